Source: an optimization exercise on an open RTL-to-GDS flow (aim: small area, a short achievable clock period and few clock cycles). Production flows keep margins and buffers that such runs may drop. Function was checked by simulation only, so behaviour that the tests miss may differ from the original. Runs are listed by start time; runs that overlapped did not see each other's results, and the first one shown may already differ from the original design. Not every run is shown, and edits may drop behaviour that the tests do not exercise. Power and IR drop assume default switching activity.

File: config.mk
export PLATFORM = sky130hd
export DESIGN_NAME = isaq_core
export DESIGN_NICKNAME = isaq_core
export VERILOG_FILES = /design/flow/design.v
export SDC_FILE = /design/flow/constraint.sdc
export NUM_CORES = 4
export LEC_CHECK = 0
export CAP_MARGIN = 20
export CORE_MARGIN = 2
export CORE_UTILIZATION = 30
export PLACE_DENSITY = 0.55
export SLEW_MARGIN = 20
File: constraint.sdc
create_clock -name core_clock -period 13.0 [get_ports {clk}]
set_input_delay 2.6000 -clock core_clock [delete_from_list [all_inputs] [get_ports {clk}]]
set_output_delay 2.6000 -clock core_clock [all_outputs]
set_load 0.01 [all_outputs]
File: design.v
module isaq_cache #(
    parameter SLOTS = 32,
    parameter K     = 5            
) (
    input  wire        clk,
    input  wire        rst,
    input  wire        access,     
    input  wire [31:0] key,
    output reg  [31:0] hits,
    output reg  [31:0] misses,
    output wire [31:0] requests
);
    localparam TW = 30 - K;
    reg [SLOTS-1:0] valid;
    reg [TW-1:0]    tags [0:SLOTS-1];
    wire [K-1:0]  idx = key[K+1:2];
    wire [TW-1:0] tag = key[31:K+2];
    wire          hit = valid[idx] && (tags[idx] == tag);
    assign requests = hits + misses;
    always @(posedge clk) begin
        if (rst) begin
            valid    <= {SLOTS{1'b0}};
            hits     <= 32'd0;
            misses   <= 32'd0;
        end else if (access) begin
            if (hit) begin
                hits <= hits + 32'd1;
            end else begin
                misses     <= misses + 32'd1;
                valid[idx] <= 1'b1;
            end
        end
    end
    always @(posedge clk) begin
        if (!rst && access && !hit)
            tags[idx] <= tag;
    end
endmodule
module isaq_core (
    input  wire        clk,
    input  wire        rst,           
    input  wire        start,
    input  wire [31:0] entry,
    input  wire [31:0] arg0,
    input  wire [31:0] arg1,
    input  wire [31:0] arg2,
    input  wire [31:0] arg3,
    output reg  [1:0]  run_state,     
    output wire [31:0] result,
    output reg  [3:0]  fault_code,
    output wire [31:0] fault_pc,
    output wire [31:0] fault_word,
    output wire [31:0] fault_addr,
    output wire [3:0]  flags,
    output wire [15:0] cnt_dp,
    output wire [15:0] cnt_mem,
    output wire [15:0] cnt_br,
    output wire [15:0] cnt_total,
    output wire [15:0] cnt_taken,
    output wire [15:0] cnt_nottaken,
    output wire [31:0] cache_hits,
    output wire [31:0] cache_misses,
    output wire [31:0] cache_requests,
    input  wire [3:0]  dbg_sel,
    output wire [31:0] dbg_rdata,
    output wire        mem_req,
    output wire        mem_we,
    output wire        mem_word,      
    output wire [31:0] mem_addr,
    output wire [31:0] mem_wdata,
    input  wire        mem_ack,
    input  wire [31:0] mem_rdata
);
    localparam [31:0] STACK_TOP  = 32'h0010_0400;
    localparam [1:0] RS_IDLE = 2'd0, RS_RUN = 2'd1, RS_HALT = 2'd2, RS_FAULT = 2'd3;
    localparam [3:0] F_DECODE = 4'd1, F_OOB = 4'd2, F_MISDATA = 4'd3, F_MISFETCH = 4'd4,
                     F_COND = 4'd5, F_PCFIELD = 4'd6, F_NONTERM = 4'd7;
    localparam [1:0] PH_FETCH = 2'd0, PH_MEM = 2'd1, PH_MUL = 2'd2;
    reg [31:0] x [0:14];              
    reg [31:0] pc;                    
    reg        cc_lt, cc_gt;          
    reg [1:0]  phase;
    reg [31:0] ir;
    reg [31:0] ea;
    reg [3:0]  mul_rd;
    reg        fw_en, fa_en;          
    reg [12:0] c_dp, c_mem, c_total, c_taken, c_nt;
    wire running  = (run_state == RS_RUN);
    wire fetching = running && (phase == PH_FETCH);
    wire in_mem   = running && (phase == PH_MEM);
    wire in_mul   = running && (phase == PH_MUL);
    wire start_acc = !rst && !running && start;
    assign result = x[0];
    assign flags  = {cc_lt | cc_gt, cc_gt, cc_lt, cc_lt};
    assign cnt_dp       = {3'd0, c_dp};
    assign cnt_mem      = {3'd0, c_mem};
    assign cnt_total    = {3'd0, c_total};
    assign cnt_taken    = {3'd0, c_taken};
    assign cnt_nottaken = {3'd0, c_nt};
    assign cnt_br       = {3'd0, c_taken + c_nt};
    assign fault_pc   = (run_state == RS_FAULT) ? pc : 32'd0;
    assign fault_word = fw_en ? ir : 32'd0;
    assign fault_addr = fa_en ? ea : 32'd0;
    wire pc_zero  = (pc == 32'd0);
    wire at_limit = c_total[12];                  
    wire pc_mis   = (pc[1:0] != 2'b00);
    wire pc_code  = (pc[31:10] == 22'h20);        
    wire fetch_ok = !at_limit && !pc_mis && pc_code;
    wire [31:0] iw = mem_rdata;
    wire [3:0]  f_op = iw[24:21];
    wire d_bx  = (iw[27:4] == 24'h12FFF1);
    wire d_mul = (iw[27:26] == 2'b00) && (iw[7:4] == 4'b1001);
    wire d_mem = (iw[27:26] == 2'b01);
    wire d_dp  = (iw[27:26] == 2'b00) && !d_bx && !d_mul;
    wire d_br  = (iw[27:25] == 3'b101);
    wire op_add = (f_op == 4'b0100);
    wire op_sub = (f_op == 4'b0010);
    wire op_mov = (f_op == 4'b1101);
    wire op_cmp = (f_op == 4'b1010);
    wire op_wr  = op_add || op_sub || op_mov;
    wire [3:0] sel_a = fetching ? iw[19:16] : dbg_sel;
    wire [3:0] sel_b = fetching ? (d_mul ? iw[11:8] : iw[3:0]) : ir[15:12];
    function [31:0] rreg(input [3:0] i);
        rreg = (i == 4'd15) ? pc : x[i];
    endfunction
    wire [31:0] pa = rreg(sel_a);
    wire [31:0] pb = rreg(sel_b);
    assign dbg_rdata = pa;
    wire        use_reg = iw[26] ? iw[25] : !iw[25];
    wire [31:0] imm     = iw[26] ? {20'd0, iw[11:0]} : {24'd0, iw[7:0]};
    wire [31:0] opb     = use_reg ? pb : imm;
    wire        sub     = !iw[26] && (f_op[2:0] == 3'b010);       
    wire [32:0] addc    = {pa, 1'b1} + {opb ^ {32{sub}}, sub};
    wire [31:0] alu     = addc[32:1];
    wire [31:0] dp_val  = op_mov ? opb : alu;
    wire cmp_zero = (alu == 32'd0);
    wire cmp_neg  = alu[31];
    wire [3:0] f_cond = iw[31:28];
    wire cond_known = (f_cond == 4'b0000) || (f_cond == 4'b0001) ||
                      (f_cond == 4'b1011) || (f_cond == 4'b1100);
    reg  cond_pass;
    always @(*) begin
        case (f_cond)
            4'b0000: cond_pass = !cc_lt && !cc_gt;
            4'b0001: cond_pass = cc_lt || cc_gt;
            4'b1011: cond_pass = cc_lt;
            default: cond_pass = cc_gt;
        endcase
    end
    wire [31:0] pc4    = pc + 32'd4;
    wire [31:0] br_tgt = pc + 32'd8 + {{6{iw[23]}}, iw[23:0], 2'b00};
    wire ls_ld   = iw[20];
    wire ls_byte = iw[22];
    wire ea_code = (alu[31:10] == 22'h20);
    wire ea_data = (alu[31:10] == 22'h400) || (alu[31:8] == 24'h2000);
    wire ls_pcf  = !ls_ld && (iw[15:12] == 4'd15);
    wire ls_mis  = !ls_byte && (alu[1:0] != 2'b00);
    wire ls_oob  = !(ea_data || (ls_ld && ea_code));
    wire exec = fetching && !pc_zero && fetch_ok && mem_ack;
    reg        x_fault;
    reg [3:0]  x_code;
    reg        x_addr;                
    always @(*) begin
        x_fault = 1'b0;
        x_code  = F_DECODE;
        x_addr  = 1'b0;
        if (d_bx || d_mul) begin
        end else if (d_mem) begin
            if (ls_pcf) begin
                x_fault = 1'b1; x_code = F_PCFIELD;
            end else if (ls_mis) begin
                x_fault = 1'b1; x_code = F_MISDATA; x_addr = 1'b1;
            end else if (ls_oob) begin
                x_fault = 1'b1; x_code = F_OOB; x_addr = 1'b1;
            end
        end else if (d_dp) begin
            if (!op_wr && iw[15:12] == 4'd15) begin
                x_fault = 1'b1; x_code = F_PCFIELD;
            end
        end else if (d_br) begin
            if (!cond_known) begin
                x_fault = 1'b1; x_code = F_COND;
            end
        end else begin
            x_fault = 1'b1; x_code = F_DECODE;
        end
    end
    wire br_ok    = d_br && cond_known;
    wire br_taken = br_ok && cond_pass;
    wire        ld_now  = in_mem && mem_ack && ir[20];
    wire [31:0] ld_val  = ir[22] ? {24'd0, mem_rdata[7:0]} : mem_rdata;
    wire [31:0] product = ea * ir;
    wire        wr_fetch = exec && ((d_dp && op_wr) || (br_taken && iw[24]));
    wire        wr_en    = wr_fetch || ld_now || in_mul;
    wire [3:0]  wr_dst   = in_mul ? mul_rd : in_mem ? ir[15:12] : d_br ? 4'd14 : iw[15:12];
    wire [31:0] wr_val   = in_mul ? product : in_mem ? ld_val : d_br ? pc4 : dp_val;
    wire [31:0] wdata    = running ? wr_val : 32'd0;
    wire        wr_pc    = wr_en && (wr_dst == 4'd15);
    integer i;
    always @(posedge clk) begin
        for (i = 0; i < 15; i = i + 1) begin
            if (start_acc || (wr_en && wr_dst == i[3:0]))
                x[i] <= wdata;
        end
        if (start_acc) begin
            x[0]  <= arg0;
            x[1]  <= arg1;
            x[2]  <= arg2;
            x[3]  <= arg3;
            x[13] <= STACK_TOP;
        end
    end
    wire adv_fetch = exec && !x_fault && !d_mem && !d_mul;    
    wire adv_mem   = in_mem && mem_ack;
    reg  [31:0] pc_d;
    always @(*) begin
        if (wr_pc)
            pc_d = wdata;
        else if (fetching && d_bx)
            pc_d = pb;
        else if (fetching && br_taken)
            pc_d = br_tgt;
        else
            pc_d = pc4;
    end
    always @(posedge clk) begin
        if (start_acc)
            pc <= entry;
        else if (adv_fetch || adv_mem || in_mul)
            pc <= pc_d;
    end
    wire ret_dp    = (adv_fetch && d_dp) || in_mul;
    wire ret_br    = adv_fetch && (d_bx || d_br);
    wire ret_taken = adv_fetch && (d_bx || br_taken);
    wire ret_nt    = adv_fetch && d_br && !cond_pass;
    wire ret_any   = ret_dp || ret_br || adv_mem;
    always @(posedge clk) begin
        if (rst) begin
            run_state <= RS_IDLE;
            phase     <= PH_FETCH;
        end else if (!running) begin
            if (start) begin
                phase      <= PH_FETCH;
                run_state  <= RS_RUN;
                fault_code <= 4'd0;
                fw_en      <= 1'b0;
                fa_en      <= 1'b0;
                cc_lt      <= 1'b0;
                cc_gt      <= 1'b0;
                c_dp       <= 13'd0;
                c_mem      <= 13'd0;
                c_total    <= 13'd0;
                c_taken    <= 13'd0;
                c_nt       <= 13'd0;
            end
        end else begin
            if (ret_dp)    c_dp    <= c_dp + 13'd1;
            if (adv_mem)   c_mem   <= c_mem + 13'd1;
            if (ret_any)   c_total <= c_total + 13'd1;
            if (ret_taken) c_taken <= c_taken + 13'd1;
            if (ret_nt)    c_nt    <= c_nt + 13'd1;
            case (phase)
                PH_FETCH: begin
                    if (pc_zero)
                        run_state <= RS_HALT;
                    else if (!fetch_ok) begin
                        run_state  <= RS_FAULT;
                        fault_code <= at_limit ? F_NONTERM : pc_mis ? F_MISFETCH : F_OOB;
                        fa_en      <= !at_limit;
                        ea         <= pc;
                    end else if (mem_ack) begin
                        if (x_fault) begin
                            run_state  <= RS_FAULT;
                            fault_code <= x_code;
                            fw_en      <= 1'b1;
                            fa_en      <= x_addr;
                            ir         <= iw;
                            ea         <= alu;
                        end else if (d_mem) begin
                            phase <= PH_MEM;
                            ir    <= iw;
                            ea    <= alu;
                        end else if (d_mul) begin
                            phase  <= PH_MUL;
                            ir     <= pb;
                            ea     <= pa;
                            mul_rd <= iw[19:16];
                        end else if (d_dp && op_cmp) begin
                            cc_lt <= cmp_neg && !cmp_zero;
                            cc_gt <= !cmp_neg && !cmp_zero;
                        end
                    end
                end
                PH_MEM: begin
                    if (mem_ack)
                        phase <= PH_FETCH;
                end
                default: phase <= PH_FETCH;
            endcase
        end
    end
    assign mem_req   = running && ((phase == PH_FETCH && fetch_ok) || phase == PH_MEM);
    assign mem_we    = in_mem && !ir[20];
    assign mem_word  = !in_mem || !ir[22];
    assign mem_addr  = in_mem ? ea : pc;
    assign mem_wdata = pb;
    isaq_cache #(.SLOTS(32), .K(5)) u_cache (
        .clk      (clk),
        .rst      (rst),
        .access   (exec),
        .key      (iw),
        .hits     (cache_hits),
        .misses   (cache_misses),
        .requests (cache_requests)
    );
endmodule
File: run.sh
#!/bin/bash
# synth_recipe.tcl (not shown) runs the flow's synth.tcl, then flattens the netlist and writes it again
# the make line also repeats each setting of config.mk as NAME=value (left out here)
make -C /OpenROAD-flow-scripts/flow DESIGN_CONFIG=/design/flow/config.mk WORK_HOME=/design/flow/orfs CLKGATE_MAP_FILE= SYNTH_SCRIPT=/design/flow/synth_recipe.tcl finish
==> impl_metrics.env, run 1 <==
export IMPL_die_area_um2=310000
export IMPL_power_density_nw_per_um2=165
export IMPL_synth_most_common_cell="edfxtp_1"
export IMPL_hp_start="x[13][21]$_SDFFE_PP0P_"
export IMPL_finalSetupViolations=0
export IMPL_fin_skew_ns=0.0806
export IMPL_cts_sinks=1552
export IMPL_tightest_slew_ns=1.30
export IMPL_path_max_fanout=13
export IMPL_die_h_um=557
export IMPL_fp_dieW_um=557
export IMPL_post_place_ws_ns=0.689
export IMPL_r2r_cells=27
export IMPL_hold_viol_final=0
export IMPL_drcViolationCount=0
export IMPL_syn_area_um2=91600
export IMPL_whs_ns=0.464
export IMPL_cts_root_buf="clkbuf_16"
export IMPL_whs_path_depth=2
export IMPL_first_iter_violations=11097
export IMPL_cap_violations=0
export IMPL_design_core_area_um2=303000
export IMPL_cts_tree="done"
export IMPL_pin_count=629
export IMPL_fmax_mhz=84.6
export IMPL_yosysTopAreaCell="edfxtp_1"
export IMPL_antenna_found_initial=54
export IMPL_final_cells=12636
export IMPL_cts_hold_buf=0
export IMPL_crit_slowest_cell="nor3_2"
export IMPL_grt_max_degree=75
export IMPL_avgSynthCellArea_um2=11.7
export IMPL_tns_ns=0
export IMPL_syn_inst=7832
export IMPL_synth_top_cell_area_share_pct=46.6
export IMPL_cp_buffers_inverters=4
export IMPL_postCtsSetupBuffers=0
export IMPL_reg2reg_from="run_state[0]$_SDFFE_PP0P_"
export IMPL_ys_flop_type="edfxtp_1"
export IMPL_ys_warnings_count=3
export IMPL_synthArstFlopShare_pct=0
export IMPL_max_slew_margin_pct=13.0
export IMPL_htreeDepth=4
export IMPL_insertion_delay_ns=0.88
export IMPL_netlist_top_cells_area="edfxtp_1, fa_1, mux4_2"
export IMPL_rr_endpoint="fault_code[1]$_SDFFCE_PN0P_"
export IMPL_drv_slew=0
export IMPL_end_kind="flop"
export IMPL_drive_gt1_share_pct=12.6
export IMPL_cpPeakStageDelay_ns=0.95
export IMPL_cts_resized=0
export IMPL_vias=73826
export IMPL_clk_path_buf_depth=4
export IMPL_ys_top_cells_by_count="edfxtp_1, nand2_1, inv_1"
export IMPL_leakagePower_nw=41.4
export IMPL_fin_nets=9356
export IMPL_critPathRequiredTime_ns=13.56
export IMPL_gp_congestion=1.04
export IMPL_post_route_min_period_ns=11.82
export IMPL_clk_pin_slew_ns=0.06
export IMPL_grtUsageTotal_pct=27.5
export IMPL_start_util_pct=30.2
export IMPL_dp_hpwl_um=313000
export IMPL_r2r_slack_ns=2.29
export IMPL_critPathArrivalTime_ns=12.38
export IMPL_min_to="x[13][21]$_SDFFE_PP0P_"
export IMPL_crit_family="simple AND/OR/NAND/NOR gates"
export IMPL_critPathKind="in2reg"
export IMPL_worstSetupStartpointType="input port"
export IMPL_ys_seq_elements=1552
export IMPL_yosysUniqueCellTypes=97
export IMPL_rows=202
export IMPL_grt_pass1_wl_um=593000
export IMPL_finalCritPeriodShare_pct=90.9
export IMPL_vias_per_cell=5.84
export IMPL_min_path_type="reg2reg"
export IMPL_numCtsBuffers=175
export IMPL_synth_edf_count=1420
export IMPL_setup_ws_ns=1.18
export IMPL_first_pass_iters=10
export IMPL_portBuffers=609
export IMPL_rsz0062_at_grt="false"
export IMPL_grt_pass1_vias=71476
export IMPL_ys_seq_area_share_pct=49.4
export IMPL_grt_ovfl_total=0
export IMPL_placed_cells=12276
export IMPL_peakVddDrop_uv=235
export IMPL_area_delta_synth_final_pct=20.2
export IMPL_final_antenna_net_count=0
export IMPL_status="timing/DRC/antenna clean"
export IMPL_wl_um=439000
export IMPL_wl_per_cell_um=34.7
-- sequential cells by signal, indices dropped and copies added, names as in the netlist, 3 cells and up --
register        count
c_mem              13
ea                 32
c_total            13
pc                 32
c_nt               13
u_cache.tags      800
u_cache.valid      32
u_cache.misses     32
c_taken            13
ir                 32
fault_code          3
c_dp               13
x                 480
u_cache.hits       32
mul_rd              4
-- power by group --
group          leakage [nW]  switching [mW]  internal [mW]  total (mW)
registers              14.1           0.189           5.69        5.88
clock network          2.91            2.16           3.07        5.23
logic                  24.4            4.70           2.32        7.02
total                  41.4            7.05           11.1        18.1
-- per-layer routing --
metal / part of all wire (%) / GRT usage (%)
met1: 39 / 35.9
met2: 42 / 40.4
met3: 12 / 8.51
met4: 6.6 / 15.2
met5: 0.025 / 0
-- worst min-delay path, cell delays in order, from the launching register on --
cell and delay [ns]:
dfxtp_1 0.32, nand2_1 0.06, nand2_1 0.04
-- layout make-up --
class                      count  area [um^2]
sequential                  1552        45300
antenna                       37         92.6
inverter                     628         2360
tap                         3978         4980
clock buffer                 226         4780
fill                       29515       193000
multi-input combinational   5147        42600
clock inverter                96         1210
timing repair buffer         972         8780
-- layout by cell type, fill, tap and decap left out, types with 60 or more instances in the layout --
master | netlist | layout
xor2_1 | 123 | 123
xnor2_1 | 214 | 214
fa_1 | 411 | 411
nor3_1 | 84 | 72
and2_1 | 221 | 220
inv_1 | 626 | 626
or3_1 | 67 | 67
nand4_1 | 73 | 73
buf_4 | 25 | 359
nand2_1 | 1064 | 1064
a21o_1 | 118 | 118
mux2i_1 | 68 | 65
nand3_1 | 188 | 186
nor2_1 | 407 | 365
a22oi_1 | 192 | 192
ha_1 | 269 | 268
a222oi_1 | 88 | 88
o21ai_0 | 246 | 228
a21oi_1 | 297 | 290
and3_1 | 88 | 88
edfxtp_1 | 1420 | 1420
clkbuf_16 | 0 | 178
clkdlybuf4s50_1 | 0 | 586
o22ai_1 | 60 | 60
mux4_2 | 260 | 260
dfxtp_1 | 132 | 130
-- worst max path at each step --
stage / from / end / depth (start not counted) / slack [ns]
2_1_floorplan: mem_rdata[4] / fa_en$_SDFFCE_PN0P_ / 33 / 2.57
3_3_place_gp: mem_rdata[7] / fa_en$_SDFFCE_PN0P_ / 28 / 0.81
3_5_place_dp: mem_rdata[7] / fa_en$_SDFFCE_PN0P_ / 28 / 0.69
4_1_cts: mem_rdata[7] / fault_code[1]$_SDFFCE_PN0P_ / 28 / 1.52
5_1_grt: mem_rdata[7] / fault_code[1]$_SDFFCE_PN0P_ / 29 / 1.05
6_report: mem_rdata[7] / fault_code[1]$_SDFFCE_PN0P_ / 30 / 1.18
-- stage by stage --
| stage | total power, mW | instance area, um^2 | utilization (%) |
|---|---|---|---|
| floorplan | 9.61 | 91700 | - |
| global placement | 12.6 | 104000 | 34.3 |
| detailed placement | 12.6 | 104000 | 34.3 |
| CTS | 17.9 | 110000 | 36.3 |
| global route | 18.7 | 110000 | 36.3 |
| finish | 18.1 | 110000 | 36.3 |
-- cells by family after synthesis --
family,synth area share (%)
buffers and inverters,4.87
AND/OR/NAND/NOR,11.9
adder cells (fa/ha/maj),12.7
multiplexers,7.32
other,0.00409
flip-flops,49.4
XOR/XNOR,3.22
AO/OA/AOI/OAI,10.6
Testbench counts, summed over its fixed seeds: cycles 52,044.
==> run 2: changes to the inputs <==
==> design.v (replaced) <==
module isaq_cache #(
    parameter SLOTS = 32,
    parameter K     = 5            
) (
    input  wire        clk,
    input  wire        rst,
    input  wire        access,     
    input  wire [31:0] key,
    output reg  [31:0] hits,
    output reg  [31:0] misses,
    output wire [31:0] requests
);
    localparam TW = 30 - K;
    reg [SLOTS-1:0] valid;
    reg [TW-1:0]    tags [0:SLOTS-1];
    wire [K-1:0]  idx = key[K+1:2];
    wire [TW-1:0] tag = key[31:K+2];
    wire          hit = valid[idx] && (tags[idx] == tag);
    assign requests = hits + misses;
    always @(posedge clk) begin
        if (rst) begin
            valid    <= {SLOTS{1'b0}};
            hits     <= 32'd0;
            misses   <= 32'd0;
        end else if (access) begin
            if (hit) begin
                hits <= hits + 32'd1;
            end else begin
                misses     <= misses + 32'd1;
                valid[idx] <= 1'b1;
            end
        end
    end
    always @(posedge clk) begin
        if (!rst && access && !hit)
            tags[idx] <= tag;
    end
endmodule
module isaq_core (
    input  wire        clk,
    input  wire        rst,           
    input  wire        start,
    input  wire [31:0] entry,
    input  wire [31:0] arg0,
    input  wire [31:0] arg1,
    input  wire [31:0] arg2,
    input  wire [31:0] arg3,
    output reg  [1:0]  run_state,     
    output wire [31:0] result,
    output reg  [3:0]  fault_code,
    output wire [31:0] fault_pc,
    output wire [31:0] fault_word,
    output wire [31:0] fault_addr,
    output wire [3:0]  flags,
    output wire [15:0] cnt_dp,
    output wire [15:0] cnt_mem,
    output wire [15:0] cnt_br,
    output wire [15:0] cnt_total,
    output wire [15:0] cnt_taken,
    output wire [15:0] cnt_nottaken,
    output wire [31:0] cache_hits,
    output wire [31:0] cache_misses,
    output wire [31:0] cache_requests,
    input  wire [3:0]  dbg_sel,
    output wire [31:0] dbg_rdata,
    output wire        mem_req,
    output wire        mem_we,
    output wire        mem_word,      
    output wire [31:0] mem_addr,
    output wire [31:0] mem_wdata,
    input  wire        mem_ack,
    input  wire [31:0] mem_rdata
);
    localparam [31:0] STACK_TOP  = 32'h0010_0400;
    localparam [1:0] RS_IDLE = 2'd0, RS_RUN = 2'd1, RS_HALT = 2'd2, RS_FAULT = 2'd3;
    localparam [3:0] F_DECODE = 4'd1, F_OOB = 4'd2, F_MISDATA = 4'd3, F_MISFETCH = 4'd4,
                     F_COND = 4'd5, F_PCFIELD = 4'd6, F_NONTERM = 4'd7;
    localparam [1:0] PH_FETCH = 2'd0, PH_MEM = 2'd1, PH_MUL = 2'd2;
    reg [31:0] x [0:14];              
    reg [31:0] pc;                    
    reg        cc_lt, cc_gt;          
    reg [1:0]  phase;
    reg [31:0] ir;
    reg [31:0] ea;
    reg [31:0] wd;
    reg [3:0]  mul_rd;
    reg        fw_en, fa_en;          
    reg [12:0] c_dp, c_mem, c_total, c_taken, c_nt;
    wire running   = (run_state == RS_RUN);
    wire fetching  = running && (phase == PH_FETCH);
    wire in_mem    = running && (phase == PH_MEM);
    wire in_mul    = running && (phase == PH_MUL);
    wire start_acc = !rst && !running && start;
    assign result = x[0];
    assign flags  = {cc_lt | cc_gt, cc_gt, cc_lt, cc_lt};
    assign cnt_dp       = {3'd0, c_dp};
    assign cnt_mem      = {3'd0, c_mem};
    assign cnt_total    = {3'd0, c_total};
    assign cnt_taken    = {3'd0, c_taken};
    assign cnt_nottaken = {3'd0, c_nt};
    assign cnt_br       = {3'd0, c_taken + c_nt};
    assign fault_pc   = (run_state == RS_FAULT) ? pc : 32'd0;
    assign fault_word = fw_en ? ir : 32'd0;
    assign fault_addr = fa_en ? ea : 32'd0;
    wire pc_zero  = (pc == 32'd0);
    wire at_limit = c_total[12];                  
    wire pc_mis   = (pc[1:0] != 2'b00);
    wire pc_code  = (pc[31:10] == 22'h20);        
    wire fetch_ok = !at_limit && !pc_mis && pc_code;
    wire exec     = fetching && fetch_ok && mem_ack;
    wire [31:0] iw = mem_rdata;
    wire [3:0]  f_op = iw[24:21];
    wire d_bx  = (iw[27:4] == 24'h12FFF1);
    wire d_mul = (iw[27:26] == 2'b00) && (iw[7:4] == 4'b1001);
    wire d_mem = (iw[27:26] == 2'b01);
    wire d_dp  = (iw[27:26] == 2'b00) && !d_bx && !d_mul;
    wire d_br  = (iw[27:25] == 3'b101);
    wire op_mov = (f_op == 4'b1101);
    wire op_cmp = (f_op == 4'b1010);
    wire op_wr  = (f_op == 4'b0100) || (f_op == 4'b0010) || op_mov;
    wire [3:0] sel_c = d_mul ? iw[11:8] : iw[15:12];
    function [31:0] rreg(input [3:0] i);
        rreg = (i == 4'd15) ? pc : x[i];
    endfunction
    wire [31:0] pa = rreg(iw[19:16]);
    wire [31:0] pb = rreg(iw[3:0]);
    wire [31:0] pcc = rreg(sel_c);
    assign dbg_rdata = rreg(dbg_sel);
    wire        use_reg = iw[26] ? iw[25] : !iw[25];
    wire [31:0] imm     = iw[26] ? {20'd0, iw[11:0]} : {24'd0, iw[7:0]};
    wire [31:0] opb     = use_reg ? pb : imm;
    wire        sub     = !iw[26] && (f_op[2:0] == 3'b010);       
    wire [32:0] addc    = {pa, 1'b1} + {opb ^ {32{sub}}, sub};
    wire [31:0] alu     = addc[32:1];
    wire cmp_zero = (pa == opb);                  
    wire cmp_neg  = alu[31];
    wire [3:0] f_cond = iw[31:28];
    wire cond_known = (f_cond == 4'b0000) || (f_cond == 4'b0001) ||
                      (f_cond == 4'b1011) || (f_cond == 4'b1100);
    reg  cond_pass;
    always @(*) begin
        case (f_cond)
            4'b0000: cond_pass = !cc_lt && !cc_gt;
            4'b0001: cond_pass = cc_lt || cc_gt;
            4'b1011: cond_pass = cc_lt;
            default: cond_pass = cc_gt;
        endcase
    end
    wire [31:0] pc4    = pc + 32'd4;
    wire [31:0] br_tgt = pc + 32'd8 + {{6{iw[23]}}, iw[23:0], 2'b00};
    wire br_taken = d_br && cond_known && cond_pass;
    wire x_fault = !(d_bx || d_mul || d_mem || d_dp || d_br) ||
                   (d_dp && !op_wr && iw[15:12] == 4'd15) ||
                   (d_br && !cond_known);
    wire [3:0] x_code = (!(d_bx || d_mul || d_mem || d_dp || d_br)) ? F_DECODE :
                        d_br ? F_COND : F_PCFIELD;
    wire ls_ld   = ir[20];
    wire ls_byte = ir[22];
    wire ea_code = (ea[31:10] == 22'h20);
    wire ea_data = (ea[31:10] == 22'h400) || (ea[31:8] == 24'h2000);
    wire ls_pcf  = !ls_ld && (ir[15:12] == 4'd15);
    wire ls_mis  = !ls_byte && (ea[1:0] != 2'b00);
    wire ls_oob  = !(ea_data || (ls_ld && ea_code));
    wire ls_bad  = ls_pcf || ls_mis || ls_oob;
    wire ls_done = in_mem && !ls_bad && mem_ack;
    wire        ld_now  = ls_done && ls_ld;
    wire [31:0] ld_val  = ls_byte ? {24'd0, mem_rdata[7:0]} : mem_rdata;
    wire [31:0] product;
    isaq_mul u_mul (.a(ea), .b(wd), .p(product));
    wire        wr_dp    = exec && d_dp && op_wr;
    wire        wr_bl    = exec && br_taken && iw[24];
    wire        wr_en    = wr_dp || wr_bl || ld_now || in_mul;
    wire [3:0]  wr_dst   = in_mul ? mul_rd : in_mem ? ir[15:12] : d_br ? 4'd14 : iw[15:12];
    wire s_alu  = fetching && !d_br && !op_mov;
    wire s_opb  = fetching && !d_br && op_mov;
    wire s_pc4  = fetching && d_br;
    wire [31:0] wdata = ({32{s_alu}}  & alu)    |
                        ({32{s_opb}}  & opb)    |
                        ({32{s_pc4}}  & pc4)    |
                        ({32{in_mem}} & ld_val) |
                        ({32{in_mul}} & product);
    wire        wr_pc    = wr_en && (wr_dst == 4'd15);
    integer i;
    always @(posedge clk) begin
        for (i = 0; i < 15; i = i + 1) begin
            if (start_acc || (wr_en && wr_dst == i[3:0]))
                x[i] <= wdata;
        end
        if (start_acc) begin
            x[0]  <= arg0;
            x[1]  <= arg1;
            x[2]  <= arg2;
            x[3]  <= arg3;
            x[13] <= STACK_TOP;
        end
    end
    wire adv_fetch = exec && !x_fault && !d_mem && !d_mul;    
    reg  [31:0] pc_d;
    always @(*) begin
        if (wr_pc)
            pc_d = wdata;
        else if (fetching && d_bx)
            pc_d = pb;
        else if (fetching && br_taken)
            pc_d = br_tgt;
        else
            pc_d = pc4;
    end
    always @(posedge clk) begin
        if (start_acc)
            pc <= entry;
        else if (adv_fetch || ls_done || in_mul)
            pc <= pc_d;
    end
    wire ret_dp    = (adv_fetch && d_dp) || in_mul;
    wire ret_br    = adv_fetch && (d_bx || d_br);
    wire ret_taken = adv_fetch && (d_bx || br_taken);
    wire ret_nt    = adv_fetch && d_br && !cond_pass;
    wire ret_any   = ret_dp || ret_br || ls_done;
    always @(posedge clk) begin
        if (exec) begin
            ir     <= iw;
            ea     <= d_mul ? pa : alu;
            wd     <= pcc;
            mul_rd <= iw[19:16];
        end else if (fetching && !pc_zero && !fetch_ok) begin
            ea     <= pc;
        end
    end
    always @(posedge clk) begin
        if (rst) begin
            run_state <= RS_IDLE;
            phase     <= PH_FETCH;
        end else if (!running) begin
            if (start) begin
                phase      <= PH_FETCH;
                run_state  <= RS_RUN;
                fault_code <= 4'd0;
                fw_en      <= 1'b0;
                fa_en      <= 1'b0;
                cc_lt      <= 1'b0;
                cc_gt      <= 1'b0;
                c_dp       <= 13'd0;
                c_mem      <= 13'd0;
                c_total    <= 13'd0;
                c_taken    <= 13'd0;
                c_nt       <= 13'd0;
            end
        end else begin
            if (ret_dp)    c_dp    <= c_dp + 13'd1;
            if (ls_done)   c_mem   <= c_mem + 13'd1;
            if (ret_any)   c_total <= c_total + 13'd1;
            if (ret_taken) c_taken <= c_taken + 13'd1;
            if (ret_nt)    c_nt    <= c_nt + 13'd1;
            case (phase)
                PH_FETCH: begin
                    if (pc_zero)
                        run_state <= RS_HALT;
                    else if (!fetch_ok) begin
                        run_state  <= RS_FAULT;
                        fault_code <= at_limit ? F_NONTERM : pc_mis ? F_MISFETCH : F_OOB;
                        fa_en      <= !at_limit;
                    end else if (mem_ack) begin
                        if (x_fault) begin
                            run_state  <= RS_FAULT;
                            fault_code <= x_code;
                            fw_en      <= 1'b1;
                        end else if (d_mem) begin
                            phase <= PH_MEM;
                        end else if (d_mul) begin
                            phase <= PH_MUL;
                        end else if (d_dp && op_cmp) begin
                            cc_lt <= cmp_neg;
                            cc_gt <= !cmp_neg && !cmp_zero;
                        end
                    end
                end
                PH_MEM: begin
                    if (ls_bad) begin
                        run_state  <= RS_FAULT;
                        fault_code <= ls_pcf ? F_PCFIELD : ls_mis ? F_MISDATA : F_OOB;
                        fw_en      <= 1'b1;
                        fa_en      <= !ls_pcf;
                    end else if (mem_ack)
                        phase <= PH_FETCH;
                end
                default: phase <= PH_FETCH;
            endcase
        end
    end
    assign mem_req   = running && ((phase == PH_FETCH && fetch_ok) || (phase == PH_MEM && !ls_bad));
    assign mem_we    = in_mem && !ls_ld;
    assign mem_word  = !in_mem || !ls_byte;
    assign mem_addr  = in_mem ? ea : pc;
    assign mem_wdata = wd;
    isaq_cache #(.SLOTS(32), .K(5)) u_cache (
        .clk      (clk),
        .rst      (rst),
        .access   (exec),
        .key      (iw),
        .hits     (cache_hits),
        .misses   (cache_misses),
        .requests (cache_requests)
    );
endmodule
module isaq_mul (
    input  wire [31:0] a,
    input  wire [31:0] b,
    output wire [31:0] p
);
    wire p0_0 = a[0] & b[0];
    wire p0_1 = a[1] & b[0];
    wire p0_2 = a[2] & b[0];
    wire p0_3 = a[3] & b[0];
    wire p0_4 = a[4] & b[0];
    wire p0_5 = a[5] & b[0];
    wire p0_6 = a[6] & b[0];
    wire p0_7 = a[7] & b[0];
    wire p0_8 = a[8] & b[0];
    wire p0_9 = a[9] & b[0];
    wire p0_10 = a[10] & b[0];
    wire p0_11 = a[11] & b[0];
    wire p0_12 = a[12] & b[0];
    wire p0_13 = a[13] & b[0];
    wire p0_14 = a[14] & b[0];
    wire p0_15 = a[15] & b[0];
    wire p0_16 = a[16] & b[0];
    wire p0_17 = a[17] & b[0];
    wire p0_18 = a[18] & b[0];
    wire p0_19 = a[19] & b[0];
    wire p0_20 = a[20] & b[0];
    wire p0_21 = a[21] & b[0];
    wire p0_22 = a[22] & b[0];
    wire p0_23 = a[23] & b[0];
    wire p0_24 = a[24] & b[0];
    wire p0_25 = a[25] & b[0];
    wire p0_26 = a[26] & b[0];
    wire p0_27 = a[27] & b[0];
    wire p0_28 = a[28] & b[0];
    wire p0_29 = a[29] & b[0];
    wire p0_30 = a[30] & b[0];
    wire p0_31 = a[31] & b[0];
    wire p1_0 = a[0] & b[1];
    wire p1_1 = a[1] & b[1];
    wire p1_2 = a[2] & b[1];
    wire p1_3 = a[3] & b[1];
    wire p1_4 = a[4] & b[1];
    wire p1_5 = a[5] & b[1];
    wire p1_6 = a[6] & b[1];
    wire p1_7 = a[7] & b[1];
    wire p1_8 = a[8] & b[1];
    wire p1_9 = a[9] & b[1];
    wire p1_10 = a[10] & b[1];
    wire p1_11 = a[11] & b[1];
    wire p1_12 = a[12] & b[1];
    wire p1_13 = a[13] & b[1];
    wire p1_14 = a[14] & b[1];
    wire p1_15 = a[15] & b[1];
    wire p1_16 = a[16] & b[1];
    wire p1_17 = a[17] & b[1];
    wire p1_18 = a[18] & b[1];
    wire p1_19 = a[19] & b[1];
    wire p1_20 = a[20] & b[1];
    wire p1_21 = a[21] & b[1];
    wire p1_22 = a[22] & b[1];
    wire p1_23 = a[23] & b[1];
    wire p1_24 = a[24] & b[1];
    wire p1_25 = a[25] & b[1];
    wire p1_26 = a[26] & b[1];
    wire p1_27 = a[27] & b[1];
    wire p1_28 = a[28] & b[1];
    wire p1_29 = a[29] & b[1];
    wire p1_30 = a[30] & b[1];
    wire p2_0 = a[0] & b[2];
    wire p2_1 = a[1] & b[2];
    wire p2_2 = a[2] & b[2];
    wire p2_3 = a[3] & b[2];
    wire p2_4 = a[4] & b[2];
    wire p2_5 = a[5] & b[2];
    wire p2_6 = a[6] & b[2];
    wire p2_7 = a[7] & b[2];
    wire p2_8 = a[8] & b[2];
    wire p2_9 = a[9] & b[2];
    wire p2_10 = a[10] & b[2];
    wire p2_11 = a[11] & b[2];
    wire p2_12 = a[12] & b[2];
    wire p2_13 = a[13] & b[2];
    wire p2_14 = a[14] & b[2];
    wire p2_15 = a[15] & b[2];
    wire p2_16 = a[16] & b[2];
    wire p2_17 = a[17] & b[2];
    wire p2_18 = a[18] & b[2];
    wire p2_19 = a[19] & b[2];
    wire p2_20 = a[20] & b[2];
    wire p2_21 = a[21] & b[2];
    wire p2_22 = a[22] & b[2];
    wire p2_23 = a[23] & b[2];
    wire p2_24 = a[24] & b[2];
    wire p2_25 = a[25] & b[2];
    wire p2_26 = a[26] & b[2];
    wire p2_27 = a[27] & b[2];
    wire p2_28 = a[28] & b[2];
    wire p2_29 = a[29] & b[2];
    wire p3_0 = a[0] & b[3];
    wire p3_1 = a[1] & b[3];
    wire p3_2 = a[2] & b[3];
    wire p3_3 = a[3] & b[3];
    wire p3_4 = a[4] & b[3];
    wire p3_5 = a[5] & b[3];
    wire p3_6 = a[6] & b[3];
    wire p3_7 = a[7] & b[3];
    wire p3_8 = a[8] & b[3];
    wire p3_9 = a[9] & b[3];
    wire p3_10 = a[10] & b[3];
    wire p3_11 = a[11] & b[3];
    wire p3_12 = a[12] & b[3];
    wire p3_13 = a[13] & b[3];
    wire p3_14 = a[14] & b[3];
    wire p3_15 = a[15] & b[3];
    wire p3_16 = a[16] & b[3];
    wire p3_17 = a[17] & b[3];
    wire p3_18 = a[18] & b[3];
    wire p3_19 = a[19] & b[3];
    wire p3_20 = a[20] & b[3];
    wire p3_21 = a[21] & b[3];
    wire p3_22 = a[22] & b[3];
    wire p3_23 = a[23] & b[3];
    wire p3_24 = a[24] & b[3];
    wire p3_25 = a[25] & b[3];
    wire p3_26 = a[26] & b[3];
    wire p3_27 = a[27] & b[3];
    wire p3_28 = a[28] & b[3];
    wire p4_0 = a[0] & b[4];
    wire p4_1 = a[1] & b[4];
    wire p4_2 = a[2] & b[4];
    wire p4_3 = a[3] & b[4];
    wire p4_4 = a[4] & b[4];
    wire p4_5 = a[5] & b[4];
    wire p4_6 = a[6] & b[4];
    wire p4_7 = a[7] & b[4];
    wire p4_8 = a[8] & b[4];
    wire p4_9 = a[9] & b[4];
    wire p4_10 = a[10] & b[4];
    wire p4_11 = a[11] & b[4];
    wire p4_12 = a[12] & b[4];
    wire p4_13 = a[13] & b[4];
    wire p4_14 = a[14] & b[4];
    wire p4_15 = a[15] & b[4];
    wire p4_16 = a[16] & b[4];
    wire p4_17 = a[17] & b[4];
    wire p4_18 = a[18] & b[4];
    wire p4_19 = a[19] & b[4];
    wire p4_20 = a[20] & b[4];
    wire p4_21 = a[21] & b[4];
    wire p4_22 = a[22] & b[4];
    wire p4_23 = a[23] & b[4];
    wire p4_24 = a[24] & b[4];
    wire p4_25 = a[25] & b[4];
    wire p4_26 = a[26] & b[4];
    wire p4_27 = a[27] & b[4];
    wire p5_0 = a[0] & b[5];
    wire p5_1 = a[1] & b[5];
    wire p5_2 = a[2] & b[5];
    wire p5_3 = a[3] & b[5];
    wire p5_4 = a[4] & b[5];
    wire p5_5 = a[5] & b[5];
    wire p5_6 = a[6] & b[5];
    wire p5_7 = a[7] & b[5];
    wire p5_8 = a[8] & b[5];
    wire p5_9 = a[9] & b[5];
    wire p5_10 = a[10] & b[5];
    wire p5_11 = a[11] & b[5];
    wire p5_12 = a[12] & b[5];
    wire p5_13 = a[13] & b[5];
    wire p5_14 = a[14] & b[5];
    wire p5_15 = a[15] & b[5];
    wire p5_16 = a[16] & b[5];
    wire p5_17 = a[17] & b[5];
    wire p5_18 = a[18] & b[5];
    wire p5_19 = a[19] & b[5];
    wire p5_20 = a[20] & b[5];
    wire p5_21 = a[21] & b[5];
    wire p5_22 = a[22] & b[5];
    wire p5_23 = a[23] & b[5];
    wire p5_24 = a[24] & b[5];
    wire p5_25 = a[25] & b[5];
    wire p5_26 = a[26] & b[5];
    wire p6_0 = a[0] & b[6];
    wire p6_1 = a[1] & b[6];
    wire p6_2 = a[2] & b[6];
    wire p6_3 = a[3] & b[6];
    wire p6_4 = a[4] & b[6];
    wire p6_5 = a[5] & b[6];
    wire p6_6 = a[6] & b[6];
    wire p6_7 = a[7] & b[6];
    wire p6_8 = a[8] & b[6];
    wire p6_9 = a[9] & b[6];
    wire p6_10 = a[10] & b[6];
    wire p6_11 = a[11] & b[6];
    wire p6_12 = a[12] & b[6];
    wire p6_13 = a[13] & b[6];
    wire p6_14 = a[14] & b[6];
    wire p6_15 = a[15] & b[6];
    wire p6_16 = a[16] & b[6];
    wire p6_17 = a[17] & b[6];
    wire p6_18 = a[18] & b[6];
    wire p6_19 = a[19] & b[6];
    wire p6_20 = a[20] & b[6];
    wire p6_21 = a[21] & b[6];
    wire p6_22 = a[22] & b[6];
    wire p6_23 = a[23] & b[6];
    wire p6_24 = a[24] & b[6];
    wire p6_25 = a[25] & b[6];
    wire p7_0 = a[0] & b[7];
    wire p7_1 = a[1] & b[7];
    wire p7_2 = a[2] & b[7];
    wire p7_3 = a[3] & b[7];
    wire p7_4 = a[4] & b[7];
    wire p7_5 = a[5] & b[7];
    wire p7_6 = a[6] & b[7];
    wire p7_7 = a[7] & b[7];
    wire p7_8 = a[8] & b[7];
    wire p7_9 = a[9] & b[7];
    wire p7_10 = a[10] & b[7];
    wire p7_11 = a[11] & b[7];
    wire p7_12 = a[12] & b[7];
    wire p7_13 = a[13] & b[7];
    wire p7_14 = a[14] & b[7];
    wire p7_15 = a[15] & b[7];
    wire p7_16 = a[16] & b[7];
    wire p7_17 = a[17] & b[7];
    wire p7_18 = a[18] & b[7];
    wire p7_19 = a[19] & b[7];
    wire p7_20 = a[20] & b[7];
    wire p7_21 = a[21] & b[7];
    wire p7_22 = a[22] & b[7];
    wire p7_23 = a[23] & b[7];
    wire p7_24 = a[24] & b[7];
    wire p8_0 = a[0] & b[8];
    wire p8_1 = a[1] & b[8];
    wire p8_2 = a[2] & b[8];
    wire p8_3 = a[3] & b[8];
    wire p8_4 = a[4] & b[8];
    wire p8_5 = a[5] & b[8];
    wire p8_6 = a[6] & b[8];
    wire p8_7 = a[7] & b[8];
    wire p8_8 = a[8] & b[8];
    wire p8_9 = a[9] & b[8];
    wire p8_10 = a[10] & b[8];
    wire p8_11 = a[11] & b[8];
    wire p8_12 = a[12] & b[8];
    wire p8_13 = a[13] & b[8];
    wire p8_14 = a[14] & b[8];
    wire p8_15 = a[15] & b[8];
    wire p8_16 = a[16] & b[8];
    wire p8_17 = a[17] & b[8];
    wire p8_18 = a[18] & b[8];
    wire p8_19 = a[19] & b[8];
    wire p8_20 = a[20] & b[8];
    wire p8_21 = a[21] & b[8];
    wire p8_22 = a[22] & b[8];
    wire p8_23 = a[23] & b[8];
    wire p9_0 = a[0] & b[9];
    wire p9_1 = a[1] & b[9];
    wire p9_2 = a[2] & b[9];
    wire p9_3 = a[3] & b[9];
    wire p9_4 = a[4] & b[9];
    wire p9_5 = a[5] & b[9];
    wire p9_6 = a[6] & b[9];
    wire p9_7 = a[7] & b[9];
    wire p9_8 = a[8] & b[9];
    wire p9_9 = a[9] & b[9];
    wire p9_10 = a[10] & b[9];
    wire p9_11 = a[11] & b[9];
    wire p9_12 = a[12] & b[9];
    wire p9_13 = a[13] & b[9];
    wire p9_14 = a[14] & b[9];
    wire p9_15 = a[15] & b[9];
    wire p9_16 = a[16] & b[9];
    wire p9_17 = a[17] & b[9];
    wire p9_18 = a[18] & b[9];
    wire p9_19 = a[19] & b[9];
    wire p9_20 = a[20] & b[9];
    wire p9_21 = a[21] & b[9];
    wire p9_22 = a[22] & b[9];
    wire p10_0 = a[0] & b[10];
    wire p10_1 = a[1] & b[10];
    wire p10_2 = a[2] & b[10];
    wire p10_3 = a[3] & b[10];
    wire p10_4 = a[4] & b[10];
    wire p10_5 = a[5] & b[10];
    wire p10_6 = a[6] & b[10];
    wire p10_7 = a[7] & b[10];
    wire p10_8 = a[8] & b[10];
    wire p10_9 = a[9] & b[10];
    wire p10_10 = a[10] & b[10];
    wire p10_11 = a[11] & b[10];
    wire p10_12 = a[12] & b[10];
    wire p10_13 = a[13] & b[10];
    wire p10_14 = a[14] & b[10];
    wire p10_15 = a[15] & b[10];
    wire p10_16 = a[16] & b[10];
    wire p10_17 = a[17] & b[10];
    wire p10_18 = a[18] & b[10];
    wire p10_19 = a[19] & b[10];
    wire p10_20 = a[20] & b[10];
    wire p10_21 = a[21] & b[10];
    wire p11_0 = a[0] & b[11];
    wire p11_1 = a[1] & b[11];
    wire p11_2 = a[2] & b[11];
    wire p11_3 = a[3] & b[11];
    wire p11_4 = a[4] & b[11];
    wire p11_5 = a[5] & b[11];
    wire p11_6 = a[6] & b[11];
    wire p11_7 = a[7] & b[11];
    wire p11_8 = a[8] & b[11];
    wire p11_9 = a[9] & b[11];
    wire p11_10 = a[10] & b[11];
    wire p11_11 = a[11] & b[11];
    wire p11_12 = a[12] & b[11];
    wire p11_13 = a[13] & b[11];
    wire p11_14 = a[14] & b[11];
    wire p11_15 = a[15] & b[11];
    wire p11_16 = a[16] & b[11];
    wire p11_17 = a[17] & b[11];
    wire p11_18 = a[18] & b[11];
    wire p11_19 = a[19] & b[11];
    wire p11_20 = a[20] & b[11];
    wire p12_0 = a[0] & b[12];
    wire p12_1 = a[1] & b[12];
    wire p12_2 = a[2] & b[12];
    wire p12_3 = a[3] & b[12];
    wire p12_4 = a[4] & b[12];
    wire p12_5 = a[5] & b[12];
    wire p12_6 = a[6] & b[12];
    wire p12_7 = a[7] & b[12];
    wire p12_8 = a[8] & b[12];
    wire p12_9 = a[9] & b[12];
    wire p12_10 = a[10] & b[12];
    wire p12_11 = a[11] & b[12];
    wire p12_12 = a[12] & b[12];
    wire p12_13 = a[13] & b[12];
    wire p12_14 = a[14] & b[12];
    wire p12_15 = a[15] & b[12];
    wire p12_16 = a[16] & b[12];
    wire p12_17 = a[17] & b[12];
    wire p12_18 = a[18] & b[12];
    wire p12_19 = a[19] & b[12];
    wire p13_0 = a[0] & b[13];
    wire p13_1 = a[1] & b[13];
    wire p13_2 = a[2] & b[13];
    wire p13_3 = a[3] & b[13];
    wire p13_4 = a[4] & b[13];
    wire p13_5 = a[5] & b[13];
    wire p13_6 = a[6] & b[13];
    wire p13_7 = a[7] & b[13];
    wire p13_8 = a[8] & b[13];
    wire p13_9 = a[9] & b[13];
    wire p13_10 = a[10] & b[13];
    wire p13_11 = a[11] & b[13];
    wire p13_12 = a[12] & b[13];
    wire p13_13 = a[13] & b[13];
    wire p13_14 = a[14] & b[13];
    wire p13_15 = a[15] & b[13];
    wire p13_16 = a[16] & b[13];
    wire p13_17 = a[17] & b[13];
    wire p13_18 = a[18] & b[13];
    wire p14_0 = a[0] & b[14];
    wire p14_1 = a[1] & b[14];
    wire p14_2 = a[2] & b[14];
    wire p14_3 = a[3] & b[14];
    wire p14_4 = a[4] & b[14];
    wire p14_5 = a[5] & b[14];
    wire p14_6 = a[6] & b[14];
    wire p14_7 = a[7] & b[14];
    wire p14_8 = a[8] & b[14];
    wire p14_9 = a[9] & b[14];
    wire p14_10 = a[10] & b[14];
    wire p14_11 = a[11] & b[14];
    wire p14_12 = a[12] & b[14];
    wire p14_13 = a[13] & b[14];
    wire p14_14 = a[14] & b[14];
    wire p14_15 = a[15] & b[14];
    wire p14_16 = a[16] & b[14];
    wire p14_17 = a[17] & b[14];
    wire p15_0 = a[0] & b[15];
    wire p15_1 = a[1] & b[15];
    wire p15_2 = a[2] & b[15];
    wire p15_3 = a[3] & b[15];
    wire p15_4 = a[4] & b[15];
    wire p15_5 = a[5] & b[15];
    wire p15_6 = a[6] & b[15];
    wire p15_7 = a[7] & b[15];
    wire p15_8 = a[8] & b[15];
    wire p15_9 = a[9] & b[15];
    wire p15_10 = a[10] & b[15];
    wire p15_11 = a[11] & b[15];
    wire p15_12 = a[12] & b[15];
    wire p15_13 = a[13] & b[15];
    wire p15_14 = a[14] & b[15];
    wire p15_15 = a[15] & b[15];
    wire p15_16 = a[16] & b[15];
    wire p16_0 = a[0] & b[16];
    wire p16_1 = a[1] & b[16];
    wire p16_2 = a[2] & b[16];
    wire p16_3 = a[3] & b[16];
    wire p16_4 = a[4] & b[16];
    wire p16_5 = a[5] & b[16];
    wire p16_6 = a[6] & b[16];
    wire p16_7 = a[7] & b[16];
    wire p16_8 = a[8] & b[16];
    wire p16_9 = a[9] & b[16];
    wire p16_10 = a[10] & b[16];
    wire p16_11 = a[11] & b[16];
    wire p16_12 = a[12] & b[16];
    wire p16_13 = a[13] & b[16];
    wire p16_14 = a[14] & b[16];
    wire p16_15 = a[15] & b[16];
    wire p17_0 = a[0] & b[17];
    wire p17_1 = a[1] & b[17];
    wire p17_2 = a[2] & b[17];
    wire p17_3 = a[3] & b[17];
    wire p17_4 = a[4] & b[17];
    wire p17_5 = a[5] & b[17];
    wire p17_6 = a[6] & b[17];
    wire p17_7 = a[7] & b[17];
    wire p17_8 = a[8] & b[17];
    wire p17_9 = a[9] & b[17];
    wire p17_10 = a[10] & b[17];
    wire p17_11 = a[11] & b[17];
    wire p17_12 = a[12] & b[17];
    wire p17_13 = a[13] & b[17];
    wire p17_14 = a[14] & b[17];
    wire p18_0 = a[0] & b[18];
    wire p18_1 = a[1] & b[18];
    wire p18_2 = a[2] & b[18];
    wire p18_3 = a[3] & b[18];
    wire p18_4 = a[4] & b[18];
    wire p18_5 = a[5] & b[18];
    wire p18_6 = a[6] & b[18];
    wire p18_7 = a[7] & b[18];
    wire p18_8 = a[8] & b[18];
    wire p18_9 = a[9] & b[18];
    wire p18_10 = a[10] & b[18];
    wire p18_11 = a[11] & b[18];
    wire p18_12 = a[12] & b[18];
    wire p18_13 = a[13] & b[18];
    wire p19_0 = a[0] & b[19];
    wire p19_1 = a[1] & b[19];
    wire p19_2 = a[2] & b[19];
    wire p19_3 = a[3] & b[19];
    wire p19_4 = a[4] & b[19];
    wire p19_5 = a[5] & b[19];
    wire p19_6 = a[6] & b[19];
    wire p19_7 = a[7] & b[19];
    wire p19_8 = a[8] & b[19];
    wire p19_9 = a[9] & b[19];
    wire p19_10 = a[10] & b[19];
    wire p19_11 = a[11] & b[19];
    wire p19_12 = a[12] & b[19];
    wire p20_0 = a[0] & b[20];
    wire p20_1 = a[1] & b[20];
    wire p20_2 = a[2] & b[20];
    wire p20_3 = a[3] & b[20];
    wire p20_4 = a[4] & b[20];
    wire p20_5 = a[5] & b[20];
    wire p20_6 = a[6] & b[20];
    wire p20_7 = a[7] & b[20];
    wire p20_8 = a[8] & b[20];
    wire p20_9 = a[9] & b[20];
    wire p20_10 = a[10] & b[20];
    wire p20_11 = a[11] & b[20];
    wire p21_0 = a[0] & b[21];
    wire p21_1 = a[1] & b[21];
    wire p21_2 = a[2] & b[21];
    wire p21_3 = a[3] & b[21];
    wire p21_4 = a[4] & b[21];
    wire p21_5 = a[5] & b[21];
    wire p21_6 = a[6] & b[21];
    wire p21_7 = a[7] & b[21];
    wire p21_8 = a[8] & b[21];
    wire p21_9 = a[9] & b[21];
    wire p21_10 = a[10] & b[21];
    wire p22_0 = a[0] & b[22];
    wire p22_1 = a[1] & b[22];
    wire p22_2 = a[2] & b[22];
    wire p22_3 = a[3] & b[22];
    wire p22_4 = a[4] & b[22];
    wire p22_5 = a[5] & b[22];
    wire p22_6 = a[6] & b[22];
    wire p22_7 = a[7] & b[22];
    wire p22_8 = a[8] & b[22];
    wire p22_9 = a[9] & b[22];
    wire p23_0 = a[0] & b[23];
    wire p23_1 = a[1] & b[23];
    wire p23_2 = a[2] & b[23];
    wire p23_3 = a[3] & b[23];
    wire p23_4 = a[4] & b[23];
    wire p23_5 = a[5] & b[23];
    wire p23_6 = a[6] & b[23];
    wire p23_7 = a[7] & b[23];
    wire p23_8 = a[8] & b[23];
    wire p24_0 = a[0] & b[24];
    wire p24_1 = a[1] & b[24];
    wire p24_2 = a[2] & b[24];
    wire p24_3 = a[3] & b[24];
    wire p24_4 = a[4] & b[24];
    wire p24_5 = a[5] & b[24];
    wire p24_6 = a[6] & b[24];
    wire p24_7 = a[7] & b[24];
    wire p25_0 = a[0] & b[25];
    wire p25_1 = a[1] & b[25];
    wire p25_2 = a[2] & b[25];
    wire p25_3 = a[3] & b[25];
    wire p25_4 = a[4] & b[25];
    wire p25_5 = a[5] & b[25];
    wire p25_6 = a[6] & b[25];
    wire p26_0 = a[0] & b[26];
    wire p26_1 = a[1] & b[26];
    wire p26_2 = a[2] & b[26];
    wire p26_3 = a[3] & b[26];
    wire p26_4 = a[4] & b[26];
    wire p26_5 = a[5] & b[26];
    wire p27_0 = a[0] & b[27];
    wire p27_1 = a[1] & b[27];
    wire p27_2 = a[2] & b[27];
    wire p27_3 = a[3] & b[27];
    wire p27_4 = a[4] & b[27];
    wire p28_0 = a[0] & b[28];
    wire p28_1 = a[1] & b[28];
    wire p28_2 = a[2] & b[28];
    wire p28_3 = a[3] & b[28];
    wire p29_0 = a[0] & b[29];
    wire p29_1 = a[1] & b[29];
    wire p29_2 = a[2] & b[29];
    wire p30_0 = a[0] & b[30];
    wire p30_1 = a[1] & b[30];
    wire p31_0 = a[0] & b[31];
    wire s0 = p0_28 ^ p1_27;
    wire c0 = p0_28 & p1_27;
    wire s1 = p0_29 ^ p1_28 ^ p2_27;
    wire c1 = (p0_29 & p1_28) | (p0_29 & p2_27) | (p1_28 & p2_27);
    wire s2 = p3_26 ^ p4_25;
    wire c2 = p3_26 & p4_25;
    wire s3 = p0_30 ^ p1_29 ^ p2_28;
    wire c3 = (p0_30 & p1_29) | (p0_30 & p2_28) | (p1_29 & p2_28);
    wire s4 = p3_27 ^ p4_26 ^ p5_25;
    wire c4 = (p3_27 & p4_26) | (p3_27 & p5_25) | (p4_26 & p5_25);
    wire s5 = p6_24 ^ p7_23;
    wire c5 = p6_24 & p7_23;
    wire s6 = p0_31 ^ p1_30 ^ p2_29;
    wire s7 = p3_28 ^ p4_27 ^ p5_26;
    wire s8 = p6_25 ^ p7_24 ^ p8_23;
    wire s9 = p9_22 ^ p10_21;
    wire s10 = p0_19 ^ p1_18;
    wire c10 = p0_19 & p1_18;
    wire s11 = p0_20 ^ p1_19 ^ p2_18;
    wire c11 = (p0_20 & p1_19) | (p0_20 & p2_18) | (p1_19 & p2_18);
    wire s12 = p3_17 ^ p4_16;
    wire c12 = p3_17 & p4_16;
    wire s13 = p0_21 ^ p1_20 ^ p2_19;
    wire c13 = (p0_21 & p1_20) | (p0_21 & p2_19) | (p1_20 & p2_19);
    wire s14 = p3_18 ^ p4_17 ^ p5_16;
    wire c14 = (p3_18 & p4_17) | (p3_18 & p5_16) | (p4_17 & p5_16);
    wire s15 = p6_15 ^ p7_14;
    wire c15 = p6_15 & p7_14;
    wire s16 = p0_22 ^ p1_21 ^ p2_20;
    wire c16 = (p0_22 & p1_21) | (p0_22 & p2_20) | (p1_21 & p2_20);
    wire s17 = p3_19 ^ p4_18 ^ p5_17;
    wire c17 = (p3_19 & p4_18) | (p3_19 & p5_17) | (p4_18 & p5_17);
    wire s18 = p6_16 ^ p7_15 ^ p8_14;
    wire c18 = (p6_16 & p7_15) | (p6_16 & p8_14) | (p7_15 & p8_14);
    wire s19 = p9_13 ^ p10_12;
    wire c19 = p9_13 & p10_12;
    wire s20 = p0_23 ^ p1_22 ^ p2_21;
    wire c20 = (p0_23 & p1_22) | (p0_23 & p2_21) | (p1_22 & p2_21);
    wire s21 = p3_20 ^ p4_19 ^ p5_18;
    wire c21 = (p3_20 & p4_19) | (p3_20 & p5_18) | (p4_19 & p5_18);
    wire s22 = p6_17 ^ p7_16 ^ p8_15;
    wire c22 = (p6_17 & p7_16) | (p6_17 & p8_15) | (p7_16 & p8_15);
    wire s23 = p9_14 ^ p10_13 ^ p11_12;
    wire c23 = (p9_14 & p10_13) | (p9_14 & p11_12) | (p10_13 & p11_12);
    wire s24 = p12_11 ^ p13_10;
    wire c24 = p12_11 & p13_10;
    wire s25 = p0_24 ^ p1_23 ^ p2_22;
    wire c25 = (p0_24 & p1_23) | (p0_24 & p2_22) | (p1_23 & p2_22);
    wire s26 = p3_21 ^ p4_20 ^ p5_19;
    wire c26 = (p3_21 & p4_20) | (p3_21 & p5_19) | (p4_20 & p5_19);
    wire s27 = p6_18 ^ p7_17 ^ p8_16;
    wire c27 = (p6_18 & p7_17) | (p6_18 & p8_16) | (p7_17 & p8_16);
    wire s28 = p9_15 ^ p10_14 ^ p11_13;
    wire c28 = (p9_15 & p10_14) | (p9_15 & p11_13) | (p10_14 & p11_13);
    wire s29 = p12_12 ^ p13_11 ^ p14_10;
    wire c29 = (p12_12 & p13_11) | (p12_12 & p14_10) | (p13_11 & p14_10);
    wire s30 = p15_9 ^ p16_8;
    wire c30 = p15_9 & p16_8;
    wire s31 = p0_25 ^ p1_24 ^ p2_23;
    wire c31 = (p0_25 & p1_24) | (p0_25 & p2_23) | (p1_24 & p2_23);
    wire s32 = p3_22 ^ p4_21 ^ p5_20;
    wire c32 = (p3_22 & p4_21) | (p3_22 & p5_20) | (p4_21 & p5_20);
    wire s33 = p6_19 ^ p7_18 ^ p8_17;
    wire c33 = (p6_19 & p7_18) | (p6_19 & p8_17) | (p7_18 & p8_17);
    wire s34 = p9_16 ^ p10_15 ^ p11_14;
    wire c34 = (p9_16 & p10_15) | (p9_16 & p11_14) | (p10_15 & p11_14);
    wire s35 = p12_13 ^ p13_12 ^ p14_11;
    wire c35 = (p12_13 & p13_12) | (p12_13 & p14_11) | (p13_12 & p14_11);
    wire s36 = p15_10 ^ p16_9 ^ p17_8;
    wire c36 = (p15_10 & p16_9) | (p15_10 & p17_8) | (p16_9 & p17_8);
    wire s37 = p18_7 ^ p19_6;
    wire c37 = p18_7 & p19_6;
    wire s38 = p0_26 ^ p1_25 ^ p2_24;
    wire c38 = (p0_26 & p1_25) | (p0_26 & p2_24) | (p1_25 & p2_24);
    wire s39 = p3_23 ^ p4_22 ^ p5_21;
    wire c39 = (p3_23 & p4_22) | (p3_23 & p5_21) | (p4_22 & p5_21);
    wire s40 = p6_20 ^ p7_19 ^ p8_18;
    wire c40 = (p6_20 & p7_19) | (p6_20 & p8_18) | (p7_19 & p8_18);
    wire s41 = p9_17 ^ p10_16 ^ p11_15;
    wire c41 = (p9_17 & p10_16) | (p9_17 & p11_15) | (p10_16 & p11_15);
    wire s42 = p12_14 ^ p13_13 ^ p14_12;
    wire c42 = (p12_14 & p13_13) | (p12_14 & p14_12) | (p13_13 & p14_12);
    wire s43 = p15_11 ^ p16_10 ^ p17_9;
    wire c43 = (p15_11 & p16_10) | (p15_11 & p17_9) | (p16_10 & p17_9);
    wire s44 = p18_8 ^ p19_7 ^ p20_6;
    wire c44 = (p18_8 & p19_7) | (p18_8 & p20_6) | (p19_7 & p20_6);
    wire s45 = p21_5 ^ p22_4;
    wire c45 = p21_5 & p22_4;
    wire s46 = p0_27 ^ p1_26 ^ p2_25;
    wire c46 = (p0_27 & p1_26) | (p0_27 & p2_25) | (p1_26 & p2_25);
    wire s47 = p3_24 ^ p4_23 ^ p5_22;
    wire c47 = (p3_24 & p4_23) | (p3_24 & p5_22) | (p4_23 & p5_22);
    wire s48 = p6_21 ^ p7_20 ^ p8_19;
    wire c48 = (p6_21 & p7_20) | (p6_21 & p8_19) | (p7_20 & p8_19);
    wire s49 = p9_18 ^ p10_17 ^ p11_16;
    wire c49 = (p9_18 & p10_17) | (p9_18 & p11_16) | (p10_17 & p11_16);
    wire s50 = p12_15 ^ p13_14 ^ p14_13;
    wire c50 = (p12_15 & p13_14) | (p12_15 & p14_13) | (p13_14 & p14_13);
    wire s51 = p15_12 ^ p16_11 ^ p17_10;
    wire c51 = (p15_12 & p16_11) | (p15_12 & p17_10) | (p16_11 & p17_10);
    wire s52 = p18_9 ^ p19_8 ^ p20_7;
    wire c52 = (p18_9 & p19_8) | (p18_9 & p20_7) | (p19_8 & p20_7);
    wire s53 = p21_6 ^ p22_5 ^ p23_4;
    wire c53 = (p21_6 & p22_5) | (p21_6 & p23_4) | (p22_5 & p23_4);
    wire s54 = p24_3 ^ p25_2;
    wire c54 = p24_3 & p25_2;
    wire s55 = s0 ^ p2_26 ^ p3_25;
    wire c55 = (s0 & p2_26) | (s0 & p3_25) | (p2_26 & p3_25);
    wire s56 = p4_24 ^ p5_23 ^ p6_22;
    wire c56 = (p4_24 & p5_23) | (p4_24 & p6_22) | (p5_23 & p6_22);
    wire s57 = p7_21 ^ p8_20 ^ p9_19;
    wire c57 = (p7_21 & p8_20) | (p7_21 & p9_19) | (p8_20 & p9_19);
    wire s58 = p10_18 ^ p11_17 ^ p12_16;
    wire c58 = (p10_18 & p11_17) | (p10_18 & p12_16) | (p11_17 & p12_16);
    wire s59 = p13_15 ^ p14_14 ^ p15_13;
    wire c59 = (p13_15 & p14_14) | (p13_15 & p15_13) | (p14_14 & p15_13);
    wire s60 = p16_12 ^ p17_11 ^ p18_10;
    wire c60 = (p16_12 & p17_11) | (p16_12 & p18_10) | (p17_11 & p18_10);
    wire s61 = p19_9 ^ p20_8 ^ p21_7;
    wire c61 = (p19_9 & p20_8) | (p19_9 & p21_7) | (p20_8 & p21_7);
    wire s62 = p22_6 ^ p23_5 ^ p24_4;
    wire c62 = (p22_6 & p23_5) | (p22_6 & p24_4) | (p23_5 & p24_4);
    wire s63 = p25_3 ^ p26_2 ^ p27_1;
    wire c63 = (p25_3 & p26_2) | (p25_3 & p27_1) | (p26_2 & p27_1);
    wire s64 = c0 ^ s1 ^ s2;
    wire c64 = (c0 & s1) | (c0 & s2) | (s1 & s2);
    wire s65 = p5_24 ^ p6_23 ^ p7_22;
    wire c65 = (p5_24 & p6_23) | (p5_24 & p7_22) | (p6_23 & p7_22);
    wire s66 = p8_21 ^ p9_20 ^ p10_19;
    wire c66 = (p8_21 & p9_20) | (p8_21 & p10_19) | (p9_20 & p10_19);
    wire s67 = p11_18 ^ p12_17 ^ p13_16;
    wire c67 = (p11_18 & p12_17) | (p11_18 & p13_16) | (p12_17 & p13_16);
    wire s68 = p14_15 ^ p15_14 ^ p16_13;
    wire c68 = (p14_15 & p15_14) | (p14_15 & p16_13) | (p15_14 & p16_13);
    wire s69 = p17_12 ^ p18_11 ^ p19_10;
    wire c69 = (p17_12 & p18_11) | (p17_12 & p19_10) | (p18_11 & p19_10);
    wire s70 = p20_9 ^ p21_8 ^ p22_7;
    wire c70 = (p20_9 & p21_8) | (p20_9 & p22_7) | (p21_8 & p22_7);
    wire s71 = p23_6 ^ p24_5 ^ p25_4;
    wire c71 = (p23_6 & p24_5) | (p23_6 & p25_4) | (p24_5 & p25_4);
    wire s72 = p26_3 ^ p27_2 ^ p28_1;
    wire c72 = (p26_3 & p27_2) | (p26_3 & p28_1) | (p27_2 & p28_1);
    wire s73 = c1 ^ c2 ^ s3;
    wire c73 = (c1 & c2) | (c1 & s3) | (c2 & s3);
    wire s74 = s4 ^ s5 ^ p8_22;
    wire c74 = (s4 & s5) | (s4 & p8_22) | (s5 & p8_22);
    wire s75 = p9_21 ^ p10_20 ^ p11_19;
    wire c75 = (p9_21 & p10_20) | (p9_21 & p11_19) | (p10_20 & p11_19);
    wire s76 = p12_18 ^ p13_17 ^ p14_16;
    wire c76 = (p12_18 & p13_17) | (p12_18 & p14_16) | (p13_17 & p14_16);
    wire s77 = p15_15 ^ p16_14 ^ p17_13;
    wire c77 = (p15_15 & p16_14) | (p15_15 & p17_13) | (p16_14 & p17_13);
    wire s78 = p18_12 ^ p19_11 ^ p20_10;
    wire c78 = (p18_12 & p19_11) | (p18_12 & p20_10) | (p19_11 & p20_10);
    wire s79 = p21_9 ^ p22_8 ^ p23_7;
    wire c79 = (p21_9 & p22_8) | (p21_9 & p23_7) | (p22_8 & p23_7);
    wire s80 = p24_6 ^ p25_5 ^ p26_4;
    wire c80 = (p24_6 & p25_5) | (p24_6 & p26_4) | (p25_5 & p26_4);
    wire s81 = p27_3 ^ p28_2 ^ p29_1;
    wire c81 = (p27_3 & p28_2) | (p27_3 & p29_1) | (p28_2 & p29_1);
    wire s82 = c3 ^ c4 ^ c5;
    wire s83 = s6 ^ s7 ^ s8;
    wire s84 = s9 ^ p11_20 ^ p12_19;
    wire s85 = p13_18 ^ p14_17 ^ p15_16;
    wire s86 = p16_15 ^ p17_14 ^ p18_13;
    wire s87 = p19_12 ^ p20_11 ^ p21_10;
    wire s88 = p22_9 ^ p23_8 ^ p24_7;
    wire s89 = p25_6 ^ p26_5 ^ p27_4;
    wire s90 = p28_3 ^ p29_2 ^ p30_1;
    wire s91 = p0_13 ^ p1_12;
    wire c91 = p0_13 & p1_12;
    wire s92 = p0_14 ^ p1_13 ^ p2_12;
    wire c92 = (p0_14 & p1_13) | (p0_14 & p2_12) | (p1_13 & p2_12);
    wire s93 = p3_11 ^ p4_10;
    wire c93 = p3_11 & p4_10;
    wire s94 = p0_15 ^ p1_14 ^ p2_13;
    wire c94 = (p0_15 & p1_14) | (p0_15 & p2_13) | (p1_14 & p2_13);
    wire s95 = p3_12 ^ p4_11 ^ p5_10;
    wire c95 = (p3_12 & p4_11) | (p3_12 & p5_10) | (p4_11 & p5_10);
    wire s96 = p6_9 ^ p7_8;
    wire c96 = p6_9 & p7_8;
    wire s97 = p0_16 ^ p1_15 ^ p2_14;
    wire c97 = (p0_16 & p1_15) | (p0_16 & p2_14) | (p1_15 & p2_14);
    wire s98 = p3_13 ^ p4_12 ^ p5_11;
    wire c98 = (p3_13 & p4_12) | (p3_13 & p5_11) | (p4_12 & p5_11);
    wire s99 = p6_10 ^ p7_9 ^ p8_8;
    wire c99 = (p6_10 & p7_9) | (p6_10 & p8_8) | (p7_9 & p8_8);
    wire s100 = p9_7 ^ p10_6;
    wire c100 = p9_7 & p10_6;
    wire s101 = p0_17 ^ p1_16 ^ p2_15;
    wire c101 = (p0_17 & p1_16) | (p0_17 & p2_15) | (p1_16 & p2_15);
    wire s102 = p3_14 ^ p4_13 ^ p5_12;
    wire c102 = (p3_14 & p4_13) | (p3_14 & p5_12) | (p4_13 & p5_12);
    wire s103 = p6_11 ^ p7_10 ^ p8_9;
    wire c103 = (p6_11 & p7_10) | (p6_11 & p8_9) | (p7_10 & p8_9);
    wire s104 = p9_8 ^ p10_7 ^ p11_6;
    wire c104 = (p9_8 & p10_7) | (p9_8 & p11_6) | (p10_7 & p11_6);
    wire s105 = p12_5 ^ p13_4;
    wire c105 = p12_5 & p13_4;
    wire s106 = p0_18 ^ p1_17 ^ p2_16;
    wire c106 = (p0_18 & p1_17) | (p0_18 & p2_16) | (p1_17 & p2_16);
    wire s107 = p3_15 ^ p4_14 ^ p5_13;
    wire c107 = (p3_15 & p4_14) | (p3_15 & p5_13) | (p4_14 & p5_13);
    wire s108 = p6_12 ^ p7_11 ^ p8_10;
    wire c108 = (p6_12 & p7_11) | (p6_12 & p8_10) | (p7_11 & p8_10);
    wire s109 = p9_9 ^ p10_8 ^ p11_7;
    wire c109 = (p9_9 & p10_8) | (p9_9 & p11_7) | (p10_8 & p11_7);
    wire s110 = p12_6 ^ p13_5 ^ p14_4;
    wire c110 = (p12_6 & p13_5) | (p12_6 & p14_4) | (p13_5 & p14_4);
    wire s111 = p15_3 ^ p16_2;
    wire c111 = p15_3 & p16_2;
    wire s112 = s10 ^ p2_17 ^ p3_16;
    wire c112 = (s10 & p2_17) | (s10 & p3_16) | (p2_17 & p3_16);
    wire s113 = p4_15 ^ p5_14 ^ p6_13;
    wire c113 = (p4_15 & p5_14) | (p4_15 & p6_13) | (p5_14 & p6_13);
    wire s114 = p7_12 ^ p8_11 ^ p9_10;
    wire c114 = (p7_12 & p8_11) | (p7_12 & p9_10) | (p8_11 & p9_10);
    wire s115 = p10_9 ^ p11_8 ^ p12_7;
    wire c115 = (p10_9 & p11_8) | (p10_9 & p12_7) | (p11_8 & p12_7);
    wire s116 = p13_6 ^ p14_5 ^ p15_4;
    wire c116 = (p13_6 & p14_5) | (p13_6 & p15_4) | (p14_5 & p15_4);
    wire s117 = p16_3 ^ p17_2 ^ p18_1;
    wire c117 = (p16_3 & p17_2) | (p16_3 & p18_1) | (p17_2 & p18_1);
    wire s118 = c10 ^ s11 ^ s12;
    wire c118 = (c10 & s11) | (c10 & s12) | (s11 & s12);
    wire s119 = p5_15 ^ p6_14 ^ p7_13;
    wire c119 = (p5_15 & p6_14) | (p5_15 & p7_13) | (p6_14 & p7_13);
    wire s120 = p8_12 ^ p9_11 ^ p10_10;
    wire c120 = (p8_12 & p9_11) | (p8_12 & p10_10) | (p9_11 & p10_10);
    wire s121 = p11_9 ^ p12_8 ^ p13_7;
    wire c121 = (p11_9 & p12_8) | (p11_9 & p13_7) | (p12_8 & p13_7);
    wire s122 = p14_6 ^ p15_5 ^ p16_4;
    wire c122 = (p14_6 & p15_5) | (p14_6 & p16_4) | (p15_5 & p16_4);
    wire s123 = p17_3 ^ p18_2 ^ p19_1;
    wire c123 = (p17_3 & p18_2) | (p17_3 & p19_1) | (p18_2 & p19_1);
    wire s124 = c11 ^ c12 ^ s13;
    wire c124 = (c11 & c12) | (c11 & s13) | (c12 & s13);
    wire s125 = s14 ^ s15 ^ p8_13;
    wire c125 = (s14 & s15) | (s14 & p8_13) | (s15 & p8_13);
    wire s126 = p9_12 ^ p10_11 ^ p11_10;
    wire c126 = (p9_12 & p10_11) | (p9_12 & p11_10) | (p10_11 & p11_10);
    wire s127 = p12_9 ^ p13_8 ^ p14_7;
    wire c127 = (p12_9 & p13_8) | (p12_9 & p14_7) | (p13_8 & p14_7);
    wire s128 = p15_6 ^ p16_5 ^ p17_4;
    wire c128 = (p15_6 & p16_5) | (p15_6 & p17_4) | (p16_5 & p17_4);
    wire s129 = p18_3 ^ p19_2 ^ p20_1;
    wire c129 = (p18_3 & p19_2) | (p18_3 & p20_1) | (p19_2 & p20_1);
    wire s130 = c13 ^ c14 ^ c15;
    wire c130 = (c13 & c14) | (c13 & c15) | (c14 & c15);
    wire s131 = s16 ^ s17 ^ s18;
    wire c131 = (s16 & s17) | (s16 & s18) | (s17 & s18);
    wire s132 = s19 ^ p11_11 ^ p12_10;
    wire c132 = (s19 & p11_11) | (s19 & p12_10) | (p11_11 & p12_10);
    wire s133 = p13_9 ^ p14_8 ^ p15_7;
    wire c133 = (p13_9 & p14_8) | (p13_9 & p15_7) | (p14_8 & p15_7);
    wire s134 = p16_6 ^ p17_5 ^ p18_4;
    wire c134 = (p16_6 & p17_5) | (p16_6 & p18_4) | (p17_5 & p18_4);
    wire s135 = p19_3 ^ p20_2 ^ p21_1;
    wire c135 = (p19_3 & p20_2) | (p19_3 & p21_1) | (p20_2 & p21_1);
    wire s136 = c16 ^ c17 ^ c18;
    wire c136 = (c16 & c17) | (c16 & c18) | (c17 & c18);
    wire s137 = c19 ^ s20 ^ s21;
    wire c137 = (c19 & s20) | (c19 & s21) | (s20 & s21);
    wire s138 = s22 ^ s23 ^ s24;
    wire c138 = (s22 & s23) | (s22 & s24) | (s23 & s24);
    wire s139 = p14_9 ^ p15_8 ^ p16_7;
    wire c139 = (p14_9 & p15_8) | (p14_9 & p16_7) | (p15_8 & p16_7);
    wire s140 = p17_6 ^ p18_5 ^ p19_4;
    wire c140 = (p17_6 & p18_5) | (p17_6 & p19_4) | (p18_5 & p19_4);
    wire s141 = p20_3 ^ p21_2 ^ p22_1;
    wire c141 = (p20_3 & p21_2) | (p20_3 & p22_1) | (p21_2 & p22_1);
    wire s142 = c20 ^ c21 ^ c22;
    wire c142 = (c20 & c21) | (c20 & c22) | (c21 & c22);
    wire s143 = c23 ^ c24 ^ s25;
    wire c143 = (c23 & c24) | (c23 & s25) | (c24 & s25);
    wire s144 = s26 ^ s27 ^ s28;
    wire c144 = (s26 & s27) | (s26 & s28) | (s27 & s28);
    wire s145 = s29 ^ s30 ^ p17_7;
    wire c145 = (s29 & s30) | (s29 & p17_7) | (s30 & p17_7);
    wire s146 = p18_6 ^ p19_5 ^ p20_4;
    wire c146 = (p18_6 & p19_5) | (p18_6 & p20_4) | (p19_5 & p20_4);
    wire s147 = p21_3 ^ p22_2 ^ p23_1;
    wire c147 = (p21_3 & p22_2) | (p21_3 & p23_1) | (p22_2 & p23_1);
    wire s148 = c25 ^ c26 ^ c27;
    wire c148 = (c25 & c26) | (c25 & c27) | (c26 & c27);
    wire s149 = c28 ^ c29 ^ c30;
    wire c149 = (c28 & c29) | (c28 & c30) | (c29 & c30);
    wire s150 = s31 ^ s32 ^ s33;
    wire c150 = (s31 & s32) | (s31 & s33) | (s32 & s33);
    wire s151 = s34 ^ s35 ^ s36;
    wire c151 = (s34 & s35) | (s34 & s36) | (s35 & s36);
    wire s152 = s37 ^ p20_5 ^ p21_4;
    wire c152 = (s37 & p20_5) | (s37 & p21_4) | (p20_5 & p21_4);
    wire s153 = p22_3 ^ p23_2 ^ p24_1;
    wire c153 = (p22_3 & p23_2) | (p22_3 & p24_1) | (p23_2 & p24_1);
    wire s154 = c31 ^ c32 ^ c33;
    wire c154 = (c31 & c32) | (c31 & c33) | (c32 & c33);
    wire s155 = c34 ^ c35 ^ c36;
    wire c155 = (c34 & c35) | (c34 & c36) | (c35 & c36);
    wire s156 = c37 ^ s38 ^ s39;
    wire c156 = (c37 & s38) | (c37 & s39) | (s38 & s39);
    wire s157 = s40 ^ s41 ^ s42;
    wire c157 = (s40 & s41) | (s40 & s42) | (s41 & s42);
    wire s158 = s43 ^ s44 ^ s45;
    wire c158 = (s43 & s44) | (s43 & s45) | (s44 & s45);
    wire s159 = p23_3 ^ p24_2 ^ p25_1;
    wire c159 = (p23_3 & p24_2) | (p23_3 & p25_1) | (p24_2 & p25_1);
    wire s160 = c38 ^ c39 ^ c40;
    wire c160 = (c38 & c39) | (c38 & c40) | (c39 & c40);
    wire s161 = c41 ^ c42 ^ c43;
    wire c161 = (c41 & c42) | (c41 & c43) | (c42 & c43);
    wire s162 = c44 ^ c45 ^ s46;
    wire c162 = (c44 & c45) | (c44 & s46) | (c45 & s46);
    wire s163 = s47 ^ s48 ^ s49;
    wire c163 = (s47 & s48) | (s47 & s49) | (s48 & s49);
    wire s164 = s50 ^ s51 ^ s52;
    wire c164 = (s50 & s51) | (s50 & s52) | (s51 & s52);
    wire s165 = s53 ^ s54 ^ p26_1;
    wire c165 = (s53 & s54) | (s53 & p26_1) | (s54 & p26_1);
    wire s166 = c46 ^ c47 ^ c48;
    wire c166 = (c46 & c47) | (c46 & c48) | (c47 & c48);
    wire s167 = c49 ^ c50 ^ c51;
    wire c167 = (c49 & c50) | (c49 & c51) | (c50 & c51);
    wire s168 = c52 ^ c53 ^ c54;
    wire c168 = (c52 & c53) | (c52 & c54) | (c53 & c54);
    wire s169 = s55 ^ s56 ^ s57;
    wire c169 = (s55 & s56) | (s55 & s57) | (s56 & s57);
    wire s170 = s58 ^ s59 ^ s60;
    wire c170 = (s58 & s59) | (s58 & s60) | (s59 & s60);
    wire s171 = s61 ^ s62 ^ s63;
    wire c171 = (s61 & s62) | (s61 & s63) | (s62 & s63);
    wire s172 = c55 ^ c56 ^ c57;
    wire c172 = (c55 & c56) | (c55 & c57) | (c56 & c57);
    wire s173 = c58 ^ c59 ^ c60;
    wire c173 = (c58 & c59) | (c58 & c60) | (c59 & c60);
    wire s174 = c61 ^ c62 ^ c63;
    wire c174 = (c61 & c62) | (c61 & c63) | (c62 & c63);
    wire s175 = s64 ^ s65 ^ s66;
    wire c175 = (s64 & s65) | (s64 & s66) | (s65 & s66);
    wire s176 = s67 ^ s68 ^ s69;
    wire c176 = (s67 & s68) | (s67 & s69) | (s68 & s69);
    wire s177 = s70 ^ s71 ^ s72;
    wire c177 = (s70 & s71) | (s70 & s72) | (s71 & s72);
    wire s178 = c64 ^ c65 ^ c66;
    wire c178 = (c64 & c65) | (c64 & c66) | (c65 & c66);
    wire s179 = c67 ^ c68 ^ c69;
    wire c179 = (c67 & c68) | (c67 & c69) | (c68 & c69);
    wire s180 = c70 ^ c71 ^ c72;
    wire c180 = (c70 & c71) | (c70 & c72) | (c71 & c72);
    wire s181 = s73 ^ s74 ^ s75;
    wire c181 = (s73 & s74) | (s73 & s75) | (s74 & s75);
    wire s182 = s76 ^ s77 ^ s78;
    wire c182 = (s76 & s77) | (s76 & s78) | (s77 & s78);
    wire s183 = s79 ^ s80 ^ s81;
    wire c183 = (s79 & s80) | (s79 & s81) | (s80 & s81);
    wire s184 = c73 ^ c74 ^ c75;
    wire s185 = c76 ^ c77 ^ c78;
    wire s186 = c79 ^ c80 ^ c81;
    wire s187 = s82 ^ s83 ^ s84;
    wire s188 = s85 ^ s86 ^ s87;
    wire s189 = s88 ^ s89 ^ s90;
    wire s190 = p0_9 ^ p1_8;
    wire c190 = p0_9 & p1_8;
    wire s191 = p0_10 ^ p1_9 ^ p2_8;
    wire c191 = (p0_10 & p1_9) | (p0_10 & p2_8) | (p1_9 & p2_8);
    wire s192 = p3_7 ^ p4_6;
    wire c192 = p3_7 & p4_6;
    wire s193 = p0_11 ^ p1_10 ^ p2_9;
    wire c193 = (p0_11 & p1_10) | (p0_11 & p2_9) | (p1_10 & p2_9);
    wire s194 = p3_8 ^ p4_7 ^ p5_6;
    wire c194 = (p3_8 & p4_7) | (p3_8 & p5_6) | (p4_7 & p5_6);
    wire s195 = p6_5 ^ p7_4;
    wire c195 = p6_5 & p7_4;
    wire s196 = p0_12 ^ p1_11 ^ p2_10;
    wire c196 = (p0_12 & p1_11) | (p0_12 & p2_10) | (p1_11 & p2_10);
    wire s197 = p3_9 ^ p4_8 ^ p5_7;
    wire c197 = (p3_9 & p4_8) | (p3_9 & p5_7) | (p4_8 & p5_7);
    wire s198 = p6_6 ^ p7_5 ^ p8_4;
    wire c198 = (p6_6 & p7_5) | (p6_6 & p8_4) | (p7_5 & p8_4);
    wire s199 = p9_3 ^ p10_2;
    wire c199 = p9_3 & p10_2;
    wire s200 = s91 ^ p2_11 ^ p3_10;
    wire c200 = (s91 & p2_11) | (s91 & p3_10) | (p2_11 & p3_10);
    wire s201 = p4_9 ^ p5_8 ^ p6_7;
    wire c201 = (p4_9 & p5_8) | (p4_9 & p6_7) | (p5_8 & p6_7);
    wire s202 = p7_6 ^ p8_5 ^ p9_4;
    wire c202 = (p7_6 & p8_5) | (p7_6 & p9_4) | (p8_5 & p9_4);
    wire s203 = p10_3 ^ p11_2 ^ p12_1;
    wire c203 = (p10_3 & p11_2) | (p10_3 & p12_1) | (p11_2 & p12_1);
    wire s204 = c91 ^ s92 ^ s93;
    wire c204 = (c91 & s92) | (c91 & s93) | (s92 & s93);
    wire s205 = p5_9 ^ p6_8 ^ p7_7;
    wire c205 = (p5_9 & p6_8) | (p5_9 & p7_7) | (p6_8 & p7_7);
    wire s206 = p8_6 ^ p9_5 ^ p10_4;
    wire c206 = (p8_6 & p9_5) | (p8_6 & p10_4) | (p9_5 & p10_4);
    wire s207 = p11_3 ^ p12_2 ^ p13_1;
    wire c207 = (p11_3 & p12_2) | (p11_3 & p13_1) | (p12_2 & p13_1);
    wire s208 = c92 ^ c93 ^ s94;
    wire c208 = (c92 & c93) | (c92 & s94) | (c93 & s94);
    wire s209 = s95 ^ s96 ^ p8_7;
    wire c209 = (s95 & s96) | (s95 & p8_7) | (s96 & p8_7);
    wire s210 = p9_6 ^ p10_5 ^ p11_4;
    wire c210 = (p9_6 & p10_5) | (p9_6 & p11_4) | (p10_5 & p11_4);
    wire s211 = p12_3 ^ p13_2 ^ p14_1;
    wire c211 = (p12_3 & p13_2) | (p12_3 & p14_1) | (p13_2 & p14_1);
    wire s212 = c94 ^ c95 ^ c96;
    wire c212 = (c94 & c95) | (c94 & c96) | (c95 & c96);
    wire s213 = s97 ^ s98 ^ s99;
    wire c213 = (s97 & s98) | (s97 & s99) | (s98 & s99);
    wire s214 = s100 ^ p11_5 ^ p12_4;
    wire c214 = (s100 & p11_5) | (s100 & p12_4) | (p11_5 & p12_4);
    wire s215 = p13_3 ^ p14_2 ^ p15_1;
    wire c215 = (p13_3 & p14_2) | (p13_3 & p15_1) | (p14_2 & p15_1);
    wire s216 = c97 ^ c98 ^ c99;
    wire c216 = (c97 & c98) | (c97 & c99) | (c98 & c99);
    wire s217 = c100 ^ s101 ^ s102;
    wire c217 = (c100 & s101) | (c100 & s102) | (s101 & s102);
    wire s218 = s103 ^ s104 ^ s105;
    wire c218 = (s103 & s104) | (s103 & s105) | (s104 & s105);
    wire s219 = p14_3 ^ p15_2 ^ p16_1;
    wire c219 = (p14_3 & p15_2) | (p14_3 & p16_1) | (p15_2 & p16_1);
    wire s220 = c101 ^ c102 ^ c103;
    wire c220 = (c101 & c102) | (c101 & c103) | (c102 & c103);
    wire s221 = c104 ^ c105 ^ s106;
    wire c221 = (c104 & c105) | (c104 & s106) | (c105 & s106);
    wire s222 = s107 ^ s108 ^ s109;
    wire c222 = (s107 & s108) | (s107 & s109) | (s108 & s109);
    wire s223 = s110 ^ s111 ^ p17_1;
    wire c223 = (s110 & s111) | (s110 & p17_1) | (s111 & p17_1);
    wire s224 = c106 ^ c107 ^ c108;
    wire c224 = (c106 & c107) | (c106 & c108) | (c107 & c108);
    wire s225 = c109 ^ c110 ^ c111;
    wire c225 = (c109 & c110) | (c109 & c111) | (c110 & c111);
    wire s226 = s112 ^ s113 ^ s114;
    wire c226 = (s112 & s113) | (s112 & s114) | (s113 & s114);
    wire s227 = s115 ^ s116 ^ s117;
    wire c227 = (s115 & s116) | (s115 & s117) | (s116 & s117);
    wire s228 = c112 ^ c113 ^ c114;
    wire c228 = (c112 & c113) | (c112 & c114) | (c113 & c114);
    wire s229 = c115 ^ c116 ^ c117;
    wire c229 = (c115 & c116) | (c115 & c117) | (c116 & c117);
    wire s230 = s118 ^ s119 ^ s120;
    wire c230 = (s118 & s119) | (s118 & s120) | (s119 & s120);
    wire s231 = s121 ^ s122 ^ s123;
    wire c231 = (s121 & s122) | (s121 & s123) | (s122 & s123);
    wire s232 = c118 ^ c119 ^ c120;
    wire c232 = (c118 & c119) | (c118 & c120) | (c119 & c120);
    wire s233 = c121 ^ c122 ^ c123;
    wire c233 = (c121 & c122) | (c121 & c123) | (c122 & c123);
    wire s234 = s124 ^ s125 ^ s126;
    wire c234 = (s124 & s125) | (s124 & s126) | (s125 & s126);
    wire s235 = s127 ^ s128 ^ s129;
    wire c235 = (s127 & s128) | (s127 & s129) | (s128 & s129);
    wire s236 = c124 ^ c125 ^ c126;
    wire c236 = (c124 & c125) | (c124 & c126) | (c125 & c126);
    wire s237 = c127 ^ c128 ^ c129;
    wire c237 = (c127 & c128) | (c127 & c129) | (c128 & c129);
    wire s238 = s130 ^ s131 ^ s132;
    wire c238 = (s130 & s131) | (s130 & s132) | (s131 & s132);
    wire s239 = s133 ^ s134 ^ s135;
    wire c239 = (s133 & s134) | (s133 & s135) | (s134 & s135);
    wire s240 = c130 ^ c131 ^ c132;
    wire c240 = (c130 & c131) | (c130 & c132) | (c131 & c132);
    wire s241 = c133 ^ c134 ^ c135;
    wire c241 = (c133 & c134) | (c133 & c135) | (c134 & c135);
    wire s242 = s136 ^ s137 ^ s138;
    wire c242 = (s136 & s137) | (s136 & s138) | (s137 & s138);
    wire s243 = s139 ^ s140 ^ s141;
    wire c243 = (s139 & s140) | (s139 & s141) | (s140 & s141);
    wire s244 = c136 ^ c137 ^ c138;
    wire c244 = (c136 & c137) | (c136 & c138) | (c137 & c138);
    wire s245 = c139 ^ c140 ^ c141;
    wire c245 = (c139 & c140) | (c139 & c141) | (c140 & c141);
    wire s246 = s142 ^ s143 ^ s144;
    wire c246 = (s142 & s143) | (s142 & s144) | (s143 & s144);
    wire s247 = s145 ^ s146 ^ s147;
    wire c247 = (s145 & s146) | (s145 & s147) | (s146 & s147);
    wire s248 = c142 ^ c143 ^ c144;
    wire c248 = (c142 & c143) | (c142 & c144) | (c143 & c144);
    wire s249 = c145 ^ c146 ^ c147;
    wire c249 = (c145 & c146) | (c145 & c147) | (c146 & c147);
    wire s250 = s148 ^ s149 ^ s150;
    wire c250 = (s148 & s149) | (s148 & s150) | (s149 & s150);
    wire s251 = s151 ^ s152 ^ s153;
    wire c251 = (s151 & s152) | (s151 & s153) | (s152 & s153);
    wire s252 = c148 ^ c149 ^ c150;
    wire c252 = (c148 & c149) | (c148 & c150) | (c149 & c150);
    wire s253 = c151 ^ c152 ^ c153;
    wire c253 = (c151 & c152) | (c151 & c153) | (c152 & c153);
    wire s254 = s154 ^ s155 ^ s156;
    wire c254 = (s154 & s155) | (s154 & s156) | (s155 & s156);
    wire s255 = s157 ^ s158 ^ s159;
    wire c255 = (s157 & s158) | (s157 & s159) | (s158 & s159);
    wire s256 = c154 ^ c155 ^ c156;
    wire c256 = (c154 & c155) | (c154 & c156) | (c155 & c156);
    wire s257 = c157 ^ c158 ^ c159;
    wire c257 = (c157 & c158) | (c157 & c159) | (c158 & c159);
    wire s258 = s160 ^ s161 ^ s162;
    wire c258 = (s160 & s161) | (s160 & s162) | (s161 & s162);
    wire s259 = s163 ^ s164 ^ s165;
    wire c259 = (s163 & s164) | (s163 & s165) | (s164 & s165);
    wire s260 = c160 ^ c161 ^ c162;
    wire c260 = (c160 & c161) | (c160 & c162) | (c161 & c162);
    wire s261 = c163 ^ c164 ^ c165;
    wire c261 = (c163 & c164) | (c163 & c165) | (c164 & c165);
    wire s262 = s166 ^ s167 ^ s168;
    wire c262 = (s166 & s167) | (s166 & s168) | (s167 & s168);
    wire s263 = s169 ^ s170 ^ s171;
    wire c263 = (s169 & s170) | (s169 & s171) | (s170 & s171);
    wire s264 = c166 ^ c167 ^ c168;
    wire c264 = (c166 & c167) | (c166 & c168) | (c167 & c168);
    wire s265 = c169 ^ c170 ^ c171;
    wire c265 = (c169 & c170) | (c169 & c171) | (c170 & c171);
    wire s266 = s172 ^ s173 ^ s174;
    wire c266 = (s172 & s173) | (s172 & s174) | (s173 & s174);
    wire s267 = s175 ^ s176 ^ s177;
    wire c267 = (s175 & s176) | (s175 & s177) | (s176 & s177);
    wire s268 = c172 ^ c173 ^ c174;
    wire c268 = (c172 & c173) | (c172 & c174) | (c173 & c174);
    wire s269 = c175 ^ c176 ^ c177;
    wire c269 = (c175 & c176) | (c175 & c177) | (c176 & c177);
    wire s270 = s178 ^ s179 ^ s180;
    wire c270 = (s178 & s179) | (s178 & s180) | (s179 & s180);
    wire s271 = s181 ^ s182 ^ s183;
    wire c271 = (s181 & s182) | (s181 & s183) | (s182 & s183);
    wire s272 = c178 ^ c179 ^ c180;
    wire s273 = c181 ^ c182 ^ c183;
    wire s274 = s184 ^ s185 ^ s186;
    wire s275 = s187 ^ s188 ^ s189;
    wire s276 = p0_6 ^ p1_5;
    wire c276 = p0_6 & p1_5;
    wire s277 = p0_7 ^ p1_6 ^ p2_5;
    wire c277 = (p0_7 & p1_6) | (p0_7 & p2_5) | (p1_6 & p2_5);
    wire s278 = p3_4 ^ p4_3;
    wire c278 = p3_4 & p4_3;
    wire s279 = p0_8 ^ p1_7 ^ p2_6;
    wire c279 = (p0_8 & p1_7) | (p0_8 & p2_6) | (p1_7 & p2_6);
    wire s280 = p3_5 ^ p4_4 ^ p5_3;
    wire c280 = (p3_5 & p4_4) | (p3_5 & p5_3) | (p4_4 & p5_3);
    wire s281 = p6_2 ^ p7_1;
    wire c281 = p6_2 & p7_1;
    wire s282 = s190 ^ p2_7 ^ p3_6;
    wire c282 = (s190 & p2_7) | (s190 & p3_6) | (p2_7 & p3_6);
    wire s283 = p4_5 ^ p5_4 ^ p6_3;
    wire c283 = (p4_5 & p5_4) | (p4_5 & p6_3) | (p5_4 & p6_3);
    wire s284 = p7_2 ^ p8_1 ^ p9_0;
    wire c284 = (p7_2 & p8_1) | (p7_2 & p9_0) | (p8_1 & p9_0);
    wire s285 = c190 ^ s191 ^ s192;
    wire c285 = (c190 & s191) | (c190 & s192) | (s191 & s192);
    wire s286 = p5_5 ^ p6_4 ^ p7_3;
    wire c286 = (p5_5 & p6_4) | (p5_5 & p7_3) | (p6_4 & p7_3);
    wire s287 = p8_2 ^ p9_1 ^ p10_0;
    wire c287 = (p8_2 & p9_1) | (p8_2 & p10_0) | (p9_1 & p10_0);
    wire s288 = c191 ^ c192 ^ s193;
    wire c288 = (c191 & c192) | (c191 & s193) | (c192 & s193);
    wire s289 = s194 ^ s195 ^ p8_3;
    wire c289 = (s194 & s195) | (s194 & p8_3) | (s195 & p8_3);
    wire s290 = p9_2 ^ p10_1 ^ p11_0;
    wire c290 = (p9_2 & p10_1) | (p9_2 & p11_0) | (p10_1 & p11_0);
    wire s291 = c193 ^ c194 ^ c195;
    wire c291 = (c193 & c194) | (c193 & c195) | (c194 & c195);
    wire s292 = s196 ^ s197 ^ s198;
    wire c292 = (s196 & s197) | (s196 & s198) | (s197 & s198);
    wire s293 = s199 ^ p11_1 ^ p12_0;
    wire c293 = (s199 & p11_1) | (s199 & p12_0) | (p11_1 & p12_0);
    wire s294 = c196 ^ c197 ^ c198;
    wire c294 = (c196 & c197) | (c196 & c198) | (c197 & c198);
    wire s295 = c199 ^ s200 ^ s201;
    wire c295 = (c199 & s200) | (c199 & s201) | (s200 & s201);
    wire s296 = s202 ^ s203 ^ p13_0;
    wire c296 = (s202 & s203) | (s202 & p13_0) | (s203 & p13_0);
    wire s297 = c200 ^ c201 ^ c202;
    wire c297 = (c200 & c201) | (c200 & c202) | (c201 & c202);
    wire s298 = c203 ^ s204 ^ s205;
    wire c298 = (c203 & s204) | (c203 & s205) | (s204 & s205);
    wire s299 = s206 ^ s207 ^ p14_0;
    wire c299 = (s206 & s207) | (s206 & p14_0) | (s207 & p14_0);
    wire s300 = c204 ^ c205 ^ c206;
    wire c300 = (c204 & c205) | (c204 & c206) | (c205 & c206);
    wire s301 = c207 ^ s208 ^ s209;
    wire c301 = (c207 & s208) | (c207 & s209) | (s208 & s209);
    wire s302 = s210 ^ s211 ^ p15_0;
    wire c302 = (s210 & s211) | (s210 & p15_0) | (s211 & p15_0);
    wire s303 = c208 ^ c209 ^ c210;
    wire c303 = (c208 & c209) | (c208 & c210) | (c209 & c210);
    wire s304 = c211 ^ s212 ^ s213;
    wire c304 = (c211 & s212) | (c211 & s213) | (s212 & s213);
    wire s305 = s214 ^ s215 ^ p16_0;
    wire c305 = (s214 & s215) | (s214 & p16_0) | (s215 & p16_0);
    wire s306 = c212 ^ c213 ^ c214;
    wire c306 = (c212 & c213) | (c212 & c214) | (c213 & c214);
    wire s307 = c215 ^ s216 ^ s217;
    wire c307 = (c215 & s216) | (c215 & s217) | (s216 & s217);
    wire s308 = s218 ^ s219 ^ p17_0;
    wire c308 = (s218 & s219) | (s218 & p17_0) | (s219 & p17_0);
    wire s309 = c216 ^ c217 ^ c218;
    wire c309 = (c216 & c217) | (c216 & c218) | (c217 & c218);
    wire s310 = c219 ^ s220 ^ s221;
    wire c310 = (c219 & s220) | (c219 & s221) | (s220 & s221);
    wire s311 = s222 ^ s223 ^ p18_0;
    wire c311 = (s222 & s223) | (s222 & p18_0) | (s223 & p18_0);
    wire s312 = c220 ^ c221 ^ c222;
    wire c312 = (c220 & c221) | (c220 & c222) | (c221 & c222);
    wire s313 = c223 ^ s224 ^ s225;
    wire c313 = (c223 & s224) | (c223 & s225) | (s224 & s225);
    wire s314 = s226 ^ s227 ^ p19_0;
    wire c314 = (s226 & s227) | (s226 & p19_0) | (s227 & p19_0);
    wire s315 = c224 ^ c225 ^ c226;
    wire c315 = (c224 & c225) | (c224 & c226) | (c225 & c226);
    wire s316 = c227 ^ s228 ^ s229;
    wire c316 = (c227 & s228) | (c227 & s229) | (s228 & s229);
    wire s317 = s230 ^ s231 ^ p20_0;
    wire c317 = (s230 & s231) | (s230 & p20_0) | (s231 & p20_0);
    wire s318 = c228 ^ c229 ^ c230;
    wire c318 = (c228 & c229) | (c228 & c230) | (c229 & c230);
    wire s319 = c231 ^ s232 ^ s233;
    wire c319 = (c231 & s232) | (c231 & s233) | (s232 & s233);
    wire s320 = s234 ^ s235 ^ p21_0;
    wire c320 = (s234 & s235) | (s234 & p21_0) | (s235 & p21_0);
    wire s321 = c232 ^ c233 ^ c234;
    wire c321 = (c232 & c233) | (c232 & c234) | (c233 & c234);
    wire s322 = c235 ^ s236 ^ s237;
    wire c322 = (c235 & s236) | (c235 & s237) | (s236 & s237);
    wire s323 = s238 ^ s239 ^ p22_0;
    wire c323 = (s238 & s239) | (s238 & p22_0) | (s239 & p22_0);
    wire s324 = c236 ^ c237 ^ c238;
    wire c324 = (c236 & c237) | (c236 & c238) | (c237 & c238);
    wire s325 = c239 ^ s240 ^ s241;
    wire c325 = (c239 & s240) | (c239 & s241) | (s240 & s241);
    wire s326 = s242 ^ s243 ^ p23_0;
    wire c326 = (s242 & s243) | (s242 & p23_0) | (s243 & p23_0);
    wire s327 = c240 ^ c241 ^ c242;
    wire c327 = (c240 & c241) | (c240 & c242) | (c241 & c242);
    wire s328 = c243 ^ s244 ^ s245;
    wire c328 = (c243 & s244) | (c243 & s245) | (s244 & s245);
    wire s329 = s246 ^ s247 ^ p24_0;
    wire c329 = (s246 & s247) | (s246 & p24_0) | (s247 & p24_0);
    wire s330 = c244 ^ c245 ^ c246;
    wire c330 = (c244 & c245) | (c244 & c246) | (c245 & c246);
    wire s331 = c247 ^ s248 ^ s249;
    wire c331 = (c247 & s248) | (c247 & s249) | (s248 & s249);
    wire s332 = s250 ^ s251 ^ p25_0;
    wire c332 = (s250 & s251) | (s250 & p25_0) | (s251 & p25_0);
    wire s333 = c248 ^ c249 ^ c250;
    wire c333 = (c248 & c249) | (c248 & c250) | (c249 & c250);
    wire s334 = c251 ^ s252 ^ s253;
    wire c334 = (c251 & s252) | (c251 & s253) | (s252 & s253);
    wire s335 = s254 ^ s255 ^ p26_0;
    wire c335 = (s254 & s255) | (s254 & p26_0) | (s255 & p26_0);
    wire s336 = c252 ^ c253 ^ c254;
    wire c336 = (c252 & c253) | (c252 & c254) | (c253 & c254);
    wire s337 = c255 ^ s256 ^ s257;
    wire c337 = (c255 & s256) | (c255 & s257) | (s256 & s257);
    wire s338 = s258 ^ s259 ^ p27_0;
    wire c338 = (s258 & s259) | (s258 & p27_0) | (s259 & p27_0);
    wire s339 = c256 ^ c257 ^ c258;
    wire c339 = (c256 & c257) | (c256 & c258) | (c257 & c258);
    wire s340 = c259 ^ s260 ^ s261;
    wire c340 = (c259 & s260) | (c259 & s261) | (s260 & s261);
    wire s341 = s262 ^ s263 ^ p28_0;
    wire c341 = (s262 & s263) | (s262 & p28_0) | (s263 & p28_0);
    wire s342 = c260 ^ c261 ^ c262;
    wire c342 = (c260 & c261) | (c260 & c262) | (c261 & c262);
    wire s343 = c263 ^ s264 ^ s265;
    wire c343 = (c263 & s264) | (c263 & s265) | (s264 & s265);
    wire s344 = s266 ^ s267 ^ p29_0;
    wire c344 = (s266 & s267) | (s266 & p29_0) | (s267 & p29_0);
    wire s345 = c264 ^ c265 ^ c266;
    wire c345 = (c264 & c265) | (c264 & c266) | (c265 & c266);
    wire s346 = c267 ^ s268 ^ s269;
    wire c346 = (c267 & s268) | (c267 & s269) | (s268 & s269);
    wire s347 = s270 ^ s271 ^ p30_0;
    wire c347 = (s270 & s271) | (s270 & p30_0) | (s271 & p30_0);
    wire s348 = c268 ^ c269 ^ c270;
    wire s349 = c271 ^ s272 ^ s273;
    wire s350 = s274 ^ s275 ^ p31_0;
    wire s351 = p0_4 ^ p1_3;
    wire c351 = p0_4 & p1_3;
    wire s352 = p0_5 ^ p1_4 ^ p2_3;
    wire c352 = (p0_5 & p1_4) | (p0_5 & p2_3) | (p1_4 & p2_3);
    wire s353 = p3_2 ^ p4_1;
    wire c353 = p3_2 & p4_1;
    wire s354 = s276 ^ p2_4 ^ p3_3;
    wire c354 = (s276 & p2_4) | (s276 & p3_3) | (p2_4 & p3_3);
    wire s355 = p4_2 ^ p5_1 ^ p6_0;
    wire c355 = (p4_2 & p5_1) | (p4_2 & p6_0) | (p5_1 & p6_0);
    wire s356 = c276 ^ s277 ^ s278;
    wire c356 = (c276 & s277) | (c276 & s278) | (s277 & s278);
    wire s357 = p5_2 ^ p6_1 ^ p7_0;
    wire c357 = (p5_2 & p6_1) | (p5_2 & p7_0) | (p6_1 & p7_0);
    wire s358 = c277 ^ c278 ^ s279;
    wire c358 = (c277 & c278) | (c277 & s279) | (c278 & s279);
    wire s359 = s280 ^ s281 ^ p8_0;
    wire c359 = (s280 & s281) | (s280 & p8_0) | (s281 & p8_0);
    wire s360 = c279 ^ c280 ^ c281;
    wire c360 = (c279 & c280) | (c279 & c281) | (c280 & c281);
    wire s361 = s282 ^ s283 ^ s284;
    wire c361 = (s282 & s283) | (s282 & s284) | (s283 & s284);
    wire s362 = c282 ^ c283 ^ c284;
    wire c362 = (c282 & c283) | (c282 & c284) | (c283 & c284);
    wire s363 = s285 ^ s286 ^ s287;
    wire c363 = (s285 & s286) | (s285 & s287) | (s286 & s287);
    wire s364 = c285 ^ c286 ^ c287;
    wire c364 = (c285 & c286) | (c285 & c287) | (c286 & c287);
    wire s365 = s288 ^ s289 ^ s290;
    wire c365 = (s288 & s289) | (s288 & s290) | (s289 & s290);
    wire s366 = c288 ^ c289 ^ c290;
    wire c366 = (c288 & c289) | (c288 & c290) | (c289 & c290);
    wire s367 = s291 ^ s292 ^ s293;
    wire c367 = (s291 & s292) | (s291 & s293) | (s292 & s293);
    wire s368 = c291 ^ c292 ^ c293;
    wire c368 = (c291 & c292) | (c291 & c293) | (c292 & c293);
    wire s369 = s294 ^ s295 ^ s296;
    wire c369 = (s294 & s295) | (s294 & s296) | (s295 & s296);
    wire s370 = c294 ^ c295 ^ c296;
    wire c370 = (c294 & c295) | (c294 & c296) | (c295 & c296);
    wire s371 = s297 ^ s298 ^ s299;
    wire c371 = (s297 & s298) | (s297 & s299) | (s298 & s299);
    wire s372 = c297 ^ c298 ^ c299;
    wire c372 = (c297 & c298) | (c297 & c299) | (c298 & c299);
    wire s373 = s300 ^ s301 ^ s302;
    wire c373 = (s300 & s301) | (s300 & s302) | (s301 & s302);
    wire s374 = c300 ^ c301 ^ c302;
    wire c374 = (c300 & c301) | (c300 & c302) | (c301 & c302);
    wire s375 = s303 ^ s304 ^ s305;
    wire c375 = (s303 & s304) | (s303 & s305) | (s304 & s305);
    wire s376 = c303 ^ c304 ^ c305;
    wire c376 = (c303 & c304) | (c303 & c305) | (c304 & c305);
    wire s377 = s306 ^ s307 ^ s308;
    wire c377 = (s306 & s307) | (s306 & s308) | (s307 & s308);
    wire s378 = c306 ^ c307 ^ c308;
    wire c378 = (c306 & c307) | (c306 & c308) | (c307 & c308);
    wire s379 = s309 ^ s310 ^ s311;
    wire c379 = (s309 & s310) | (s309 & s311) | (s310 & s311);
    wire s380 = c309 ^ c310 ^ c311;
    wire c380 = (c309 & c310) | (c309 & c311) | (c310 & c311);
    wire s381 = s312 ^ s313 ^ s314;
    wire c381 = (s312 & s313) | (s312 & s314) | (s313 & s314);
    wire s382 = c312 ^ c313 ^ c314;
    wire c382 = (c312 & c313) | (c312 & c314) | (c313 & c314);
    wire s383 = s315 ^ s316 ^ s317;
    wire c383 = (s315 & s316) | (s315 & s317) | (s316 & s317);
    wire s384 = c315 ^ c316 ^ c317;
    wire c384 = (c315 & c316) | (c315 & c317) | (c316 & c317);
    wire s385 = s318 ^ s319 ^ s320;
    wire c385 = (s318 & s319) | (s318 & s320) | (s319 & s320);
    wire s386 = c318 ^ c319 ^ c320;
    wire c386 = (c318 & c319) | (c318 & c320) | (c319 & c320);
    wire s387 = s321 ^ s322 ^ s323;
    wire c387 = (s321 & s322) | (s321 & s323) | (s322 & s323);
    wire s388 = c321 ^ c322 ^ c323;
    wire c388 = (c321 & c322) | (c321 & c323) | (c322 & c323);
    wire s389 = s324 ^ s325 ^ s326;
    wire c389 = (s324 & s325) | (s324 & s326) | (s325 & s326);
    wire s390 = c324 ^ c325 ^ c326;
    wire c390 = (c324 & c325) | (c324 & c326) | (c325 & c326);
    wire s391 = s327 ^ s328 ^ s329;
    wire c391 = (s327 & s328) | (s327 & s329) | (s328 & s329);
    wire s392 = c327 ^ c328 ^ c329;
    wire c392 = (c327 & c328) | (c327 & c329) | (c328 & c329);
    wire s393 = s330 ^ s331 ^ s332;
    wire c393 = (s330 & s331) | (s330 & s332) | (s331 & s332);
    wire s394 = c330 ^ c331 ^ c332;
    wire c394 = (c330 & c331) | (c330 & c332) | (c331 & c332);
    wire s395 = s333 ^ s334 ^ s335;
    wire c395 = (s333 & s334) | (s333 & s335) | (s334 & s335);
    wire s396 = c333 ^ c334 ^ c335;
    wire c396 = (c333 & c334) | (c333 & c335) | (c334 & c335);
    wire s397 = s336 ^ s337 ^ s338;
    wire c397 = (s336 & s337) | (s336 & s338) | (s337 & s338);
    wire s398 = c336 ^ c337 ^ c338;
    wire c398 = (c336 & c337) | (c336 & c338) | (c337 & c338);
    wire s399 = s339 ^ s340 ^ s341;
    wire c399 = (s339 & s340) | (s339 & s341) | (s340 & s341);
    wire s400 = c339 ^ c340 ^ c341;
    wire c400 = (c339 & c340) | (c339 & c341) | (c340 & c341);
    wire s401 = s342 ^ s343 ^ s344;
    wire c401 = (s342 & s343) | (s342 & s344) | (s343 & s344);
    wire s402 = c342 ^ c343 ^ c344;
    wire c402 = (c342 & c343) | (c342 & c344) | (c343 & c344);
    wire s403 = s345 ^ s346 ^ s347;
    wire c403 = (s345 & s346) | (s345 & s347) | (s346 & s347);
    wire s404 = c345 ^ c346 ^ c347;
    wire s405 = s348 ^ s349 ^ s350;
    wire s406 = p0_3 ^ p1_2;
    wire c406 = p0_3 & p1_2;
    wire s407 = s351 ^ p2_2 ^ p3_1;
    wire c407 = (s351 & p2_2) | (s351 & p3_1) | (p2_2 & p3_1);
    wire s408 = c351 ^ s352 ^ s353;
    wire c408 = (c351 & s352) | (c351 & s353) | (s352 & s353);
    wire s409 = c352 ^ c353 ^ s354;
    wire c409 = (c352 & c353) | (c352 & s354) | (c353 & s354);
    wire s410 = c354 ^ c355 ^ s356;
    wire c410 = (c354 & c355) | (c354 & s356) | (c355 & s356);
    wire s411 = c356 ^ c357 ^ s358;
    wire c411 = (c356 & c357) | (c356 & s358) | (c357 & s358);
    wire s412 = c358 ^ c359 ^ s360;
    wire c412 = (c358 & c359) | (c358 & s360) | (c359 & s360);
    wire s413 = c360 ^ c361 ^ s362;
    wire c413 = (c360 & c361) | (c360 & s362) | (c361 & s362);
    wire s414 = c362 ^ c363 ^ s364;
    wire c414 = (c362 & c363) | (c362 & s364) | (c363 & s364);
    wire s415 = c364 ^ c365 ^ s366;
    wire c415 = (c364 & c365) | (c364 & s366) | (c365 & s366);
    wire s416 = c366 ^ c367 ^ s368;
    wire c416 = (c366 & c367) | (c366 & s368) | (c367 & s368);
    wire s417 = c368 ^ c369 ^ s370;
    wire c417 = (c368 & c369) | (c368 & s370) | (c369 & s370);
    wire s418 = c370 ^ c371 ^ s372;
    wire c418 = (c370 & c371) | (c370 & s372) | (c371 & s372);
    wire s419 = c372 ^ c373 ^ s374;
    wire c419 = (c372 & c373) | (c372 & s374) | (c373 & s374);
    wire s420 = c374 ^ c375 ^ s376;
    wire c420 = (c374 & c375) | (c374 & s376) | (c375 & s376);
    wire s421 = c376 ^ c377 ^ s378;
    wire c421 = (c376 & c377) | (c376 & s378) | (c377 & s378);
    wire s422 = c378 ^ c379 ^ s380;
    wire c422 = (c378 & c379) | (c378 & s380) | (c379 & s380);
    wire s423 = c380 ^ c381 ^ s382;
    wire c423 = (c380 & c381) | (c380 & s382) | (c381 & s382);
    wire s424 = c382 ^ c383 ^ s384;
    wire c424 = (c382 & c383) | (c382 & s384) | (c383 & s384);
    wire s425 = c384 ^ c385 ^ s386;
    wire c425 = (c384 & c385) | (c384 & s386) | (c385 & s386);
    wire s426 = c386 ^ c387 ^ s388;
    wire c426 = (c386 & c387) | (c386 & s388) | (c387 & s388);
    wire s427 = c388 ^ c389 ^ s390;
    wire c427 = (c388 & c389) | (c388 & s390) | (c389 & s390);
    wire s428 = c390 ^ c391 ^ s392;
    wire c428 = (c390 & c391) | (c390 & s392) | (c391 & s392);
    wire s429 = c392 ^ c393 ^ s394;
    wire c429 = (c392 & c393) | (c392 & s394) | (c393 & s394);
    wire s430 = c394 ^ c395 ^ s396;
    wire c430 = (c394 & c395) | (c394 & s396) | (c395 & s396);
    wire s431 = c396 ^ c397 ^ s398;
    wire c431 = (c396 & c397) | (c396 & s398) | (c397 & s398);
    wire s432 = c398 ^ c399 ^ s400;
    wire c432 = (c398 & c399) | (c398 & s400) | (c399 & s400);
    wire s433 = c400 ^ c401 ^ s402;
    wire c433 = (c400 & c401) | (c400 & s402) | (c401 & s402);
    wire s434 = c402 ^ c403 ^ s404;
    wire s435 = p0_2 ^ p1_1;
    wire c435 = p0_2 & p1_1;
    wire s436 = s406 ^ p2_1 ^ p3_0;
    wire c436 = (s406 & p2_1) | (s406 & p3_0) | (p2_1 & p3_0);
    wire s437 = c406 ^ s407 ^ p4_0;
    wire c437 = (c406 & s407) | (c406 & p4_0) | (s407 & p4_0);
    wire s438 = c407 ^ s408 ^ p5_0;
    wire c438 = (c407 & s408) | (c407 & p5_0) | (s408 & p5_0);
    wire s439 = c408 ^ s409 ^ s355;
    wire c439 = (c408 & s409) | (c408 & s355) | (s409 & s355);
    wire s440 = c409 ^ s410 ^ s357;
    wire c440 = (c409 & s410) | (c409 & s357) | (s410 & s357);
    wire s441 = c410 ^ s411 ^ s359;
    wire c441 = (c410 & s411) | (c410 & s359) | (s411 & s359);
    wire s442 = c411 ^ s412 ^ s361;
    wire c442 = (c411 & s412) | (c411 & s361) | (s412 & s361);
    wire s443 = c412 ^ s413 ^ s363;
    wire c443 = (c412 & s413) | (c412 & s363) | (s413 & s363);
    wire s444 = c413 ^ s414 ^ s365;
    wire c444 = (c413 & s414) | (c413 & s365) | (s414 & s365);
    wire s445 = c414 ^ s415 ^ s367;
    wire c445 = (c414 & s415) | (c414 & s367) | (s415 & s367);
    wire s446 = c415 ^ s416 ^ s369;
    wire c446 = (c415 & s416) | (c415 & s369) | (s416 & s369);
    wire s447 = c416 ^ s417 ^ s371;
    wire c447 = (c416 & s417) | (c416 & s371) | (s417 & s371);
    wire s448 = c417 ^ s418 ^ s373;
    wire c448 = (c417 & s418) | (c417 & s373) | (s418 & s373);
    wire s449 = c418 ^ s419 ^ s375;
    wire c449 = (c418 & s419) | (c418 & s375) | (s419 & s375);
    wire s450 = c419 ^ s420 ^ s377;
    wire c450 = (c419 & s420) | (c419 & s377) | (s420 & s377);
    wire s451 = c420 ^ s421 ^ s379;
    wire c451 = (c420 & s421) | (c420 & s379) | (s421 & s379);
    wire s452 = c421 ^ s422 ^ s381;
    wire c452 = (c421 & s422) | (c421 & s381) | (s422 & s381);
    wire s453 = c422 ^ s423 ^ s383;
    wire c453 = (c422 & s423) | (c422 & s383) | (s423 & s383);
    wire s454 = c423 ^ s424 ^ s385;
    wire c454 = (c423 & s424) | (c423 & s385) | (s424 & s385);
    wire s455 = c424 ^ s425 ^ s387;
    wire c455 = (c424 & s425) | (c424 & s387) | (s425 & s387);
    wire s456 = c425 ^ s426 ^ s389;
    wire c456 = (c425 & s426) | (c425 & s389) | (s426 & s389);
    wire s457 = c426 ^ s427 ^ s391;
    wire c457 = (c426 & s427) | (c426 & s391) | (s427 & s391);
    wire s458 = c427 ^ s428 ^ s393;
    wire c458 = (c427 & s428) | (c427 & s393) | (s428 & s393);
    wire s459 = c428 ^ s429 ^ s395;
    wire c459 = (c428 & s429) | (c428 & s395) | (s429 & s395);
    wire s460 = c429 ^ s430 ^ s397;
    wire c460 = (c429 & s430) | (c429 & s397) | (s430 & s397);
    wire s461 = c430 ^ s431 ^ s399;
    wire c461 = (c430 & s431) | (c430 & s399) | (s431 & s399);
    wire s462 = c431 ^ s432 ^ s401;
    wire c462 = (c431 & s432) | (c431 & s401) | (s432 & s401);
    wire s463 = c432 ^ s433 ^ s403;
    wire c463 = (c432 & s433) | (c432 & s403) | (s433 & s403);
    wire s464 = c433 ^ s434 ^ s405;
    wire [31:0] r0 = {c463, c462, c461, c460, c459, c458, c457, c456, c455, c454, c453, c452, c451, c450, c449, c448, c447, c446, c445, c444, c443, c442, c441, c440, c439, c438, c437, c436, c435, s435, p0_1, p0_0};
    wire [31:0] r1 = {s464, s463, s462, s461, s460, s459, s458, s457, s456, s455, s454, s453, s452, s451, s450, s449, s448, s447, s446, s445, s444, s443, s442, s441, s440, s439, s438, s437, s436, p2_0, p1_0, 1'b0};
    assign p = r0 + r1;
endmodule
--- a/config.mk
+++ b/config.mk
@@ -7,6 +7,7 @@
 export LEC_CHECK = 0
 export CAP_MARGIN = 20
 export CORE_MARGIN = 2
-export CORE_UTILIZATION = 30
-export PLACE_DENSITY = 0.55
+export CORE_UTILIZATION = 35
+export PLACE_DENSITY = 0.6
+export SETUP_SLACK_MARGIN = 5
 export SLEW_MARGIN = 20
==> impl_metrics.env, run 2 <==
export IMPL_status="timing/DRC/antenna clean"
export IMPL_post_route_min_period_ns=8.27
export IMPL_power_density_nw_per_um2=172
export IMPL_synth_edf_count=1448
export IMPL_drcViolationCount=0
export IMPL_vias=86258
export IMPL_top_register="u_cache.tags"
export IMPL_insertion_delay_ns=0.93
export IMPL_seq_power_share_pct=31.1
export IMPL_top_regs="u_cache.tags x800, x x480"
export IMPL_yosysUniqueCellTypes=102
export IMPL_start_util_pct=35.3
export IMPL_drive_gt1_share_pct=13.4
export IMPL_drv_slew=0
export IMPL_fin_skew_ns=0.0873
export IMPL_grtUsageTotal_pct=35.8
export IMPL_cts_hold_buf=0
export IMPL_cts_sinks=1580
export IMPL_crit_slowest_cell="nor2_2"
export IMPL_peakVddDrop_uv=483
export IMPL_path_max_fanout=51
export IMPL_layout_commonest_cell="edfxtp_1"
export IMPL_die_h_um=532
export IMPL_ys_flop_type="edfxtp_1"
export IMPL_wl_um=528000
export IMPL_dp_hpwl_um=359000
export IMPL_max_slew_margin_pct=10.7
export IMPL_synthArstFlopShare_pct=0
export IMPL_rsz0062_at_grt="true"
export IMPL_min_path_type="reg2reg"
export IMPL_critPathKind="in2reg"
export IMPL_ys_seq_area_share_pct=47.2
export IMPL_netlist_top_cells_area="edfxtp_1, fa_1, a22oi_1"
export IMPL_worstSetupStartpointType="input port"
export IMPL_ys_top_cells_by_count="edfxtp_1, nand2_1, a22oi_1"
export IMPL_avgSynthCellArea_um2=11.3
export IMPL_cts_tree="done"
export IMPL_rows=193
export IMPL_die_area_um2=283000
export IMPL_p_clk_share_pct=25.6
export IMPL_gp_congestion=1.05
export IMPL_synth_most_common_cell="edfxtp_1"
export IMPL_clk_path_buf_depth=4
export IMPL_yosysTopAreaCell="edfxtp_1"
export IMPL_vias_per_cell=6.55
export IMPL_portBuffers=609
export IMPL_internal_power_mw=11.9
export IMPL_cap_violations=0
export IMPL_clk_pin_slew_ns=0.06
export IMPL_grt_max_degree=92
export IMPL_layout_common_cells="edfxtp_1, nand2_1, a22oi_1"
export IMPL_critPathRequiredTime_ns=13.52
export IMPL_fin_nets=10111
export IMPL_switching_power_mw=8.29
export IMPL_tightest_slew_ns=1.33
export IMPL_pin_count=629
export IMPL_finalSetupViolations=0
export IMPL_end_kind="flop"
export IMPL_numCtsBuffers=179
export IMPL_tns_ns=0
export IMPL_syn_area_um2=97700
export IMPL_hold_viol_final=0
export IMPL_area_delta_synth_final_pct=20.3
export IMPL_grt_pass1_vias=83384
export IMPL_finalCritPeriodShare_pct=63.6
export IMPL_switching_share_pct=41.1
export IMPL_leakagePower_nw=42.4
export IMPL_placed_area_um2=109000
export IMPL_fmax_mhz=121
export IMPL_design_core_area_um2=277000
export IMPL_first_pass_iters=14
export IMPL_synth_top_cell_area_share_pct=44.5
export IMPL_worstPathCellList="buf_12, buf_4, buf_4, mux4_2, a22oi_1, nand4_1, xnor2_1, nor4_1, nand3_1, o21ai_4, nor2_1, nand2_2, nor2_2"
export IMPL_antenna_found_initial=40
export IMPL_ys_seq_elements=1580
export IMPL_grt_pass1_wl_um=706000
export IMPL_comb_power_share_pct=43.3
export IMPL_htreeDepth=4
export IMPL_grt_ovfl_total=0
export IMPL_cpPeakStageDelay_ns=1.00
export IMPL_post_route_cell_area_um2=118000
export IMPL_crit_top_cell="buf_4"
export IMPL_first_iter_violations=13618
export IMPL_wl_per_cell_um=40.1
export IMPL_ys_warnings_count=3
export IMPL_syn_inst=8647
export IMPL_whs_ns=0.477
export IMPL_fp_dieW_um=532
export IMPL_final_antenna_net_count=0
export IMPL_critPathArrivalTime_ns=8.79
export IMPL_cts_root_buf="clkbuf_16"
export IMPL_largest_reg_flops=800
run 2: cell types whose count changed in the layout (fill, tap and decap cells not counted), sizes merged, moves of 40 or more:
cell,before,now
a21o,118,162
a22oi,192,662
and2,224,453
buf,385,449
ha,269,206
inv,635,595
mux4,260,209
nand2,1064,734
nand3,188,238
nand4,73,177
nor2,407,486
o22ai,61,105
run 2: final cells by class:
type | count | area (um^2)
timing repair buffer | 1038 | 10200
fill | 25776 | 159000
clock inverter | 93 | 976
antenna | 31 | 77.6
tap | 3705 | 4640
clock buffer | 232 | 4830
multi-input combinational | 5906 | 48500
sequential | 1580 | 46100
inverter | 591 | 2230
run 2: worst max-delay path, delay by kind of cell:
| family | cells | cell delay, ns |
|---|---|---|
| XOR/XNOR | 1 | 0.51 |
| AND/OR/NAND/NOR | 6 | 2.93 |
| multiplexers | 1 | 0.50 |
| buffers and inverters | 3 | 1.62 |
| AO/OA/AOI/OAI | 2 | 0.49 |
run 2: stage by stage:
stage	utilization, %	setup slack [ns]	cells	power (mW)
after floorplan	-	5.00	8665	11.1
after global placement	39.5	2.99	12709	14.6
after detailed placement	39.5	2.83	12709	14.7
after CTS	41.8	4.84	13056	19.8
after global routing	42.4	4.59	13154	20.9
final	42.4	4.73	13176	20.2
run 2: repair_timing:
action / 4_1_cts / 5_1_grt
endpoints found under the setup margin: 1287 / 1008
gates resized for setup: 151 / 101
cloned: 11 / 23
setup buffers: 11 / 64
pin swaps: 21 / 30
run 2: cells by family after synthesis:
logic type | count (synthesis) | share of synthesized area [%]
adder cells (fa/ha/maj) | 615 | 11.0
AO/OA/AOI/OAI | 2107 | 15.3
XOR/XNOR | 380 | 3.41
buffers and inverters | 1211 | 4.95
other | 1 | 0.00384
AND/OR/NAND/NOR | 2495 | 12.8
flip-flops | 1580 | 47.2
multiplexers | 258 | 5.34
run 2: metal layers:
metal  vias to the layer above  wire (um)  global-route usage (%)
met5                         -        169                       0
met4                        24      45700                    25.1
met3                      2002      63700                    10.9
met2                      7122     230000                    54.5
met1                     43531     188000                    43.1
li1                      33579          -                       -
run 2: worst paths after layout:
kind	startpoint	end	slack (ns)	cells past startpoint
worst max-delay path	mem_rdata[3]	u_cache.tags[7][11]$_DFFE_PP_	4.73	13
worst max register to register	wd[7]$_DFFE_PP_	pc[28]$_DFFE_PN_	5.13	20
worst min-delay path	u_cache.valid[31]$_SDFFE_PP0P_	u_cache.valid[31]$_SDFFE_PP0P_	0.48	2
worst min register to register	u_cache.valid[31]$_SDFFE_PP0P_	u_cache.valid[31]$_SDFFE_PP0P_	0.48	2
run 2: power by group through the flow:
stage / Clock [mW] / Combinational (mW) / Sequential (mW)
2_1_floorplan: 0 / 4.94 / 6.17
3_3_place_gp: 0 / 8.27 / 6.36
3_5_place_dp: 0 / 8.32 / 6.35
4_1_cts: 5.19 / 8.42 / 6.24
5_1_grt: 5.37 / 9.26 / 6.25
6_report: 5.17 / 8.72 / 6.27
Testbench counts for the RTL of run 2, summed over its fixed seeds: cycles 52,044.
==> run 3: changes to the inputs <==
--- a/design.v
+++ b/design.v
@@ -119,8 +119,21 @@
     wire op_cmp = (f_op == 4'b1010);
     wire op_wr  = (f_op == 4'b0100) || (f_op == 4'b0010) || op_mov;
     wire [3:0] sel_c = d_mul ? iw[11:8] : iw[15:12];
+    wire [31:0] rf [0:15];
+    genvar g;
+    generate
+        for (g = 0; g < 15; g = g + 1) begin : g_rf
+            assign rf[g] = x[g];
+        end
+    endgenerate
+    assign rf[15] = pc;
     function [31:0] rreg(input [3:0] i);
-        rreg = (i == 4'd15) ? pc : x[i];
+        integer k;
+        begin
+            rreg = 32'd0;
+            for (k = 0; k < 16; k = k + 1)
+                rreg = rreg | ({32{i == k[3:0]}} & rf[k]);
+        end
     endfunction
     wire [31:0] pa = rreg(iw[19:16]);
     wire [31:0] pb = rreg(iw[3:0]);
==> flow/run.sh (new file) <==
#!/bin/bash
set -euo pipefail
bash standard.sh SETUP_SLACK_MARGIN=6.5 \
    "BUFFER_PORTS_ARGS=-buffer_cell sky130_fd_sc_hd__buf_1" \
    finish > orfs_make.log 2>&1 || { tail -40 orfs_make.log; exit 1; }
tail -5 orfs_make.log
test -f out/final.def
==> standard.sh (new file) <==
#!/bin/bash
# synth_recipe.tcl (not shown) runs the flow's synth.tcl, then flattens the netlist and writes it again
# the make line also repeats each setting of config.mk as NAME=value (left out here)
make -C /OpenROAD-flow-scripts/flow DESIGN_CONFIG=/design/flow/config.mk WORK_HOME=/design/flow/orfs CLKGATE_MAP_FILE= SYNTH_SCRIPT=/design/flow/synth_recipe.tcl "${@:-finish}"
--- a/config.mk
+++ b/config.mk
@@ -8,6 +8,7 @@
 export CAP_MARGIN = 20
 export CORE_MARGIN = 2
 export CORE_UTILIZATION = 35
+export CTS_BUF_LIST = sky130_fd_sc_hd__clkbuf_4 sky130_fd_sc_hd__clkbuf_8
 export PLACE_DENSITY = 0.6
 export SETUP_SLACK_MARGIN = 5
 export SLEW_MARGIN = 20
removed: run.sh
==> impl_metrics.env, run 3 <==
export IMPL_status="timing/DRC/antenna clean"
export IMPL_grt_pass1_wl_um=706000
export IMPL_die_area_um2=282000
export IMPL_drive_gt1_share_pct=22.7
export IMPL_insertion_delay_ns=1.02
export IMPL_critPathRequiredTime_ns=10.40
export IMPL_antenna_found_initial=62
export IMPL_finalCritPeriodShare_pct=57.9
export IMPL_cap_violations=0
export IMPL_whs_ns=0.463
export IMPL_worstSetupStartpointType="input port"
export IMPL_drcViolationCount=0
export IMPL_first_iter_violations=16154
export IMPL_path_max_fanout=7
export IMPL_fmax_mhz=133
export IMPL_synth_top_cell_area_share_pct=44.8
export IMPL_routed_top_layer="met5"
export IMPL_syn_inst=8386
export IMPL_largest_reg_flops=800
export IMPL_ys_warnings_count=3
export IMPL_cts_root_buf="clkbuf_8"
export IMPL_post_route_min_period_ns=7.52
export IMPL_min_path_type="reg2reg"
export IMPL_final_antenna_net_count=0
export IMPL_grt_ovfl_total=0
export IMPL_syn_area_um2=97100
export IMPL_top_register="u_cache.tags"
export IMPL_post_place_ws_ns=2.96
export IMPL_grt_max_degree=120
export IMPL_drv_slew=0
export IMPL_design_core_area_um2=276000
export IMPL_hold_viol_final=0
export IMPL_tightest_slew_ns=1.35
export IMPL_vias=88583
export IMPL_numCtsBuffers=285
export IMPL_rows=193
export IMPL_dp_hpwl_um=328000
export IMPL_fillers=25605
export IMPL_peakVddDrop_uv=1170
export IMPL_fp_dieW_um=531
export IMPL_tns_ns=0
export IMPL_synth_edf_count=1448
export IMPL_wl_met1_um=197000
export IMPL_cts_sinks=1580
export IMPL_wl_met2_um=212000
export IMPL_cts_hold_buf=0
export IMPL_grtUsageTotal_pct=36.4
export IMPL_setup_ws_ns=5.48
export IMPL_start_util_pct=35.2
export IMPL_pin_count=629
export IMPL_power_density_nw_per_um2=187
export IMPL_layout_common_cells="edfxtp_1, nand2_1, inv_1"
export IMPL_finalSetupViolations=0
export IMPL_die_h_um=531
export IMPL_clk_pin_slew_ns=0.06
export IMPL_synthArstFlopShare_pct=0
export IMPL_gp_congestion=1.05
export IMPL_wl_per_cell_um=39.7
export IMPL_htreeDepth=5
export IMPL_cts_tree="done"
export IMPL_end_kind="primary output"
export IMPL_layout_commonest_cell="edfxtp_1"
export IMPL_avgSynthCellArea_um2=11.6
export IMPL_ys_flop_type="edfxtp_1"
export IMPL_rsz0062_at_grt="true"
export IMPL_ys_seq_elements=1580
export IMPL_wl_met3_um=82500
export IMPL_leakagePower_nw=45.0
export IMPL_fin_skew_ns=0.0987
export IMPL_netlist_top_cells_area="edfxtp_1, fa_1, mux4_2"
export IMPL_critPathKind="in2out"
export IMPL_clk_path_buf_depth=4
export IMPL_final_util_pct=43.7
export IMPL_first_pass_iters=12
export IMPL_yosysTopAreaCell="edfxtp_1"
export IMPL_ys_top_cells_by_count="edfxtp_1, nand2_1, inv_1"
export IMPL_grt_pass1_vias=82506
export IMPL_ys_seq_area_share_pct=47.5
export IMPL_area_delta_synth_final_pct=24.4
export IMPL_top_regs="u_cache.tags x800, x x480"
export IMPL_portBuffers=609
export IMPL_yosysUniqueCellTypes=97
export IMPL_wl_um=532000
export IMPL_fin_nets=10276
export IMPL_max_slew_margin_pct=9.78
export IMPL_synth_most_common_cell="edfxtp_1"
export IMPL_critPathArrivalTime_ns=4.92
export IMPL_vias_per_cell=6.61
## run 3: kinds of logic after synthesis
kind of cell	synth area share, %
buffers and inverters	4.83
XOR/XNOR	3.54
multiplexers	5.58
adder cells (fa/ha/maj)	11.1
AO/OA/AOI/OAI	15.4
flip-flops	47.5
other	0.00386
AND/OR/NAND/NOR	12.1
## run 3: metrics by stage
stage | instances | total power [mW] | instance area, um^2
detailed placement | 12396 | 13.4 | 105000
finish | 13402 | 22.6 | 121000
CTS | 13230 | 20.9 | 118000
floorplan | 8404 | 10.3 | 97700
global placement | 12395 | 13.3 | 105000
global route | 13377 | 23.1 | 121000
## run 3: worst max-delay path: stages
cell      delay [ns]
buf_12          0.11
nand2b_4        0.19
nor2_4          0.06
buf_12          0.13
buf_16          0.17
a22o_1          0.22
a221oi_2        0.24
nand4_1         0.73
buf_2           0.42
## run 3: area by class of cell
| class | count | area [um^2] | area share [%] |
|---|---|---|---|
| inverter | 587 | 2230 | 1.84 |
| tap | 3705 | 4640 | 3.84 |
| clock buffer | 374 | 4700 | 3.89 |
| multi-input combinational | 5624 | 50600 | 41.9 |
| timing repair buffer | 1383 | 11500 | 9.52 |
| clock inverter | 119 | 978 | 0.810 |
| sequential | 1580 | 46100 | 38.2 |
| antenna | 30 | 75.1 | 0.0621 |
## run 3: final timing paths
check                                      start                        endpoint  slack [ns]  depth (start not counted)
setup / recovery                      dbg_sel[1]                   dbg_rdata[30]        5.48                          9
hold / removal    u_cache.valid[19]$_SDFFE_PP0P_  u_cache.valid[19]$_SDFFE_PP0P_        0.46                          2
setup reg to reg                 wd[2]$_DFFE_PP_                pc[26]$_DFFE_PN_        5.70                         27
hold reg to reg   u_cache.valid[19]$_SDFFE_PP0P_  u_cache.valid[19]$_SDFFE_PP0P_        0.46                          2
## run 3: per-layer routing
layer  track usage, %  up-vias
met2             49.9     8345
li1                 -    33659
met3             16.4     2204
met4             21.3       31
met5            0.923        -
met1             46.7    44344
## run 3: power breakdown
group	switching (mW)	total, mW	internal (mW)
sequential	0.298	6.13	5.83
combinational	7.03	11.6	4.58
clock	2.24	4.88	2.64
## run 3: timing repair
action / CTS / global route
pin swaps: 237 / 179
gates cloned: 42 / 8
setup buffers: 299 / 132
resized for setup: 774 / 324
endpoints found under the setup margin: 1935 / 1030
Testbench counts for the RTL of run 3, summed over its fixed seeds: cycles 52,044.
==> run 4: changes to the inputs <==
--- a/design.v
+++ b/design.v
@@ -119,21 +119,8 @@
     wire op_cmp = (f_op == 4'b1010);
     wire op_wr  = (f_op == 4'b0100) || (f_op == 4'b0010) || op_mov;
     wire [3:0] sel_c = d_mul ? iw[11:8] : iw[15:12];
-    wire [31:0] rf [0:15];
-    genvar g;
-    generate
-        for (g = 0; g < 15; g = g + 1) begin : g_rf
-            assign rf[g] = x[g];
-        end
-    endgenerate
-    assign rf[15] = pc;
     function [31:0] rreg(input [3:0] i);
-        integer k;
-        begin
-            rreg = 32'd0;
-            for (k = 0; k < 16; k = k + 1)
-                rreg = rreg | ({32{i == k[3:0]}} & rf[k]);
-        end
+        rreg = (i == 4'd15) ? pc : x[i];
     endfunction
     wire [31:0] pa = rreg(iw[19:16]);
     wire [31:0] pb = rreg(iw[3:0]);
==> flow/run.sh (replaced) <==
#!/bin/bash
set -euo pipefail
bash standard.sh SETUP_SLACK_MARGIN=6 \
    "BUFFER_PORTS_ARGS=-buffer_cell sky130_fd_sc_hd__buf_1" \
    finish > orfs_make.log 2>&1 || { tail -40 orfs_make.log; exit 1; }
tail -5 orfs_make.log
test -f out/final.def
--- a/config.mk
+++ b/config.mk
@@ -7,8 +7,8 @@
 export LEC_CHECK = 0
 export CAP_MARGIN = 20
 export CORE_MARGIN = 2
-export CORE_UTILIZATION = 35
+export CORE_UTILIZATION = 30
 export CTS_BUF_LIST = sky130_fd_sc_hd__clkbuf_4 sky130_fd_sc_hd__clkbuf_8
-export PLACE_DENSITY = 0.6
+export PLACE_DENSITY = 0.55
 export SETUP_SLACK_MARGIN = 5
 export SLEW_MARGIN = 20
==> impl_metrics.env, run 4 <==
export IMPL_hp_start="u_cache.valid[6]$_SDFFE_PP0P_"
export IMPL_clk_path_buf_depth=4
export IMPL_worstSetupStartpointType="flop"
export IMPL_avgSynthCellArea_um2=11.3
export IMPL_post_route_min_period_ns=7.40
export IMPL_tns_ns=0
export IMPL_numCtsBuffers=285
export IMPL_vias_per_cell=6.23
export IMPL_rows=209
export IMPL_fmax_mhz=135
export IMPL_status="timing/DRC/antenna clean"
export IMPL_netlist_top_cells_area="edfxtp_1, fa_1, a22oi_1"
export IMPL_critPathArrivalTime_ns=8.25
export IMPL_rr_endpoint="x[3][30]$_DFFE_PP_"
export IMPL_ys_seq_elements=1580
export IMPL_fp_dieW_um=575
export IMPL_leakagePower_nw=44.2
export IMPL_fin_nets=10569
export IMPL_cp_buffers_inverters=9
export IMPL_drv_slew=0
export IMPL_grtUsageTotal_pct=32.2
export IMPL_design_core_area_um2=324000
export IMPL_crit_family="adder cells"
export IMPL_hold_viol_final=0
export IMPL_first_iter_violations=14952
export IMPL_comb_power_share_pct=53.5
export IMPL_fin_skew_ns=0.164
export IMPL_synthArstFlopShare_pct=0
export IMPL_multiInputGateArea_um2=50800
export IMPL_crit_slowest_cell="fa_2"
export IMPL_min_to="u_cache.valid[6]$_SDFFE_PP0P_"
export IMPL_syn_inst=8647
export IMPL_ys_flop_type="edfxtp_1"
export IMPL_antenna_found_initial=66
export IMPL_final_cells=14348
export IMPL_critPathRequiredTime_ns=13.85
export IMPL_pin_count=629
export IMPL_switching_power_mw=10.1
export IMPL_internal_power_mw=14.1
export IMPL_finalSetupViolations=0
export IMPL_layout_commonest_cell="edfxtp_1"
export IMPL_start_util_pct=30.1
export IMPL_grt_max_degree=95
export IMPL_dp_hpwl_um=361000
export IMPL_reg2reg_from="wd[2]$_DFFE_PP_"
export IMPL_power_density_nw_per_um2=198
export IMPL_seq_power_share_pct=25.9
export IMPL_cts_tree="done"
export IMPL_cap_violations=0
export IMPL_ys_seq_area_share_pct=47.2
export IMPL_top_register="u_cache.tags"
export IMPL_die_area_um2=330000
export IMPL_whs_path_depth=2
export IMPL_cts_sinks=1580
export IMPL_path_max_fanout=5
export IMPL_vias=89392
export IMPL_min_path_type="reg2reg"
export IMPL_p_clk_share_pct=20.6
export IMPL_largest_reg_flops=800
export IMPL_peakVddDrop_uv=718
export IMPL_gp_congestion=1.05
export IMPL_cts_hold_buf=0
export IMPL_drcViolationCount=0
export IMPL_ff_latch_area_um2=46200
export IMPL_final_antenna_net_count=0
export IMPL_crit_top_cell="fa_2"
export IMPL_syn_area_um2=97700
export IMPL_placed_cells=13327
export IMPL_finalPower_mw=24.2
export IMPL_htreeDepth=5
export IMPL_r2r_slack_ns=5.60
export IMPL_first_pass_iters=10
export IMPL_portBuffers=609
export IMPL_cts_root_buf="clkbuf_8"
export IMPL_ys_top_cells_by_count="edfxtp_1, nand2_1, a22oi_1"
export IMPL_end_kind="flop"
export IMPL_yosysTopAreaCell="edfxtp_1"
export IMPL_clk_pin_slew_ns=0.06
export IMPL_grt_ovfl_total=0
export IMPL_synth_edf_count=1448
export IMPL_critPathKind="reg2reg"
export IMPL_synth_most_common_cell="edfxtp_1"
export IMPL_fillers=31467
export IMPL_area_delta_synth_final_pct=25.0
export IMPL_drive_gt1_share_pct=21.9
export IMPL_synth_top_cell_area_share_pct=44.5
export IMPL_top_regs="u_cache.tags x800, x x480"
export IMPL_wl_per_cell_um=38.8
export IMPL_finalCritPeriodShare_pct=56.9
export IMPL_ys_warnings_count=3
export IMPL_die_h_um=575
export IMPL_cpPeakStageDelay_ns=0.58
export IMPL_rsz0062_at_grt="true"
export IMPL_layout_common_cells="edfxtp_1, nand2_1, a22oi_1"
export IMPL_r2r_cells=28
export IMPL_grt_pass1_wl_um=736000
export IMPL_tightest_slew_ns=1.26
export IMPL_switching_share_pct=41.8
export IMPL_max_slew_margin_pct=15.4
export IMPL_wl_um=557000
export IMPL_yosysUniqueCellTypes=102
export IMPL_grt_pass1_vias=86035
export IMPL_insertion_delay_ns=1.15
[run 4: cell count changes after synthesis, sizes merged, moves of 55 or more]
cell    previous run  this run
o22ai             14       105
a222oi            39        99
a22o             326        49
a22oi            353       662
xor2             183       128
nand2            616       734
a221oi           332        62
[run 4: worst max-delay path by stage]
stage | startpoint | to | cells past startpoint
floorplan | mem_rdata[3] | pc[28]$_DFFE_PN_ | 26
global placement | mem_rdata[2] | x[14][31]$_DFFE_PP_ | 22
detailed placement | mem_rdata[2] | x[12][31]$_DFFE_PP_ | 22
CTS | wd[0]$_DFFE_PP_ | x[3][30]$_DFFE_PP_ | 28
global route | wd[0]$_DFFE_PP_ | pc[30]$_DFFE_PN_ | 28
finish | wd[2]$_DFFE_PP_ | x[3][30]$_DFFE_PP_ | 28
[run 4: repair_timing]
action / in CTS / in global routing
pin swaps: 182 / 201
endpoints found under the hold margin: 0 / 0
setup buffers: 252 / 145
gates cloned: 50 / 16
endpoints found under the setup margin: 1447 / 400
gates resized for setup: 601 / 379
[run 4: logic make-up (layout without fill, tap and decap cells)]
| logic type | Yosys count | after routing | synth area share [%] |
|---|---|---|---|
| flip-flops | 1580 | 1580 | 47.2 |
| buffers and inverters | 1211 | 2487 | 4.95 |
| other | 1 | 67 | 0.00384 |
| AO/OA/AOI/OAI | 2107 | 2109 | 15.3 |
| AND/OR/NAND/NOR | 2495 | 2527 | 12.8 |
| XOR/XNOR | 380 | 380 | 3.41 |
| adder cells (fa/ha/maj) | 615 | 615 | 11.0 |
| multiplexers | 258 | 258 | 5.34 |
[run 4: through the flow]
stage | hold WS [ns] | setup slack, ns | cell area [um^2] | util (%)
finish | 0.471 | 5.60 | 122000 | 37.7
floorplan | 0.436 | 5.38 | 98400 | -
CTS | 0.471 | 5.59 | 119000 | 36.6
global route | 0.494 | 5.39 | 122000 | 37.6
detailed placement | 0.461 | 2.33 | 107000 | 33.0
global placement | 0.445 | 2.46 | 107000 | 33.0
[run 4: layer usage]
| metal | track usage, % | up-vias | wire length [um] |
|---|---|---|---|
| li1 | - | 34589 | - |
| met1 | 38.5 | 44950 | 199000 |
| met2 | 48.1 | 7544 | 237000 |
| met3 | 10.9 | 2283 | 69600 |
| met4 | 23.9 | 26 | 51500 |
| met5 | 0.187 | - | 279 |
[run 4: power groups by stage]
stage          logic, mW  clock network [mW]  registers [mW]
2_1_floorplan       5.02                   0            6.16
4_1_cts             11.1                5.01            6.22
6_report            12.9                4.98            6.26
5_1_grt             13.5                5.23            6.24
3_3_place_gp        8.02                   0            6.34
3_5_place_dp        8.07                   0            6.32
[run 4: cell type report]
class                   instances  share of cell area [%]
clock buffers                 396                    3.97
repair buffers               1388                    9.42
diodes                         48                  0.0984
well taps                    4325                    4.43
clock inverters               112                   0.790
inverters                     591                    1.84
multi-input cells            5908                    41.6
flip-flops and latches       1580                    37.8
[run 4: tightest hold or removal path, stage by stage (launching register included)]
cell	delay (ns)
dfxtp_1	0.31
inv_1	0.04
o22ai_1	0.07
Testbench counts for the RTL of run 4, summed over its fixed seeds: cycles 52,044.

-- separate check: timing with driven ports --
The flow's constraints put no driver on any port. The routed layouts listed below were extracted and timed again, unchanged, in two steps. Step 1, drivers: a clkbuf_16 drives clk and a buf_2 each remaining input, both assumed. Step 2 adds t to the input delays and takes it off the output delays; t is the mean of the earliest and latest rising clock arrival at the registers after step 1. Input paths then give back, and output paths get back, about the clock's delay inside the block. a / b / c = ideal / step 1 / step 2; a / b = the first two.
| run | shift t [ns] | setup slack, ns | worst hold slack (ns) | pins driven straight from the clock port |
|---|---|---|---|---|
| run 1 | 0.939 | 1.178 / 1.250 / 0.311 | 0.464 / 0.464 / 0.464 | 1 |
| run 2 | 0.996 | 4.729 / 4.685 / 3.688 | 0.477 / 0.477 / 0.477 | 1 |
| run 3 | 1.065 | 5.475 / 5.349 / 4.537 | 0.463 / 0.463 / 0.463 | 1 |
| run 4 | 1.191 | 5.601 / 5.601 / 4.443 | 0.471 / 0.471 / 0.471 | 1 |
After both steps setup and hold are still met in every run listed. The setup slack of run 4, which loses most, moves by 0.000 ns with the drivers and by -1.158 ns with both steps.
